This is an optimization exercise on Yosys and OpenROAD, whose aim is small area, a short achievable clock period and few clock cycles, not a production implementation.
Where RTL was checked, it was by simulation tests only, not by an equivalence proof against the original.
Runs are listed by start time; runs that overlapped did not see each other's results, and the first one shown may already differ from the original design.
The series may have gaps, and a smaller design here may also do less where the tests do not look.
The RTL of runs 1 and 3 was laid out without a check of its function.
No activity file was given, so power comes from the tool's default toggle rates.

## flow/config.mk

```make
export PLATFORM = sky130hd
export DESIGN_NAME = sumhash512
export DESIGN_NICKNAME = sumhash512
export VERILOG_FILES = /design/flow/design.v
export SDC_FILE = /design/flow/constraint.sdc
export NUM_CORES = 4
export LEC_CHECK = 0
export CAP_MARGIN = 20
export CELL_PAD_IN_SITES_DETAIL_PLACEMENT = 2
export CELL_PAD_IN_SITES_GLOBAL_PLACEMENT = 3
export CORE_MARGIN = 2
export CORE_UTILIZATION = 25
export PLACE_DENSITY = 0.4
export SLEW_MARGIN = 20
```

## flow/constraint.sdc

```tcl
create_clock -name core_clock -period 7.0 [get_ports {clk}]
set_input_delay 1.4000 -clock core_clock [delete_from_list [all_inputs] [get_ports {clk}]]
set_output_delay 1.4000 -clock core_clock [all_outputs]
set_load 0.01 [all_outputs]
```

## flow/design.v

```verilog
module ssc_compress (
    input  wire          clk,
    input  wire          rst,
    input  wire          start,
    input  wire [1023:0] x_in,
    output reg  [9:0]    mat_addr,
    input  wire [511:0]  mat_col,
    output reg           done,
    output wire [511:0]  result
);
    reg [1023:0] x;           
    reg          issuing;     
    reg          acc_en;      
    reg          last_rd;     
    reg [63:0]   acc [0:7];
    integer i;
    always @(posedge clk) begin
        if (rst) begin
            issuing  <= 1'b0;
            acc_en   <= 1'b0;
            last_rd  <= 1'b0;
            done     <= 1'b0;
            mat_addr <= 10'd0;
        end else begin
            done    <= acc_en && last_rd;
            acc_en  <= issuing;
            last_rd <= issuing && (mat_addr == 10'd1023);
            if (start) begin
                issuing  <= 1'b1;
                mat_addr <= 10'd0;
            end else if (issuing) begin
                if (mat_addr == 10'd1023)
                    issuing <= 1'b0;
                else
                    mat_addr <= mat_addr + 10'd1;
            end
        end
    end
    always @(posedge clk) begin
        if (start) begin
            x <= x_in;
            for (i = 0; i < 8; i = i + 1)
                acc[i] <= 64'd0;
        end else if (acc_en) begin
            x <= {1'b0, x[1023:1]};
            for (i = 0; i < 8; i = i + 1)
                if (x[0])
                    acc[i] <= acc[i] + mat_col[64*i +: 64];
        end
    end
    genvar g;
    generate
        for (g = 0; g < 8; g = g + 1) begin : g_res
            assign result[64*g +: 64] = acc[g];
        end
    endgenerate
endmodule
module sumhash512 (
    input  wire         clk,
    input  wire         rst,
    input  wire         cmd_valid,
    output wire         cmd_ready,
    input  wire [2:0]   cmd_op,
    input  wire         cmd_salted,
    input  wire [3:0]   cmd_cnt,
    input  wire [63:0]  cmd_data,
    output wire [9:0]   mat_addr,
    input  wire [511:0] mat_col,
    output reg          dig_valid,
    output reg  [511:0] dig
);
    localparam OP_SLOAD = 3'd0;
    localparam OP_INIT  = 3'd1;
    localparam OP_RESET = 3'd2;
    localparam OP_WRITE = 3'd3;
    localparam OP_FINAL = 3'd4;
    localparam S_IDLE = 2'd0;    
    localparam S_BLK  = 2'd1;    
    localparam S_FIN1 = 2'd2;    
    localparam S_FIN2 = 2'd3;    
    reg [1:0]   state;
    reg [511:0] chain;
    reg [511:0] carry;        
    reg [5:0]   carry_len;
    reg [57:0]  total_len;    
    reg         salted;
    reg [511:0] salt;
    reg [511:0] stage;        
    reg [6:0]   stage_cnt;
    reg [511:0] fin_blk2;
    reg         fin_two;
    reg          c_start;
    reg [1023:0] c_x;
    wire         c_done;
    wire [511:0] c_result;
    ssc_compress u_comp (
        .clk      (clk),
        .rst      (rst),
        .start    (c_start),
        .x_in     (c_x),
        .mat_addr (mat_addr),
        .mat_col  (mat_col),
        .done     (c_done),
        .result   (c_result)
    );
    assign cmd_ready = (state == S_IDLE);
    wire accept = cmd_valid && cmd_ready;
    wire [63:0]  data_m   = cmd_data & ~({64{1'b1}} << (8 * cmd_cnt));
    wire [511:0] carry_mask = ~({512{1'b1}} << (8 * carry_len));
    wire [511:0] stage_mask = ~({512{1'b1}} << (8 * stage_cnt));
    wire [575:0] wr_buf   = {64'd0, carry & carry_mask}
                          | ({512'd0, data_m} << (8 * carry_len));
    wire [6:0]   wr_len   = {1'b0, carry_len} + {3'd0, cmd_cnt};
    wire         wr_full  = wr_len[6];                 
    wire [511:0] st_buf   = (stage & stage_mask)
                          | ({448'd0, data_m} << (8 * stage_cnt));
    wire [63:0]  bitlen   = {3'd0, total_len, 3'd0};
    wire         pad_two  = (carry_len >= 6'd48);
    wire [511:0] pad_blk1 = (carry & carry_mask)
                          | ({504'd0, 8'h01} << (8 * carry_len))
                          | (pad_two ? 512'd0 : {64'd0, bitlen, 384'd0});
    wire [511:0] pad_blk2 = {64'd0, bitlen, 384'd0};
    wire [511:0] salt_m   = salted ? salt : 512'd0;
    always @(posedge clk) begin
        c_start   <= 1'b0;
        dig_valid <= 1'b0;
        if (rst) begin
            state     <= S_IDLE;
            carry_len <= 6'd0;
            total_len <= 58'd0;
            stage_cnt <= 7'd0;
            salted    <= 1'b0;
            fin_two   <= 1'b0;
        end else begin
            case (state)
            S_IDLE: if (accept) begin
                case (cmd_op)
                OP_SLOAD: begin
                    stage     <= st_buf;
                    stage_cnt <= stage_cnt + {3'd0, cmd_cnt};
                end
                OP_INIT, OP_RESET: begin
                    chain     <= 512'd0;
                    carry_len <= 6'd0;
                    if (cmd_op == OP_INIT) begin
                        salted    <= cmd_salted;
                        stage_cnt <= 7'd0;
                        if (cmd_salted)
                            salt <= stage;
                    end
                    if ((cmd_op == OP_INIT) ? cmd_salted : salted) begin
                        total_len <= 58'd64;
                        c_x       <= {((cmd_op == OP_INIT) ? stage : salt), 512'd0};
                        c_start   <= 1'b1;
                        state     <= S_BLK;
                    end else begin
                        total_len <= 58'd0;
                    end
                end
                OP_WRITE: begin
                    total_len <= total_len + {54'd0, cmd_cnt};
                    carry_len <= wr_len[5:0];
                    if (wr_full) begin
                        carry   <= {448'd0, wr_buf[575:512]};
                        c_x     <= {wr_buf[511:0] ^ salt_m, chain};
                        c_start <= 1'b1;
                        state   <= S_BLK;
                    end else begin
                        carry   <= wr_buf[511:0];
                    end
                end
                OP_FINAL: begin
                    fin_blk2 <= pad_blk2 ^ salt_m;
                    fin_two  <= pad_two;
                    c_x      <= {pad_blk1 ^ salt_m, chain};
                    c_start  <= 1'b1;
                    state    <= S_FIN1;
                end
                default: ;
                endcase
            end
            S_BLK: if (c_done) begin
                chain <= c_result;
                state <= S_IDLE;
            end
            S_FIN1: if (c_done) begin
                if (fin_two) begin
                    c_x     <= {fin_blk2, c_result};
                    c_start <= 1'b1;
                    state   <= S_FIN2;
                end else begin
                    dig       <= c_result;
                    dig_valid <= 1'b1;
                    state     <= S_IDLE;
                end
            end
            S_FIN2: if (c_done) begin
                dig       <= c_result;
                dig_valid <= 1'b1;
                state     <= S_IDLE;
            end
            endcase
        end
    end
endmodule
```

## flow/run.sh

```bash
#!/bin/bash
# synth_recipe.tcl (not shown) runs the flow's synth.tcl, then flattens the netlist and writes it again
# the make line also repeats each setting of config.mk as NAME=value (left out here)
make -C /OpenROAD-flow-scripts/flow DESIGN_CONFIG=/design/flow/config.mk WORK_HOME=/design/flow/orfs CLKGATE_MAP_FILE= SYNTH_SCRIPT=/design/flow/synth_recipe.tcl finish
```

==> results.json, run 1 <==
{
  "via_per_inst": 5.11,
  "final.period_utilization": 0.826,
  "cp.arrival_ns": 6.62,
  "maxClockFrequency_mhz": 173,
  "ff2ff_path_depth": 14,
  "clk-insertion-delay-late_ns": 1.16,
  "ctsHtreeMaxLevel": 6,
  "vias_in_the_first_global_route": 219396,
  "fraction_of_final_layout_cells_with_drive_strength_greater_than_1": 0.124,
  "netlist_instances": 24405,
  "worst-slew-pin-transition_ns": 1.42,
  "area_of_the_placeable_core_um2": 1090000,
  "totalWireLength_um": 1380000,
  "clock_path_buffers": 5,
  "grt_use_total": 0.243,
  "postSynthNetCount": 25520,
  "prevailing_post_synth_register_cell": "sky130_fd_sc_hd__edfxtp_1",
  "cts_inserted_buffers": 748,
  "power_density_over_the_cells_nw_per_um2": 290,
  "layout.nets": 26689,
  "power_leakage_nw": 115,
  "final_cells": 40718,
  "synthTopCellsByArea": "sky130_fd_sc_hd__edfxtp_1 (56%), sky130_fd_sc_hd__nand2_1 (5.9%), sky130_fd_sc_hd__dfxtp_1 (4.4%)",
  "max_slew_margin": 0.0544,
  "async_reset_ff_frac": 0,
  "yosysWarnings": 3,
  "r2r_end": "u_comp.acc[5][50]",
  "ff2ff_setup_slack_ns": 1.72,
  "report.final.setup_viol": 0,
  "post_synth_instance_area_um2": 274000,
  "postRouteAntennaNets": 0,
  "final_max_slew_viol_count": 0,
  "first_pass_grt_wire_length_um": 1900000,
  "ctsHoldBuffers": 0,
  "placement_rows": 384,
  "floorplan.initialDensity": 0.251,
  "clkSlewWorstSetupHoldPaths_ns": 0.06,
  "yosys_register_bits": 5715,
  "tritoncts": "done",
  "peakVddDrop_mv": 0.217,
  "crit_path_end_kind": "register",
  "timing.clock.skew_ns": 0.0731,
  "timing.setup.critical_path_class": "in -> reg",
  "fin_crit_period_ns": 5.78,
  "synthMostInstantiatedCell": "sky130_fd_sc_hd__edfxtp_1",
  "per_instance_average_area_after_synthesis_um2": 11.2,
  "dp.cells": 39299,
  "totalPowerFinal_mw": 95.9,
  "fp.dieArea_um2": 1100000,
  "cts_num_sinks": 5715,
  "grt_overflow": 0,
  "synth_top_cells_by_count": "sky130_fd_sc_hd__edfxtp_1 (5112), sky130_fd_sc_hd__nand2_1 (4310), sky130_fd_sc_hd__a21oi_1 (2275)",
  "holdPathEnd": "salt[511]",
  "route.detailed.wl_per_inst_um": 33.9,
  "area.growth.synth_to_final_pct": 20.7,
  "drtPass1Iterations": 7,
  "timing.critical_path.required_ns": 7.84,
  "critical_path_peak_fanout": 7,
  "synth_cell_type_count": 101,
  "numPortBuffers": 1110,
  "clockRootBuffer": "sky130_fd_sc_hd__clkbuf_16",
  "floorplan.die.width_um": 1050,
  "hold_viol_final": 0,
  "critical_path.startpoint_type": "primary input",
  "drc_violations_left": 0,
  "worstHoldPathType": "reg -> reg",
  "dp_hpwl_um": 965000,
  "boundaryPins": 1111,
  "grt_start_max_net_pins": 153,
  "die-height_um": 1050,
  "gp_congestion": 0.912,
  "fin_area_um2": 331000,
  "postCtsSetupBuffers": 0,
  "post_cts_resize_count": 0,
  "unrepaired_setup_endpoints_after_global_routing": "no",
  "first_iter_violations": 14433,
  "setup_total_negative_slack_ns": 0,
  "grt_antenna_before_repair": 176,
  "run_status": "no timing/DRC/antenna violations",
  "place_area_um2": 307000,
  "routed-via-count": 208043,
  "timing.hold.worst_path_depth": 0,
  "synth_enable_flop_cells": 5112,
  "synth_largest_type_area_fraction": 0.560,
  "post-synth-top-area-cell": "sky130_fd_sc_hd__edfxtp_1",
  "ys_seq_area_frac": 0.605,
  "timing.max_cap.violations": 0,
  "r2r-start": "u_comp.acc[5][0]"
}
state kept, by name, indices dropped and copies added (netlist names), 512 cells and up, named ones only:
name and flops:
u_comp.x 1024, chain 512, salt 512, fin_blk2 512, u_comp.acc 512, c_x 1024
dig 512
how the worst max path moves through the flow:
stage / start / to / slack (ns) / depth (start not counted)
floorplan: cmd_cnt[0] / c_x[0] / -22.18 / 12
global placement: cmd_cnt[1] / c_x[947] / 0.24 / 14
detailed placement: cmd_cnt[1] / c_x[726] / 0.33 / 15
CTS: cmd_cnt[1] / c_x[726] / 1.57 / 15
global route: cmd_cnt[1] / c_x[606] / 1.45 / 16
finish: cmd_cnt[1] / c_x[606] / 1.22 / 16
final cells by class:
type	instances	area, um^2
clock buffer	968	20000
tap	14475	18100
antenna	59	148
sequential	5715	166000
fill	116442	762000
inverter	154	582
multi-input combinational	16942	103000
timing repair buffer	2013	19900
clock inverter	392	3580
through the flow:
stage | util | worst slack (ns) | hold slack (ns)
floorplan | - | -22.18 | 0.403
global placement | 0.281 | 0.240 | 0.434
detailed placement | 0.281 | 0.330 | 0.432
CTS | 0.303 | 1.57 | 0.449
global route | 0.303 | 1.45 | 0.450
finish | 0.303 | 1.22 | 0.451
power breakdown:
part / internal [mW] / switching [mW]
sequential: 39.4 / 2.86
clock: 22.0 / 16.4
combinational: 5.56 / 9.66
total: 67.0 / 28.9
cell usage in the layout (no fill, tap or decap), types with 82 or more instances in the layout:
master and count:
sky130_fd_sc_hd__edfxtp_1 5112, sky130_fd_sc_hd__nand2_1 4293, sky130_fd_sc_hd__a21oi_1 2263, sky130_fd_sc_hd__o21ai_0 1726
sky130_fd_sc_hd__nor2_1 1395, sky130_fd_sc_hd__clkdlybuf4s50_1 1108, sky130_fd_sc_hd__and2_1 1046, sky130_fd_sc_hd__mux2_2 1034
sky130_fd_sc_hd__clkbuf_16 759, sky130_fd_sc_hd__buf_4 739, sky130_fd_sc_hd__xnor2_1 730, sky130_fd_sc_hd__dfxtp_1 589
sky130_fd_sc_hd__ha_1 517, sky130_fd_sc_hd__a21o_1 384, sky130_fd_sc_hd__a22oi_1 376, sky130_fd_sc_hd__a22o_1 326
sky130_fd_sc_hd__nand3_1 297, sky130_fd_sc_hd__xor2_1 238, sky130_fd_sc_hd__o22ai_1 227, sky130_fd_sc_hd__clkbuf_1 183
sky130_fd_sc_hd__buf_12 164, sky130_fd_sc_hd__clkinv_1 162, sky130_fd_sc_hd__inv_1 145, sky130_fd_sc_hd__nand4_1 119
sky130_fd_sc_hd__clkinv_2 116, sky130_fd_sc_hd__a32o_1 112, sky130_fd_sc_hd__o21bai_1 108, sky130_fd_sc_hd__o21a_1 103
sky130_fd_sc_hd__a31oi_1 101, sky130_fd_sc_hd__nor3_1 96, sky130_fd_sc_hd__a221oi_1 93, sky130_fd_sc_hd__nor2b_1 89
sky130_fd_sc_hd__a211oi_1 88, sky130_fd_sc_hd__mux2i_1 82
cell families after synthesis:
| kind of cell | count (synthesis) | share of synthesized area |
|---|---|---|
| adder cells (fa/ha/maj) | 528 | 0.0244 |
| flip-flops | 5715 | 0.605 |
| XOR/XNOR | 968 | 0.0310 |
| buffers and inverters | 1748 | 0.0240 |
| multiplexers | 1118 | 0.0456 |
| AO/OA/AOI/OAI | 6583 | 0.147 |
| AND/OR/NAND/NOR | 7745 | 0.123 |
worst max-delay path, stage by stage:
cell and delay, ns:
sky130_fd_sc_hd__clkdlybuf4s50_1 0.80, sky130_fd_sc_hd__or3_1 0.76, sky130_fd_sc_hd__buf_4 0.27, sky130_fd_sc_hd__nand2_1 0.21, sky130_fd_sc_hd__o21ai_0 0.17, sky130_fd_sc_hd__o21ai_0 0.90, sky130_fd_sc_hd__buf_4 0.32, sky130_fd_sc_hd__nor2_1 0.15
sky130_fd_sc_hd__nor2_1 0.56, sky130_fd_sc_hd__buf_4 0.27, sky130_fd_sc_hd__inv_1 0.09, sky130_fd_sc_hd__a22oi_1 0.21, sky130_fd_sc_hd__buf_4 0.17, sky130_fd_sc_hd__xnor2_1 0.06, sky130_fd_sc_hd__a21oi_1 0.16, sky130_fd_sc_hd__a21oi_1 0.08
metal layers:
metal  wire (um)  track usage
met1      635000        0.332
met2      648000        0.404
met5         228            0
met4       48500       0.0744
met3       48900       0.0271
==> run 2: changes to the inputs <==
==> flow/design.v (replaced) <==
module ssc_compress #(
    parameter W = 16
) (
    input  wire         clk,
    input  wire         add,
    input  wire         clr,
    input  wire [511:0] mat_col,
    output wire [511:0] result
);
    localparam NC = 64 / W;
    reg [511:0]        acc;
    reg [8*NC-1:0]     cy;      
    integer i, k;
    reg [W:0] s;
    always @(posedge clk) begin
        for (i = 0; i < 8; i = i + 1) begin
            for (k = 0; k < NC; k = k + 1) begin
                s = (clr ? {(W+1){1'b0}} : {1'b0, acc[64*i + W*k +: W]})
                  + (add ? {1'b0, mat_col[64*i + W*k +: W]} : {(W+1){1'b0}})
                  + ((clr || k == 0) ? {(W+1){1'b0}} : {{W{1'b0}}, cy[NC*i + k]});
                acc[64*i + W*k +: W] <= s[W-1:0];
                if (k + 1 < NC)
                    cy[NC*i + k + 1] <= s[W];
            end
            cy[NC*i] <= 1'b0;
        end
    end
    assign result = acc;
endmodule
module sumhash512 (
    input  wire         clk,
    input  wire         rst,
    input  wire         cmd_valid,
    output wire         cmd_ready,
    input  wire [2:0]   cmd_op,
    input  wire         cmd_salted,
    input  wire [3:0]   cmd_cnt,
    input  wire [63:0]  cmd_data,
    output reg  [9:0]   mat_addr,
    input  wire [511:0] mat_col,
    output reg          dig_valid,
    output wire [511:0] dig
);
    localparam OP_SLOAD = 3'd0;
    localparam OP_INIT  = 3'd1;
    localparam OP_RESET = 3'd2;
    localparam OP_WRITE = 3'd3;
    localparam OP_FINAL = 3'd4;
    localparam W  = 16;             
    localparam F  = 64 / W - 1;     
    localparam TD = 3 + F;          
    localparam K_MSG  = 2'd0;       
    localparam K_FOLD = 2'd1;       
    localparam K_FIN1 = 2'd2;       
    localparam K_FIN2 = 2'd3;       
    localparam P_IDLE = 2'd0;
    localparam P_BD   = 2'd1;       
    localparam P_BL   = 2'd2;       
    localparam P_C    = 2'd3;       
    reg         ready_r;
    reg         pv;
    reg [2:0]   pop;
    reg         psal;
    reg [3:0]   pcnt;
    reg [63:0]  pdat;
    reg [2:0]   rotc;               
    reg         wb;                 
    reg [511:0] chain;
    reg         czero;              
    reg [511:0] blk;                
    reg [5:0]   clen;
    reg [57:0]  tot;
    reg         salted;
    reg [511:0] salt;
    reg [511:0] stage;
    reg [6:0]   scnt;
    reg         fin_busy;           
    reg         rq;
    reg [1:0]   rq_kind;
    reg [1:0]   jk;
    reg [6:0]   j_nb;
    reg         j_mk, j_len, j_two, j_skipc;
    reg [9:0]   j_bdend;
    reg [1:0]   ph;
    reg [9:0]   jn;
    reg         jfirst;
    reg [57:0]  tsh;                
    reg [511:0] tmp;                
    reg         v1, f1;
    reg [7:0]   b8, s8, c8;
    reg         tb1, fin2_1, isc1, dv1, mk1, lb1;
    reg         xr, v2, f2;
    reg [TD:1]  tk;
    reg [1:0]   tkind [1:TD];
    reg [TD:1]  ttwo;
    wire [511:0] accv;
    assign dig = accv;
    assign cmd_ready = ready_r;
    wire [2:0] off      = (pop == OP_SLOAD) ? scnt[2:0] : clen[2:0];
    wire       aligned  = wb || (pcnt == 4'd0) || (rotc == off);
    wire       busy     = rq || (ph != P_IDLE) || (|tk) || fin_busy;
    wire       lock     = rq || ((ph == P_BD) && (jk == K_MSG || jk == K_FIN1));
    reg        can_ex;
    always @* begin
        case (pop)
        OP_SLOAD: can_ex = aligned;
        OP_WRITE: can_ex = aligned && !lock && !fin_busy;
        OP_INIT, OP_RESET, OP_FINAL: can_ex = !busy;
        default:  can_ex = 1'b1;
        endcase
    end
    wire ex = pv && can_ex;
    wire [6:0] nl = {1'b0, clen} + {3'd0, pcnt};
    wire [6:0] sl = scnt + {3'd0, pcnt};
    wire [6:0] lo = (pop == OP_SLOAD) ? scnt : (wb ? 7'd0 : {1'b0, clen});
    wire [6:0] hi = (pop == OP_SLOAD) ? sl   : (wb ? {1'b0, clen} : nl);
    reg  [63:0] ben;
    integer p;
    always @* for (p = 0; p < 64; p = p + 1) ben[p] = (p >= lo) && (p < hi);
    wire tail_ok = ~|tk[F+1:1];
    wire start   = rq && (ph == P_IDLE) && tail_ok;
    wire [6:0] s_nb   = (rq_kind == K_MSG) ? 7'd64 : (rq_kind == K_FIN1) ? {1'b0, clen} : 7'd0;
    wire       s_mk   = (rq_kind == K_FIN1);
    wire       s_len  = (rq_kind == K_FIN2) || ((rq_kind == K_FIN1) && clen < 6'd48);
    wire       s_two  = (rq_kind == K_FIN1) && clen >= 6'd48;
    wire       s_skipc= (rq_kind != K_FIN2) && czero;
    wire [9:0] s_bdn  = {s_nb, 3'd0} + {9'd0, s_mk};      
    wire [9:0] s_bdend= salted ? 10'd1023 : 10'd511 + s_bdn;
    wire       s_hasbd= salted || (s_bdn != 10'd0);
    wire       s_hasbl= !salted && s_len && (tot != 58'd0);
    wire bl_more = |tsh[57:1];
    wire inlen   = (jn >= 10'd899) && (jn < 10'd957);
    wire ph_end  = (ph == P_BD) ? (jn == j_bdend)
                 : (ph == P_BL) ? !bl_more
                 : (ph == P_C)  ? (jn == 10'd511) : 1'b0;
    reg  [1:0] ph_nx_end;
    always @* begin
        if (ph == P_BD && !salted && j_len && (|tsh))
            ph_nx_end = P_BL;
        else if ((ph == P_BD || ph == P_BL) && !j_skipc)
            ph_nx_end = P_C;
        else
            ph_nx_end = P_IDLE;
    end
    wire last_issue = (ph != P_IDLE) && ph_end && (ph_nx_end == P_IDLE);
    wire [8:0] jp = jn[8:0];
    reg  [7:0] b8_n, s8_n, c8_n;
    integer g;
    always @* begin
        for (g = 0; g < 8; g = g + 1) begin
            b8_n[g] = blk[64*g + jp[5:0]];
            s8_n[g] = salt[64*g + jp[5:0]];
            c8_n[g] = chain[64*g + jp[5:0]];
        end
    end
    wire isc0 = (ph == P_C);
    wire dv0  = ({1'b0, jp[8:3]} < j_nb);
    wire mk0  = j_mk && (jp == {clen, 3'd0});
    wire lb0  = j_len && inlen && tsh[0];
    wire xc = fin2_1 ? tb1 : c8[mat_addr[8:6]];
    wire xb = ((dv1 && b8[mat_addr[8:6]]) || mk1 || lb1) ^ (salted && s8[mat_addr[8:6]]);
    wire x1 = isc1 ? xc : xb;
    ssc_compress #(.W(W)) u_comp (
        .clk     (clk),
        .add     (v2 && xr),
        .clr     (v2 && f2),
        .mat_col (mat_col),
        .result  (accv)
    );
    wire        dn      = tk[TD];
    wire [1:0]  dn_kind = tkind[TD];
    wire        dn_two  = ttwo[TD];
    reg        pv_nx;
    reg [2:0]  pop_nx;
    reg [2:0]  rotc_nx;
    reg        wb_nx;
    reg [5:0]  clen_nx;
    reg [6:0]  scnt_nx;
    reg        rq_nx;
    reg        fin_busy_nx;
    reg [1:0]  ph_nx;
    reg        tk_any_nx;
    wire       accept = cmd_valid && ready_r;
    always @* begin
        pv_nx       = pv;
        pop_nx      = pop;
        rotc_nx     = rotc;
        wb_nx       = wb;
        clen_nx     = clen;
        scnt_nx     = scnt;
        rq_nx       = rq;
        fin_busy_nx = fin_busy;
        if (pv && !aligned && (pop == OP_SLOAD || pop == OP_WRITE))
            rotc_nx = rotc + 3'd1;
        if (start)
            rq_nx = 1'b0;
        if (dn && dn_kind == K_FIN2)
            fin_busy_nx = 1'b0;
        if (dn && dn_kind == K_FIN1) begin
            if (dn_two) rq_nx = 1'b1;
            else        fin_busy_nx = 1'b0;
        end
        if (ex) begin
            pv_nx = 1'b0;
            case (pop)
            OP_SLOAD: scnt_nx = sl;
            OP_INIT, OP_RESET: begin
                clen_nx = 6'd0;
                if (pop == OP_INIT) scnt_nx = 7'd0;
                if ((pop == OP_INIT) ? psal : salted) rq_nx = 1'b1;
            end
            OP_WRITE: begin
                if (wb) begin
                    wb_nx = 1'b0;
                end else begin
                    clen_nx = nl[5:0];
                    if (nl[6]) begin
                        rq_nx = 1'b1;
                        if (nl != 7'd64) begin
                            wb_nx = 1'b1;
                            pv_nx = 1'b1;
                        end
                    end
                end
            end
            OP_FINAL: begin
                rq_nx = 1'b1;
                fin_busy_nx = 1'b1;
            end
            default: ;
            endcase
        end
        if (accept) begin
            pv_nx   = 1'b1;
            pop_nx  = cmd_op;
            rotc_nx = 3'd0;
            wb_nx   = 1'b0;
        end
        if (start)
            ph_nx = s_hasbd ? P_BD : s_hasbl ? P_BL : P_C;
        else if (ph != P_IDLE && ph_end)
            ph_nx = ph_nx_end;
        else
            ph_nx = ph;
        tk_any_nx = last_issue || (|tk[TD-1:1]);
    end
    wire [2:0] off_nx     = (pop_nx == OP_SLOAD) ? scnt_nx[2:0] : clen_nx[2:0];
    wire       pcnt_nx0   = accept ? (cmd_cnt == 4'd0) : (pcnt == 4'd0);
    wire       aligned_nx = wb_nx || pcnt_nx0 || (rotc_nx == off_nx);
    wire       busy_nx    = rq_nx || (ph_nx != P_IDLE) || tk_any_nx || fin_busy_nx;
    wire [1:0] jk_nx      = start ? rq_kind : jk;
    wire       lock_nx    = rq_nx || ((ph_nx == P_BD) && (jk_nx == K_MSG || jk_nx == K_FIN1));
    reg        can_ex_nx;
    always @* begin
        case (pop_nx)
        OP_SLOAD: can_ex_nx = aligned_nx;
        OP_WRITE: can_ex_nx = aligned_nx && !lock_nx && !fin_busy_nx;
        OP_INIT, OP_RESET, OP_FINAL: can_ex_nx = !busy_nx;
        default:  can_ex_nx = 1'b1;
        endcase
    end
    wire       free_nx    = can_ex_nx && !(pop_nx == OP_WRITE && !wb_nx && clen_nx > 6'd56);
    integer q;
    always @(posedge clk) begin
        if (ready_r) begin
            pop  <= cmd_op;
            psal <= cmd_salted;
            pcnt <= cmd_cnt;
            pdat <= cmd_data;
        end else if (pv && !aligned && (pop == OP_SLOAD || pop == OP_WRITE)) begin
            pdat <= {pdat[55:0], pdat[63:56]};
        end
        if (ex && pop == OP_WRITE)
            for (q = 0; q < 64; q = q + 1)
                if (ben[q]) blk[8*q +: 8] <= pdat[8*(q%8) +: 8];
        if (ex && pop == OP_SLOAD)
            for (q = 0; q < 64; q = q + 1)
                if (ben[q]) stage[8*q +: 8] <= pdat[8*(q%8) +: 8];
        if (ex && pop == OP_INIT && psal)
            salt <= stage;
        if (start) begin
            jk      <= rq_kind;
            j_nb    <= s_nb;
            j_mk    <= s_mk;
            j_len   <= s_len;
            j_two   <= s_two;
            j_skipc <= s_skipc;
            j_bdend <= s_bdend;
            tsh     <= tot;
            jn      <= s_hasbd ? 10'd512 : s_hasbl ? 10'd899 : 10'd0;
            jfirst  <= 1'b1;
        end else if (ph != P_IDLE) begin
            jfirst <= 1'b0;
            if (inlen) tsh <= {1'b0, tsh[57:1]};
            if (ph_end)
                jn <= (ph_nx_end == P_BL) ? 10'd899 : 10'd0;
            else
                jn <= jn + 10'd1;
        end
        if (dn && (dn_kind == K_MSG || dn_kind == K_FOLD))
            chain <= accv;
        if (dn && dn_kind == K_FIN1)
            tmp <= accv;
        else if (ph == P_C && jk == K_FIN2)
            tmp <= {1'b0, tmp[511:1]};
        mat_addr <= jn;
        b8 <= b8_n; s8 <= s8_n; c8 <= c8_n;
        tb1    <= tmp[0];
        fin2_1 <= (jk == K_FIN2);
        isc1   <= isc0;
        dv1    <= dv0;
        mk1    <= mk0;
        lb1    <= lb0;
        f1     <= jfirst;
        xr     <= x1;
        f2     <= f1;
        for (q = 2; q <= TD; q = q + 1) begin
            tkind[q] <= tkind[q-1];
            ttwo[q]  <= ttwo[q-1];
        end
        tkind[1] <= jk;
        ttwo[1]  <= j_two;
        if (rst) begin
            ready_r   <= 1'b1;
            pv        <= 1'b0;
            wb        <= 1'b0;
            rotc      <= 3'd0;
            clen      <= 6'd0;
            scnt      <= 7'd0;
            tot       <= 58'd0;
            salted    <= 1'b0;
            czero     <= 1'b1;
            fin_busy  <= 1'b0;
            rq        <= 1'b0;
            rq_kind   <= K_MSG;
            ph        <= P_IDLE;
            v1        <= 1'b0;
            v2        <= 1'b0;
            tk        <= {TD{1'b0}};
            dig_valid <= 1'b0;
        end else begin
            ready_r   <= !pv_nx || free_nx;
            pv        <= pv_nx;
            wb        <= wb_nx;
            rotc      <= rotc_nx;
            clen      <= clen_nx;
            scnt      <= scnt_nx;
            rq        <= rq_nx;
            fin_busy  <= fin_busy_nx;
            ph        <= ph_nx;
            v1        <= (ph != P_IDLE);
            v2        <= v1;
            tk        <= {tk[TD-1:1], last_issue};
            dig_valid <= dn && (dn_kind == K_FIN2 || (dn_kind == K_FIN1 && !dn_two));
            if (start && (rq_kind == K_MSG || rq_kind == K_FOLD))
                czero <= 1'b0;
            if (ex) begin
                case (pop)
                OP_INIT, OP_RESET: begin
                    czero <= 1'b1;
                    if (pop == OP_INIT) salted <= psal;
                    if ((pop == OP_INIT) ? psal : salted) begin
                        tot     <= 58'd64;
                        rq_kind <= K_FOLD;
                    end else
                        tot <= 58'd0;
                end
                OP_WRITE: begin
                    if (!wb) begin
                        tot     <= tot + {54'd0, pcnt};
                        rq_kind <= K_MSG;
                    end
                end
                OP_FINAL: rq_kind <= K_FIN1;
                default: ;
                endcase
            end
            if (dn && dn_kind == K_FIN1 && dn_two)
                rq_kind <= K_FIN2;
        end
    end
endmodule
==> run 2 against run 1 <==
Against the previous run: maximum frequency fell by 0.67%; flip-flop and latch count fell by 2302; routed wire length fell by 55%; combinational power fell by 68%; largest cell class unchanged; final area fell by 44%; utilization rose by 0.77 points; die area fell by 45%.
==> results.json, run 2 <==
{
  "synth_largest_type_area_fraction": 0.546,
  "drtPass1Iterations": 7,
  "synthMostInstantiatedCell": "sky130_fd_sc_hd__edfxtp_1",
  "first_iter_violations": 5207,
  "maxClockFrequency_mhz": 172,
  "post_cts_resize_count": 0,
  "dp_hpwl_um": 452000,
  "netlist_instances": 11286,
  "grt_busiest_layer": "met2",
  "route.detailed.wl_per_inst_um": 29.7,
  "global_route.usage.met3": 0.0451,
  "final.fill_count": 62127,
  "numPortBuffers": 1110,
  "clkSlewWorstSetupHoldPaths_ns": 0.06,
  "report.final.setup_viol": 0,
  "clock_path_buffers": 4,
  "yosys_register_bits": 3413,
  "timing.setup.critical_path_class": "reg -> reg",
  "worst_path_dominant_cell_family": "simple AND/OR/NAND/NOR gates",
  "ff2ff_setup_slack_ns": 1.18,
  "cts_num_sinks": 3413,
  "peakVddDrop_mv": 0.211,
  "vias_in_the_first_global_route": 107706,
  "timing.critical_path.required_ns": 7.65,
  "power_density_over_the_cells_nw_per_um2": 272,
  "grt_start_max_net_pins": 136,
  "die-height_um": 778,
  "layout.cells.most_common_list": "sky130_fd_sc_hd__edfxtp_1 (2720), sky130_fd_sc_hd__nand2_1 (2105), sky130_fd_sc_hd__clkdlybuf4s50_1 (1109)",
  "timing.final.ws_setup_ns": 1.18,
  "critical_path.startpoint_type": "register",
  "slowest_delay_ns": 0.83,
  "r2r_end": "stage[28]",
  "cp.depth": 10,
  "gp_congestion": 0.805,
  "cts_inserted_buffers": 421,
  "run_status": "no timing/DRC/antenna violations",
  "grt_antenna_before_repair": 182,
  "ys_seq_area_frac": 0.639,
  "prevailing_post_synth_register_cell": "sky130_fd_sc_hd__edfxtp_1",
  "grt_use_met2": 0.351,
  "final.period_utilization": 0.831,
  "clockRootBuffer": "sky130_fd_sc_hd__clkbuf_16",
  "area.growth.synth_to_final_pct": 23.9,
  "worstHoldPathType": "reg -> reg",
  "per_instance_average_area_after_synthesis_um2": 13.3,
  "synth_top_cells_by_count": "sky130_fd_sc_hd__edfxtp_1 (2720), sky130_fd_sc_hd__nand2_1 (2107), sky130_fd_sc_hd__dfxtp_1 (693)",
  "async_reset_ff_frac": 0,
  "floorplan.initialDensity": 0.250,
  "setup_total_negative_slack_ns": 0,
  "layout.nets": 13722,
  "worst-path-buf-inv": 1,
  "cp.arrival_ns": 6.47,
  "via_per_inst": 4.65,
  "grt_use_total": 0.202,
  "post-synth-top-area-cell": "sky130_fd_sc_hd__edfxtp_1",
  "postCtsSetupBuffers": 0,
  "ff2ff_path_depth": 10,
  "final_max_slew_viol_count": 0,
  "hold_viol_final": 0,
  "synthTopCellsByArea": "sky130_fd_sc_hd__edfxtp_1 (55%), sky130_fd_sc_hd__dfxtp_1 (9.3%), sky130_fd_sc_hd__mux4_2 (7.7%)",
  "gr-usage-met1": 0.256,
  "critical_path_peak_fanout": 24,
  "critPathCapture": "stage[28]",
  "max_slew_margin": 0.273,
  "ctsHoldBuffers": 0,
  "postSynthNetCount": 12439,
  "timing.clock.skew_ns": 0.125,
  "post_synth_instance_area_um2": 150000,
  "drc_violations_left": 0,
  "fp.dieArea_um2": 605000,
  "ctsHtreeMaxLevel": 5,
  "worst-slew-pin-transition_ns": 1.09,
  "area_of_the_placeable_core_um2": 597000,
  "crit_path_end_kind": "register",
  "fraction_of_final_layout_cells_with_drive_strength_greater_than_1": 0.115,
  "first_pass_grt_wire_length_um": 869000,
  "most_common_cell_after_layout_fill_and_taps_aside": "sky130_fd_sc_hd__edfxtp_1",
  "synth_cell_type_count": 79,
  "place_ws_ns": 1.21,
  "totalWireLength_um": 622000,
  "tritoncts": "done",
  "slowest_stage": "sky130_fd_sc_hd__a211oi_1",
  "boundaryPins": 1111,
  "grt_overflow": 0,
  "unrepaired_setup_endpoints_after_global_routing": "no",
  "power_leakage_nw": 67.1,
  "routed-via-count": 97635,
  "placement_rows": 284,
  "critical_path_start": "pop[2]",
  "timing.max_cap.violations": 0,
  "crit_chain": "nor4b_1 > o21ai_0 > a22o_4 > o31a_1 > nor3_1 > nand2_1 > nor2_1 > nand3_1 > a211oi_1 > buf_4",
  "r2r-start": "pop[2]",
  "clk-insertion-delay-late_ns": 1.06,
  "postRouteAntennaNets": 0,
  "floorplan.die.width_um": 778,
  "yosysWarnings": 3,
  "fin_crit_period_ns": 5.82,
  "synth_enable_flop_cells": 2720
}
## run 2: final cells by class
type	count	area [um^2]	area share
Multi-Input combinational cell	7067	51300	0.277
Clock buffer	563	11400	0.0617
Inverter	325	1220	0.00658
Antenna cell	51	128	0.000688
Sequential cell	3413	95600	0.516
Clock inverter	226	2360	0.0127
Tap cell	8008	10000	0.0541
Timing Repair Buffer	1341	13300	0.0720
## run 2: kinds of logic after synthesis
logic type / count (synthesis) / share of synthesized area
fa+ha+maj: 566 / 0.0503
simple gates: 4371 / 0.137
compound gates: 1170 / 0.0496
flops: 3413 / 0.639
mux: 583 / 0.0822
buf+inv: 806 / 0.0203
xor+xnor: 377 / 0.0221
## run 2: routing by layer
metal | vias to the layer above | wire length, um
li1 | 43969 | -
met1 | 50985 | 267000
met2 | 1782 | 307000
met3 | 819 | 32700
met4 | 80 | 14900
met5 | - | 512
## run 2: stage by stage
| stage | instances | hold WS, ns | util | area, um^2 | power (mW) |
|---|---|---|---|---|---|
| after floorplan | 11286 | 0.310 | - | 150000 | 25.5 |
| after global placement | 20147 | 0.312 | 0.287 | 171000 | 29.0 |
| after detailed placement | 20149 | 0.313 | 0.287 | 171000 | 29.0 |
| after CTS | 20938 | 0.327 | 0.310 | 185000 | 51.5 |
| after global routing | 20961 | 0.335 | 0.310 | 185000 | 52.5 |
| final | 20994 | 0.325 | 0.310 | 185000 | 50.5 |
## run 2: worst min path at each step
stage                   to  cells after the start  slack [ns]        start
5_1_grt        tkind[6][1]                      0        0.34  tkind[5][1]
6_report           ttwo[4]                      0        0.33      ttwo[3]
3_5_place_dp       ttwo[4]                      0        0.31      ttwo[3]
4_1_cts        tkind[6][0]                      0        0.33  tkind[5][0]
2_1_floorplan           f2                      0        0.31           f1
3_3_place_gp   tkind[5][1]                      0        0.31  tkind[4][1]
## run 2: power by group
part,internal (mW),switching (mW)
clock network,12.7,9.32
registers,22.6,1.01
logic,2.04,2.79
Testbench counts for the RTL of run 2, summed over its fixed seeds: cycles 787,414.
==> run 3: changes to the inputs <==
==> flow/design.v (replaced) <==
module ssc_compress #(
    parameter W = 16
) (
    input  wire         clk,
    input  wire         add,
    input  wire         clr,
    input  wire [511:0] mat_col,
    output wire [511:0] result
);
    localparam NC = 64 / W;
    reg [511:0]        acc;
    reg [8*NC-1:0]     cy;      
    integer i, k;
    reg [W:0] s;
    always @(posedge clk) begin
        for (i = 0; i < 8; i = i + 1) begin
            for (k = 0; k < NC; k = k + 1) begin
                s = (clr ? {(W+1){1'b0}} : {1'b0, acc[64*i + W*k +: W]})
                  + (add ? {1'b0, mat_col[64*i + W*k +: W]} : {(W+1){1'b0}})
                  + ((clr || k == 0) ? {(W+1){1'b0}} : {{W{1'b0}}, cy[NC*i + k]});
                acc[64*i + W*k +: W] <= s[W-1:0];
                if (k + 1 < NC)
                    cy[NC*i + k + 1] <= s[W];
            end
            cy[NC*i] <= 1'b0;
        end
    end
    assign result = acc;
endmodule
module sumhash512 (
    input  wire         clk,
    input  wire         rst,
    input  wire         cmd_valid,
    output wire         cmd_ready,
    input  wire [2:0]   cmd_op,
    input  wire         cmd_salted,
    input  wire [3:0]   cmd_cnt,
    input  wire [63:0]  cmd_data,
    output reg  [9:0]   mat_addr,
    input  wire [511:0] mat_col,
    output reg          dig_valid,
    output wire [511:0] dig
);
    localparam OP_SLOAD = 3'd0;
    localparam OP_INIT  = 3'd1;
    localparam OP_RESET = 3'd2;
    localparam OP_WRITE = 3'd3;
    localparam OP_FINAL = 3'd4;
    localparam W  = 16;             
    localparam F  = 64 / W - 1;     
    localparam TD = 3 + F;          
    localparam K_MSG  = 2'd0;       
    localparam K_FOLD = 2'd1;       
    localparam K_FIN1 = 2'd2;       
    localparam K_FIN2 = 2'd3;       
    localparam P_IDLE = 2'd0;
    localparam P_BD   = 2'd1;       
    localparam P_BL   = 2'd2;       
    localparam P_C    = 2'd3;       
    reg         ready_r;
    reg         hv;
    reg [2:0]   hop;
    reg         hsal;
    reg [3:0]   hcnt;
    reg [63:0]  hdat;
    reg [2:0]   rotc;               
    reg         wb;                 
    reg         qv;
    reg [2:0]   qop;
    reg         qsal;
    reg [3:0]   qcnt;
    reg [63:0]  qdat;
    reg [63:0]  wen;
    reg         wblk, wstg, saltld;
    reg [63:0]  wdat;
    reg [511:0] chain;
    reg         czero;              
    reg [511:0] blk;                
    reg [5:0]   clen;
    reg [57:0]  tot;
    reg         salted;
    reg [511:0] salt;
    reg [511:0] stage;
    reg [6:0]   scnt;
    reg         fin_busy;           
    reg         rq;
    reg [1:0]   rq_kind;
    reg [1:0]   jk;
    reg [6:0]   j_nb;
    reg         j_mk, j_len, j_two, j_skipc;
    reg [9:0]   j_bdend;
    reg [1:0]   ph;
    reg [9:0]   jn;
    reg         jfirst;
    reg [57:0]  tsh;                
    reg [511:0] tmp;                
    reg         tmp_sh;             
    reg         v1, f1;
    reg [7:0]   b8, s8, c8;
    reg         tb1, fin2_1, isc1, dv1, mk1, lb1;
    reg         add_r, clr_r;
    reg [TD:1]  tk;
    reg [1:0]   tkind [1:TD];
    reg [TD:1]  ttwo;
    reg         chain_ld, tmp_ld;
    wire [511:0] accv;
    assign dig = accv;
    assign cmd_ready = ready_r;
    wire       h_sload  = (hop == OP_SLOAD);
    wire       h_write  = (hop == OP_WRITE);
    wire [2:0] off      = h_sload ? scnt[2:0] : clen[2:0];
    wire       aligned  = wb || (hcnt == 4'd0) || (rotc == off);
    wire       busy     = rq || (ph != P_IDLE) || (|tk) || fin_busy;
    wire       lock     = rq || ((ph == P_BD) && (jk == K_MSG || jk == K_FIN1));
    reg        can_ex;
    always @* begin
        case (hop)
        OP_SLOAD: can_ex = aligned;
        OP_WRITE: can_ex = aligned && !lock && !fin_busy;
        OP_INIT, OP_RESET, OP_FINAL: can_ex = !busy;
        default:  can_ex = 1'b1;
        endcase
    end
    wire ex = hv && can_ex;
    wire [6:0] nl    = {1'b0, clen} + {3'd0, hcnt};
    wire [6:0] sl    = scnt + {3'd0, hcnt};
    wire       wrap  = h_write && !wb && nl[6] && (nl != 7'd64);
    wire       h_done = ex && !wrap;
    wire       rotate = hv && !aligned && (h_sload || h_write);
    wire [6:0] lo = h_sload ? scnt : (wb ? 7'd0 : {1'b0, clen});
    wire [6:0] hi = h_sload ? sl   : (wb ? {1'b0, clen} : nl);
    reg  [63:0] ben;
    integer p;
    always @* for (p = 0; p < 64; p = p + 1) ben[p] = (p >= lo) && (p < hi);
    wire tail_ok = ~|tk[F:1];
    wire start   = rq && (ph == P_IDLE) && tail_ok && !saltld;
    wire [6:0] s_nb   = (rq_kind == K_MSG) ? 7'd64 : (rq_kind == K_FIN1) ? {1'b0, clen} : 7'd0;
    wire       s_mk   = (rq_kind == K_FIN1);
    wire       s_len  = (rq_kind == K_FIN2) || ((rq_kind == K_FIN1) && clen < 6'd48);
    wire       s_two  = (rq_kind == K_FIN1) && clen >= 6'd48;
    wire       s_skipc= (rq_kind != K_FIN2) && czero;
    wire [9:0] s_bdn  = {s_nb, 3'd0} + {9'd0, s_mk};      
    wire [9:0] s_bdend= salted ? 10'd1023 : 10'd511 + s_bdn;
    wire       s_hasbd= salted || (s_bdn != 10'd0);
    wire       s_hasbl= !salted && s_len && (tot != 58'd0);
    wire [1:0] s_ph   = s_hasbd ? P_BD : s_hasbl ? P_BL : P_C;
    wire bl_more = |tsh[57:1];
    wire inlen   = (jn >= 10'd899) && (jn < 10'd957);
    wire ph_end  = (ph == P_BD) ? (jn == j_bdend)
                 : (ph == P_BL) ? !bl_more
                 : (ph == P_C)  ? (jn == 10'd511) : 1'b0;
    reg  [1:0] ph_nx_end;
    always @* begin
        if (ph == P_BD && !salted && j_len && (|tsh))
            ph_nx_end = P_BL;
        else if ((ph == P_BD || ph == P_BL) && !j_skipc)
            ph_nx_end = P_C;
        else
            ph_nx_end = P_IDLE;
    end
    wire last_issue = (ph != P_IDLE) && ph_end && (ph_nx_end == P_IDLE);
    wire [1:0] ph_nx = start ? s_ph : (ph != P_IDLE && ph_end) ? ph_nx_end : ph;
    wire [1:0] jk_nx = start ? rq_kind : jk;
    wire [8:0] jp = jn[8:0];
    reg  [7:0] b8_n, s8_n, c8_n;
    integer g;
    always @* begin
        for (g = 0; g < 8; g = g + 1) begin
            b8_n[g] = blk[64*g + jp[5:0]];
            s8_n[g] = salt[64*g + jp[5:0]];
            c8_n[g] = chain[64*g + jp[5:0]];
        end
    end
    wire isc0 = (ph == P_C);
    wire dv0  = ({1'b0, jp[8:3]} < j_nb);
    wire mk0  = j_mk && (jp == {clen, 3'd0});
    wire lb0  = j_len && inlen && tsh[0];
    wire xc = fin2_1 ? tb1 : c8[mat_addr[8:6]];
    wire xb = ((dv1 && b8[mat_addr[8:6]]) || mk1 || lb1) ^ (salted && s8[mat_addr[8:6]]);
    wire x1 = isc1 ? xc : xb;
    ssc_compress #(.W(W)) u_comp (
        .clk     (clk),
        .add     (add_r),
        .clr     (clr_r),
        .mat_col (mat_col),
        .result  (accv)
    );
    wire        dn      = tk[TD];
    wire [1:0]  dn_kind = tkind[TD];
    wire        dn_two  = ttwo[TD];
    wire accept = cmd_valid && ready_r;
    wire hv_nx  = (hv && !h_done) || qv || accept;
    wire qv_nx  = hv_nx && ((hv && !h_done && (qv || accept)) || (qv && accept));
    integer q;
    always @(posedge clk) begin
        if (!hv || h_done) begin
            if (qv) begin
                hop <= qop; hsal <= qsal; hcnt <= qcnt; hdat <= qdat;
            end else begin
                hop <= cmd_op; hsal <= cmd_salted; hcnt <= cmd_cnt; hdat <= cmd_data;
            end
            rotc <= 3'd0;
            wb   <= 1'b0;
        end else begin
            if (rotate) begin
                hdat <= {hdat[55:0], hdat[63:56]};
                rotc <= rotc + 3'd1;
            end
            if (ex && wrap)
                wb <= 1'b1;
        end
        if (ready_r) begin
            qop <= cmd_op; qsal <= cmd_salted; qcnt <= cmd_cnt; qdat <= cmd_data;
        end
        wen    <= ben;
        wdat   <= hdat;
        wblk   <= ex && h_write;
        wstg   <= ex && h_sload;
        saltld <= ex && (hop == OP_INIT) && hsal;
        for (q = 0; q < 64; q = q + 1) begin
            if (wblk && wen[q]) blk[8*q +: 8]   <= wdat[8*(q%8) +: 8];
            if (wstg && wen[q]) stage[8*q +: 8] <= wdat[8*(q%8) +: 8];
        end
        if (saltld)
            salt <= stage;
        if (start) begin
            jk      <= rq_kind;
            j_nb    <= s_nb;
            j_mk    <= s_mk;
            j_len   <= s_len;
            j_two   <= s_two;
            j_skipc <= s_skipc;
            j_bdend <= s_bdend;
            tsh     <= tot;
            jn      <= s_hasbd ? 10'd512 : s_hasbl ? 10'd899 : 10'd0;
            jfirst  <= 1'b1;
        end else if (ph != P_IDLE) begin
            jfirst <= 1'b0;
            if (inlen) tsh <= {1'b0, tsh[57:1]};
            if (ph_end)
                jn <= (ph_nx_end == P_BL) ? 10'd899 : 10'd0;
            else
                jn <= jn + 10'd1;
        end
        tmp_sh <= (ph_nx == P_C) && (jk_nx == K_FIN2);
        chain_ld <= tk[TD-1] && (tkind[TD-1] == K_MSG || tkind[TD-1] == K_FOLD);
        tmp_ld   <= tk[TD-1] && (tkind[TD-1] == K_FIN1);
        if (chain_ld)
            chain <= accv;
        if (tmp_ld)
            tmp <= accv;
        else if (tmp_sh)
            tmp <= {1'b0, tmp[511:1]};
        mat_addr <= jn;
        b8 <= b8_n; s8 <= s8_n; c8 <= c8_n;
        tb1    <= tmp[0];
        fin2_1 <= (jk == K_FIN2);
        isc1   <= isc0;
        dv1    <= dv0;
        mk1    <= mk0;
        lb1    <= lb0;
        f1     <= jfirst;
        add_r  <= v1 && x1;
        clr_r  <= v1 && f1;
        for (q = 2; q <= TD; q = q + 1) begin
            tkind[q] <= tkind[q-1];
            ttwo[q]  <= ttwo[q-1];
        end
        tkind[1] <= jk;
        ttwo[1]  <= j_two;
        if (rst) begin
            ready_r   <= 1'b1;
            hv        <= 1'b0;
            qv        <= 1'b0;
            wblk      <= 1'b0;
            wstg      <= 1'b0;
            saltld    <= 1'b0;
            clen      <= 6'd0;
            scnt      <= 7'd0;
            tot       <= 58'd0;
            salted    <= 1'b0;
            czero     <= 1'b1;
            fin_busy  <= 1'b0;
            rq        <= 1'b0;
            rq_kind   <= K_MSG;
            ph        <= P_IDLE;
            v1        <= 1'b0;
            add_r     <= 1'b0;
            clr_r     <= 1'b0;
            tk        <= {TD{1'b0}};
            chain_ld  <= 1'b0;
            tmp_ld    <= 1'b0;
            tmp_sh    <= 1'b0;
            dig_valid <= 1'b0;
        end else begin
            ready_r   <= !qv_nx;
            hv        <= hv_nx;
            qv        <= qv_nx;
            ph        <= ph_nx;
            v1        <= (ph != P_IDLE);
            tk        <= {tk[TD-1:1], last_issue};
            dig_valid <= dn && (dn_kind == K_FIN2 || (dn_kind == K_FIN1 && !dn_two));
            if (start) begin
                rq <= 1'b0;
                if (rq_kind == K_MSG || rq_kind == K_FOLD)
                    czero <= 1'b0;
            end
            if (dn && dn_kind == K_FIN2)
                fin_busy <= 1'b0;
            if (dn && dn_kind == K_FIN1) begin
                if (dn_two) begin
                    rq      <= 1'b1;
                    rq_kind <= K_FIN2;
                end else
                    fin_busy <= 1'b0;
            end
            if (ex) begin
                case (hop)
                OP_SLOAD: scnt <= sl;
                OP_INIT, OP_RESET: begin
                    clen  <= 6'd0;
                    czero <= 1'b1;
                    if (hop == OP_INIT) begin
                        salted <= hsal;
                        scnt   <= 7'd0;
                    end
                    if ((hop == OP_INIT) ? hsal : salted) begin
                        tot     <= 58'd64;
                        rq      <= 1'b1;
                        rq_kind <= K_FOLD;
                    end else
                        tot <= 58'd0;
                end
                OP_WRITE: begin
                    if (!wb) begin
                        tot  <= tot + {54'd0, hcnt};
                        clen <= nl[5:0];
                        if (nl[6]) begin
                            rq      <= 1'b1;
                            rq_kind <= K_MSG;
                        end
                    end
                end
                OP_FINAL: begin
                    rq       <= 1'b1;
                    rq_kind  <= K_FIN1;
                    fin_busy <= 1'b1;
                end
                default: ;
                endcase
            end
        end
    end
endmodule
--- a/flow/config.mk
+++ b/flow/config.mk
@@ -11,4 +11,5 @@
 export CORE_MARGIN = 2
 export CORE_UTILIZATION = 25
 export PLACE_DENSITY = 0.4
+export SETUP_SLACK_MARGIN = 3.8
 export SLEW_MARGIN = 20
==> run 3 against run 2 <==
Against the previous run: combinational power rose to 2.7 times the previous value; synthesized area rose by 5.0%; die area rose by 5.0%; count of clock-buffer cells in the layout grew 10; power up 30%; critical path depth rose by 6; highest routed layer unchanged.
==> results.json, run 3 <==
{
  "run_status": "no timing/DRC/antenna violations",
  "totalWireLength_um": 660000,
  "setup_total_negative_slack_ns": 0,
  "yosys_register_bits": 3619,
  "layout.nets": 13539,
  "timing.critical_path.required_ns": 7.96,
  "vias_in_the_first_global_route": 107557,
  "power_leakage_nw": 72.5,
  "yosysWarnings": 3,
  "floorplan.die.width_um": 797,
  "final_cells": 21200,
  "first_iter_violations": 6093,
  "clockRootBuffer": "sky130_fd_sc_hd__clkbuf_16",
  "fp.dieArea_um2": 635000,
  "prevailing_post_synth_register_cell": "sky130_fd_sc_hd__edfxtp_1",
  "hold_viol_final": 0,
  "final_max_slew_viol_count": 0,
  "dp_hpwl_um": 455000,
  "placement_rows": 291,
  "most_common_cell_after_layout_fill_and_taps_aside": "sky130_fd_sc_hd__edfxtp_1",
  "post_synth_instance_area_um2": 157000,
  "grt_antenna_before_repair": 239,
  "async_reset_ff_frac": 0,
  "first_pass_grt_wire_length_um": 900000,
  "grt_start_max_net_pins": 120,
  "crit_path_end_kind": "register",
  "synth_cell_type_count": 78,
  "gp_congestion": 0.777,
  "power_density_over_the_cells_nw_per_um2": 322,
  "tritoncts": "done",
  "report.final.setup_viol": 0,
  "synth_enable_flop_cells": 2791,
  "net-switching-power_mw": 20.5,
  "totalPowerFinal_mw": 65.4,
  "timing.clock.skew_ns": 0.128,
  "numPortBuffers": 1110,
  "via_per_inst": 4.70,
  "max_slew_margin": 0.234,
  "timing.max_cap.violations": 0,
  "boundaryPins": 1111,
  "cts_inserted_buffers": 442,
  "clock_power_share": 0.363,
  "synth_top_cells_by_count": "sky130_fd_sc_hd__edfxtp_1 (2791), sky130_fd_sc_hd__dfxtp_1 (828), sky130_fd_sc_hd__and2_1 (641)",
  "combinationalPowerShare": 0.202,
  "critical_path.startpoint_type": "register",
  "per_instance_average_area_after_synthesis_um2": 14.7,
  "synthTopCellsByArea": "sky130_fd_sc_hd__edfxtp_1 (53%), sky130_fd_sc_hd__dfxtp_1 (11%), sky130_fd_sc_hd__mux4_2 (7.3%)",
  "grt_use_total": 0.200,
  "unrepaired_setup_endpoints_after_global_routing": "yes",
  "synthMostInstantiatedCell": "sky130_fd_sc_hd__edfxtp_1",
  "switching_part_of_the_total_power": 0.313,
  "post-synth-top-area-cell": "sky130_fd_sc_hd__edfxtp_1",
  "peakVddDrop_mv": 0.231,
  "maxClockFrequency_mhz": 304,
  "area_of_the_placeable_core_um2": 627000,
  "ys_seq_area_frac": 0.639,
  "fin_crit_period_ns": 3.29,
  "cts_num_sinks": 3619,
  "final.fill_count": 64060,
  "netlist_instances": 10663,
  "route.detailed.wl_per_inst_um": 31.2,
  "synth_largest_type_area_fraction": 0.534,
  "fraction_of_final_layout_cells_with_drive_strength_greater_than_1": 0.286,
  "intPower_mw": 45.0,
  "ctsHtreeMaxLevel": 5,
  "postRouteAntennaNets": 0,
  "timing.setup.critical_path_class": "reg -> reg",
  "postSynthNetCount": 11815,
  "area.growth.synth_to_final_pct": 29.3,
  "worstHoldPathType": "reg -> reg",
  "die-height_um": 797,
  "routed-via-count": 99739,
  "critical_path_peak_fanout": 13,
  "drtPass1Iterations": 5,
  "dp.cells": 19882,
  "drc_violations_left": 0,
  "final.period_utilization": 0.470,
  "grt_overflow": 0,
  "worst-slew-pin-transition_ns": 1.15,
  "layout.cells.most_common_list": "sky130_fd_sc_hd__edfxtp_1 (2791), sky130_fd_sc_hd__and2_1 (636), sky130_fd_sc_hd__clkdlybuf4s50_1 (584)",
  "clkSlewWorstSetupHoldPaths_ns": 0.06,
  "clk-insertion-delay-late_ns": 1.07,
  "clock_path_buffers": 4,
  "seq_power_share": 0.436,
  "floorplan.initialDensity": 0.251,
  "cp.arrival_ns": 4.25
}
## run 3: cell families (layout without fill, tap and decap cells)
group                      count (synthesis)  after routing  synth area share
xor gates and xnor gates                 397            397            0.0221
AOI/OAI and AO/OA                       1358           1359            0.0566
adders and majority gates                565            565            0.0478
DFF                                     3619           3619             0.639
and+or+nand+nor                         2939           2942             0.102
muxes                                   1126           1126             0.117
buffers and inverters                    659           2772            0.0158
other                                      0             70                 0
## run 3: path summary, 6_finish.rpt
path	cells past startpoint	to	startpoint	slack, ns
setup / recovery	16	u_comp.acc[350]	clr_r	3.71
hold / removal	0	tkind[3][1]	tkind[2][1]	0.33
setup reg to reg	16	u_comp.acc[350]	clr_r	3.71
hold reg to reg	0	tkind[3][1]	tkind[2][1]	0.33
## run 3: timing repair
action / 4_1_cts / 5_1_grt
cloned: 44 / 17
pin swaps: 117 / 240
setup buffers: 207 / 142
hold buffers: 0 / 0
resized for setup: 2904 / 437
endpoints found under the setup margin: 1354 / 393
## run 3: power groups by stage
stage	sequential, mW	combinational (mW)	clock (mW)
floorplan	27.6	5.43	0
global placement	28.9	12.9	0
detailed placement	28.9	13.0	0
CTS	28.7	13.1	24.6
global route	28.8	14.3	25.3
finish	28.5	13.2	23.7
## run 3: layout make-up
| type | count | area (um^2) | share of cell area |
|---|---|---|---|
| Multi-Input combinational cell | 6389 | 58000 | 0.286 |
| Tap cell | 8350 | 10400 | 0.0514 |
| Clock buffer | 573 | 12000 | 0.0592 |
| Antenna cell | 70 | 175 | 0.000863 |
| Inverter | 234 | 887 | 0.00437 |
| Clock inverter | 264 | 2840 | 0.0140 |
| Timing Repair Buffer | 1701 | 17500 | 0.0860 |
| Sequential cell | 3619 | 101000 | 0.498 |
## run 3: through the flow
stage	utilization	hold slack [ns]	instance area (um^2)	worst slack [ns]
floorplan	-	0.310	157000	1.67
global placement	0.286	0.313	179000	1.98
detailed placement	0.286	0.315	179000	2.03
CTS	0.318	0.327	199000	3.54
global route	0.324	0.331	203000	3.55
finish	0.324	0.327	203000	3.71
## run 3: metal layers
metal / GRT usage / part of all wire / vias to the layer above
met3: 0.0380 / 0.051 / 833
li1: - / - / 44243
met4: 0.0525 / 0.030 / 50
met2: 0.331 / 0.47 / 2037
met1: 0.269 / 0.45 / 52576
met5: 0 / 0.00047 / -
## run 3: worst max-delay path: stages (launching register included)
cell                       delay (ns)
sky130_fd_sc_hd__dfxtp_4         0.38
sky130_fd_sc_hd__buf_12          0.15
sky130_fd_sc_hd__buf_16          0.16
sky130_fd_sc_hd__buf_4           0.19
sky130_fd_sc_hd__buf_12          0.12
sky130_fd_sc_hd__buf_8           0.15
sky130_fd_sc_hd__nand2b_4        0.15
sky130_fd_sc_hd__fa_2            0.40
sky130_fd_sc_hd__inv_2           0.07
sky130_fd_sc_hd__fa_2            0.22
sky130_fd_sc_hd__a21oi_2         0.08
sky130_fd_sc_hd__o211ai_1        0.28
sky130_fd_sc_hd__nand3_1         0.18
sky130_fd_sc_hd__a31oi_2         0.24
sky130_fd_sc_hd__nand3_1         0.11
sky130_fd_sc_hd__nand3b_1        0.15
sky130_fd_sc_hd__xor2_1          0.16
==> run 4: changes to the inputs <==
--- a/flow/design.v
+++ b/flow/design.v
@@ -46,7 +46,7 @@
     localparam OP_RESET = 3'd2;
     localparam OP_WRITE = 3'd3;
     localparam OP_FINAL = 3'd4;
-    localparam W  = 16;             
+    localparam W  = 8;              
     localparam F  = 64 / W - 1;     
     localparam TD = 3 + F;          
     localparam K_MSG  = 2'd0;       
@@ -59,7 +59,7 @@
     localparam P_C    = 2'd3;       
     reg         ready_r;
     reg         hv;
-    reg [2:0]   hop;
+    reg         hs, hw, hir, hini, hf;  
     reg         hsal;
     reg [3:0]   hcnt;
     reg [63:0]  hdat;
@@ -77,7 +77,7 @@
     reg         czero;              
     reg [511:0] blk;                
     reg [5:0]   clen;
-    reg [57:0]  tot;
+    reg [51:0]  tblk;               
     reg         salted;
     reg [511:0] salt;
     reg [511:0] stage;
@@ -91,12 +91,15 @@
     reg [9:0]   j_bdend;
     reg [1:0]   ph;
     reg [9:0]   jn;
+    reg [63:0]  joh;                
     reg         jfirst;
     reg [57:0]  tsh;                
     reg [511:0] tmp;                
-    reg         tmp_sh;             
+    reg         tprev;              
+    reg         j_cfirst;           
     reg         v1, f1;
     reg [7:0]   b8, s8, c8;
+    reg [7:0]   goh1;               
     reg         tb1, fin2_1, isc1, dv1, mk1, lb1;
     reg         add_r, clr_r;
     reg [TD:1]  tk;
@@ -106,21 +109,14 @@
     wire [511:0] accv;
     assign dig = accv;
     assign cmd_ready = ready_r;
-    wire       h_sload  = (hop == OP_SLOAD);
-    wire       h_write  = (hop == OP_WRITE);
+    wire       h_sload  = hs;
+    wire       h_write  = hw;
     wire [2:0] off      = h_sload ? scnt[2:0] : clen[2:0];
     wire       aligned  = wb || (hcnt == 4'd0) || (rotc == off);
     wire       busy     = rq || (ph != P_IDLE) || (|tk) || fin_busy;
     wire       lock     = rq || ((ph == P_BD) && (jk == K_MSG || jk == K_FIN1));
-    reg        can_ex;
-    always @* begin
-        case (hop)
-        OP_SLOAD: can_ex = aligned;
-        OP_WRITE: can_ex = aligned && !lock && !fin_busy;
-        OP_INIT, OP_RESET, OP_FINAL: can_ex = !busy;
-        default:  can_ex = 1'b1;
-        endcase
-    end
+    wire       can_ex = (hs && aligned) || (hw && aligned && !lock && !fin_busy)
+                       || ((hir || hf) && !busy) || !(hs || hw || hir || hf);
     wire ex = hv && can_ex;
     wire [6:0] nl    = {1'b0, clen} + {3'd0, hcnt};
     wire [6:0] sl    = scnt + {3'd0, hcnt};
@@ -142,8 +138,9 @@
     wire [9:0] s_bdn  = {s_nb, 3'd0} + {9'd0, s_mk};      
     wire [9:0] s_bdend= salted ? 10'd1023 : 10'd511 + s_bdn;
     wire       s_hasbd= salted || (s_bdn != 10'd0);
-    wire       s_hasbl= !salted && s_len && (tot != 58'd0);
-    wire [1:0] s_ph   = s_hasbd ? P_BD : s_hasbl ? P_BL : P_C;
+    wire       s_hasbl= !salted && s_len && ((tblk != 52'd0) || (clen != 6'd0));
+    wire       s_cfirst = (rq_kind == K_FIN2);
+    wire [1:0] s_ph   = s_cfirst ? P_C : s_hasbd ? P_BD : s_hasbl ? P_BL : P_C;
     wire bl_more = |tsh[57:1];
     wire inlen   = (jn >= 10'd899) && (jn < 10'd957);
     wire ph_end  = (ph == P_BD) ? (jn == j_bdend)
@@ -153,30 +150,33 @@
     always @* begin
         if (ph == P_BD && !salted && j_len && (|tsh))
             ph_nx_end = P_BL;
-        else if ((ph == P_BD || ph == P_BL) && !j_skipc)
+        else if ((ph == P_BD || ph == P_BL) && !j_skipc && !j_cfirst)
             ph_nx_end = P_C;
+        else if (ph == P_C && j_cfirst && salted)
+            ph_nx_end = P_BD;
+        else if (ph == P_C && j_cfirst && j_len && (|tsh))
+            ph_nx_end = P_BL;
         else
             ph_nx_end = P_IDLE;
     end
     wire last_issue = (ph != P_IDLE) && ph_end && (ph_nx_end == P_IDLE);
     wire [1:0] ph_nx = start ? s_ph : (ph != P_IDLE && ph_end) ? ph_nx_end : ph;
-    wire [1:0] jk_nx = start ? rq_kind : jk;
     wire [8:0] jp = jn[8:0];
     reg  [7:0] b8_n, s8_n, c8_n;
     integer g;
     always @* begin
         for (g = 0; g < 8; g = g + 1) begin
-            b8_n[g] = blk[64*g + jp[5:0]];
-            s8_n[g] = salt[64*g + jp[5:0]];
-            c8_n[g] = chain[64*g + jp[5:0]];
+            b8_n[g] = |(blk[64*g +: 64] & joh);
+            s8_n[g] = |(salt[64*g +: 64] & joh);
+            c8_n[g] = |(chain[64*g +: 64] & joh);
         end
     end
     wire isc0 = (ph == P_C);
     wire dv0  = ({1'b0, jp[8:3]} < j_nb);
     wire mk0  = j_mk && (jp == {clen, 3'd0});
     wire lb0  = j_len && inlen && tsh[0];
-    wire xc = fin2_1 ? tb1 : c8[mat_addr[8:6]];
-    wire xb = ((dv1 && b8[mat_addr[8:6]]) || mk1 || lb1) ^ (salted && s8[mat_addr[8:6]]);
+    wire xc = fin2_1 ? tb1 : |(c8 & goh1);
+    wire xb = ((dv1 && |(b8 & goh1)) || mk1 || lb1) ^ (salted && |(s8 & goh1));
     wire x1 = isc1 ? xc : xb;
     ssc_compress #(.W(W)) u_comp (
         .clk     (clk),
@@ -194,10 +194,15 @@
     integer q;
     always @(posedge clk) begin
         if (!hv || h_done) begin
+            hs  <= ((qv ? qop : cmd_op) == OP_SLOAD);
+            hw  <= ((qv ? qop : cmd_op) == OP_WRITE);
+            hir <= ((qv ? qop : cmd_op) == OP_INIT) || ((qv ? qop : cmd_op) == OP_RESET);
+            hini <= ((qv ? qop : cmd_op) == OP_INIT);
+            hf  <= ((qv ? qop : cmd_op) == OP_FINAL);
             if (qv) begin
-                hop <= qop; hsal <= qsal; hcnt <= qcnt; hdat <= qdat;
+                hsal <= qsal; hcnt <= qcnt; hdat <= qdat;
             end else begin
-                hop <= cmd_op; hsal <= cmd_salted; hcnt <= cmd_cnt; hdat <= cmd_data;
+                hsal <= cmd_salted; hcnt <= cmd_cnt; hdat <= cmd_data;
             end
             rotc <= 3'd0;
             wb   <= 1'b0;
@@ -216,7 +221,7 @@
         wdat   <= hdat;
         wblk   <= ex && h_write;
         wstg   <= ex && h_sload;
-        saltld <= ex && (hop == OP_INIT) && hsal;
+        saltld <= ex && hini && hsal;
         for (q = 0; q < 64; q = q + 1) begin
             if (wblk && wen[q]) blk[8*q +: 8]   <= wdat[8*(q%8) +: 8];
             if (wstg && wen[q]) stage[8*q +: 8] <= wdat[8*(q%8) +: 8];
@@ -231,29 +236,35 @@
             j_two   <= s_two;
             j_skipc <= s_skipc;
             j_bdend <= s_bdend;
-            tsh     <= tot;
-            jn      <= s_hasbd ? 10'd512 : s_hasbl ? 10'd899 : 10'd0;
+            j_cfirst<= s_cfirst;
+            tsh     <= {tblk, clen};
+            jn      <= s_cfirst ? 10'd0 : s_hasbd ? 10'd512 : s_hasbl ? 10'd899 : 10'd0;
+            joh     <= (!s_cfirst && !s_hasbd && s_hasbl) ? 64'd8 : 64'd1;
             jfirst  <= 1'b1;
         end else if (ph != P_IDLE) begin
             jfirst <= 1'b0;
             if (inlen) tsh <= {1'b0, tsh[57:1]};
-            if (ph_end)
-                jn <= (ph_nx_end == P_BL) ? 10'd899 : 10'd0;
-            else
-                jn <= jn + 10'd1;
+            if (ph_end) begin
+                jn  <= (ph_nx_end == P_BL) ? 10'd899 : (ph_nx_end == P_BD) ? 10'd512 : 10'd0;
+                joh <= (ph_nx_end == P_BL) ? 64'd8 : 64'd1;
+            end else begin
+                jn  <= jn + 10'd1;
+                joh <= {joh[62:0], joh[63]};
+            end
         end
-        tmp_sh <= (ph_nx == P_C) && (jk_nx == K_FIN2);
         chain_ld <= tk[TD-1] && (tkind[TD-1] == K_MSG || tkind[TD-1] == K_FOLD);
         tmp_ld   <= tk[TD-1] && (tkind[TD-1] == K_FIN1);
         if (chain_ld)
             chain <= accv;
         if (tmp_ld)
             tmp <= accv;
-        else if (tmp_sh)
+        else
             tmp <= {1'b0, tmp[511:1]};
+        tprev <= tmp[0];
         mat_addr <= jn;
         b8 <= b8_n; s8 <= s8_n; c8 <= c8_n;
-        tb1    <= tmp[0];
+        goh1 <= 8'd1 << jn[8:6];
+        tb1    <= tprev;
         fin2_1 <= (jk == K_FIN2);
         isc1   <= isc0;
         dv1    <= dv0;
@@ -277,7 +288,7 @@
             saltld    <= 1'b0;
             clen      <= 6'd0;
             scnt      <= 7'd0;
-            tot       <= 58'd0;
+            tblk      <= 52'd0;
             salted    <= 1'b0;
             czero     <= 1'b1;
             fin_busy  <= 1'b0;
@@ -290,7 +301,6 @@
             tk        <= {TD{1'b0}};
             chain_ld  <= 1'b0;
             tmp_ld    <= 1'b0;
-            tmp_sh    <= 1'b0;
             dig_valid <= 1'b0;
         end else begin
             ready_r   <= !qv_nx;
@@ -314,40 +324,34 @@
                 end else
                     fin_busy <= 1'b0;
             end
-            if (ex) begin
-                case (hop)
-                OP_SLOAD: scnt <= sl;
-                OP_INIT, OP_RESET: begin
-                    clen  <= 6'd0;
-                    czero <= 1'b1;
-                    if (hop == OP_INIT) begin
-                        salted <= hsal;
-                        scnt   <= 7'd0;
-                    end
-                    if ((hop == OP_INIT) ? hsal : salted) begin
-                        tot     <= 58'd64;
-                        rq      <= 1'b1;
-                        rq_kind <= K_FOLD;
-                    end else
-                        tot <= 58'd0;
+            if (ex && hs)
+                scnt <= sl;
+            if (ex && hir) begin
+                clen  <= 6'd0;
+                czero <= 1'b1;
+                if (hini) begin
+                    salted <= hsal;
+                    scnt   <= 7'd0;
                 end
-                OP_WRITE: begin
-                    if (!wb) begin
-                        tot  <= tot + {54'd0, hcnt};
-                        clen <= nl[5:0];
-                        if (nl[6]) begin
-                            rq      <= 1'b1;
-                            rq_kind <= K_MSG;
-                        end
-                    end
-                end
-                OP_FINAL: begin
-                    rq       <= 1'b1;
-                    rq_kind  <= K_FIN1;
-                    fin_busy <= 1'b1;
+                if (hini ? hsal : salted) begin
+                    tblk    <= 52'd1;
+                    rq      <= 1'b1;
+                    rq_kind <= K_FOLD;
+                end else
+                    tblk <= 52'd0;
+            end
+            if (ex && hw && !wb) begin
+                clen <= nl[5:0];
+                if (nl[6]) begin
+                    tblk    <= tblk + 52'd1;
+                    rq      <= 1'b1;
+                    rq_kind <= K_MSG;
                 end
-                default: ;
-                endcase
+            end
+            if (ex && hf) begin
+                rq       <= 1'b1;
+                rq_kind  <= K_FIN1;
+                fin_busy <= 1'b1;
             end
         end
     end
==> flow/config.mk (replaced) <==
export PLATFORM = sky130hd
export DESIGN_NAME = sumhash512
export DESIGN_NICKNAME = sumhash512
export VERILOG_FILES = /design/flow/design.v
export SDC_FILE = /design/flow/constraint.sdc
export NUM_CORES = 4
export LEC_CHECK = 0
export CAP_MARGIN = 20
export CELL_PAD_IN_SITES_DETAIL_PLACEMENT = 1
export CELL_PAD_IN_SITES_GLOBAL_PLACEMENT = 2
export CORE_MARGIN = 2
export CORE_UTILIZATION = 40
export CTS_CLUSTER_DIAMETER = 60
export CTS_CLUSTER_SIZE = 30
export PLACE_DENSITY = 0.55
export SETUP_SLACK_MARGIN = 4.1
export SLEW_MARGIN = 20
==> run 4 against run 3 <==
Against the previous run: still clean on timing, DRC and antenna; die area is 41% lower; synthesized area shrank 6.5%; register-to-register slack improved by 0.26 ns; via count up 3.4%; clock power shrank 16%; cell count shrank 18%; maximum frequency increased by 8.6%; count of clock-buffer cells in the layout shrank 215; sequential power down 1%; worst setup slack improved by 0.26 ns; utilization increased by 18 points; final area down 9.2%; largest power group unchanged.
==> results.json, run 4 <==
{
  "final_max_slew_viol_count": 0,
  "post_synth_instance_area_um2": 147000,
  "routed-via-count": 103109,
  "area.growth.synth_to_final_pct": 25.6,
  "die-height_um": 610,
  "holdPathEnd": "tkind[3][1]",
  "ctsHoldBuffers": 0,
  "fraction_of_final_layout_cells_with_drive_strength_greater_than_1": 0.259,
  "cts_num_sinks": 3736,
  "drc_violations_left": 0,
  "fp.dieArea_um2": 372000,
  "fin_crit_period_ns": 3.03,
  "numPortBuffers": 1110,
  "register_area_um2": 100000,
  "boundaryPins": 1111,
  "grt_use_total": 0.348,
  "timing.critical_path.required_ns": 7.79,
  "net-switching-power_mw": 18.6,
  "postRouteAntennaNets": 0,
  "synth_largest_type_area_fraction": 0.480,
  "grt_overflow": 0,
  "route.detailed.wl_per_inst_um": 38.5,
  "synth_enable_flop_cells": 2348,
  "first_iter_violations": 15127,
  "run_status": "no timing/DRC/antenna violations",
  "timing.hold.worst_path_depth": 0,
  "setup_total_negative_slack_ns": 0,
  "critical_path.startpoint_type": "register",
  "ff2ff_path_depth": 5,
  "area_of_the_placeable_core_um2": 366000,
  "hold_start": "tkind[2][1]",
  "per_instance_average_area_after_synthesis_um2": 14.0,
  "vias_in_the_first_global_route": 101241,
  "drtPass1Iterations": 6,
  "clk-insertion-delay-late_ns": 0.99,
  "synth_cell_type_count": 77,
  "clkSlewWorstSetupHoldPaths_ns": 0.09,
  "switching_part_of_the_total_power": 0.319,
  "tritoncts": "done",
  "post-synth-top-area-cell": "sky130_fd_sc_hd__edfxtp_1",
  "r2r-start": "joh[63]",
  "totalPowerFinal_mw": 58.4,
  "async_reset_ff_frac": 0,
  "via_per_inst": 5.92,
  "peakVddDrop_mv": 0.205,
  "max_slew_margin": 0.127,
  "placement_rows": 222,
  "multi_input_area_um2": 46700,
  "floorplan.die.width_um": 610,
  "synthMostInstantiatedCell": "sky130_fd_sc_hd__edfxtp_1",
  "yosys_register_bits": 3736,
  "timing.clock.skew_ns": 0.0881,
  "power_leakage_nw": 71.6,
  "maxClockFrequency_mhz": 330,
  "timing.setup.critical_path_class": "reg -> reg",
  "power_density_over_the_cells_nw_per_um2": 317,
  "clock_power_share": 0.343,
  "seq_power_share": 0.481,
  "synth_top_cells_by_count": "sky130_fd_sc_hd__edfxtp_1 (2348), sky130_fd_sc_hd__dfxtp_1 (1388), sky130_fd_sc_hd__and2_1 (645)",
  "clock_path_buffers": 4,
  "cp.arrival_ns": 3.81,
  "ff2ff_setup_slack_ns": 3.97,
  "layout.cells.most_common_list": "sky130_fd_sc_hd__edfxtp_1 (2348), sky130_fd_sc_hd__dfxtp_1 (801), sky130_fd_sc_hd__buf_4 (765)",
  "gp_congestion": 0.893,
  "grt_antenna_before_repair": 193,
  "worstHoldPathType": "reg -> reg",
  "hold_viol_final": 0,
  "ctsHtreeMaxLevel": 5,
  "layout.nets": 13411,
  "final.fill_count": 35784,
  "timing.max_cap.violations": 0,
  "synthTopCellsByArea": "sky130_fd_sc_hd__edfxtp_1 (48%), sky130_fd_sc_hd__dfxtp_1 (19%), sky130_fd_sc_hd__ha_1 (4.0%)",
  "yosysWarnings": 3,
  "clockRootBuffer": "sky130_fd_sc_hd__clkbuf_16",
  "critical_path_peak_fanout": 22,
  "most_common_cell_after_layout_fill_and_taps_aside": "sky130_fd_sc_hd__edfxtp_1",
  "prevailing_post_synth_register_cell": "sky130_fd_sc_hd__edfxtp_1",
  "intPower_mw": 39.8,
  "report.final.setup_viol": 0,
  "floorplan.initialDensity": 0.402,
  "unrepaired_setup_endpoints_after_global_routing": "yes",
  "fin_util": 0.505,
  "worst-slew-pin-transition_ns": 1.31,
  "dp_hpwl_um": 430000,
  "netlist_instances": 10459,
  "cts_inserted_buffers": 326,
  "totalWireLength_um": 671000,
  "final.period_utilization": 0.432,
  "grt_start_max_net_pins": 187,
  "postSynthNetCount": 11642,
  "r2r_end": "s8[3]",
  "crit_path_end_kind": "register",
  "first_pass_grt_wire_length_um": 886000,
  "combinationalPowerShare": 0.176,
  "ys_seq_area_frac": 0.669
}
run 4: cells by family (layout without fill, tap and decap cells):
family / after synthesis / after routing / share of synthesized area
compound gates: 1769 / 1770 / 0.0863
fa+ha+maj: 597 / 597 / 0.0571
other cells: 0 / 97 / 0
mux: 596 / 596 / 0.0450
simple gates: 2522 / 2523 / 0.0952
xor+xnor: 446 / 446 / 0.0266
flops: 3736 / 3736 / 0.669
buf+inv: 793 / 2840 / 0.0204
run 4: what timing repair did:
item | 4_1_cts | 5_1_grt
pin swaps | 23 | 43
resized for setup | 4021 | 167
cloned | 15 | 18
endpoints found under the setup margin | 1478 | 532
endpoints found under the hold margin | 0 | 0
setup buffers | 566 | 45
run 4: cell type report:
type,instances,share of cell area
Clock buffer,358,0.0463
Timing Repair Buffer,1923,0.0986
Inverter,309,0.00638
Sequential cell,3736,0.544
Clock inverter,250,0.0173
Antenna cell,97,0.00132
Tap cell,4816,0.0327
Multi-Input combinational cell,5932,0.253
run 4: worst max path at each step:
stage                    start             to  slack, ns
2_1_floorplan           saltld         tsh[0]       1.87
3_3_place_gp           hcnt[0]       hdat[29]       2.73
3_5_place_dp           hcnt[0]       hdat[28]       2.60
4_1_cts                  clr_r  u_comp.cy[54]       3.87
5_1_grt        u_comp.acc[346]       dig[346]       3.96
6_report               joh[63]          s8[3]       3.97
run 4: critical path, stage by stage, from the launching register on:
cell	delay [ns]
sky130_fd_sc_hd__edfxtp_1	0.77
sky130_fd_sc_hd__buf_6	0.42
sky130_fd_sc_hd__a22o_1	0.33
sky130_fd_sc_hd__a221oi_1	0.25
sky130_fd_sc_hd__nand4_1	0.23
sky130_fd_sc_hd__or4_1	0.71
run 4: power groups by stage:
stage	combinational [mW]	sequential (mW)	clock, mW
after global placement	7.27	29.2	0
after CTS	9.98	28.0	20.2
final	10.3	28.1	20.0
after global routing	10.6	28.1	21.0
after floorplan	2.75	27.0	0
after detailed placement	7.43	29.2	0
run 4: routing by layer:
| layer | global-route usage | vias to the layer above | routed length [um] |
|---|---|---|---|
| li1 | - | 42240 | - |
| met1 | 0.460 | 53178 | 258000 |
| met2 | 0.553 | 6325 | 306000 |
| met3 | 0.0737 | 1326 | 70900 |
| met4 | 0.149 | 40 | 35500 |
| met5 | 0 | - | 291 |
run 4: through the flow:
step,std cells,cell area [um^2],setup WS (ns),hold slack (ns)
2_1_floorplan,10459,147000,1.87,0.310
3_5_place_dp,16072,164000,2.60,0.313
5_1_grt,17354,184000,3.96,0.319
3_3_place_gp,16070,164000,2.73,0.312
4_1_cts,17261,183000,3.87,0.320
6_report,17421,184000,3.97,0.311
Testbench counts for the RTL of run 4, summed over its fixed seeds: cycles 790,340.
==> run 5: changes to the inputs <==
==> flow/flow/run.sh (new file) <==
#!/bin/bash
# The standard layout (standard.sh: unchanged synthesis and steps) with two
# differences:
#  * buffer_ports inserts sky130_fd_sc_hd__buf_1 cells on the ports instead of
#    its default choice, a delay buffer (clkdlybuf4s50_1). Every input and
#    output port still gets its own buffer; timing repair resizes them.
#  * clock tree synthesis runs without dummy loads (TritonCTS's default adds
#    them to balance the tree), with the same sink clustering as config.mk.
# The flow's full output goes to standard_flow.log in the folder this runs in;
# ORFS keeps each step's own log under orfs/logs/.
set -uo pipefail
export BUFFER_PORTS_ARGS="-buffer_cell sky130_fd_sc_hd__buf_1"
export CTS_ARGS="-sink_clustering_enable -repair_clock_nets -sink_clustering_size 30 -sink_clustering_max_diameter 60 -dont_use_dummy_load"
bash standard.sh > standard_flow.log 2>&1
status=$?
tail -n 40 standard_flow.log
exit $status
==> flow/standard.sh (new file) <==
#!/bin/bash
# synth_recipe.tcl (not shown) runs the flow's synth.tcl, then flattens the netlist and writes it again
# the make line also repeats each setting of config.mk as NAME=value (left out here)
make -C /OpenROAD-flow-scripts/flow DESIGN_CONFIG=/design/flow/config.mk WORK_HOME=/design/flow/orfs CLKGATE_MAP_FILE= SYNTH_SCRIPT=/design/flow/synth_recipe.tcl "${@:-finish}"
removed: flow/run.sh
==> run 5 against run 4 <==
Against the previous run: critical path depth is 8 higher; routed wire length down 1.2%; first-iteration DRC count increased by 2.3%; maximum frequency increased by 1.2%; combinational power shrank 9%; highest routed layer unchanged; sequential power about the same; sequential share of layout area is 2.5 points higher; global-route usage shrank 0.27 points; non-clock buffer count fell by 51; count of clock-buffer cells in the layout decreased by 26.
==> results.json, run 5 <==
{
  "run_status": "no timing/DRC/antenna violations",
  "first_pass_grt_wire_length_um": 878000,
  "timing.hold.worst_path_depth": 0,
  "timing.clock.skew_ns": 0.0865,
  "r2r_end": "wen[44]",
  "ctsHtreeMaxLevel": 5,
  "fp.dieArea_um2": 372000,
  "dp.cells": 16097,
  "totalPowerFinal_mw": 54.0,
  "yosys_register_bits": 3736,
  "area.growth.synth_to_final_pct": 20.0,
  "numPortBuffers": 1110,
  "boundaryPins": 1111,
  "place_area_um2": 157000,
  "placement_rows": 222,
  "per_instance_average_area_after_synthesis_um2": 14.0,
  "layout.cells.most_common_list": "sky130_fd_sc_hd__edfxtp_1 (2348), sky130_fd_sc_hd__dfxtp_1 (798), sky130_fd_sc_hd__buf_4 (703)",
  "setup_total_negative_slack_ns": 0,
  "route.detailed.wl_per_inst_um": 38.7,
  "grt_use_met2": 0.548,
  "ctsHoldBuffers": 0,
  "crit_path_end_kind": "register",
  "cts_inserted_buffers": 332,
  "prevailing_post_synth_register_cell": "sky130_fd_sc_hd__edfxtp_1",
  "maxClockFrequency_mhz": 334,
  "drtPass1Iterations": 6,
  "ys_seq_area_frac": 0.669,
  "area_of_the_placeable_core_um2": 366000,
  "final.period_utilization": 0.427,
  "async_reset_ff_frac": 0,
  "most_common_cell_after_layout_fill_and_taps_aside": "sky130_fd_sc_hd__edfxtp_1",
  "totalWireLength_um": 663000,
  "fraction_of_final_layout_cells_with_drive_strength_greater_than_1": 0.239,
  "worst-slew-pin-transition_ns": 1.31,
  "critical_path.startpoint_type": "register",
  "max_slew_margin": 0.126,
  "tritoncts": "done",
  "ff2ff_path_depth": 13,
  "synth_largest_type_area_fraction": 0.480,
  "critical_path_peak_fanout": 3,
  "peakVddDrop_mv": 0.218,
  "timing.setup.critical_path_class": "reg -> reg",
  "final_max_slew_viol_count": 0,
  "cts_num_sinks": 3736,
  "postSynthNetCount": 11642,
  "post_synth_instance_area_um2": 147000,
  "yosysWarnings": 3,
  "synth_top_cells_by_count": "sky130_fd_sc_hd__edfxtp_1 (2348), sky130_fd_sc_hd__dfxtp_1 (1388), sky130_fd_sc_hd__and2_1 (645)",
  "clockRootBuffer": "sky130_fd_sc_hd__clkbuf_16",
  "timing.critical_path.required_ns": 7.85,
  "holdPathEnd": "ttwo[4]",
  "timing.max_cap.violations": 0,
  "synthMostInstantiatedCell": "sky130_fd_sc_hd__edfxtp_1",
  "hold_viol_final": 0,
  "die-height_um": 610,
  "grt_use_total": 0.345,
  "r2r-start": "hcnt[0]",
  "gp_congestion": 0.912,
  "post-synth-top-area-cell": "sky130_fd_sc_hd__edfxtp_1",
  "floorplan.initialDensity": 0.402,
  "postRouteAntennaNets": 0,
  "unrepaired_setup_endpoints_after_global_routing": "yes",
  "dp_hpwl_um": 433000,
  "vias_in_the_first_global_route": 100349,
  "grt_start_max_net_pins": 156,
  "via_per_inst": 5.95,
  "netlist_instances": 10459,
  "gr-usage-met1": 0.456,
  "layout.nets": 13367,
  "clk-insertion-delay-late_ns": 0.97,
  "clkSlewWorstSetupHoldPaths_ns": 0.09,
  "floorplan.die.width_um": 610,
  "power_density_over_the_cells_nw_per_um2": 306,
  "grt_busiest_layer": "met2",
  "synthTopCellsByArea": "sky130_fd_sc_hd__edfxtp_1 (48%), sky130_fd_sc_hd__dfxtp_1 (19%), sky130_fd_sc_hd__ha_1 (4.0%)",
  "ff2ff_setup_slack_ns": 4.01,
  "worstHoldPathType": "reg -> reg",
  "report.final.setup_viol": 0,
  "power_leakage_nw": 68.0,
  "cp.arrival_ns": 3.84,
  "final.fill_count": 36289,
  "global_route.usage.met3": 0.0752,
  "routed-via-count": 101961,
  "grt_overflow": 0,
  "first_iter_violations": 15471,
  "synth_cell_type_count": 77,
  "hold_start": "ttwo[3]",
  "drc_violations_left": 0,
  "final_cells": 17132,
  "synth_enable_flop_cells": 2348,
  "fin_crit_period_ns": 2.99,
  "fin_area_um2": 176000,
  "hold-worst-slack_ns": 0.297,
  "clock_path_buffers": 4,
  "grt_antenna_before_repair": 207
}
==> run 5: how the worst max path moves through the flow <==
stage	from	end	slack (ns)	cells past startpoint
floorplan	saltld	tsh[0]	1.87	4
global placement	hcnt[0]	hdat[40]	2.80	9
detailed placement	hcnt[0]	hdat[37]	2.68	9
CTS	hcnt[0]	hdat[6]	3.99	11
global route	hcnt[0]	wen[44]	3.93	13
finish	hcnt[0]	wen[44]	4.01	13
==> run 5: final cells by class <==
type,count,area [um^2],share of cell area
diodes,134,335,0.00190
clock buffers,332,8310,0.0471
inverters,309,1190,0.00674
multi-input cells,5933,46800,0.266
flip-flops and latches,3736,100000,0.569
well taps,4816,6030,0.0342
repair buffers,1872,13300,0.0755
==> run 5: timing repair <==
| item | in CTS | in global routing |
|---|---|---|
| pin swaps | 29 | 52 |
| setup buffers | 490 | 53 |
| resized for setup | 2133 | 154 |
| gates cloned | 17 | 9 |
| endpoints found under the setup margin | 1311 | 471 |
==> run 5: through the flow <==
step | setup WS (ns) | utilization
after CTS | 3.99 | 0.478
after global placement | 2.80 | 0.430
after floorplan | 1.87 | -
after global routing | 3.93 | 0.482
after detailed placement | 2.68 | 0.430
final | 4.01 | 0.482
==> run 5: power breakdown <==
| part | internal, mW | switching [mW] |
|---|---|---|
| Combinational | 3.54 | 5.88 |
| Clock | 8.33 | 7.93 |
| Sequential | 25.7 | 2.60 |
| Total | 37.6 | 16.4 |
==> run 5: worst max-delay path, stage by stage (launching register included) <==
cell                        delay (ns)
sky130_fd_sc_hd__edfxtp_1         0.42
sky130_fd_sc_hd__buf_6            0.15
sky130_fd_sc_hd__ha_4             0.15
sky130_fd_sc_hd__fa_2             0.37
sky130_fd_sc_hd__buf_6            0.14
sky130_fd_sc_hd__a211oi_4         0.24
sky130_fd_sc_hd__nor3_4           0.08
sky130_fd_sc_hd__buf_4            0.15
sky130_fd_sc_hd__o2111ai_1        0.09
sky130_fd_sc_hd__o31ai_1          0.15
sky130_fd_sc_hd__a21o_2           0.27
sky130_fd_sc_hd__a32o_1           0.28
sky130_fd_sc_hd__nor4_2           0.27
sky130_fd_sc_hd__buf_4            0.18
==> run 5: kinds of logic after synthesis <==
| group | after synthesis | synth area share |
|---|---|---|
| xor gates and xnor gates | 446 | 0.0266 |
| DFF | 3736 | 0.669 |
| and+or+nand+nor | 2522 | 0.0952 |
| adders and majority gates | 597 | 0.0571 |
| AOI/OAI and AO/OA | 1769 | 0.0863 |
| muxes | 596 | 0.0450 |
| buffers and inverters | 793 | 0.0204 |
==> run 5: layer usage <==
layer  vias up  routed length, um  part of all wire
met3      1212              67400              0.10
met4        40              32700             0.049
met2      5913             304000              0.46
met1     53002             258000              0.39
met5         -                258           0.00039
li1      41794                  -                 -
==> run 6: changes to the inputs <==
--- a/flow/design.v
+++ b/flow/design.v
@@ -78,6 +78,7 @@
     reg [511:0] blk;                
     reg [5:0]   clen;
     reg [51:0]  tblk;               
+    reg         tinc;               
     reg         salted;
     reg [511:0] salt;
     reg [511:0] stage;
@@ -94,6 +95,7 @@
     reg [63:0]  joh;                
     reg         jfirst;
     reg [57:0]  tsh;                
+    reg         tnz, tmore;         
     reg [511:0] tmp;                
     reg         tprev;              
     reg         j_cfirst;           
@@ -107,7 +109,7 @@
     reg [TD:1]  ttwo;
     reg         chain_ld, tmp_ld;
     wire [511:0] accv;
-    assign dig = accv;
+    assign dig = tmp;
     assign cmd_ready = ready_r;
     wire       h_sload  = hs;
     wire       h_write  = hw;
@@ -141,20 +143,20 @@
     wire       s_hasbl= !salted && s_len && ((tblk != 52'd0) || (clen != 6'd0));
     wire       s_cfirst = (rq_kind == K_FIN2);
     wire [1:0] s_ph   = s_cfirst ? P_C : s_hasbd ? P_BD : s_hasbl ? P_BL : P_C;
-    wire bl_more = |tsh[57:1];
+    wire bl_more = tmore;
     wire inlen   = (jn >= 10'd899) && (jn < 10'd957);
     wire ph_end  = (ph == P_BD) ? (jn == j_bdend)
                  : (ph == P_BL) ? !bl_more
                  : (ph == P_C)  ? (jn == 10'd511) : 1'b0;
     reg  [1:0] ph_nx_end;
     always @* begin
-        if (ph == P_BD && !salted && j_len && (|tsh))
+        if (ph == P_BD && !salted && j_len && tnz)
             ph_nx_end = P_BL;
         else if ((ph == P_BD || ph == P_BL) && !j_skipc && !j_cfirst)
             ph_nx_end = P_C;
         else if (ph == P_C && j_cfirst && salted)
             ph_nx_end = P_BD;
-        else if (ph == P_C && j_cfirst && j_len && (|tsh))
+        else if (ph == P_C && j_cfirst && j_len && tnz)
             ph_nx_end = P_BL;
         else
             ph_nx_end = P_IDLE;
@@ -238,12 +240,18 @@
             j_bdend <= s_bdend;
             j_cfirst<= s_cfirst;
             tsh     <= {tblk, clen};
+            tnz     <= |{tblk, clen};
+            tmore   <= |{tblk, clen[5:1]};
             jn      <= s_cfirst ? 10'd0 : s_hasbd ? 10'd512 : s_hasbl ? 10'd899 : 10'd0;
             joh     <= (!s_cfirst && !s_hasbd && s_hasbl) ? 64'd8 : 64'd1;
             jfirst  <= 1'b1;
         end else if (ph != P_IDLE) begin
             jfirst <= 1'b0;
-            if (inlen) tsh <= {1'b0, tsh[57:1]};
+            if (inlen) begin
+                tsh   <= {1'b0, tsh[57:1]};
+                tnz   <= |tsh[57:1];
+                tmore <= |tsh[57:2];
+            end
             if (ph_end) begin
                 jn  <= (ph_nx_end == P_BL) ? 10'd899 : (ph_nx_end == P_BD) ? 10'd512 : 10'd0;
                 joh <= (ph_nx_end == P_BL) ? 64'd8 : 64'd1;
@@ -253,7 +261,7 @@
             end
         end
         chain_ld <= tk[TD-1] && (tkind[TD-1] == K_MSG || tkind[TD-1] == K_FOLD);
-        tmp_ld   <= tk[TD-1] && (tkind[TD-1] == K_FIN1);
+        tmp_ld   <= tk[TD-1] && (tkind[TD-1] == K_FIN1 || tkind[TD-1] == K_FIN2);
         if (chain_ld)
             chain <= accv;
         if (tmp_ld)
@@ -289,6 +297,7 @@
             clen      <= 6'd0;
             scnt      <= 7'd0;
             tblk      <= 52'd0;
+            tinc      <= 1'b0;
             salted    <= 1'b0;
             czero     <= 1'b1;
             fin_busy  <= 1'b0;
@@ -324,6 +333,9 @@
                 end else
                     fin_busy <= 1'b0;
             end
+            tinc <= ex && hw && !wb && nl[6];
+            if (tinc)
+                tblk <= tblk + 52'd1;
             if (ex && hs)
                 scnt <= sl;
             if (ex && hir) begin
@@ -343,7 +355,6 @@
             if (ex && hw && !wb) begin
                 clen <= nl[5:0];
                 if (nl[6]) begin
-                    tblk    <= tblk + 52'd1;
                     rq      <= 1'b1;
                     rq_kind <= K_MSG;
                 end
--- a/flow/config.mk
+++ b/flow/config.mk
@@ -13,5 +13,5 @@
 export CTS_CLUSTER_DIAMETER = 60
 export CTS_CLUSTER_SIZE = 30
 export PLACE_DENSITY = 0.55
-export SETUP_SLACK_MARGIN = 4.1
+export SETUP_SLACK_MARGIN = 4.15
 export SLEW_MARGIN = 20
==> run 6 against run 5 <==
Against the previous run: still clean; die area increased by 0.31%; utilization fell by 0.66 points; power down 11%; non-clock buffer count fell by 369; synthesized cell count rose by 0.34%; maximum frequency is 3.9% lower; routed wire length down 0.23%; global-route usage fell by 0.24 points; cell count shrank 1.9%.
==> results.json, run 6 <==
{
  "crit_chain": "ha_2 > fa_2 > a211oi_4 > buf_6 > buf_6 > o311a_4 > a2111o_2 > or4_4 > nor2b_4 > a211oi_2",
  "fin_crit_period_ns": 3.11,
  "via_per_inst": 5.97,
  "floorplan.initialDensity": 0.402,
  "placement_rows": 222,
  "setup_total_negative_slack_ns": 0,
  "boundaryPins": 1111,
  "async_reset_ff_frac": 0,
  "ctsHtreeMaxLevel": 5,
  "hold_viol_final": 0,
  "synthMostInstantiatedCell": "sky130_fd_sc_hd__edfxtp_1",
  "layout.nets": 13034,
  "fp.dieArea_um2": 373000,
  "yosys_register_bits": 3739,
  "final_max_slew_viol_count": 0,
  "timing.max_cap.violations": 0,
  "fin_util": 0.476,
  "power_leakage_nw": 65.9,
  "worst-path-buf-inv": 2,
  "slowest_stage": "sky130_fd_sc_hd__a2111o_2",
  "timing.clock.skew_ns": 0.120,
  "power_density_over_the_cells_nw_per_um2": 277,
  "clk-insertion-delay-late_ns": 0.99,
  "critical_path.most_common_cell": "sky130_fd_sc_hd__buf_6",
  "drtPass1Iterations": 6,
  "slowest_delay_ns": 0.49,
  "synth_cell_type_count": 85,
  "report.final.setup_viol": 0,
  "final.period_utilization": 0.445,
  "gp_congestion": 0.880,
  "crit_path_end_kind": "register",
  "area_of_the_placeable_core_um2": 366000,
  "holdPathEnd": "tkind[9][1]",
  "yosysWarnings": 3,
  "peakVddDrop_mv": 0.194,
  "post-synth-top-area-cell": "sky130_fd_sc_hd__edfxtp_1",
  "dp_hpwl_um": 429000,
  "vias_in_the_first_global_route": 98997,
  "synth_enable_flop_cells": 2350,
  "worst_path_dominant_cell_family": "compound AO/OA/AOI/OAI gates",
  "clockRootBuffer": "sky130_fd_sc_hd__clkbuf_16",
  "ff2ff_path_depth": 10,
  "most_common_cell_after_layout_fill_and_taps_aside": "sky130_fd_sc_hd__edfxtp_1",
  "critical_path_peak_fanout": 7,
  "unrepaired_setup_endpoints_after_global_routing": "yes",
  "clkSlewWorstSetupHoldPaths_ns": 0.08,
  "ff2ff_setup_slack_ns": 3.89,
  "r2r-start": "hcnt[0]",
  "worstHoldPathType": "reg -> reg",
  "totalWireLength_um": 661000,
  "ctsHoldBuffers": 0,
  "drc_violations_left": 0,
  "timing.setup.critical_path_class": "reg -> reg",
  "dp.cells": 16138,
  "totalPowerFinal_mw": 48.2,
  "ys_seq_area_frac": 0.668,
  "cts_num_sinks": 3739,
  "r2r_end": "wen[42]",
  "synth_largest_type_area_fraction": 0.479,
  "run_status": "no timing/DRC/antenna violations",
  "area.growth.synth_to_final_pct": 18.2,
  "layout.cells.most_common_list": "sky130_fd_sc_hd__edfxtp_1 (2350), sky130_fd_sc_hd__dfxtp_1 (866), sky130_fd_sc_hd__and2_1 (640)",
  "synth_top_cells_by_count": "sky130_fd_sc_hd__edfxtp_1 (2350), sky130_fd_sc_hd__dfxtp_1 (1389), sky130_fd_sc_hd__mux2_2 (650)",
  "netlist_instances": 10495,
  "fraction_of_final_layout_cells_with_drive_strength_greater_than_1": 0.224,
  "grt_start_max_net_pins": 164,
  "die-height_um": 611,
  "postRouteAntennaNets": 0,
  "grt_antenna_before_repair": 183,
  "timing.hold.worst_path_depth": 0,
  "post_synth_instance_area_um2": 147000,
  "hold_start": "tkind[8][1]",
  "grt_use_total": 0.343,
  "cp.arrival_ns": 3.86,
  "first_pass_grt_wire_length_um": 870000,
  "synthTopCellsByArea": "sky130_fd_sc_hd__edfxtp_1 (48%), sky130_fd_sc_hd__dfxtp_1 (19%), sky130_fd_sc_hd__mux2_2 (5.0%)",
  "worst-slew-pin-transition_ns": 1.34,
  "max_slew_margin": 0.110,
  "first_iter_violations": 14722,
  "maxClockFrequency_mhz": 321,
  "final.fill_count": 36300,
  "route.detailed.wl_per_inst_um": 39.4,
  "timing.critical_path.required_ns": 7.75,
  "tritoncts": "done",
  "prevailing_post_synth_register_cell": "sky130_fd_sc_hd__edfxtp_1",
  "floorplan.die.width_um": 611,
  "per_instance_average_area_after_synthesis_um2": 14.0,
  "timing.final.ws_setup_ns": 3.89,
  "place_ws_ns": 2.84,
  "clock_path_buffers": 4,
  "postSynthNetCount": 11678,
  "final_cells": 16802,
  "routed-via-count": 100276,
  "numPortBuffers": 1110,
  "critical_path.startpoint_type": "register",
  "cts_inserted_buffers": 333,
  "grt_overflow": 0
}
-- run 6: changes by cell type after synthesis, moves of 55 or more --
cell                       delta
sky130_fd_sc_hd__a21o_1     -121
sky130_fd_sc_hd__xor2_1      -58
sky130_fd_sc_hd__mux2_2     +131
sky130_fd_sc_hd__a21oi_1    -107
sky130_fd_sc_hd__mux2i_1     -65
sky130_fd_sc_hd__a21boi_0    +55
sky130_fd_sc_hd__nor2b_1     +55
sky130_fd_sc_hd__nor2_1      +81
-- run 6: area by class of cell --
cell class | instances | area (um^2) | area share
Clock buffer | 333 | 8330 | 0.0479
Inverter | 300 | 1130 | 0.00650
Multi-Input combinational cell | 5974 | 47100 | 0.271
Timing Repair Buffer | 1503 | 11700 | 0.0672
Tap cell | 4816 | 6030 | 0.0346
Sequential cell | 3739 | 99400 | 0.571
Antenna cell | 137 | 343 | 0.00197
-- run 6: worst max path at each step --
stage                        from       end  slack (ns)  cells past startpoint
final                     hcnt[0]   wen[42]        3.89                     10
after global routing      hcnt[0]   wen[42]        3.82                     10
after CTS                 hcnt[0]   wen[42]        3.95                      8
after detailed placement  clen[0]  hdat[38]        2.84                      9
after global placement    clen[0]  hdat[32]        2.99                      9
after floorplan            saltld     tmore        1.62                      4
-- run 6: through the flow --
step                hold slack, ns  cell area (um^2)
CTS                          0.296            172000
global route                 0.310            174000
finish                       0.291            174000
detailed placement           0.313            158000
floorplan                    0.310            148000
global placement             0.311            157000
-- run 6: routing by layer --
layer,vias to the layer above,wire [um],global-route usage
met5,-,234,0
met4,38,36200,0.164
met3,1294,65200,0.0663
met2,5922,301000,0.538
met1,51884,259000,0.456
li1,41138,-,-
-- run 6: worst reg2reg max path, delay by kind of cell, from the launching register on --
kind / cells / cell delay [ns]
compound gates: 4 / 1.05
simple gates: 2 / 0.78
fa+ha+maj: 2 / 0.46
flops: 1 / 0.41
buf+inv: 2 / 0.25
-- run 6: power breakdown --
group / switching [mW] / internal (mW) / total (mW)
logic: 3.33 / 1.63 / 4.96
clock network: 7.99 / 8.35 / 16.3
registers: 2.03 / 24.9 / 26.9
total: 13.4 / 34.9 / 48.2
-- run 6: cell families after synthesis --
group | after synthesis | synth area share
simple gates | 2655 | 0.0989
xor+xnor | 418 | 0.0249
buf+inv | 782 | 0.0202
compound gates | 1643 | 0.0808
fa+ha+maj | 596 | 0.0568
flops | 3739 | 0.668
mux | 662 | 0.0505
-- run 6: timing repair --
item | 4_1_cts | 5_1_grt
gates resized for setup | 1758 | 289
endpoints found under the setup margin | 1585 | 844
setup buffers | 110 | 46
pin swaps | 18 | 25
cloned | 21 | 17
hold endpoints to repair | 0 | 0
Testbench counts for the RTL of run 6, summed over its fixed seeds: cycles 790,340.
==> run 7: changes to the inputs <==
--- a/flow/design.v
+++ b/flow/design.v
@@ -70,7 +70,7 @@
     reg         qsal;
     reg [3:0]   qcnt;
     reg [63:0]  qdat;
-    reg [63:0]  wen;
+    reg [6:0]   wlo, whi;           
     reg         wblk, wstg, saltld;
     reg [63:0]  wdat;
     reg [511:0] chain;
@@ -129,7 +129,7 @@
     wire [6:0] hi = h_sload ? sl   : (wb ? {1'b0, clen} : nl);
     reg  [63:0] ben;
     integer p;
-    always @* for (p = 0; p < 64; p = p + 1) ben[p] = (p >= lo) && (p < hi);
+    always @* for (p = 0; p < 64; p = p + 1) ben[p] = (p >= wlo) && (p < whi);
     wire tail_ok = ~|tk[F:1];
     wire start   = rq && (ph == P_IDLE) && tail_ok && !saltld;
     wire [6:0] s_nb   = (rq_kind == K_MSG) ? 7'd64 : (rq_kind == K_FIN1) ? {1'b0, clen} : 7'd0;
@@ -219,14 +219,15 @@
         if (ready_r) begin
             qop <= cmd_op; qsal <= cmd_salted; qcnt <= cmd_cnt; qdat <= cmd_data;
         end
-        wen    <= ben;
+        wlo    <= lo;
+        whi    <= hi;
         wdat   <= hdat;
         wblk   <= ex && h_write;
         wstg   <= ex && h_sload;
         saltld <= ex && hini && hsal;
         for (q = 0; q < 64; q = q + 1) begin
-            if (wblk && wen[q]) blk[8*q +: 8]   <= wdat[8*(q%8) +: 8];
-            if (wstg && wen[q]) stage[8*q +: 8] <= wdat[8*(q%8) +: 8];
+            if (wblk && ben[q]) blk[8*q +: 8]   <= wdat[8*(q%8) +: 8];
+            if (wstg && ben[q]) stage[8*q +: 8] <= wdat[8*(q%8) +: 8];
         end
         if (saltld)
             salt <= stage;
@@ -242,8 +243,6 @@
             tsh     <= {tblk, clen};
             tnz     <= |{tblk, clen};
             tmore   <= |{tblk, clen[5:1]};
-            jn      <= s_cfirst ? 10'd0 : s_hasbd ? 10'd512 : s_hasbl ? 10'd899 : 10'd0;
-            joh     <= (!s_cfirst && !s_hasbd && s_hasbl) ? 64'd8 : 64'd1;
             jfirst  <= 1'b1;
         end else if (ph != P_IDLE) begin
             jfirst <= 1'b0;
@@ -252,13 +251,16 @@
                 tnz   <= |tsh[57:1];
                 tmore <= |tsh[57:2];
             end
-            if (ph_end) begin
-                jn  <= (ph_nx_end == P_BL) ? 10'd899 : (ph_nx_end == P_BD) ? 10'd512 : 10'd0;
-                joh <= (ph_nx_end == P_BL) ? 64'd8 : 64'd1;
-            end else begin
-                jn  <= jn + 10'd1;
-                joh <= {joh[62:0], joh[63]};
-            end
+        end
+        if (start) begin
+            jn  <= s_cfirst ? 10'd0 : s_hasbd ? 10'd512 : s_hasbl ? 10'd899 : 10'd0;
+            joh <= (!s_cfirst && !s_hasbd && s_hasbl) ? 64'd8 : 64'd1;
+        end else if (ph != P_IDLE && ph_end) begin
+            jn  <= (ph_nx_end == P_BL) ? 10'd899 : (ph_nx_end == P_BD) ? 10'd512 : 10'd0;
+            joh <= (ph_nx_end == P_BL) ? 64'd8 : 64'd1;
+        end else begin
+            jn  <= jn + 10'd1;
+            joh <= {joh[62:0], joh[63]};
         end
         chain_ld <= tk[TD-1] && (tkind[TD-1] == K_MSG || tkind[TD-1] == K_FOLD);
         tmp_ld   <= tk[TD-1] && (tkind[TD-1] == K_FIN1 || tkind[TD-1] == K_FIN2);
==> run 7 against run 6 <==
Against the previous run: global-route usage is 0.45 points higher; combinational power increased by 76%; sequential power up 9.7%; sequential share of layout area hardly changed; still clean; utilization down 0.11 points; die area shrank 1.5%; largest cell class unchanged; non-clock buffer count fell by 53; hold slack better by 0.021 ns; clock skew is 0.029 ns lower.
==> results.json, run 7 <==
{
  "seq_power_share": 0.540,
  "clock_path_buffers": 4,
  "clockRootBuffer": "sky130_fd_sc_hd__clkbuf_16",
  "critical_path.startpoint_type": "register",
  "combinationalPowerShare": 0.159,
  "first_pass_grt_wire_length_um": 864000,
  "timing.setup.critical_path_class": "reg -> out",
  "intPower_mw": 37.5,
  "unrepaired_setup_endpoints_after_global_routing": "yes",
  "report.final.setup_viol": 0,
  "prevailing_post_synth_register_cell": "sky130_fd_sc_hd__edfxtp_1",
  "grt_use_met2": 0.541,
  "postSynthNetCount": 11603,
  "placement_rows": 221,
  "synth_top_cells_by_count": "sky130_fd_sc_hd__edfxtp_1 (2276), sky130_fd_sc_hd__dfxtp_1 (1413), sky130_fd_sc_hd__mux2_2 (645)",
  "synth_largest_type_area_fraction": 0.471,
  "post-synth-top-area-cell": "sky130_fd_sc_hd__edfxtp_1",
  "postRouteAntennaNets": 0,
  "yosysWarnings": 3,
  "fin_crit_period_ns": 2.95,
  "power_density_over_the_cells_nw_per_um2": 318,
  "ys_seq_area_frac": 0.666,
  "cp.arrival_ns": 1.55,
  "async_reset_ff_frac": 0,
  "synthMostInstantiatedCell": "sky130_fd_sc_hd__edfxtp_1",
  "dp_hpwl_um": 434000,
  "worst-path-buf-inv": 1,
  "final_max_slew_viol_count": 0,
  "grt_use_total": 0.347,
  "timing.critical_path.required_ns": 5.60,
  "max_slew_margin": 0.124,
  "peakVddDrop_mv": 0.191,
  "switching_part_of_the_total_power": 0.313,
  "fp.dieArea_um2": 368000,
  "fraction_of_final_layout_cells_with_drive_strength_greater_than_1": 0.233,
  "gr-usage-met1": 0.460,
  "timing.max_cap.violations": 0,
  "worstHoldPathType": "reg -> reg",
  "via_per_inst": 6.01,
  "area_of_the_placeable_core_um2": 362000,
  "die-height_um": 606,
  "grt_start_max_net_pins": 154,
  "clock_power_share": 0.301,
  "tritoncts": "done",
  "cts_inserted_buffers": 339,
  "slowest_delay_ns": 0.48,
  "cp.depth": 1,
  "power_leakage_nw": 64.7,
  "area.growth.synth_to_final_pct": 18.2,
  "fin_util": 0.474,
  "grt_antenna_before_repair": 189,
  "cts_num_sinks": 3689,
  "netlist_instances": 10420,
  "synth_enable_flop_cells": 2276,
  "post_synth_instance_area_um2": 145000,
  "drtPass1Iterations": 5,
  "ff2ff_path_depth": 3,
  "hold_viol_final": 0,
  "routed-via-count": 99874,
  "clkSlewWorstSetupHoldPaths_ns": 0.09,
  "global_route.usage.met3": 0.0722,
  "gp_congestion": 0.931,
  "layout.nets": 12913,
  "crit_path_end_kind": "output port",
  "per_instance_average_area_after_synthesis_um2": 13.9,
  "yosys_register_bits": 3689,
  "first_iter_violations": 15848,
  "ctsHtreeMaxLevel": 5,
  "slowest_stage": "sky130_fd_sc_hd__dfxtp_4",
  "final.period_utilization": 0.422,
  "most_common_cell_after_layout_fill_and_taps_aside": "sky130_fd_sc_hd__edfxtp_1",
  "vias_in_the_first_global_route": 98337,
  "totalWireLength_um": 661000,
  "timing.clock.skew_ns": 0.0908,
  "crit_chain": "buf_6",
  "maxClockFrequency_mhz": 338,
  "numPortBuffers": 1110,
  "grt_overflow": 0,
  "worst_path_dominant_cell_family": "flip-flops",
  "drc_violations_left": 0,
  "run_status": "no timing/DRC/antenna violations",
  "timing.hold.worst_path_depth": 0,
  "layout.cells.most_common_list": "sky130_fd_sc_hd__edfxtp_1 (2276), sky130_fd_sc_hd__dfxtp_1 (774), sky130_fd_sc_hd__mux2_2 (645)",
  "boundaryPins": 1111,
  "floorplan.die.width_um": 606,
  "synth_cell_type_count": 77,
  "synthTopCellsByArea": "sky130_fd_sc_hd__edfxtp_1 (47%), sky130_fd_sc_hd__dfxtp_1 (19%), sky130_fd_sc_hd__mux2_2 (5.0%)",
  "worst-slew-pin-transition_ns": 1.31,
  "clk-insertion-delay-late_ns": 1.00,
  "setup_total_negative_slack_ns": 0,
  "floorplan.initialDensity": 0.401,
  "net-switching-power_mw": 17.1,
  "critical_path_peak_fanout": 2,
  "grt_busiest_layer": "met2",
  "route.detailed.wl_per_inst_um": 39.7
}
==> run 7: cell type report <==
cell class                 instances  area (um^2)
inverter                         302         1140
multi-input combinational       5948        46400
tap                             4794         6000
sequential                      3689        98000
fill                           35922       190000
antenna                          104          260
clock buffer                     339         8480
timing repair buffer            1450        11300
==> run 7: repair_timing <==
action | 4_1_cts | 5_1_grt
resized for setup | 1881 | 221
cloned | 14 | 14
setup buffers | 81 | 34
pin swaps | 5 | 9
hold buffers | 0 | 0
endpoints found under the setup margin | 1702 | 1254
==> run 7: stage by stage <==
| stage | cell area, um^2 | hold slack [ns] | total power, mW | cells | setup slack (ns) |
|---|---|---|---|---|---|
| finish | 172000 | 0.312 | 54.6 | 16626 | 4.05 |
| global route | 171000 | 0.315 | 56.1 | 16556 | 4.02 |
| CTS | 170000 | 0.319 | 54.5 | 16474 | 3.99 |
| detailed placement | 155000 | 0.314 | 38.1 | 16040 | 3.11 |
| global placement | 155000 | 0.310 | 37.8 | 16035 | 3.12 |
| floorplan | 145000 | 0.310 | 32.2 | 10420 | 1.97 |
==> run 7: path summary, 6_finish.rpt <==
kind / from / end / slack (ns)
min reg2reg: jfirst / f1 / 0.31
min: jfirst / f1 / 0.31
max: tmp[5] / dig[5] / 4.05
max reg2reg: wstg / stage[408] / 4.07
==> run 7: routing by layer <==
layer,wire [um],vias up
met3,69500,1402
met5,335,-
li1,-,40703
met1,257000,51572
met4,38900,52
met2,295000,6145
==> run 7: power by group through the flow <==
| stage | clock, mW | sequential, mW | combinational, mW |
|---|---|---|---|
| floorplan | 0 | 27.2 | 4.97 |
| global placement | 0 | 29.9 | 7.87 |
| detailed placement | 0 | 29.9 | 8.18 |
| CTS | 16.6 | 29.4 | 8.45 |
| global route | 17.3 | 29.5 | 9.28 |
| finish | 16.4 | 29.5 | 8.71 |
==> run 7: cells by family (layout without fill, tap and decap cells) <==
logic type / after synthesis / count (layout) / synth area share
DFF: 3689 / 3689 / 0.666
buffers and inverters: 783 / 2091 / 0.0205
adders and majority gates: 596 / 596 / 0.0577
other: 0 / 104 / 0
and+or+nand+nor: 2662 / 2662 / 0.0991
xor gates and xnor gates: 419 / 419 / 0.0253
muxes: 656 / 656 / 0.0508
AOI/OAI and AO/OA: 1615 / 1615 / 0.0808
Testbench counts for the RTL of run 7, summed over its fixed seeds: cycles 790,340.
==> run 8: changes to the inputs <==
--- a/flow/design.v
+++ b/flow/design.v
@@ -65,14 +65,8 @@
     reg [63:0]  hdat;
     reg [2:0]   rotc;               
     reg         wb;                 
-    reg         qv;
-    reg [2:0]   qop;
-    reg         qsal;
-    reg [3:0]   qcnt;
-    reg [63:0]  qdat;
     reg [6:0]   wlo, whi;           
     reg         wblk, wstg, saltld;
-    reg [63:0]  wdat;
     reg [511:0] chain;
     reg         czero;              
     reg [511:0] blk;                
@@ -191,21 +185,18 @@
     wire [1:0]  dn_kind = tkind[TD];
     wire        dn_two  = ttwo[TD];
     wire accept = cmd_valid && ready_r;
-    wire hv_nx  = (hv && !h_done) || qv || accept;
-    wire qv_nx  = hv_nx && ((hv && !h_done && (qv || accept)) || (qv && accept));
+    wire hv_nx  = (hv && !h_done) || accept;
     integer q;
     always @(posedge clk) begin
-        if (!hv || h_done) begin
-            hs  <= ((qv ? qop : cmd_op) == OP_SLOAD);
-            hw  <= ((qv ? qop : cmd_op) == OP_WRITE);
-            hir <= ((qv ? qop : cmd_op) == OP_INIT) || ((qv ? qop : cmd_op) == OP_RESET);
-            hini <= ((qv ? qop : cmd_op) == OP_INIT);
-            hf  <= ((qv ? qop : cmd_op) == OP_FINAL);
-            if (qv) begin
-                hsal <= qsal; hcnt <= qcnt; hdat <= qdat;
-            end else begin
-                hsal <= cmd_salted; hcnt <= cmd_cnt; hdat <= cmd_data;
-            end
+        if (ready_r) begin
+            hs   <= (cmd_op == OP_SLOAD);
+            hw   <= (cmd_op == OP_WRITE);
+            hir  <= (cmd_op == OP_INIT) || (cmd_op == OP_RESET);
+            hini <= (cmd_op == OP_INIT);
+            hf   <= (cmd_op == OP_FINAL);
+            hsal <= cmd_salted;
+            hcnt <= cmd_cnt;
+            hdat <= cmd_data;
             rotc <= 3'd0;
             wb   <= 1'b0;
         end else begin
@@ -216,18 +207,14 @@
             if (ex && wrap)
                 wb <= 1'b1;
         end
-        if (ready_r) begin
-            qop <= cmd_op; qsal <= cmd_salted; qcnt <= cmd_cnt; qdat <= cmd_data;
-        end
         wlo    <= lo;
         whi    <= hi;
-        wdat   <= hdat;
         wblk   <= ex && h_write;
         wstg   <= ex && h_sload;
         saltld <= ex && hini && hsal;
         for (q = 0; q < 64; q = q + 1) begin
-            if (wblk && ben[q]) blk[8*q +: 8]   <= wdat[8*(q%8) +: 8];
-            if (wstg && ben[q]) stage[8*q +: 8] <= wdat[8*(q%8) +: 8];
+            if (wblk && ben[q]) blk[8*q +: 8]   <= hdat[8*(q%8) +: 8];
+            if (wstg && ben[q]) stage[8*q +: 8] <= hdat[8*(q%8) +: 8];
         end
         if (saltld)
             salt <= stage;
@@ -292,7 +279,6 @@
         if (rst) begin
             ready_r   <= 1'b1;
             hv        <= 1'b0;
-            qv        <= 1'b0;
             wblk      <= 1'b0;
             wstg      <= 1'b0;
             saltld    <= 1'b0;
@@ -314,9 +300,8 @@
             tmp_ld    <= 1'b0;
             dig_valid <= 1'b0;
         end else begin
-            ready_r   <= !qv_nx;
+            ready_r   <= !hv_nx;
             hv        <= hv_nx;
-            qv        <= qv_nx;
             ph        <= ph_nx;
             v1        <= (ph != P_IDLE);
             tk        <= {tk[TD-1:1], last_issue};
==> run 8 against run 7 <==
Against the previous run: count of clock-buffer cells in the layout down 12; critical path depth unchanged; worst setup slack worse by 0.021 ns; largest power group unchanged; still clean on timing, DRC and antenna.
==> results.json, run 8 <==
{
  "cts_inserted_buffers": 327,
  "route.detailed.wl_per_inst_um": 40.8,
  "clk-insertion-delay-late_ns": 0.97,
  "seq_power_share": 0.538,
  "worst_path_dominant_cell_family": "flip-flops",
  "top_layer_used": "met5",
  "peakVddDrop_mv": 0.203,
  "area.growth.synth_to_final_pct": 17.8,
  "area_of_the_placeable_core_um2": 350000,
  "combinationalPowerShare": 0.145,
  "switching_part_of_the_total_power": 0.294,
  "report.final.setup_viol": 0,
  "met2_layer_wire_length_in_the_routed_design_um": 306000,
  "power_density_over_the_cells_nw_per_um2": 302,
  "fp.dieArea_um2": 357000,
  "die-height_um": 597,
  "ctsHoldBuffers": 0,
  "fraction_of_final_layout_cells_with_drive_strength_greater_than_1": 0.216,
  "clkSlewWorstSetupHoldPaths_ns": 0.09,
  "drc_violations_left": 0,
  "wl_met1_um": 251000,
  "drtPass1Iterations": 6,
  "final_max_slew_viol_count": 0,
  "worst-slew-pin-transition_ns": 1.26,
  "synthTopCellsByArea": "sky130_fd_sc_hd__edfxtp_1 (47%), sky130_fd_sc_hd__dfxtp_1 (19%), sky130_fd_sc_hd__mux2_2 (4.7%)",
  "grt_antenna_before_repair": 215,
  "maxClockFrequency_mhz": 336,
  "max_slew_margin": 0.153,
  "timing.max_cap.violations": 0,
  "via_per_inst": 6.04,
  "postRouteAntennaNets": 0,
  "hold_viol_final": 0,
  "ys_seq_area_frac": 0.661,
  "placement_rows": 217,
  "timing.clock.skew_ns": 0.100,
  "worst-path-buf-inv": 1,
  "netlist_instances": 10191,
  "fin_util": 0.474,
  "critical_path_peak_fanout": 3,
  "place_ws_ns": 3.16,
  "totalWireLength_um": 662000,
  "synth_top_cells_by_count": "sky130_fd_sc_hd__edfxtp_1 (2204), sky130_fd_sc_hd__dfxtp_1 (1348), sky130_fd_sc_hd__nor2b_1 (588)",
  "floorplan.die.width_um": 597,
  "timing.critical_path.required_ns": 5.60,
  "synthMostInstantiatedCell": "sky130_fd_sc_hd__edfxtp_1",
  "per_instance_average_area_after_synthesis_um2": 13.8,
  "timing.setup.critical_path_class": "reg -> out",
  "setup_total_negative_slack_ns": 0,
  "crit_path_end_kind": "output port",
  "layout.nets": 12654,
  "slowest_stage": "sky130_fd_sc_hd__dfxtp_4",
  "tritoncts": "done",
  "first_iter_violations": 14807,
  "met3_wirelength_um": 64700,
  "run_status": "no timing/DRC/antenna violations",
  "intPower_mw": 35.4,
  "cp.arrival_ns": 1.58,
  "gp_congestion": 0.923,
  "most_common_cell_after_layout_fill_and_taps_aside": "sky130_fd_sc_hd__edfxtp_1",
  "numPortBuffers": 1110,
  "yosysWarnings": 3,
  "grt_use_total": 0.361,
  "timing.final.ws_setup_ns": 4.02,
  "post-synth-top-area-cell": "sky130_fd_sc_hd__edfxtp_1",
  "unrepaired_setup_endpoints_after_global_routing": "yes",
  "async_reset_ff_frac": 0,
  "fin_crit_period_ns": 2.98,
  "grt_start_max_net_pins": 168,
  "prevailing_post_synth_register_cell": "sky130_fd_sc_hd__edfxtp_1",
  "post_synth_instance_area_um2": 141000,
  "ctsHtreeMaxLevel": 5,
  "register_area_um2": 94200,
  "net-switching-power_mw": 14.7,
  "cts_num_sinks": 3552,
  "vias_in_the_first_global_route": 97187,
  "synth_cell_type_count": 83,
  "floorplan.initialDensity": 0.403,
  "crit_chain": "buf_6",
  "critical_path.startpoint_type": "register",
  "synth_largest_type_area_fraction": 0.470,
  "synth_enable_flop_cells": 2204,
  "power_leakage_nw": 63.1,
  "clock_path_buffers": 4,
  "slowest_delay_ns": 0.48,
  "yosys_register_bits": 3552,
  "worstHoldPathType": "reg -> reg",
  "multi_input_area_um2": 45500,
  "clock_power_share": 0.317,
  "dp_hpwl_um": 437000,
  "grt_overflow": 0,
  "first_pass_grt_wire_length_um": 869000,
  "hold-worst-slack_ns": 0.282,
  "boundaryPins": 1111,
  "final.fill_count": 34938,
  "final.period_utilization": 0.425,
  "layout.cells.most_common_list": "sky130_fd_sc_hd__edfxtp_1 (2204), sky130_fd_sc_hd__dfxtp_1 (829), sky130_fd_sc_hd__buf_1 (591)",
  "clockRootBuffer": "sky130_fd_sc_hd__clkbuf_16",
  "totalPowerFinal_mw": 50.1,
  "routed-via-count": 98005,
  "postSynthNetCount": 11374
}
[run 8: final timing paths]
path,startpoint,to,slack [ns],cells past startpoint
setup reg to reg,joh[19],b8[0],4.09,5
hold / removal,tkind[1][1],tkind[2][1],0.28,0
setup / recovery,tmp[102],dig[102],4.02,1
hold reg to reg,tkind[1][1],tkind[2][1],0.28,0
[run 8: power by group through the flow]
stage | clock, mW | sequential, mW | combinational, mW
after floorplan | 0 | 25.6 | 4.39
after global placement | 0 | 27.4 | 6.70
after detailed placement | 0 | 27.4 | 6.91
after CTS | 16.0 | 26.9 | 7.11
after global routing | 16.7 | 27.0 | 7.83
final | 15.9 | 27.0 | 7.27
[run 8: layout make-up]
cell class                      count  share of cell area
Antenna cell                      164             0.00247
Sequential cell                  3552               0.568
Multi-Input combinational cell   5859               0.274
Clock buffer                      327              0.0493
Inverter                          301             0.00681
Timing Repair Buffer             1430              0.0647
Tap cell                         4599              0.0347
[run 8: worst register-to-register path: cells and delay by family (launching register included)]
| kind | cells | cell delay [ns] |
|---|---|---|
| compound gates | 2 | 0.81 |
| simple gates | 2 | 0.83 |
| flops | 1 | 0.60 |
| buf+inv | 1 | 0.50 |
[run 8: per-layer routing]
metal,global-route usage,up-vias
met1,0.459,50617
met3,0.0730,1461
li1,-,39884
met2,0.578,6007
met5,0,-
met4,0.196,36
[run 8: through the flow]
| step | cells | instance area (um^2) |
|---|---|---|
| after floorplan | 10191 | 141000 |
| after global placement | 15625 | 151000 |
| after CTS | 16044 | 165000 |
| after detailed placement | 15625 | 151000 |
| final | 16232 | 166000 |
| after global routing | 16134 | 166000 |
[run 8: kinds of logic (layout without fill, tap and decap cells)]
logic type                 Yosys count  after routing  share of synthesized area
other                                0            164                          0
xor gates and xnor gates           416            416                     0.0259
DFF                               3552           3552                      0.661
and+or+nand+nor                   2640           2640                      0.102
AOI/OAI and AO/OA                 1611           1612                     0.0828
muxes                              595            595                     0.0475
buffers and inverters              781           2058                     0.0211
adders and majority gates          596            596                     0.0594
[run 8: timing repair]
action                                  in CTS  in global routing
pin swaps                                    6                  9
gates resized for setup                   1818                149
endpoints found under the setup margin    1778                723
gates cloned                                14                  7
setup buffers                               78                 17
Testbench counts for the RTL of run 8, summed over its fixed seeds: cycles 791,731.
==> run 9: changes to the inputs <==
--- a/flow/design.v
+++ b/flow/design.v
@@ -88,8 +88,8 @@
     reg [9:0]   jn;
     reg [63:0]  joh;                
     reg         jfirst;
-    reg [57:0]  tsh;                
-    reg         tnz, tmore;         
+    reg         tnz;                
+    reg [9:0]   j_blend;            
     reg [511:0] tmp;                
     reg         tprev;              
     reg         j_cfirst;           
@@ -124,7 +124,7 @@
     reg  [63:0] ben;
     integer p;
     always @* for (p = 0; p < 64; p = p + 1) ben[p] = (p >= wlo) && (p < whi);
-    wire tail_ok = ~|tk[F:1];
+    wire tail_ok = ~|tk[F-1:1];
     wire start   = rq && (ph == P_IDLE) && tail_ok && !saltld;
     wire [6:0] s_nb   = (rq_kind == K_MSG) ? 7'd64 : (rq_kind == K_FIN1) ? {1'b0, clen} : 7'd0;
     wire       s_mk   = (rq_kind == K_FIN1);
@@ -137,10 +137,18 @@
     wire       s_hasbl= !salted && s_len && ((tblk != 52'd0) || (clen != 6'd0));
     wire       s_cfirst = (rq_kind == K_FIN2);
     wire [1:0] s_ph   = s_cfirst ? P_C : s_hasbd ? P_BD : s_hasbl ? P_BL : P_C;
-    wire bl_more = tmore;
+    wire [57:0] tcount = {tblk, clen};
+    reg  [5:0]  tmsb;
+    integer b;
+    always @* begin
+        tmsb = 6'd0;
+        for (b = 0; b < 58; b = b + 1)
+            if (tcount[b]) tmsb = b[5:0];
+    end
+    wire [63:0] lenbits = {3'd0, tcount, 3'd0};
     wire inlen   = (jn >= 10'd899) && (jn < 10'd957);
     wire ph_end  = (ph == P_BD) ? (jn == j_bdend)
-                 : (ph == P_BL) ? !bl_more
+                 : (ph == P_BL) ? (jn == j_blend)
                  : (ph == P_C)  ? (jn == 10'd511) : 1'b0;
     reg  [1:0] ph_nx_end;
     always @* begin
@@ -170,7 +178,7 @@
     wire isc0 = (ph == P_C);
     wire dv0  = ({1'b0, jp[8:3]} < j_nb);
     wire mk0  = j_mk && (jp == {clen, 3'd0});
-    wire lb0  = j_len && inlen && tsh[0];
+    wire lb0  = j_len && inlen && |(lenbits & joh);
     wire xc = fin2_1 ? tb1 : |(c8 & goh1);
     wire xb = ((dv1 && |(b8 & goh1)) || mk1 || lb1) ^ (salted && |(s8 & goh1));
     wire x1 = isc1 ? xc : xb;
@@ -227,17 +235,11 @@
             j_skipc <= s_skipc;
             j_bdend <= s_bdend;
             j_cfirst<= s_cfirst;
-            tsh     <= {tblk, clen};
-            tnz     <= |{tblk, clen};
-            tmore   <= |{tblk, clen[5:1]};
+            tnz     <= |tcount;
+            j_blend <= 10'd899 + {4'd0, tmsb};
             jfirst  <= 1'b1;
         end else if (ph != P_IDLE) begin
             jfirst <= 1'b0;
-            if (inlen) begin
-                tsh   <= {1'b0, tsh[57:1]};
-                tnz   <= |tsh[57:1];
-                tmore <= |tsh[57:2];
-            end
         end
         if (start) begin
             jn  <= s_cfirst ? 10'd0 : s_hasbd ? 10'd512 : s_hasbl ? 10'd899 : 10'd0;
==> run 9 against run 8 <==
Against the previous run: critical path depth unchanged; still clean on timing, DRC and antenna; sequential power is 2% lower; critical path type unchanged; synthesized area decreased by 1.7%; combinational power is 1% higher; synthesized cell count fell by 4.1%; routed wire length rose by 1.0%; cell count fell by 2.5%.
==> results.json, run 9 <==
{
  "hold-worst-slack_ns": 0.304,
  "placement_rows": 216,
  "net-switching-power_mw": 14.7,
  "grt_start_max_net_pins": 179,
  "tritoncts": "done",
  "crit_chain": "buf_6",
  "register_area_um2": 92800,
  "synth_top_cells_by_count": "sky130_fd_sc_hd__edfxtp_1 (2152), sky130_fd_sc_hd__dfxtp_1 (1348), sky130_fd_sc_hd__mux2_2 (576)",
  "critical_path_peak_fanout": 2,
  "synth_largest_type_area_fraction": 0.467,
  "seq_power_share": 0.535,
  "route.detailed.wl_per_inst_um": 42.3,
  "combinationalPowerShare": 0.148,
  "crit_path_end_kind": "output port",
  "die-height_um": 592,
  "slowest_stage": "sky130_fd_sc_hd__dfxtp_4",
  "first_pass_grt_wire_length_um": 868000,
  "floorplan.initialDensity": 0.401,
  "final.fill_count": 34173,
  "final.period_utilization": 0.428,
  "worstHoldPathType": "reg -> reg",
  "synth_enable_flop_cells": 2152,
  "clock_path_buffers": 4,
  "grt_use_total": 0.371,
  "worst-slew-pin-transition_ns": 1.24,
  "ys_seq_area_frac": 0.661,
  "boundaryPins": 1111,
  "prevailing_post_synth_register_cell": "sky130_fd_sc_hd__edfxtp_1",
  "vias_in_the_first_global_route": 94631,
  "hold_viol_final": 0,
  "clk-insertion-delay-late_ns": 1.00,
  "via_per_inst": 6.08,
  "yosysWarnings": 3,
  "drtPass1Iterations": 6,
  "worst-path-buf-inv": 1,
  "report.final.setup_viol": 0,
  "critical_path.startpoint_type": "register",
  "multi_input_area_um2": 45600,
  "final_max_slew_viol_count": 0,
  "async_reset_ff_frac": 0,
  "postRouteAntennaNets": 0,
  "fraction_of_final_layout_cells_with_drive_strength_greater_than_1": 0.246,
  "gp_congestion": 0.933,
  "switching_part_of_the_total_power": 0.297,
  "fin_crit_period_ns": 3.00,
  "drc_violations_left": 0,
  "netlist_instances": 9774,
  "intPower_mw": 34.9,
  "clkSlewWorstSetupHoldPaths_ns": 0.08,
  "fp.dieArea_um2": 351000,
  "dp_hpwl_um": 441000,
  "unrepaired_setup_endpoints_after_global_routing": "yes",
  "yosys_register_bits": 3500,
  "totalWireLength_um": 669000,
  "maxClockFrequency_mhz": 334,
  "synthMostInstantiatedCell": "sky130_fd_sc_hd__edfxtp_1",
  "area_of_the_placeable_core_um2": 345000,
  "ff2ff_setup_slack_ns": 4.08,
  "worst_path_dominant_cell_family": "flip-flops",
  "ctsHtreeMaxLevel": 5,
  "run_status": "no timing/DRC/antenna violations",
  "cts_num_sinks": 3500,
  "post-synth-top-area-cell": "sky130_fd_sc_hd__edfxtp_1",
  "timing.clock.skew_ns": 0.109,
  "grt_overflow": 0,
  "first_iter_violations": 14879,
  "cts_inserted_buffers": 322,
  "clockRootBuffer": "sky130_fd_sc_hd__clkbuf_16",
  "most_common_cell_after_layout_fill_and_taps_aside": "sky130_fd_sc_hd__edfxtp_1",
  "grt_antenna_before_repair": 225,
  "synthTopCellsByArea": "sky130_fd_sc_hd__edfxtp_1 (47%), sky130_fd_sc_hd__dfxtp_1 (19%), sky130_fd_sc_hd__mux2_2 (4.7%)",
  "timing.critical_path.required_ns": 5.60,
  "max_slew_margin": 0.176,
  "floorplan.die.width_um": 592,
  "layout.nets": 12273,
  "per_instance_average_area_after_synthesis_um2": 14.2,
  "numPortBuffers": 1110,
  "setup_total_negative_slack_ns": 0,
  "layout.cells.most_common_list": "sky130_fd_sc_hd__edfxtp_1 (2152), sky130_fd_sc_hd__dfxtp_1 (814), sky130_fd_sc_hd__buf_1 (593)",
  "postSynthNetCount": 10958,
  "clock_power_share": 0.317,
  "timing.max_cap.violations": 0,
  "power_density_over_the_cells_nw_per_um2": 300,
  "post_synth_instance_area_um2": 139000,
  "cp.arrival_ns": 1.60,
  "power_leakage_nw": 63.7,
  "synth_cell_type_count": 73,
  "routed-via-count": 96227,
  "peakVddDrop_mv": 0.195,
  "timing.setup.critical_path_class": "reg -> out",
  "slowest_delay_ns": 0.49,
  "area.growth.synth_to_final_pct": 19.1
}
-- run 9: per-layer routing --
| layer | part of all wire | GRT usage | up-vias |
|---|---|---|---|
| li1 | - | - | 38613 |
| met1 | 0.38 | 0.474 | 50169 |
| met2 | 0.47 | 0.602 | 5983 |
| met3 | 0.094 | 0.0677 | 1424 |
| met4 | 0.061 | 0.190 | 38 |
| met5 | 0.00036 | 0 | - |
-- run 9: cells by family after synthesis --
group | after synthesis | synth area share
muxes | 589 | 0.0478
other | 1 | 0.0000271
xor gates and xnor gates | 483 | 0.0305
buffers and inverters | 767 | 0.0210
AOI/OAI and AO/OA | 1719 | 0.0918
DFF | 3500 | 0.661
adders and majority gates | 597 | 0.0605
and+or+nand+nor | 2118 | 0.0870
-- run 9: power by group through the flow --
stage | logic, mW | clock network [mW] | registers, mW
floorplan | 4.31 | 0 | 25.2
global placement | 6.59 | 0 | 27.0
detailed placement | 6.86 | 0 | 27.0
CTS | 7.10 | 15.8 | 26.5
global route | 7.84 | 16.5 | 26.6
finish | 7.34 | 15.7 | 26.5
-- run 9: per-stage QoR --
| stage | power [mW] | utilization | setup WS (ns) | std cells | instance area (um^2) |
|---|---|---|---|---|---|
| after floorplan | 29.6 | - | 1.89 | 9774 | 139000 |
| after global placement | 33.6 | 0.430 | 2.89 | 15166 | 149000 |
| after detailed placement | 33.9 | 0.430 | 2.94 | 15169 | 149000 |
| after CTS | 49.4 | 0.472 | 3.92 | 15609 | 163000 |
| after global routing | 51.0 | 0.477 | 3.99 | 15734 | 165000 |
| final | 49.6 | 0.478 | 4.00 | 15827 | 165000 |
-- run 9: final timing paths --
path / startpoint / to / depth (start not counted)
min reg2reg: ttwo[2] / ttwo[3] / 0
min: ttwo[2] / ttwo[3] / 0
max reg2reg: joh[16] / c8[3] / 6
max: tmp[280] / dig[280] / 1
-- run 9: layout make-up --
class | count | share of cell area
Sequential cell | 3500 | 0.563
Timing Repair Buffer | 1481 | 0.0684
Inverter | 276 | 0.00646
Clock buffer | 322 | 0.0489
Antenna cell | 162 | 0.00246
Multi-Input combinational cell | 5508 | 0.276
Tap cell | 4578 | 0.0347
-- run 9: timing repair --
| item | in CTS | in global routing |
|---|---|---|
| hold endpoints to repair | 0 | 0 |
| cloned | 22 | 10 |
| setup endpoints to repair | 1337 | 994 |
| setup buffers | 96 | 45 |
| gates resized for setup | 1895 | 289 |
| pin swaps | 14 | 79 |
| hold buffers | 0 | 0 |
Testbench counts for the RTL of run 9, summed over its fixed seeds: cycles 791,325.
==> run 10: changes to the inputs <==
==> flow/design.v: back to that of run 8 <==
--- a/flow/config.mk
+++ b/flow/config.mk
@@ -9,9 +9,9 @@
 export CELL_PAD_IN_SITES_DETAIL_PLACEMENT = 1
 export CELL_PAD_IN_SITES_GLOBAL_PLACEMENT = 2
 export CORE_MARGIN = 2
-export CORE_UTILIZATION = 40
+export CORE_UTILIZATION = 45
 export CTS_CLUSTER_DIAMETER = 60
 export CTS_CLUSTER_SIZE = 30
-export PLACE_DENSITY = 0.55
+export PLACE_DENSITY = 0.6
 export SETUP_SLACK_MARGIN = 4.15
 export SLEW_MARGIN = 20
==> run 10 against run 9 <==
Against the previous run: the layout now fails its checks (antenna violations); worst setup slack lost 0.020 ns; power shrank 1.0%; clock power shrank 6%; register-to-register slack lost 0.095 ns; sequential share of layout area grew 1.4 points; combinational power shrank 0.8%; count of clock-buffer cells in the layout shrank 32; maximum frequency shrank 0.65%; cell count shrank 0.47%; flip-flop and latch count grew 52; non-clock buffer count shrank 56; critical endpoint is now blk[62]; highest routed layer unchanged.
==> results.json, run 10 <==
{
  "slowest_stage": "sky130_fd_sc_hd__nor2_1",
  "fin_area_um2": 163000,
  "clkSlewWorstSetupHoldPaths_ns": 0.09,
  "drc_violations_left": 0,
  "worst-path-buf-inv": 1,
  "r2r_end": "blk[62]",
  "yosys_register_bits": 3552,
  "drtPass1Iterations": 6,
  "grt_use_total": 0.391,
  "vias_in_the_first_global_route": 97763,
  "floorplan.die.width_um": 564,
  "crit_chain": "buf_4 > or2_2 > nor3_1 > nand2_1 > nor2_1",
  "crit_path_end_kind": "register",
  "area_of_the_placeable_core_um2": 312000,
  "dp_hpwl_um": 424000,
  "cts_inserted_buffers": 290,
  "worstHoldPathType": "reg -> reg",
  "cp.arrival_ns": 3.58,
  "ctsHoldBuffers": 0,
  "gp_congestion": 0.927,
  "report.final.setup_viol": 0,
  "boundaryPins": 1111,
  "hold_viol_final": 0,
  "first_pass_grt_wire_length_um": 842000,
  "post-synth-top-area-cell": "sky130_fd_sc_hd__edfxtp_1",
  "synthMostInstantiatedCell": "sky130_fd_sc_hd__edfxtp_1",
  "run_status": "complete, but fails checks",
  "peakVddDrop_mv": 0.219,
  "route.detailed.wl_per_inst_um": 40.7,
  "grt_antenna_before_repair": 203,
  "clock_path_buffers": 4,
  "netlist_instances": 10191,
  "power_leakage_nw": 62.2,
  "place_area_um2": 150000,
  "yosysWarnings": 3,
  "fp.dieArea_um2": 318000,
  "met3_wirelength_um": 68200,
  "timing.hold.worst_path_depth": 0,
  "most_common_cell_after_layout_fill_and_taps_aside": "sky130_fd_sc_hd__edfxtp_1",
  "grt_start_max_net_pins": 163,
  "fin_crit_period_ns": 3.02,
  "post_synth_instance_area_um2": 141000,
  "clk-insertion-delay-late_ns": 0.95,
  "layout.nets": 12614,
  "prevailing_post_synth_register_cell": "sky130_fd_sc_hd__edfxtp_1",
  "postRouteAntennaNets": 3,
  "critical_path_peak_fanout": 25,
  "async_reset_ff_frac": 0,
  "hold-worst-slack_ns": 0.315,
  "totalWireLength_um": 641000,
  "floorplan.initialDensity": 0.452,
  "hold_start": "ttwo[4]",
  "power_density_over_the_cells_nw_per_um2": 301,
  "ff2ff_setup_slack_ns": 3.98,
  "per_instance_average_area_after_synthesis_um2": 13.8,
  "synthTopCellsByArea": "sky130_fd_sc_hd__edfxtp_1 (47%), sky130_fd_sc_hd__dfxtp_1 (19%), sky130_fd_sc_hd__mux2_2 (4.7%)",
  "setup_total_negative_slack_ns": 0,
  "numPortBuffers": 1110,
  "final_max_slew_viol_count": 0,
  "wl_met1_um": 235000,
  "fraction_of_final_layout_cells_with_drive_strength_greater_than_1": 0.198,
  "synth_cell_type_count": 83,
  "placement_rows": 205,
  "area.growth.synth_to_final_pct": 15.8,
  "synth_top_cells_by_count": "sky130_fd_sc_hd__edfxtp_1 (2204), sky130_fd_sc_hd__dfxtp_1 (1348), sky130_fd_sc_hd__nor2b_1 (588)",
  "layout.cells.most_common_list": "sky130_fd_sc_hd__edfxtp_1 (2204), sky130_fd_sc_hd__dfxtp_1 (953), sky130_fd_sc_hd__buf_1 (640)",
  "holdPathEnd": "ttwo[5]",
  "ff2ff_path_depth": 5,
  "maxClockFrequency_mhz": 332,
  "fin_util": 0.523,
  "totalPowerFinal_mw": 49.1,
  "critical_path.startpoint_type": "register",
  "unrepaired_setup_endpoints_after_global_routing": "yes",
  "top_layer_used": "met5",
  "slowest_delay_ns": 0.71,
  "worst-slew-pin-transition_ns": 1.33,
  "clockRootBuffer": "sky130_fd_sc_hd__clkbuf_16",
  "ctsHtreeMaxLevel": 5,
  "timing.critical_path.required_ns": 7.57,
  "via_per_inst": 6.33,
  "die-height_um": 564,
  "synth_largest_type_area_fraction": 0.470,
  "ys_seq_area_frac": 0.661,
  "met2_layer_wire_length_in_the_routed_design_um": 296000,
  "cts_num_sinks": 3552,
  "critical_path_start": "wlo[6]",
  "final.period_utilization": 0.431,
  "r2r-start": "wlo[6]",
  "tritoncts": "done",
  "grt_overflow": 0,
  "timing.clock.skew_ns": 0.0956,
  "failed_layout_checks": "antenna violations",
  "worst_path_dominant_cell_family": "simple AND/OR/NAND/NOR gates",
  "first_iter_violations": 16669,
  "postSynthNetCount": 11374,
  "timing.setup.critical_path_class": "reg -> reg",
  "synth_enable_flop_cells": 2204,
  "max_slew_margin": 0.115,
  "timing.max_cap.violations": 0,
  "routed-via-count": 99738
}
run 10: cell count changes after synthesis, moves of 68 or more:
cell,previous run,this run
sky130_fd_sc_hd__nand2_1,246,521
sky130_fd_sc_hd__nor2_1,240,337
sky130_fd_sc_hd__o21ai_0,194,298
sky130_fd_sc_hd__and2_1,568,500
sky130_fd_sc_hd__a21o_1,222,30
sky130_fd_sc_hd__nor2b_1,516,588
run 10: through the flow:
step                      std cells  worst slack, ns
after floorplan               10191             1.75
after global placement        15168             3.11
after detailed placement      15168             3.11
after CTS                     15539             3.96
after global routing          15634             3.98
final                         15752             3.98
run 10: how the worst max path moves through the flow:
stage | to | slack [ns] | cells past startpoint
CTS | dig[87] | 3.96 | 1
detailed placement | tblk[42] | 3.11 | 8
finish | blk[62] | 3.98 | 5
global route | blk[57] | 3.98 | 5
floorplan | tmore | 1.75 | 5
global placement | tblk[34] | 3.11 | 8
run 10: cells by family (layout without fill, tap and decap cells):
| family | Yosys count | after routing | synth area share |
|---|---|---|---|
| AOI/OAI and AO/OA | 1611 | 1614 | 0.0828 |
| xor gates and xnor gates | 416 | 416 | 0.0259 |
| adders and majority gates | 596 | 596 | 0.0594 |
| buffers and inverters | 781 | 2016 | 0.0211 |
| DFF | 3552 | 3552 | 0.661 |
| muxes | 595 | 595 | 0.0475 |
| other | 0 | 183 | 0 |
| and+or+nand+nor | 2640 | 2640 | 0.102 |
run 10: metal layers:
layer	track usage	up-vias
met5	0	-
met4	0.225	30
met3	0.0886	1831
met2	0.624	7019
met1	0.491	51007
li1	-	39851
run 10: what timing repair did:
| item | CTS | global route |
|---|---|---|
| setup endpoints to repair | 1604 | 763 |
| gates resized for setup | 1398 | 171 |
| gates cloned | 9 | 10 |
| pin swaps | 9 | 9 |
| setup buffers | 72 | 20 |
run 10: worst register-to-register path, cell delays in order (launching register included):
cell                      delay [ns]
sky130_fd_sc_hd__dfxtp_1        0.34
sky130_fd_sc_hd__buf_4          0.26
sky130_fd_sc_hd__or2_2          0.48
sky130_fd_sc_hd__nor3_1         0.59
sky130_fd_sc_hd__nand2_1        0.30
sky130_fd_sc_hd__nor2_1         0.71
run 10: layout make-up:
class / count / area [um^2]
fillers: 30777 / 149000
flip-flops and latches: 3552 / 94000
multi-input cells: 5861 / 45500
repair buffers: 1425 / 9540
clock buffers: 290 / 7260
well taps: 4140 / 5180
inverters: 301 / 1130
diodes: 183 / 458
run 10: report_power, final:
group	switching (mW)	internal [mW]	total (mW)
clock	7.37	7.31	14.7
combinational	4.45	2.83	7.28
sequential	2.73	24.4	27.1
Testbench counts for the RTL of run 10, summed over its fixed seeds: cycles 791,731.

[static timing again, ports no longer ideal]
Ports are ideal in the flow. The routed layouts listed here were re-timed in OpenROAD. Step 1 (the two cells are an assumption about what drives the block):
set clk [get_ports {clk}]
set_driving_cell -lib_cell sky130_fd_sc_hd__clkbuf_16 $clk
set_driving_cell -lib_cell sky130_fd_sc_hd__buf_2 [delete_from_list [all_inputs] $clk]
Step 2 adds t to the input delays and takes it off the output delays; t is the mean of the earliest and latest rising clock arrival at the registers after step 1. Input paths then give back, and output paths get back, about the clock's delay inside the block. a / b / c = ideal ports / drivers / drivers and shift; a / b = the first two.
run | shift t [ns] | setup slack, ns | hold WS [ns] | clock arrival spread, ns | pins driven straight from the clock port
run 1 | 1.290 | 1.219 / 1.365 / 0.076 | 0.451 / 0.451 / 0.451 | 0.081 / 0.081 | 1
run 2 | 1.124 | 1.180 / 1.180 / 1.180 | 0.325 / 0.325 / 0.325 | 0.130 / 0.130 | 1
run 3 | 1.143 | 3.712 / 3.682 / 2.538 | 0.327 / 0.327 / 0.327 | 0.131 / 0.131 | 1
run 4 | 1.077 | 3.973 / 3.855 / 3.161 | 0.311 / 0.311 / 0.311 | 0.090 / 0.090 | 1
run 5 | 1.050 | 4.010 / 3.979 / 3.303 | 0.297 / 0.297 / 0.297 | 0.104 / 0.104 | 1
run 6 | 1.054 | 3.887 / 3.887 / 3.315 | 0.291 / 0.291 / 0.291 | 0.124 / 0.124 | 1
run 7 | 1.067 | 4.045 / 3.924 / 3.390 | 0.312 / 0.312 / 0.312 | 0.107 / 0.107 | 1
run 8 | 1.060 | 4.024 / 3.898 / 3.249 | 0.282 / 0.282 / 0.282 | 0.118 / 0.118 | 1
run 9 | 1.074 | 4.005 / 3.872 / 3.277 | 0.304 / 0.304 / 0.304 | 0.119 / 0.119 | 1
run 10 | 1.028 | 3.985 / 3.885 / 3.419 | 0.315 / 0.315 / 0.315 | 0.105 / 0.105 | 1
For run 3, which loses most, drivers alone change the setup slack by -0.030 ns; drivers and shift together by -1.174 ns.
